This design comes from an exercise in tuning for small area, a short achievable clock period and few clock cycles on the open sky130 flow, not from production work. In this exercise RTL edits were held to simulation tests only and were not proved equivalent to the original. Order is by start time. A run may have started before the one above it ended, and the first run may already hold edits. Some runs may be left out. An edit can pass the tests and still lose a function that they never use.

==> flow/config.mk <==
export PLATFORM = sky130hd
export DESIGN_NAME = pjon_cipher
export DESIGN_NICKNAME = pjon_cipher
export VERILOG_FILES = /design/flow/design.v
export SDC_FILE = /design/flow/constraint.sdc
export NUM_CORES = 4
export LEC_CHECK = 0
export CAP_MARGIN = 20
export CORE_MARGIN = 2
export CORE_UTILIZATION = 40
export SLEW_MARGIN = 20
==> flow/constraint.sdc <==
create_clock -name core_clock -period 17.0 [get_ports {clk}]
set_input_delay 3.4000 -clock core_clock [delete_from_list [all_inputs] [get_ports {clk}]]
set_output_delay 3.4000 -clock core_clock [all_outputs]
set_load 0.01 [all_outputs]
==> flow/design.v <==
module pjon_cipher (
    input  wire         clk,
    input  wire         rst,         
    input  wire [127:0] key,         
    input  wire         cmd_valid,
    input  wire         cmd_op,      
    input  wire         cmd_ivf,
    input  wire         cmd_side,    
    input  wire [7:0]   cmd_len,
    input  wire [31:0]  cmd_now,
    input  wire         buf_we,
    input  wire [6:0]   buf_addr,
    input  wire [7:0]   buf_wdata,
    output wire [7:0]   buf_rdata,
    output wire         busy,
    output reg          done,
    output reg          err,
    output reg  [7:0]   result
);
    localparam [3:0] S_IDLE  = 4'd0,
                     S_WHT_E = 4'd1,    
                     S_KINIT = 4'd2,    
                     S_KSCH  = 4'd3,    
                     S_KX    = 4'd4,    
                     S_SCAN  = 4'd5,    
                     S_SRCH  = 4'd6,    
                     S_IVX_E = 4'd7,    
                     S_IVX_D = 4'd8,    
                     S_WHT_D = 4'd9;    
    reg [7:0] mem  [0:127];
    reg [5:0] sbox [0:63];
    reg [3:0]  state;
    reg        op_r, ivf_r, side_r;
    reg [7:0]  n_r;        
    reg [7:0]  plen;       
    reg [7:0]  cnt;
    reg [31:0] now_r;
    reg [7:0]  wk;         
    reg [7:0]  ivc;        
    reg [5:0]  ks_i, ks_j, ci, cj;
    reg [255:0] seen;
    reg [7:0]  cand;
    assign busy      = (state != S_IDLE);
    assign buf_rdata = mem[buf_addr];
    wire [7:0] len_m1 = cmd_len - 8'd1;
    wire bad_len = cmd_op ? (cmd_len > 8'd128)
                 : (cmd_ivf & ~cmd_side) ? (cmd_len > 8'd127)
                 : (cmd_ivf &  cmd_side) ? (cmd_len == 8'd0 || cmd_len > 8'd128)
                 : (cmd_len > 8'd128);
    wire [31:0] now_mod  = now_r % 32'd254;
    wire [7:0]  iv_first = now_mod[7:0] + 8'd1;
    wire [5:0] ks_si = sbox[ks_i];
    wire [5:0] ks_jn = ks_j + ks_si + key[{ks_i[3:0], 3'b000} +: 6];
    wire [5:0] ks_sj = sbox[ks_jn];
    wire [5:0] kx_ci  = ci + 6'd1;
    wire [5:0] kx_sci = sbox[kx_ci];
    wire [5:0] kx_cj  = cj + kx_sci;
    wire [5:0] kx_scj = sbox[kx_cj];
    wire [5:0] kx_t   = kx_sci + kx_scj;
    wire [5:0] kx_ks  = (kx_t == kx_ci) ? kx_scj :
                        (kx_t == kx_cj) ? kx_sci : sbox[kx_t];
    wire [7:0] cur      = mem[cnt[6:0]];
    wire [7:0] kx_out   = cur ^ {2'b00, kx_ks};
    wire [7:0] cand_nxt = (cand == 8'd254) ? 8'd1 : cand + 8'd1;
    integer k;
    always @(posedge clk) begin
        done <= 1'b0;
        if (rst) begin
            state  <= S_IDLE;
            err    <= 1'b0;
            result <= 8'd0;
        end else begin
            case (state)
            S_IDLE: begin
                if (buf_we)
                    mem[buf_addr] <= buf_wdata;
                if (cmd_valid) begin
                    op_r   <= cmd_op;
                    ivf_r  <= cmd_ivf;
                    side_r <= cmd_side;
                    n_r    <= cmd_len;
                    now_r  <= cmd_now;
                    cnt    <= 8'd0;
                    seen   <= 256'd0;
                    if (bad_len) begin
                        err    <= 1'b1;
                        result <= 8'd0;
                        done   <= 1'b1;
                    end else begin
                        err <= 1'b0;
                        if (cmd_op) begin
                            plen  <= cmd_len;
                            state <= S_SCAN;
                        end else if (!cmd_side) begin
                            plen <= cmd_len;
                            wk   <= mem[len_m1[6:0]];
                            if (cmd_ivf && cmd_len >= 8'd2)
                                state <= S_WHT_E;
                            else
                                state <= S_KINIT;
                        end else begin
                            if (cmd_ivf) begin
                                plen <= len_m1;
                                ivc  <= mem[len_m1[6:0]];
                                state <= (len_m1 == 8'd0) ? S_KINIT : S_IVX_D;
                            end else begin
                                plen  <= cmd_len;
                                state <= S_KINIT;
                            end
                        end
                    end
                end
            end
            S_WHT_E: begin
                mem[cnt[6:0]] <= cur ^ wk;
                cnt <= cnt + 8'd1;
                if (cnt == n_r - 8'd2) state <= S_KINIT;
            end
            S_IVX_D: begin
                mem[cnt[6:0]] <= cur ^ ivc;
                cnt <= cnt + 8'd1;
                if (cnt == plen - 8'd1) state <= S_KINIT;
            end
            S_KINIT: begin
                for (k = 0; k < 64; k = k + 1)
                    sbox[k] <= k[5:0];
                ks_i  <= 6'd0;
                ks_j  <= 6'd0;
                state <= S_KSCH;
            end
            S_KSCH: begin
                sbox[ks_i]  <= ks_sj;
                sbox[ks_jn] <= ks_si;
                ks_i <= ks_i + 6'd1;
                ks_j <= ks_jn;
                if (ks_i == 6'd63) begin
                    ci  <= 6'd0;
                    cj  <= 6'd0;
                    cnt <= 8'd0;
                    state <= S_KX;
                end
            end
            S_KX: begin
                if (plen == 8'd0) begin
                    if (!side_r && ivf_r) begin
                        state <= S_SCAN;
                    end else begin
                        state  <= S_IDLE;
                        done   <= 1'b1;
                        result <= side_r && ivf_r ? plen : n_r;
                    end
                end else begin
                    sbox[kx_ci] <= kx_scj;
                    sbox[kx_cj] <= kx_sci;
                    ci <= kx_ci;
                    cj <= kx_cj;
                    mem[cnt[6:0]] <= kx_out;
                    cnt <= cnt + 8'd1;
                    if (cnt == plen - 8'd1) begin
                        cnt <= 8'd0;
                        wk  <= kx_out;    
                        if (!side_r) begin
                            if (ivf_r) begin
                                state <= S_SCAN;
                            end else begin
                                state  <= S_IDLE;
                                done   <= 1'b1;
                                result <= n_r;
                            end
                        end else begin
                            if (ivf_r && plen >= 8'd2) begin
                                state <= S_WHT_D;
                            end else begin
                                state  <= S_IDLE;
                                done   <= 1'b1;
                                result <= plen;
                            end
                        end
                    end
                end
            end
            S_SCAN: begin
                if (n_r != 8'd0)
                    seen[cur] <= 1'b1;
                cnt <= cnt + 8'd1;
                if (n_r == 8'd0 || cnt == n_r - 8'd1) begin
                    cnt   <= 8'd0;
                    cand  <= iv_first;
                    state <= S_SRCH;
                end
            end
            S_SRCH: begin
                if (seen[cand]) begin
                    cand <= cand_nxt;
                end else begin
                    ivc <= cand;
                    cnt <= 8'd0;
                    if (op_r) begin
                        state  <= S_IDLE;
                        done   <= 1'b1;
                        result <= cand;
                    end else if (n_r == 8'd0) begin
                        mem[0] <= cand;
                        state  <= S_IDLE;
                        done   <= 1'b1;
                        result <= 8'd1;
                    end else begin
                        state <= S_IVX_E;
                    end
                end
            end
            S_IVX_E: begin
                mem[cnt[6:0]] <= cur ^ ivc;
                cnt <= cnt + 8'd1;
                if (cnt == n_r - 8'd1) begin
                    mem[n_r[6:0]] <= ivc;
                    state  <= S_IDLE;
                    done   <= 1'b1;
                    result <= n_r + 8'd1;
                end
            end
            S_WHT_D: begin
                mem[cnt[6:0]] <= cur ^ wk;
                cnt <= cnt + 8'd1;
                if (cnt == plen - 8'd2) begin
                    state  <= S_IDLE;
                    done   <= 1'b1;
                    result <= plen;
                end
            end
            default: state <= S_IDLE;
            endcase
        end
    end
endmodule
==> flow/run.sh <==
#!/bin/bash
# synth_recipe.tcl (not shown) runs the flow's synth.tcl, then flattens the netlist and writes it again
# the make line also repeats each setting of config.mk as NAME=value (left out here)
make -C /OpenROAD-flow-scripts/flow DESIGN_CONFIG=/design/flow/config.mk WORK_HOME=/design/flow/orfs CLKGATE_MAP_FILE= SYNTH_SCRIPT=/design/flow/synth_recipe.tcl finish
==> flow_summary.json, run 1 <==
{
  "io_pins": 209,
  "hold_violations": 0,
  "die_w_um": 572.8,
  "cts_buffers": 210,
  "htreeDepth": 4,
  "drc": 0,
  "synth_common_cells": "edfxtp_1, mux4_2, nor2_1",
  "synth_area_leader_cell": "edfxtp_1",
  "fp-row-count": 208,
  "crit_start": "now_r[24]$_DFFE_PP_",
  "dp_hpwl_um": 350700,
  "setup_viol": 0,
  "gp_congestion": 1.012,
  "start_util_pct": 40.27,
  "die_area_um2": 328100,
  "nFillCells": 28680,
  "die_y_um": 572.8,
  "wl_per_cell_um": 34.70,
  "synth_nets": 10920,
  "worstPathArrival_ps": 16920,
  "drv_cap": 0,
  "dp_cells": 14620,
  "cts.reportedPaths.clkPinSlew_ps": 60,
  "setup.worst_path.end_class": "register",
  "cpMostUsedCell": "buf_4",
  "slew_violations": 0,
  "synth_edf_count": 1771,
  "io_buffers": 176,
  "area_delta_synth_final_pct": 12.06,
  "grt_pass1_vias": 98910,
  "layout.nets": 10780,
  "antenna_found_initial": 71,
  "cts.sinks": 1798,
  "grt.overflow.total": 0,
  "worstReg2RegEnd": "cand[7]$_DFFE_PP_",
  "finalWirelength_um": 523200,
  "outcome": "timing/DRC/antenna clean",
  "coreArea_um2": 321400,
  "ys_types": 157,
  "worst_path_largest_cell_delay_ps": 600,
  "drtIter0Drc": 17160,
  "cts_root_buf": "clkbuf_16",
  "syn_area_per_cell_um2": 12.12,
  "grt_setup_unrepaired": "no",
  "fin_skew_ps": 141.4,
  "pre_cts_slack_ps": 496.9,
  "clock_latency_ps": 1000,
  "synth-main-ff-cell": "edfxtp_1",
  "path_class": "register to register",
  "timing.rr.start": "now_r[24]$_DFFE_PP_",
  "synthTopCellsByArea": "edfxtp_1, mux4_2, a21oi_1",
  "drtAntennaViolNets": 0,
  "crit_required_ps": 17860,
  "worstMarginPinSlew_ps": 1279,
  "syn-instance-count": 10680,
  "track_usage_pct": 30.98,
  "max_freq_mhz": 62.28,
  "layout-drive-gt1-share_pct": 26.67,
  "stdcell_count": 15080,
  "r2r_slack_ps": 940,
  "ys_warn_count": 1,
  "vias": 105200,
  "yosysMostFrequentCell": "edfxtp_1",
  "cts_tree": "done",
  "setup_tns_ps": 0,
  "critPathCapture": "cand[7]$_DFFE_PP_",
  "clk_path_buf_depth": 4,
  "slowest_stage": "or4_1",
  "min_period_ps": 16060,
  "path_max_fanout": 10,
  "firstDrtPassIters": 8,
  "grt_max_degree": 129,
  "hold_path_class": "register to register",
  "vias_per_cell": 6.980,
  "synth_top_area_share_pct": 41.09,
  "r2r_cells": 57,
  "layout_setup_ws_ps": 943.1,
  "seq_area_frac_synth_pct": 41.51,
  "ys_ff_latch": 1798,
  "hold_buffers": 0,
  "syn_area_um2": 129400,
  "relSlewSlack_pct": 14.46,
  "startpoint_type": "register",
  "grt_pass1_wl_um": 741600,
  "fin_crit_sh_pct": 94.45,
  "hold_slack_ps": 503.2,
  "synthArstFlopShare_pct": 0
}
## cells in the final DEF, fill, tap and decap left out, types with 211 or more instances in the layout
| cell | instances |
|---|---|
| a21oi_1 | 1377 |
| buf_4 | 557 |
| clkbuf_16 | 211 |
| edfxtp_1 | 1771 |
| mux2i_1 | 364 |
| mux4_2 | 1663 |
| nand2_1 | 572 |
| nand3_1 | 289 |
| nor2_1 | 1569 |
| o21ai_0 | 324 |
## worst max-delay path: cells and delay by family (launching register included)
| family | cells | cell delay (ps) |
|---|---|---|
| compound gates | 22 | 5930 |
| xor+xnor | 3 | 480 |
| fa+ha+maj | 1 | 220 |
| buf+inv | 6 | 940 |
| flops | 1 | 560 |
| mux | 2 | 690 |
| simple gates | 23 | 7210 |
## final cells by class
class | instances | area [µm²] | area share [%]
repair buffers | 756 | 6414 | 4.423
clock buffers | 254 | 5461 | 3.766
clock inverters | 132 | 1508 | 1.040
diodes | 57 | 142.6 | 0.09836
inverters | 75 | 284.0 | 0.1958
flip-flops and latches | 1798 | 53750 | 37.06
multi-input cells | 7700 | 72080 | 49.70
well taps | 4305 | 5386 | 3.714
## registers in the layout (all words and copies together) (netlist names), 8 cells and up, named ones only
| signal | flops |
|---|---|
| wk | 8 |
| mem | 1024 |
| sbox | 384 |
| ivc | 8 |
| seen | 256 |
| result | 8 |
| n_r | 8 |
| cand | 8 |
| plen | 8 |
| cnt | 8 |
| now_r | 32 |
## stage by stage
stage	instance area, µm²	utilization, %
2_1_floorplan	129400	-
5_1_grt	144900	45.09
6_report	145000	45.12
3_3_place_gp	137500	42.79
4_1_cts	144600	44.98
3_5_place_dp	137600	42.81
## worst min-delay path by stage
stage                                       from  cells after the start                      to  slack, ps
after CTS                 result[0]$_SDFFE_PP0P_                      2  result[0]$_SDFFE_PP0P_        510
after global routing      result[2]$_SDFFE_PP0P_                      2  result[2]$_SDFFE_PP0P_        560
after detailed placement  result[0]$_SDFFE_PP0P_                      2  result[0]$_SDFFE_PP0P_        500
after floorplan           result[0]$_SDFFE_PP0P_                      2  result[0]$_SDFFE_PP0P_        520
after global placement    result[2]$_SDFFE_PP0P_                      2  result[2]$_SDFFE_PP0P_        500
final                     result[0]$_SDFFE_PP0P_                      2  result[0]$_SDFFE_PP0P_        500
## kinds of logic (layout without fill, tap and decap cells)
family / count (synthesis) / in the layout / share of synthesized area [%]
simple gates: 3048 / 3048 / 10.36
compound gates: 2353 / 2353 / 10.69
mux: 2092 / 2092 / 32.33
flops: 1798 / 1798 / 41.51
buf+inv: 1184 / 1217 / 3.512
xor+xnor: 156 / 156 / 1.067
fa+ha+maj: 51 / 51 / 0.5337
other cells: 0 / 57 / 0
## metal layers
metal / wire, µm / up-vias / track usage, %
li1: - / 42180 / -
met1: 182100 / 52640 / 39.35
met2: 232000 / 8689 / 46.48
met3: 71550 / 1685 / 9.818
met4: 37190 / 42 / 18.22
met5: 287 / - / 0
## repair_timing
item                                    4_1_cts  5_1_grt
setup buffers                                 0       16
endpoints found under the setup margin        0        7
gates resized for setup                       0       23
Testbench counts, summed over its fixed seeds: cycles 111,876.
Power of run 1 is not shown: the default activity estimate is doubtful for this run.
==> inputs of run 2 (changes only) <==
==> flow/design.v (replaced) <==
module pjon_cipher (
    input  wire         clk,
    input  wire         rst,         
    input  wire [127:0] key,         
    input  wire         cmd_valid,
    input  wire         cmd_op,      
    input  wire         cmd_ivf,
    input  wire         cmd_side,    
    input  wire [7:0]   cmd_len,
    input  wire [31:0]  cmd_now,
    input  wire         buf_we,
    input  wire [6:0]   buf_addr,
    input  wire [7:0]   buf_wdata,
    output wire [7:0]   buf_rdata,
    output wire         busy,
    output reg          done,
    output reg          err,
    output reg  [7:0]   result
);
    localparam [1:0] S_IDLE  = 2'd0,
                     S_CRYPT = 2'd1,    
                     S_SRCH  = 2'd2,    
                     S_SCAN  = 2'd3;    
    reg [7:0]   mem [0:127];
    reg [383:0] sb;                     
    reg [95:0]  key_r;                  
    reg [1:0]   state;
    reg         op_r, ivf_r, side_r;
    reg [7:0]   n_r;
    reg [7:0]   plen;                   
    reg [7:0]   xlim;                   
    reg [7:0]   x;                      
    reg         fetch;                  
    reg         pre_ph;                 
    reg [7:0]   cnt;                    
    reg [7:0]   k1;                     
    reg         pv;                     
    reg [5:0]   t_r;
    reg [7:0]   c0, cand;
    reg [128:0] seen;
    reg [7:0]   pend_len, pend_c;
    reg [5:0]   ka, kj;                 
    reg         ks_run, ks_done;
    assign busy = (state != S_IDLE);
    wire [6:0] addr = busy ? cnt[6:0] : buf_addr;
    wire [7:0] pm   = ({1'b0, addr} < pend_len) ? pend_c : 8'd0;
    wire [7:0] rdv  = mem[addr] ^ pm;
    assign buf_rdata = rdv;
    reg [5:0] s_a, s_b, s_t, kb;
    integer e;
    always @(*) begin
        s_a = 6'd0;
        s_t = 6'd0;
        kb  = 6'd0;
        for (e = 0; e < 64; e = e + 1) begin
            if (ka == e)  s_a = sb[6*e +: 6];
            if (t_r == e) s_t = sb[6*e +: 6];
        end
        for (e = 0; e < 16; e = e + 1)
            if (ka[3:0] == e) kb = key_r[6*e +: 6];
    end
    wire [5:0] jb = kj + s_a + (ks_run ? kb : 6'd0);
    always @(*) begin
        s_b = 6'd0;
        for (e = 0; e < 64; e = e + 1)
            if (jb == e) s_b = sb[6*e +: 6];
    end
    wire [5:0] tsum = s_a + s_b;
    wire [95:0] key6;
    genvar g;
    generate for (g = 0; g < 16; g = g + 1) begin : gk
        assign key6[6*g +: 6] = key[8*g +: 6];
    end endgenerate
    wire kdiff = (key6 != key_r);
    wire bad_len = cmd_op ? (cmd_len > 8'd128)
                 : (cmd_ivf & ~cmd_side) ? (cmd_len > 8'd127)
                 : (cmd_ivf &  cmd_side) ? (cmd_len == 8'd0 || cmd_len > 8'd128)
                 : (cmd_len > 8'd128);
    wire [7:0] len_m1 = cmd_len - 8'd1;
    wire [11:0] m1 = {4'd0, cmd_now[7:0]} + {3'd0, cmd_now[15:8], 1'b0}
                   + {2'd0, cmd_now[23:16], 2'b0} + {1'd0, cmd_now[31:24], 3'b0};
    wire [8:0]  m2 = {1'b0, m1[7:0]} + {4'd0, m1[11:8], 1'b0};
    wire [7:0]  m3 = m2[7:0] + {6'd0, m2[8], 1'b0};
    wire [7:0]  iv_first = ((m3 >= 8'd254) ? m3 - 8'd254 : m3) + 8'd1;
    wire tail     = pre_ph && !fetch && (cnt < pend_len);
    wire pre_act  = pre_ph && (fetch || tail);
    wire pre_last = fetch ? !(plen < pend_len) : (tail && (cnt + 8'd1 == pend_len));
    wire pre_free = !pre_act || pre_last;
    wire crypt    = (state == S_CRYPT);
    wire s1_go    = crypt && ks_done && (k1 < plen) && pre_free;
    wire p_last   = crypt && pv && (cnt + 8'd1 == plen);
    wire p_none   = crypt && (plen == 8'd0) && pre_free;
    wire [7:0] ks_out = rdv ^ ((cnt < xlim) ? x : 8'd0) ^ {2'b00, s_t};
    wire [7:0] mv     = (state == S_SCAN) ? rdv : ks_out;
    wire [8:0] mdiff  = {1'b0, mv} - {1'b0, c0};
    wire [7:0] md     = mdiff[8] ? mdiff[7:0] - 8'd2 : mdiff[7:0];
    wire       mark   = ((state == S_SCAN) || (crypt && pv && ivf_r && !side_r))
                        && (mv != 8'd0) && (mv != 8'd255) && (md <= 8'd128);
    wire       found  = (state == S_SRCH) && !seen[0];
    wire [7:0] cand_nxt = (cand == 8'd254) ? 8'd1 : cand + 8'd1;
    wire restart = rst || (!busy && kdiff) || p_last;
    wire       mem_we = busy ? ((crypt && (tail || pv)) || (found && !op_r))
                             : buf_we;
    wire [7:0] mem_wd = !busy ? (buf_wdata ^ pm)
                      : (state == S_SRCH) ? cand
                      : pv ? ks_out : rdv;
    always @(posedge clk)
        if (mem_we) mem[addr] <= mem_wd;
    wire step = ks_run || s1_go;
    always @(posedge clk) begin
        for (e = 0; e < 64; e = e + 1) begin
            if (restart)
                sb[6*e +: 6] <= e[5:0];
            else if (step && ka == e)
                sb[6*e +: 6] <= s_b;
            else if (step && jb == e)
                sb[6*e +: 6] <= s_a;
        end
    end
    always @(posedge clk) begin
        if (restart) begin
            key_r   <= key6;
            ka      <= 6'd0;
            kj      <= 6'd0;
            ks_run  <= 1'b1;
            ks_done <= 1'b0;
        end else if (step) begin
            ka <= ka + 6'd1;
            kj <= jb;
            if (ks_run && ka == 6'd63) begin
                ks_run  <= 1'b0;
                ks_done <= 1'b1;
                ka      <= 6'd1;
                kj      <= 6'd0;
            end
        end
    end
    always @(posedge clk) begin
        if (!busy)
            seen <= 129'd0;
        else if (state == S_SRCH)
            seen <= {1'b0, seen[128:1]};
        else if (mark)
            seen[md] <= 1'b1;
    end
    always @(posedge clk) begin
        done <= 1'b0;
        t_r  <= tsum;
        if (rst) begin
            state    <= S_IDLE;
            err      <= 1'b0;
            result   <= 8'd0;
            pend_len <= 8'd0;
        end else begin
            case (state)
            S_IDLE: begin
                if (cmd_valid) begin
                    op_r   <= cmd_op;
                    ivf_r  <= cmd_ivf;
                    side_r <= cmd_side;
                    n_r    <= cmd_len;
                    c0     <= iv_first;
                    cand   <= iv_first;
                    k1     <= 8'd0;
                    pv     <= 1'b0;
                    if (bad_len) begin
                        err    <= 1'b1;
                        result <= 8'd0;
                        done   <= 1'b1;
                    end else begin
                        err <= 1'b0;
                        if (cmd_op) begin
                            cnt   <= 8'd0;
                            state <= (cmd_len == 8'd0) ? S_SRCH : S_SCAN;
                        end else begin
                            state <= S_CRYPT;
                            plen  <= (cmd_ivf && cmd_side) ? len_m1 : cmd_len;
                            xlim  <= (cmd_ivf && cmd_len >= 8'd2) ? len_m1 : 8'd0;
                            fetch <= cmd_ivf && cmd_len >= 8'd2;
                            pre_ph <= 1'b1;
                            cnt   <= (cmd_ivf && cmd_len >= 8'd2) ? len_m1
                                   : (cmd_ivf && cmd_side) ? len_m1 : cmd_len;
                        end
                    end
                end
            end
            S_CRYPT: begin
                if (fetch) begin
                    x     <= rdv;
                    fetch <= 1'b0;
                    cnt   <= plen;
                end else if (tail) begin
                    cnt <= cnt + 8'd1;
                end
                if (s1_go) begin
                    k1     <= k1 + 8'd1;
                    pre_ph <= 1'b0;
                end
                pv <= s1_go;
                if (pv)
                    cnt <= cnt + 8'd1;
                else if (s1_go)
                    cnt <= 8'd0;
                if (p_last || p_none) begin
                    cnt <= n_r;
                    if (ivf_r && !side_r) begin
                        state <= S_SRCH;
                    end else begin
                        state  <= S_IDLE;
                        done   <= 1'b1;
                        result <= plen;
                        if (ivf_r && plen >= 8'd2) begin
                            pend_len <= plen - 8'd1;
                            pend_c   <= ks_out;
                        end else begin
                            pend_len <= 8'd0;
                        end
                    end
                end
            end
            S_SCAN: begin
                cnt <= cnt + 8'd1;
                if (cnt + 8'd1 == n_r)
                    state <= S_SRCH;
            end
            S_SRCH: begin
                if (seen[0]) begin
                    cand <= cand_nxt;
                end else begin
                    state <= S_IDLE;
                    done  <= 1'b1;
                    if (op_r) begin
                        result <= cand;
                    end else begin
                        result   <= n_r + 8'd1;
                        pend_len <= n_r;
                        pend_c   <= cand;
                    end
                end
            end
            endcase
        end
    end
endmodule
==> flow_summary.json, run 2 <==
{
  "antenna_found_initial": 35,
  "grt_pass1_vias": 77010,
  "seq_area_frac_synth_pct": 52.07,
  "syn_area_per_cell_um2": 10.24,
  "vias_per_cell": 6.920,
  "path_depth": 36,
  "layout-drive-gt1-share_pct": 10.16,
  "path_max_fanout": 34,
  "startpoint_type": "register",
  "min_period_ps": 14180,
  "cts_buffers": 190,
  "area_delta_synth_final_pct": 13.50,
  "io_buffers": 176,
  "r2r_cells": 36,
  "synth_top_area_share_pct": 39.82,
  "largest_register_ffs": 1024,
  "synth_area_leader_cell": "edfxtp_1",
  "hold_slack_ps": 459.6,
  "fp-row-count": 174,
  "slew_violations": 0,
  "drc": 0,
  "setup_tns_ps": 0,
  "htreeDepth": 4,
  "path_class": "register to register",
  "synthTopCellsByArea": "edfxtp_1, dfxtp_1, nand2_1",
  "coreArea_um2": 224700,
  "ys_warn_count": 1,
  "cts_resized": 0,
  "ys_ff_latch": 1751,
  "ys_types": 103,
  "fin_crit_sh_pct": 83.39,
  "synth-adder-area-share_pct": 1.775,
  "synth_common_cells": "edfxtp_1, nand2_1, nor2_1",
  "syn-instance-count": 8823,
  "wl_per_cell_um": 37.29,
  "nFillCells": 20860,
  "crit_required_ps": 17680,
  "start_util_pct": 40.21,
  "grt_setup_unrepaired": "no",
  "critPathCapture": "t_r[5]$_DFF_P_",
  "clk_path_buf_depth": 3,
  "dp_cells": 11660,
  "hold_buffers": 0,
  "multiInputGateArea_um2": 40530,
  "finalWirelength_um": 448700,
  "outcome": "timing/DRC/antenna clean",
  "final_common_cell": "edfxtp_1",
  "synthSimpleGateAreaFrac_pct": 13.47,
  "slowest_stage": "o21ai_0",
  "vias": 83260,
  "cts.reportedPaths.clkPinSlew_ps": 60,
  "syn_area_um2": 90350,
  "regArea_um2": 47060,
  "synth_compound_area_share_pct": 20.53,
  "die_w_um": 479.3,
  "regMostFlops": "mem",
  "firstDrtPassIters": 9,
  "relSlewSlack_pct": 13.11,
  "synth_edf_count": 1198,
  "drtIter0Drc": 14170,
  "gp_congestion": 1.117,
  "io_pins": 209,
  "cts_root_buf": "clkbuf_16",
  "grt_max_degree": 107,
  "drv_cap": 0,
  "layout_setup_ws_ps": 2824,
  "top_regs": "mem: 1024 flops, sb: 384 flops, seen: 129 flops",
  "drtAntennaViolNets": 0,
  "worst_path_largest_cell_delay_ps": 980,
  "grt_pass1_wl_um": 617700,
  "worstMarginPinSlew_ps": 1292,
  "worstReg2RegEnd": "t_r[5]$_DFF_P_",
  "die_y_um": 479.3,
  "synth_nets": 9128,
  "r2r_slack_ps": 2820,
  "hold_path_class": "register to register",
  "synth_comb_area_leader": "compound AO/OA/AOI/OAI gates",
  "pre_cts_slack_ps": 3417,
  "cts_tree": "done",
  "max_freq_mhz": 70.54,
  "cp_top_family": "compound AO/OA/AOI/OAI gates",
  "layout.nets": 9167,
  "worstPathArrival_ps": 14850,
  "yosysMostFrequentCell": "edfxtp_1",
  "fin_skew_ps": 90.48,
  "postCtsSetupBuffers": 0,
  "cpMostUsedCell": "buf_4",
  "grt.overflow.total": 0,
  "dp_hpwl_um": 304300,
  "path_buf_inv": 7,
  "layout_common_cells": "edfxtp_1, nand2_1, nor2_1, a21oi_1, dfxtp_1",
  "setup.worst_path.end_class": "register",
  "crit_start": "ka[0]$_SDFFE_PP0N_",
  "track_usage_pct": 37.70,
  "synth-xor-area-share_pct": 2.577,
  "cts.sinks": 1751,
  "hold_violations": 0,
  "die_area_um2": 229700,
  "clock_latency_ps": 910,
  "synth-main-ff-cell": "edfxtp_1",
  "timing.rr.start": "ka[0]$_SDFFE_PP0N_",
  "hold_depth": 2,
  "synth_mux_area_share_pct": 5.912,
  "stdcell_count": 12030,
  "setup_viol": 0,
  "synthArstFlopShare_pct": 0
}
run 2: changes by cell type in the layout (fill, tap and decap cells not counted), sizes merged, moves of 277 or more:
| cell | previous run | this run |
|---|---|---|
| mux4 | 1663 | 26 |
| a21oi | 1386 | 566 |
| edfxtp | 1771 | 1198 |
| nand2 | 582 | 984 |
| nor2 | 1579 | 781 |
| buf | 586 | 309 |
| dfxtp | 27 | 553 |
run 2: layer usage:
layer	up-vias	wire length, µm	global-route usage [%]
met4	34	26360	18.48
met5	-	212	0
met1	41400	179200	52.37
met3	1407	61990	12.27
li1	33920	-	-
met2	6497	181000	52.47
run 2: worst reg2reg max path, delay by kind of cell (launching register included):
family / cells / cell delay [ps]
DFF: 1 / 420
AOI/OAI and AO/OA: 15 / 5540
adders and majority gates: 4 / 1770
muxes: 1 / 270
buffers and inverters: 7 / 2740
xor gates and xnor gates: 3 / 490
and+or+nand+nor: 6 / 2780
run 2: cell families (layout without fill, tap and decap cells):
group	count (synthesis)	count (layout)
buffers and inverters	790	991
AND/OR/NAND/NOR	2668	2668
XOR/XNOR	260	260
AO/OA/AOI/OAI	2760	2760
adder cells (fa/ha/maj)	115	115
multiplexers	479	479
other	0	15
flip-flops	1751	1751
run 2: final cells by class:
| class | count | share of cell area [%] |
|---|---|---|
| flip-flops and latches | 1751 | 45.89 |
| multi-input cells | 6282 | 39.52 |
| clock buffers | 254 | 5.043 |
| repair buffers | 487 | 4.102 |
| inverters | 150 | 0.5637 |
| well taps | 2992 | 3.651 |
| clock inverters | 100 | 1.196 |
| diodes | 15 | 0.03660 |
run 2: worst min-delay path by stage:
stage / start / to / slack [ps]
after floorplan: ks_done$_SDFFE_PP0P_ / ks_done$_SDFFE_PP0P_ / 430
after global placement: result[3]$_SDFFE_PP0P_ / result[3]$_SDFFE_PP0P_ / 450
after detailed placement: result[3]$_SDFFE_PP0P_ / result[3]$_SDFFE_PP0P_ / 450
after CTS: result[3]$_SDFFE_PP0P_ / result[3]$_SDFFE_PP0P_ / 460
after global routing: result[3]$_SDFFE_PP0P_ / result[3]$_SDFFE_PP0P_ / 470
final: result[0]$_SDFFE_PP0P_ / result[0]$_SDFFE_PP0P_ / 460
run 2: stage by stage:
step,utilization [%],cell area (µm²)
detailed placement,42.75,96050
floorplan,-,90350
CTS,45.60,102400
global placement,42.74,96040
finish,45.64,102500
global route,45.63,102500
Testbench counts for the RTL of run 2, summed over its fixed seeds: cycles 59,781.
Power of run 2 is not shown: default switching activity piles up to over one toggle a cycle in this logic, so the estimate is an artifact.
==> inputs of run 3 (changes only) <==
--- a/flow/config.mk
+++ b/flow/config.mk
@@ -8,4 +8,5 @@
 export CAP_MARGIN = 20
 export CORE_MARGIN = 2
 export CORE_UTILIZATION = 40
+export SETUP_SLACK_MARGIN = 5
 export SLEW_MARGIN = 20
==> flow_summary.json, run 3 <==
{
  "outcome": "timing/DRC/antenna clean",
  "top_regs": "mem: 1024 flops, sb: 384 flops, seen: 129 flops",
  "hold_violations": 0,
  "final_common_cell": "edfxtp_1",
  "layout.nets": 9205,
  "critPathCapture": "t_r[5]$_DFF_P_",
  "drtAntennaViolNets": 0,
  "cts_buffers": 190,
  "grt_pass1_wl_um": 617700,
  "io_pins": 209,
  "drv_cap": 0,
  "seq_area_frac_synth_pct": 52.07,
  "grt_setup_unrepaired": "yes",
  "ys_types": 103,
  "layout_common_cells": "edfxtp_1, nand2_1, nor2_1, a21oi_1, dfxtp_1",
  "crit_required_ps": 17740,
  "slew_violations": 0,
  "setup_tns_ps": 0,
  "setup.worst_path.end_class": "register",
  "coreArea_um2": 224700,
  "start_util_pct": 40.21,
  "synth_common_cells": "edfxtp_1, nand2_1, nor2_1",
  "track_usage_pct": 37.80,
  "grt_pass1_vias": 76880,
  "timing.rr.start": "ka[0]$_SDFFE_PP0N_",
  "startpoint_type": "register",
  "clk_path_buf_depth": 3,
  "hold_buffers": 0,
  "synth_area_leader_cell": "edfxtp_1",
  "stdcell_count": 12080,
  "final_area_um2": 103400,
  "fin_skew_ps": 85.30,
  "dpl_cell_area_um2": 96180,
  "vias": 83280,
  "vias_per_cell": 6.897,
  "min_period_ps": 12610,
  "synth-main-ff-cell": "edfxtp_1",
  "cts.reportedPaths.clkPinSlew_ps": 60,
  "worstMarginPinSlew_ps": 1344,
  "synthArstFlopShare_pct": 0,
  "pre_cts_slack_ps": 3224,
  "slowest_stage": "fa_2",
  "path_class": "register to register",
  "synthTopCellsByArea": "edfxtp_1, dfxtp_1, nand2_1",
  "ys_ff_latch": 1751,
  "syn_area_um2": 90350,
  "syn_area_per_cell_um2": 10.24,
  "grt.overflow.total": 0,
  "max_freq_mhz": 79.28,
  "fp-row-count": 174,
  "yosysMostFrequentCell": "edfxtp_1",
  "cts_root_buf": "clkbuf_16",
  "synth_edf_count": 1198,
  "die_y_um": 479.3,
  "area_delta_synth_final_pct": 14.40,
  "path_max_fanout": 46,
  "die_w_um": 479.3,
  "layout_setup_ws_ps": 4387,
  "io_buffers": 176,
  "hold_path_class": "register to register",
  "setup_viol": 0,
  "finalWirelength_um": 451100,
  "antenna_found_initial": 36,
  "r2r_cells": 33,
  "drc": 0,
  "dp_hpwl_um": 309500,
  "cts.sinks": 1751,
  "syn-instance-count": 8823,
  "worstPathArrival_ps": 13350,
  "regMostFlops": "mem",
  "synth_top_area_share_pct": 39.82,
  "wl_per_cell_um": 37.36,
  "crit_start": "ka[0]$_SDFFE_PP0N_",
  "synth_nets": 9128,
  "worstReg2RegEnd": "t_r[5]$_DFF_P_",
  "r2r_slack_ps": 4390,
  "dp_cells": 11680,
  "clock_latency_ps": 930,
  "layout-drive-gt1-share_pct": 11.19,
  "firstDrtPassIters": 8,
  "relSlewSlack_pct": 10.01,
  "grt_max_degree": 113,
  "min_from": "result[2]$_SDFFE_PP0P_",
  "drtIter0Drc": 13990,
  "htreeDepth": 4,
  "die_area_um2": 229700,
  "ys_warn_count": 1,
  "largest_register_ffs": 1024,
  "cts_tree": "done",
  "worst_path_largest_cell_delay_ps": 840,
  "fin_crit_sh_pct": 74.20,
  "gp_congestion": 1.112
}
==> run 3: cell counts after synthesis <==
No cell type changed its count.
==> run 3: cell families after synthesis <==
| logic type | count (synthesis) | synth area share (%) |
|---|---|---|
| xor gates and xnor gates | 260 | 2.577 |
| and+or+nand+nor | 2668 | 13.47 |
| muxes | 479 | 5.912 |
| AOI/OAI and AO/OA | 2760 | 20.53 |
| DFF | 1751 | 52.07 |
| buffers and inverters | 790 | 3.662 |
| adders and majority gates | 115 | 1.775 |
==> run 3: stage by stage <==
| step | hold slack (ps) | util, % |
|---|---|---|
| global placement | 445.2 | 42.79 |
| finish | 459.9 | 46.00 |
| CTS | 461.7 | 45.85 |
| global route | 490.1 | 45.98 |
| detailed placement | 453.7 | 42.81 |
| floorplan | 428.0 | - |
==> run 3: final cells by class <==
cell class                      count  area [µm²]
Fill cell                       20880      121300
Clock buffer                      253        5197
Clock inverter                    103        1333
Sequential cell                  1751       47060
Timing Repair Buffer              524        4538
Inverter                          150       595.6
Tap cell                         2992        3744
Multi-Input combinational cell   6283       40840
Antenna cell                       19       47.55
==> run 3: timing repair <==
item	4_1_cts	5_1_grt
setup buffers	12	9
endpoints found under the setup margin	432	278
pin swaps	4	6
gates resized for setup	45	45
gates cloned	1	2
==> run 3: worst min path at each step <==
stage	to	slack, ps	cells past startpoint
2_1_floorplan	ks_done$_SDFFE_PP0P_	430	2
3_3_place_gp	seen[95]$_SDFFE_PP0P_	450	2
3_5_place_dp	result[4]$_SDFFE_PP0P_	450	2
4_1_cts	result[4]$_SDFFE_PP0P_	460	2
5_1_grt	result[0]$_SDFFE_PP0P_	490	2
6_report	result[2]$_SDFFE_PP0P_	460	2
==> run 3: metal layers <==
layer  up-vias  wire (µm)  GRT usage, %
met2      6524     183100         52.73
met4        34      25070         18.27
met1     41340     179600         52.54
met3      1356      62930         12.27
met5         -        322             0
li1      34030          -             -
==> run 3: worst max-delay path: cells and delay by family (launching register included) <==
| family | cells | cell delay [ps] |
|---|---|---|
| compound gates | 13 | 4430 |
| buf+inv | 8 | 2580 |
| fa+ha+maj | 5 | 2340 |
| simple gates | 5 | 2330 |
| flops | 1 | 360 |
| xor+xnor | 2 | 270 |
Power of run 3 is left out for the same reason.
==> inputs of run 4 (changes only) <==
--- a/flow/design.v
+++ b/flow/design.v
@@ -35,9 +35,8 @@
     reg [7:0]   cnt;                    
     reg [7:0]   k1;                     
     reg         pv;                     
-    reg [5:0]   t_r;
-    reg [7:0]   c0, cand;
-    reg [128:0] seen;
+    reg [7:0]   c0, cand;               
+    reg [7:0]   seen;
     reg [7:0]   pend_len, pend_c;
     reg [5:0]   ka, kj;                 
     reg         ks_run, ks_done;
@@ -46,26 +45,31 @@
     wire [7:0] pm   = ({1'b0, addr} < pend_len) ? pend_c : 8'd0;
     wire [7:0] rdv  = mem[addr] ^ pm;
     assign buf_rdata = rdv;
-    reg [5:0] s_a, s_b, s_t, kb;
+    reg  [5:0] sa_r;
+    reg  [5:0] kb_r;                    
+    reg  [5:0] ta_r, tb_r;              
+    wire [5:0] ka_nx = (ks_run && ka == 6'd63) ? 6'd1 : ka + 6'd1;
+    reg  [5:0] s_n, s_b, s_t, kb;
+    wire [5:0] t_r = ta_r + tb_r;
     integer e;
     always @(*) begin
-        s_a = 6'd0;
+        s_n = 6'd0;
         s_t = 6'd0;
         kb  = 6'd0;
         for (e = 0; e < 64; e = e + 1) begin
-            if (ka == e)  s_a = sb[6*e +: 6];
-            if (t_r == e) s_t = sb[6*e +: 6];
+            if (ka_nx == e) s_n = sb[6*e +: 6];
+            if (t_r == e)   s_t = sb[6*e +: 6];
         end
         for (e = 0; e < 16; e = e + 1)
-            if (ka[3:0] == e) kb = key_r[6*e +: 6];
-    end
-    wire [5:0] jb = kj + s_a + (ks_run ? kb : 6'd0);
+            if (ka_nx[3:0] == e) kb = key_r[6*e +: 6];
+    end
+    wire [5:0] s_a = sa_r;
+    wire [5:0] jb = kj + s_a + kb_r;
     always @(*) begin
         s_b = 6'd0;
         for (e = 0; e < 64; e = e + 1)
             if (jb == e) s_b = sb[6*e +: 6];
     end
-    wire [5:0] tsum = s_a + s_b;
     wire [95:0] key6;
     genvar g;
     generate for (g = 0; g < 16; g = g + 1) begin : gk
@@ -92,12 +96,23 @@
     wire p_none   = crypt && (plen == 8'd0) && pre_free;
     wire [7:0] ks_out = rdv ^ ((cnt < xlim) ? x : 8'd0) ^ {2'b00, s_t};
     wire [7:0] mv     = (state == S_SCAN) ? rdv : ks_out;
-    wire [8:0] mdiff  = {1'b0, mv} - {1'b0, c0};
+    wire       mv_en  = (state == S_SCAN) || (crypt && pv && ivf_r && !side_r);
+    reg  [7:0] mv_r;
+    reg        mv_v;
+    wire [8:0] mdiff  = {1'b0, mv_r} - {1'b0, c0};
     wire [7:0] md     = mdiff[8] ? mdiff[7:0] - 8'd2 : mdiff[7:0];
-    wire       mark   = ((state == S_SCAN) || (crypt && pv && ivf_r && !side_r))
-                        && (mv != 8'd0) && (mv != 8'd255) && (md <= 8'd128);
-    wire       found  = (state == S_SRCH) && !seen[0];
+    wire       mark   = mv_v && (mv_r != 8'd0) && (mv_r != 8'd255) && (md[7:3] == 5'd0);
+    reg  [7:0] seen_s;
+    always @(*) begin
+        seen_s = seen;
+        if (mark) seen_s[md[2:0]] = 1'b1;
+    end
+    wire       srch   = (state == S_SRCH);
+    wire       found  = srch && !seen_s[0];
+    wire       full   = &seen_s;
     wire [7:0] cand_nxt = (cand == 8'd254) ? 8'd1 : cand + 8'd1;
+    wire [8:0] c0_p8  = {1'b0, c0} + 9'd8;
+    wire [7:0] c0_nxt = (c0_p8 > 9'd254) ? c0_p8[7:0] - 8'd254 : c0_p8[7:0];
     wire restart = rst || (!busy && kdiff) || p_last;
     wire       mem_we = busy ? ((crypt && (tail || pv)) || (found && !op_r))
                              : buf_we;
@@ -120,32 +135,38 @@
     always @(posedge clk) begin
         if (restart) begin
             key_r   <= key6;
+            sa_r    <= 6'd0;
+            kb_r    <= key6[5:0];
             ka      <= 6'd0;
             kj      <= 6'd0;
             ks_run  <= 1'b1;
             ks_done <= 1'b0;
         end else if (step) begin
-            ka <= ka + 6'd1;
-            kj <= jb;
+            ka   <= ka_nx;
+            kj   <= jb;
+            sa_r <= (jb == ka_nx) ? s_a : s_n;
+            kb_r <= (ks_run && ka != 6'd63) ? kb : 6'd0;
             if (ks_run && ka == 6'd63) begin
                 ks_run  <= 1'b0;
                 ks_done <= 1'b1;
-                ka      <= 6'd1;
                 kj      <= 6'd0;
             end
         end
     end
     always @(posedge clk) begin
-        if (!busy)
-            seen <= 129'd0;
-        else if (state == S_SRCH)
-            seen <= {1'b0, seen[128:1]};
-        else if (mark)
-            seen[md] <= 1'b1;
+        mv_r <= mv;
+        mv_v <= busy && mv_en;
+        if (!busy || (srch && full))
+            seen <= 8'd0;
+        else if (srch)
+            seen <= {1'b0, seen_s[7:1]};
+        else
+            seen <= seen_s;
     end
     always @(posedge clk) begin
         done <= 1'b0;
-        t_r  <= tsum;
+        ta_r <= s_a;
+        tb_r <= s_b;
         if (rst) begin
             state    <= S_IDLE;
             err      <= 1'b0;
@@ -204,7 +225,8 @@
                 if (p_last || p_none) begin
                     cnt <= n_r;
                     if (ivf_r && !side_r) begin
-                        state <= S_SRCH;
+                        state    <= S_SRCH;
+                        pend_len <= 8'd0;    
                     end else begin
                         state  <= S_IDLE;
                         done   <= 1'b1;
@@ -220,11 +242,18 @@
             end
             S_SCAN: begin
                 cnt <= cnt + 8'd1;
-                if (cnt + 8'd1 == n_r)
+                if (cnt + 8'd1 == n_r) begin
+                    cnt   <= n_r;
                     state <= S_SRCH;
+                end
             end
             S_SRCH: begin
-                if (seen[0]) begin
+                if (full) begin
+                    c0    <= c0_nxt;
+                    cand  <= c0_nxt;
+                    cnt   <= 8'd0;
+                    state <= S_SCAN;
+                end else if (!found) begin
                     cand <= cand_nxt;
                 end else begin
                     state <= S_IDLE;
==> flow_summary.json, run 4 <==
{
  "grt_setup_unrepaired": "no",
  "worstMarginPinSlew_ps": 1421,
  "relSlewSlack_pct": 4.917,
  "dp_hpwl_um": 361100,
  "cts.reportedPaths.clkPinSlew_ps": 50,
  "io_pins": 209,
  "htreeDepth": 4,
  "synthTopCellsByArea": "edfxtp_1, dfxtp_1, o22ai_1",
  "layout.nets": 8549,
  "ys_ff_latch": 1657,
  "vias": 80790,
  "cts_tree": "done",
  "synth_common_cells": "edfxtp_1, nor2_1, nand2_1",
  "crit_required_ps": 13600,
  "drc": 0,
  "synth_mux_area_share_pct": 5.005,
  "clock_latency_ps": 900,
  "hold_depth": 2,
  "hold_buffers": 0,
  "hold_path_class": "register to register",
  "start_util_pct": 40.15,
  "synthArstFlopShare_pct": 0,
  "syn_area_per_cell_um2": 10.51,
  "top_regs": "mem: 1024 flops, sb: 384 flops, key_r: 96 flops",
  "r2r_cells": 22,
  "slew_violations": 0,
  "fin_skew_ps": 102.0,
  "regMostFlops": "mem",
  "min_from": "result[7]$_SDFFE_PP0P_",
  "path_class": "primary input to output pin",
  "cts_root_buf": "clkbuf_16",
  "gp_congestion": 1.091,
  "largest_register_ffs": 1024,
  "setup.worst_path.end_class": "output pin",
  "synth_comb_area_leader": "compound AO/OA/AOI/OAI gates",
  "fp-row-count": 169,
  "outcome": "timing/DRC/antenna clean",
  "layout_common_cells": "edfxtp_1, nor2_1, nand2_1, o22ai_1, a21oi_1",
  "setup_tns_ps": 0,
  "pre_cts_slack_ps": 3664,
  "yosysMostFrequentCell": "edfxtp_1",
  "startpoint_type": "primary input",
  "synthSimpleGateAreaFrac_pct": 11.24,
  "coreArea_um2": 211700,
  "antenna_found_initial": 47,
  "crit_start": "buf_addr[2]",
  "layout-drive-gt1-share_pct": 12.01,
  "finalWirelength_um": 516400,
  "die_y_um": 464.9,
  "grt.overflow.total": 0,
  "drv_cap": 0,
  "synth_edf_count": 1204,
  "final_area_um2": 97980,
  "synth_nets": 8401,
  "synth_compound_area_share_pct": 22.27,
  "grt_pass1_wl_um": 682400,
  "synth-xor-area-share_pct": 2.649,
  "synth_top_area_share_pct": 42.55,
  "setup_viol": 0,
  "ys_types": 106,
  "clk_path_buf_depth": 3,
  "dpl_cell_area_um2": 91240,
  "firstDrtPassIters": 9,
  "fin_crit_sh_pct": 70.80,
  "grt_max_degree": 131,
  "die_area_um2": 216100,
  "worstPathArrival_ps": 8640,
  "synth-adder-area-share_pct": 2.017,
  "min_period_ps": 12040,
  "wl_per_cell_um": 45.92,
  "worstReg2RegEnd": "sb[333]$_SDFFE_PP0P_",
  "area_delta_synth_final_pct": 15.31,
  "vias_per_cell": 7.184,
  "path_max_fanout": 16,
  "syn-instance-count": 8088,
  "max_freq_mhz": 83.08,
  "drtIter0Drc": 13470,
  "syn_area_um2": 84970,
  "cts.sinks": 1657,
  "synth-main-ff-cell": "edfxtp_1",
  "cts_buffers": 180,
  "timing.rr.start": "sa_r[1]$_SDFFE_PP0P_",
  "layout_setup_ws_ps": 4963,
  "r2r_slack_ps": 6240,
  "whs_endpoint": "result[7]$_SDFFE_PP0P_",
  "synth_area_leader_cell": "edfxtp_1",
  "ys_warn_count": 1,
  "final_common_cell": "edfxtp_1",
  "io_buffers": 176,
  "drtAntennaViolNets": 0,
  "die_w_um": 464.9,
  "grt_pass1_vias": 74890,
  "seq_area_frac_synth_pct": 53.22,
  "track_usage_pct": 46.25,
  "hold_violations": 0
}
run 4: final cells by class:
| class | instances | area (µm²) |
|---|---|---|
| Clock buffer | 233 | 4905 |
| Clock inverter | 104 | 1091 |
| Antenna cell | 34 | 85.08 |
| Multi-Input combinational cell | 5711 | 37750 |
| Sequential cell | 1657 | 45230 |
| Inverter | 133 | 523.0 |
| Fill cell | 19670 | 113700 |
| Tap cell | 2821 | 3530 |
| Timing Repair Buffer | 553 | 4862 |
run 4: kinds of logic (layout without fill, tap and decap cells):
group                    count (synthesis)  count (layout)
XOR/XNOR                               251             251
AO/OA/AOI/OAI                         2789            2789
flip-flops                            1657            1657
buffers and inverters                  725            1023
adder cells (fa/ha/maj)                124             124
multiplexers                           405             406
AND/OR/NAND/NOR                       2137            2141
other                                    0              34
run 4: routing by layer:
metal  GRT usage (%)  share of wire, %  wire, µm  vias up
met5               0             0.034       175        -
met4           33.69               9.1     47170       21
met3           13.90                12     62480     1651
met2           65.81                41    211800     6562
met1           59.46                38    194700    40680
li1                -                 -         -    31880
run 4: worst max path at each step:
stage | cells after the start | endpoint | slack (ps)
finish | 16 | buf_rdata[6] | 4960
global route | 15 | buf_rdata[7] | 5000
global placement | 15 | buf_rdata[6] | 3640
floorplan | 15 | mem[0][3]$_DFFE_PP_ | 6000
CTS | 13 | buf_rdata[6] | 4990
detailed placement | 15 | buf_rdata[6] | 3660
run 4: worst max-delay path, stage by stage:
cell and delay, ps:
clkdlybuf4s50_1 580, mux2i_4 270, buf_12 230, inv_4 190, buf_8 250, nand2_8 260, buf_12 160, o22ai_1 70
o31ai_1 550, a221oi_2 270, a211oi_2 510, a31oi_2 180, a2111oi_4 740, xor2_2 210, inv_1 140, clkdlybuf4s50_1 540
run 4: what timing repair did:
item / in CTS / in global routing
gates resized for setup: 40 / 16
pin swaps: 8 / 7
endpoints found under the setup margin: 8 / 5
cloned: 6 / 2
setup buffers: 14 / 5
run 4: metrics by stage:
step	util, %	instances	hold slack, ps
2_1_floorplan	-	8088	329.0
3_3_place_gp	43.09	10850	452.2
3_5_place_dp	43.11	10850	453.4
4_1_cts	46.15	11200	461.9
5_1_grt	46.27	11230	483.9
6_report	46.29	11250	462.6
Testbench counts for the RTL of run 4, summed over its fixed seeds: cycles 59,781.
Power of run 4 is left out for the same reason.
==> inputs of run 5 (changes only) <==
--- a/flow/design.v
+++ b/flow/design.v
@@ -45,26 +45,22 @@
     wire [7:0] pm   = ({1'b0, addr} < pend_len) ? pend_c : 8'd0;
     wire [7:0] rdv  = mem[addr] ^ pm;
     assign buf_rdata = rdv;
-    reg  [5:0] sa_r;
     reg  [5:0] kb_r;                    
     reg  [5:0] ta_r, tb_r;              
-    wire [5:0] ka_nx = (ks_run && ka == 6'd63) ? 6'd1 : ka + 6'd1;
-    reg  [5:0] s_n, s_b, s_t, kb;
-    wire [5:0] t_r = ta_r + tb_r;
+    wire [5:0] ka_nx = ka + 6'd1;
+    wire [5:0] t_q = ta_r + tb_r - ka;  
+    reg  [5:0] s_b, s_t, kb;
     integer e;
     always @(*) begin
-        s_n = 6'd0;
         s_t = 6'd0;
         kb  = 6'd0;
-        for (e = 0; e < 64; e = e + 1) begin
-            if (ka_nx == e) s_n = sb[6*e +: 6];
-            if (t_r == e)   s_t = sb[6*e +: 6];
-        end
+        for (e = 0; e < 64; e = e + 1)
+            if (t_q == e) s_t = sb[6*e +: 6];
         for (e = 0; e < 16; e = e + 1)
             if (ka_nx[3:0] == e) kb = key_r[6*e +: 6];
     end
-    wire [5:0] s_a = sa_r;
-    wire [5:0] jb = kj + s_a + kb_r;
+    wire [5:0] s_a = ks_run ? sb[5:0] : sb[11:6];
+    wire [5:0] jb = kj + s_a + kb_r;    
     always @(*) begin
         s_b = 6'd0;
         for (e = 0; e < 64; e = e + 1)
@@ -126,16 +122,19 @@
         for (e = 0; e < 64; e = e + 1) begin
             if (restart)
                 sb[6*e +: 6] <= e[5:0];
-            else if (step && ka == e)
-                sb[6*e +: 6] <= s_b;
-            else if (step && jb == e)
-                sb[6*e +: 6] <= s_a;
+            else if (step) begin
+                if ((e == 63 && ks_run) || (e == 0 && !ks_run))
+                    sb[6*e +: 6] <= s_b;
+                else if (jb == ((e + 1) % 64))
+                    sb[6*e +: 6] <= s_a;
+                else
+                    sb[6*e +: 6] <= sb[6*((e + 1) % 64) +: 6];
+            end
         end
     end
     always @(posedge clk) begin
         if (restart) begin
             key_r   <= key6;
-            sa_r    <= 6'd0;
             kb_r    <= key6[5:0];
             ka      <= 6'd0;
             kj      <= 6'd0;
@@ -143,8 +142,7 @@
             ks_done <= 1'b0;
         end else if (step) begin
             ka   <= ka_nx;
-            kj   <= jb;
-            sa_r <= (jb == ka_nx) ? s_a : s_n;
+            kj   <= jb - 6'd1;
             kb_r <= (ks_run && ka != 6'd63) ? kb : 6'd0;
             if (ks_run && ka == 6'd63) begin
                 ks_run  <= 1'b0;
==> flow/flow/run.sh (new file) <==
#!/bin/bash
# Standard layout (standard.sh: standard synthesis, floorplan, place,
# CTS, route, finish), with a larger setup margin for ORFS's timing repair so
# that the resizer keeps improving the critical paths below the clock period.
set -euo pipefail
bash standard.sh SETUP_SLACK_MARGIN=8 finish > standard_flow.log 2>&1
==> flow/standard.sh (new file) <==
#!/bin/bash
# synth_recipe.tcl (not shown) runs the flow's synth.tcl, then flattens the netlist and writes it again
# the make line also repeats each setting of config.mk as NAME=value (left out here)
make -C /OpenROAD-flow-scripts/flow DESIGN_CONFIG=/design/flow/config.mk WORK_HOME=/design/flow/orfs CLKGATE_MAP_FILE= SYNTH_SCRIPT=/design/flow/synth_recipe.tcl "${@:-finish}"
--- a/flow/config.mk
+++ b/flow/config.mk
@@ -8,5 +8,4 @@
 export CAP_MARGIN = 20
 export CORE_MARGIN = 2
 export CORE_UTILIZATION = 40
-export SETUP_SLACK_MARGIN = 5
 export SLEW_MARGIN = 20
removed: flow/run.sh
==> flow_summary.json, run 5 <==
{
  "outcome": "timing/DRC/antenna clean",
  "syn_area_per_cell_um2": 10.53,
  "firstDrtPassIters": 10,
  "slowest_stage": "nand4_1",
  "ys_types": 109,
  "drc": 0,
  "path_class": "primary input to output pin",
  "cts_root_buf": "clkbuf_16",
  "area_delta_synth_final_pct": 18.36,
  "drtIter0Drc": 11120,
  "worstPathArrival_ps": 6730,
  "grt_setup_unrepaired": "yes",
  "path_buf_inv": 7,
  "grt_max_degree": 122,
  "cts.sinks": 1651,
  "htreeDepth": 4,
  "crit_required_ps": 13600,
  "path_max_fanout": 6,
  "worst_path_largest_cell_delay_ps": 520,
  "io_buffers": 176,
  "path_cells": "buf_16, buf_12, nand2_8, o32ai_4, buf_12, buf_12, buf_16, a222oi_1, o211ai_1, a32o_2, a221oi_2, nand4_1, xor2_2, inv_2, buf_6",
  "max_freq_mhz": 98.74,
  "fp-row-count": 165,
  "layout_common_cells": "edfxtp_1, nand2_1, nor2_1, a21oi_1, dfxtp_1",
  "regMostFlops": "mem",
  "drtAntennaViolNets": 0,
  "synthTopCellsByArea": "edfxtp_1, dfxtp_1, nand2_1",
  "setup_viol": 0,
  "startpoint_type": "primary input",
  "synthArstFlopShare_pct": 0,
  "gp_congestion": 1.025,
  "die_area_um2": 207400,
  "start_util_pct": 40.28,
  "layout-drive-gt1-share_pct": 13.12,
  "cpMostUsedCell": "buf_12",
  "worstMarginPinSlew_ps": 1277,
  "hold_violations": 0,
  "wl_per_cell_um": 34.90,
  "vias": 71340,
  "hold_buffers": 0,
  "cts_buffers": 181,
  "synth_top_area_share_pct": 44.36,
  "io_pins": 209,
  "stdcell_count": 10750,
  "min_period_ps": 10130,
  "syn_area_um2": 81500,
  "drv_cap": 0,
  "setup_tns_ps": 0,
  "grt_pass1_vias": 65700,
  "layout.nets": 8231,
  "syn-instance-count": 7737,
  "finalWirelength_um": 375000,
  "die_y_um": 455.4,
  "largest_register_ffs": 1024,
  "yosysMostFrequentCell": "edfxtp_1",
  "setup.worst_path.end_class": "output pin",
  "fin_crit_sh_pct": 59.57,
  "vias_per_cell": 6.639,
  "synth_nets": 8058,
  "top_regs": "mem: 1024 flops, sb: 384 flops, key_r: 96 flops",
  "fin_skew_ps": 115.4,
  "clk_path_buf_depth": 3,
  "slew_violations": 0,
  "relSlewSlack_pct": 14.56,
  "coreArea_um2": 202300,
  "cts.reportedPaths.clkPinSlew_ps": 60,
  "dp_cells": 10250,
  "final_common_cell": "edfxtp_1",
  "grt.overflow.total": 0,
  "dp_hpwl_um": 237500,
  "synth_edf_count": 1204,
  "synth_area_leader_cell": "edfxtp_1",
  "die_w_um": 455.4,
  "seq_area_frac_synth_pct": 55.34,
  "ys_ff_latch": 1651,
  "cp_top_family": "compound AO/OA/AOI/OAI gates",
  "synth_common_cells": "edfxtp_1, nand2_1, nor2_1",
  "grt_pass1_wl_um": 517300,
  "r2r_slack_ps": 8550,
  "hold_slack_ps": 463.2,
  "cts_tree": "done",
  "finish.utilization_pct": 47.68,
  "hold_path_class": "register to register",
  "track_usage_pct": 34.95,
  "clock_latency_ps": 890,
  "synth-main-ff-cell": "edfxtp_1",
  "antenna_found_initial": 10,
  "ys_warn_count": 1
}
run 5: cell types whose count changed in the layout (fill, tap and decap cells not counted), moves of 33 or more:
cell      previous run  this run
buf_4              350       317
o21ai_0            448       234
nor2_1             687       512
a31oi_1             82        44
nand2_1            686      1166
nand3_1            177       263
nor3_1             163        82
o221ai_1           134        34
o211ai_1            57       430
a221oi_1           137        98
mux2i_1            321        91
o22ai_1            515        99
mux2_2              72        38
a211oi_1           139        84
run 5: timing repair:
item	CTS	global route
resized for setup	386	62
endpoints found under the hold margin	0	0
endpoints found under the setup margin	640	22
setup buffers	93	31
gates cloned	23	3
pin swaps	76	64
run 5: kinds of logic (layout without fill, tap and decap cells):
family                     count (synthesis)  count (layout)  share of synthesized area, %
xor gates and xnor gates                 243             243                         2.682
buffers and inverters                    747            1063                         3.988
DFF                                     1651            1651                         55.34
other                                      0              17                             0
adders and majority gates                132             132                         2.263
and+or+nand+nor                         2437            2437                         13.00
AOI/OAI and AO/OA                       2370            2372                         20.47
muxes                                    157             158                         2.258
run 5: worst paths after layout:
check,cells after the start,from,endpoint
worst max-delay path,15,buf_addr[0],buf_rdata[5]
worst min-delay path,2,kj[5]$_SDFFE_PP0P_,kj[5]$_SDFFE_PP0P_
worst max register to register,17,ka[1]$_SDFFE_PP0P_,mem[57][0]$_DFFE_PP_
worst min register to register,2,kj[5]$_SDFFE_PP0P_,kj[5]$_SDFFE_PP0P_
run 5: area by class of cell:
type,count,area [µm²]
Tap cell,2672,3343
Clock inverter,101,1116
Multi-Input combinational cell,5342,35290
Fill cell,18140,105900
Timing Repair Buffer,580,6087
Clock buffer,228,4856
Inverter,154,630.6
Sequential cell,1651,45100
Antenna cell,17,42.54
run 5: worst reg2reg max path, cell delays in order (launching register included):
cell,delay [ps]
dfxtp_1,410
fa_1,570
inv_1,70
fa_4,500
xor2_4,170
buf_4,400
buf_4,570
nor2_1,490
o211ai_1,810
o221ai_1,250
o21ai_0,920
a21oi_1,240
nor2_1,350
a211o_1,180
o211ai_1,290
o311ai_4,450
buf_4,540
buf_4,760
run 5: metal layers:
layer / global-route usage [%] / vias up / part of all wire [%]
met3: 8.153 / 1123 / 11
met1: 47.41 / 35500 / 39
met5: 0 / - / 0.015
met4: 18.70 / 12 / 6.7
met2: 51.76 / 4836 / 43
li1: - / 29870 / -
run 5: metrics by stage:
step	cell area [µm²]	setup slack (ps)
2_1_floorplan	81740	7739
3_3_place_gp	86720	4477
3_5_place_dp	86740	4517
4_1_cts	95720	7030
5_1_grt	96430	6832
6_report	96470	6872
Testbench counts for the RTL of run 5, summed over its fixed seeds: cycles 59,781.
Power of run 5 is left out for the same reason.
==> inputs of run 6 (changes only) <==
--- a/flow/config.mk
+++ b/flow/config.mk
@@ -5,6 +5,7 @@
 export SDC_FILE = /design/flow/constraint.sdc
 export NUM_CORES = 4
 export LEC_CHECK = 0
+export ABC_AREA = 1
 export CAP_MARGIN = 20
 export CORE_MARGIN = 2
 export CORE_UTILIZATION = 40
==> flow_summary.json, run 6 <==
{
  "outcome": "failed layout checks",
  "failed_checks": "max-capacitance violations, max-slew violations",
  "grt.overflow.total": 0,
  "ys_types": 70,
  "grt_pass1_vias": 59630,
  "layout.nets": 8812,
  "cts_buffers": 177,
  "syn_area_um2": 78250,
  "cts.reportedPaths.clkPinSlew_ps": 60,
  "hold_buffers": 0,
  "antenna_found_initial": 8,
  "ys_warn_count": 1,
  "synth_edf_count": 1204,
  "top_regs": "mem: 1024 flops, sb: 384 flops, key_r: 96 flops",
  "yosysMostFrequentCell": "nand2_1",
  "cts_root_buf": "clkbuf_16",
  "io_buffers": 176,
  "synth_common_cells": "nand2_1, edfxtp_1, inv_1",
  "layout-drive-gt1-share_pct": 12.63,
  "drc": 0,
  "hold_violations": 0,
  "ys_ff_latch": 1651,
  "vias_per_cell": 5.832,
  "cts_tree": "done",
  "io_pins": 209,
  "grt_max_degree": 175,
  "syn_area_per_cell_um2": 9.616,
  "synthTopCellsByArea": "edfxtp_1, dfxtp_1, nand2_1",
  "coreArea_um2": 194600,
  "clk_path_buf_depth": 3,
  "dp_hpwl_um": 150700,
  "path_max_fanout": 8,
  "layout_common_cells": "nand2_1, edfxtp_1, o21ai_0, inv_1, nor2_1",
  "track_usage_pct": 25.94,
  "largest_register_ffs": 1024,
  "min_period_ps": 10150,
  "grt_pass1_wl_um": 389800,
  "syn-instance-count": 8138,
  "hold_slack_ps": 470.9,
  "regMostFlops": "mem",
  "fp-row-count": 162,
  "vias": 65280,
  "synth_nets": 8459,
  "hold_path_class": "register to register",
  "setup.worst_path.end_class": "output pin",
  "synthArstFlopShare_pct": 0,
  "worstPathArrival_ps": 6750,
  "finalWirelength_um": 279100,
  "fin_crit_sh_pct": 59.69,
  "worstMarginPinSlew_ps": 2265,
  "gp_congestion": 0.9363,
  "die_w_um": 446.3,
  "drv_cap": 1,
  "relSlewSlack_pct": -51.73,
  "max_freq_mhz": 98.55,
  "start_util_pct": 40.21,
  "fin_skew_ps": 75.61,
  "synth_top_area_share_pct": 46.20,
  "htreeDepth": 4,
  "grt_setup_unrepaired": "yes",
  "cts.sinks": 1651,
  "die_area_um2": 199200,
  "final_common_cell": "nand2_1",
  "drtIter0Drc": 8006,
  "synth_area_leader_cell": "edfxtp_1",
  "synth-main-ff-cell": "edfxtp_1",
  "setup_tns_ps": 0,
  "area_delta_synth_final_pct": 21.43,
  "die_y_um": 446.3,
  "slew_violations": 6,
  "nFillCells": 17530,
  "seq_area_frac_synth_pct": 57.64,
  "setup_viol": 0,
  "firstDrtPassIters": 6,
  "clock_latency_ps": 870,
  "crit_required_ps": 13600,
  "drtAntennaViolNets": 0,
  "wl_per_cell_um": 24.94,
  "path_class": "primary input to output pin",
  "startpoint_type": "primary input"
}
==> run 6: changes by cell type after synthesis, sizes merged, moves of 135 or more <==
cell,previous run,this run
nand2,1189,2018
inv,152,574
o21ai,256,578
o211ai,430,264
buf,231,75
a21oi,496,341
a31oi,52,187
==> run 6: per-layer routing <==
metal | global-route usage (%) | routed length, µm | vias to the layer above
met5 | 0 | 0 | -
met4 | 11.98 | 14610 | 0
met3 | 4.095 | 26030 | 658
met2 | 41.49 | 128100 | 3160
met1 | 34.58 | 110400 | 31680
li1 | - | - | 29780
==> run 6: area by class of cell <==
| cell class | count | area [µm²] | share of cell area [%] |
|---|---|---|---|
| well taps | 2542 | 3181 | 3.347 |
| clock buffers | 230 | 4821 | 5.074 |
| repair buffers | 588 | 7159 | 7.535 |
| diodes | 11 | 27.53 | 0.02897 |
| repair inverters | 1 | 8.758 | 0.009218 |
| multi-input cells | 5480 | 31360 | 33.00 |
| clock inverters | 97 | 1033 | 1.088 |
| flip-flops and latches | 1651 | 45110 | 47.48 |
| inverters | 592 | 2315 | 2.436 |
==> run 6: critical path: stages <==
cell and delay (ps):
buf_6 90, or2_4 230, o21ai_4 70, buf_6 140, nor3_4 40, buf_6 130
buf_6 150, buf_16 160, buf_12 140, a22o_1 200, a221oi_1 270, nand4_1 220
a221oi_1 680, o211ai_1 340, xnor2_2 270, buf_4 180
==> run 6: kinds of logic after synthesis <==
logic type,Yosys count,share of synthesized area [%]
simple gates,3165,16.83
compound gates,1995,16.25
flops,1651,57.64
buf+inv,1022,4.979
xor+xnor,174,1.957
fa+ha+maj,131,2.344
==> run 6: path summary, 6_finish.rpt <==
| check | from | end | slack, ps | cells past startpoint |
|---|---|---|---|---|
| setup / recovery | buf_addr[2] | buf_rdata[6] | 6850 | 16 |
| setup reg to reg | ka[2]$_SDFFE_PP0P_ | mem[59][3]$_DFFE_PP_ | 8300 | 61 |
| hold reg to reg | result[7]$_SDFFE_PP0P_ | result[7]$_SDFFE_PP0P_ | 470 | 2 |
| hold / removal | result[7]$_SDFFE_PP0P_ | result[7]$_SDFFE_PP0P_ | 470 | 2 |
==> run 6: what timing repair did <==
| action | in CTS | in global routing |
|---|---|---|
| cloned | 46 | 45 |
| setup endpoints to repair | 638 | 811 |
| resized for setup | 275 | 266 |
| setup buffers | 69 | 152 |
| pin swaps | 82 | 151 |
==> run 6: through the flow <==
| stage | cells | area, µm² | setup slack [ps] | util (%) |
|---|---|---|---|---|
| CTS | 10980 | 91690 | 6904 | 47.12 |
| detailed placement | 10540 | 82840 | 5084 | 42.57 |
| global placement | 10540 | 82830 | 5111 | 42.57 |
| global route | 11190 | 95010 | 6791 | 48.83 |
| floorplan | 8138 | 78530 | 7967 | - |
| finish | 11190 | 95020 | 6853 | 48.83 |
Power of run 6 is left out for the same reason.
==> inputs of run 7 (changes only) <==
--- a/flow/config.mk
+++ b/flow/config.mk
@@ -8,5 +8,5 @@
 export ABC_AREA = 1
 export CAP_MARGIN = 20
 export CORE_MARGIN = 2
-export CORE_UTILIZATION = 40
+export CORE_UTILIZATION = 60
 export SLEW_MARGIN = 20
==> flow_summary.json, run 7 <==
{
  "cts.sinks": 1651,
  "final_common_cell": "nand2_1",
  "die_y_um": 365.1,
  "grt_pass1_vias": 59970,
  "synth_top_area_share_pct": 46.20,
  "worstPathArrival_ps": 6710,
  "ys_ff_latch": 1651,
  "io_pins": 209,
  "seq_area_frac_synth_pct": 57.64,
  "path_cells": "buf_6, or2_4, o21ai_4, nor3_4, buf_12, buf_16, buf_4, a22o_1, a221oi_2, nand4_1, nand2_1, a41oi_2, a21oi_4, o221ai_4, or2_4, nand2_4, inv_2, buf_6",
  "track_usage_pct": 37.51,
  "drv_cap": 1,
  "gp_congestion": 0.9400,
  "layout.nets": 8738,
  "worstMarginPinSlew_ps": 1998,
  "failed_checks": "max-capacitance violations, max-slew violations",
  "synth-main-ff-cell": "edfxtp_1",
  "path_buf_inv": 6,
  "startpoint_type": "primary input",
  "relSlewSlack_pct": -33.82,
  "start_util_pct": 60.43,
  "cts_tree": "done",
  "cts_root_buf": "clkbuf_16",
  "grt.overflow.total": 0,
  "fin_crit_sh_pct": 59.47,
  "layout_common_cells": "nand2_1, edfxtp_1, o21ai_0, inv_1, nor2_1",
  "hold_violations": 0,
  "setup_tns_ps": 0,
  "crit_required_ps": 13600,
  "syn_area_um2": 78250,
  "drtAntennaViolNets": 0,
  "grtUsageMet3_pct": 7.420,
  "synthArstFlopShare_pct": 0,
  "nFillCells": 9626,
  "hold_path_class": "register to register",
  "top_regs": "mem: 1024 flops, sb: 384 flops, key_r: 96 flops",
  "outcome": "failed layout checks",
  "grt_setup_unrepaired": "yes",
  "coreArea_um2": 129500,
  "cp_top_family": "compound AO/OA/AOI/OAI gates",
  "antenna_found_initial": 5,
  "htreeDepth": 4,
  "top_usage_layer": "met2",
  "io_buffers": 176,
  "finalWirelength_um": 263000,
  "regMostFlops": "mem",
  "synthTopCellsByArea": "edfxtp_1, dfxtp_1, nand2_1",
  "syn_area_per_cell_um2": 9.616,
  "fp-row-count": 132,
  "largest_register_ffs": 1024,
  "setup_viol": 0,
  "clk_path_buf_depth": 3,
  "grt_max_degree": 169,
  "drc": 0,
  "wl_per_cell_um": 25.54,
  "synth_edf_count": 1204,
  "slowest_stage": "a21oi_4",
  "layout-drive-gt1-share_pct": 11.42,
  "use_met1_pct": 49.14,
  "path_class": "primary input to output pin",
  "dp_hpwl_um": 143500,
  "min_period_ps": 10110,
  "cts.reportedPaths.clkPinSlew_ps": 60,
  "grt_pass1_wl_um": 375600,
  "ys_warn_count": 1,
  "fin_skew_ps": 53.72,
  "cts_buffers": 172,
  "synth_nets": 8459,
  "die_area_um2": 133300,
  "setup.worst_path.end_class": "output pin",
  "drtIter0Drc": 8296,
  "synth_area_leader_cell": "edfxtp_1",
  "vias_per_cell": 6.351,
  "yosysMostFrequentCell": "nand2_1",
  "worst_path_largest_cell_delay_ps": 360,
  "ys_types": 70,
  "die_w_um": 365.1,
  "firstDrtPassIters": 8,
  "synth_common_cells": "nand2_1, edfxtp_1, inv_1",
  "clock_latency_ps": 830,
  "syn-instance-count": 8138,
  "grt_util_met2_pct": 59.41,
  "vias": 65410,
  "area_delta_synth_final_pct": 18.25,
  "max_freq_mhz": 98.92,
  "path_max_fanout": 6,
  "slew_violations": 6
}
[run 7: changes by cell type in the layout (fill, tap and decap cells not counted), moves of 7 or more]
cell,change
nand3_2,-8
nand3_1,+8
clkbuf_16,-17
buf_4,-29
nand2_1,+23
clkbuf_8,-7
diode_2,-9
nor2_2,+7
nand2_2,-22
[run 7: cells by family (layout without fill, tap and decap cells)]
logic type | Yosys count | in the layout | synth area share (%)
fa+ha+maj | 131 | 131 | 2.344
simple gates | 3165 | 3174 | 16.83
other cells | 0 | 2 | 0
flops | 1651 | 1651 | 57.64
xor+xnor | 174 | 174 | 1.957
buf+inv | 1022 | 1430 | 4.979
compound gates | 1995 | 1995 | 16.25
[run 7: per-layer routing]
layer  wire (µm)  vias to the layer above
li1            -                    29630
met1       99040                    31170
met2      119500                     3739
met3       27790                      856
met4       16640                        6
met5          35                        -
[run 7: area by class of cell]
class / count / area, µm² / area share (%)
antenna: 2 / 5.005 / 0.005409
tap: 1742 / 2180 / 2.355
clock inverter: 92 / 1037 / 1.121
inverter: 592 / 2278 / 2.462
timing repair buffer: 526 / 6222 / 6.724
multi-input combinational: 5474 / 31120 / 33.63
clock buffer: 220 / 4586 / 4.956
sequential: 1651 / 45110 / 48.75
[run 7: final timing paths]
check,from,to,slack (ps),depth (start not counted)
worst max-delay path,buf_addr[1],buf_rdata[3],6890,18
worst min-delay path,result[7]$_SDFFE_PP0P_,result[7]$_SDFFE_PP0P_,470,2
worst max register to register,ka[2]$_SDFFE_PP0P_,mem[43][0]$_DFFE_PP_,8270,60
worst min register to register,result[7]$_SDFFE_PP0P_,result[7]$_SDFFE_PP0P_,470,2
[run 7: repair_timing]
| item | 4_1_cts | 5_1_grt |
|---|---|---|
| setup buffers | 72 | 107 |
| setup endpoints to repair | 549 | 801 |
| gates resized for setup | 295 | 206 |
| pin swaps | 103 | 118 |
| gates cloned | 41 | 22 |
| hold buffers | 0 | 0 |
[run 7: tightest hold or removal path, stage by stage, from the launching register on]
cell,delay (ps)
dfxtp_1,310
nand2_1,60
a21oi_1,60
[run 7: metrics by stage]
step,area [µm²],utilization (%),worst slack (ps),instances,hold slack [ps]
after detailed placement,81840,63.20,5251,9743,467.7
after global routing,92530,71.46,6849,10300,495.9
final,92540,71.46,6890,10300,474.8
after global placement,81840,63.20,5257,9743,457.4
after floorplan,78530,-,7967,8138,440.6
after CTS,90460,69.86,6972,10170,475.7
Power of run 7 is left out for the same reason.
==> inputs of run 8 (changes only) <==
--- a/flow/design.v
+++ b/flow/design.v
@@ -28,7 +28,6 @@
     reg         op_r, ivf_r, side_r;
     reg [7:0]   n_r;
     reg [7:0]   plen;                   
-    reg [7:0]   xlim;                   
     reg [7:0]   x;                      
     reg         fetch;                  
     reg         pre_ph;                 
@@ -46,9 +45,8 @@
     wire [7:0] rdv  = mem[addr] ^ pm;
     assign buf_rdata = rdv;
     reg  [5:0] kb_r;                    
-    reg  [5:0] ta_r, tb_r;              
+    reg  [5:0] t_q;                     
     wire [5:0] ka_nx = ka + 6'd1;
-    wire [5:0] t_q = ta_r + tb_r - ka;  
     reg  [5:0] s_b, s_t, kb;
     integer e;
     always @(*) begin
@@ -90,7 +88,7 @@
     wire s1_go    = crypt && ks_done && (k1 < plen) && pre_free;
     wire p_last   = crypt && pv && (cnt + 8'd1 == plen);
     wire p_none   = crypt && (plen == 8'd0) && pre_free;
-    wire [7:0] ks_out = rdv ^ ((cnt < xlim) ? x : 8'd0) ^ {2'b00, s_t};
+    wire [7:0] ks_out = rdv ^ ((ivf_r && (cnt + 8'd1 < n_r)) ? x : 8'd0) ^ {2'b00, s_t};
     wire [7:0] mv     = (state == S_SCAN) ? rdv : ks_out;
     wire       mv_en  = (state == S_SCAN) || (crypt && pv && ivf_r && !side_r);
     reg  [7:0] mv_r;
@@ -163,8 +161,7 @@
     end
     always @(posedge clk) begin
         done <= 1'b0;
-        ta_r <= s_a;
-        tb_r <= s_b;
+        t_q  <= s_a + s_b - ka_nx;
         if (rst) begin
             state    <= S_IDLE;
             err      <= 1'b0;
@@ -194,7 +191,6 @@
                         end else begin
                             state <= S_CRYPT;
                             plen  <= (cmd_ivf && cmd_side) ? len_m1 : cmd_len;
-                            xlim  <= (cmd_ivf && cmd_len >= 8'd2) ? len_m1 : 8'd0;
                             fetch <= cmd_ivf && cmd_len >= 8'd2;
                             pre_ph <= 1'b1;
                             cnt   <= (cmd_ivf && cmd_len >= 8'd2) ? len_m1
==> flow/flow/run.sh (replaced) <==
#!/bin/bash
# Standard layout (standard.sh: standard synthesis, floorplan, place,
# CTS, route, finish), with a larger setup margin for ORFS's timing repair so
# that the resizer keeps improving the critical paths below the clock period,
# and without gate cloning (its clones can overload a driver after routing).
set -euo pipefail
bash standard.sh SETUP_SLACK_MARGIN=8 SKIP_GATE_CLONING=1 finish > standard_flow.log 2>&1
--- a/flow/config.mk
+++ b/flow/config.mk
@@ -8,5 +8,5 @@
 export ABC_AREA = 1
 export CAP_MARGIN = 20
 export CORE_MARGIN = 2
-export CORE_UTILIZATION = 60
+export CORE_UTILIZATION = 50
 export SLEW_MARGIN = 20
==> flow_summary.json, run 8 <==
{
  "die_area_um2": 158500,
  "layout_common_cells": "nand2_1, edfxtp_1, o21ai_0, inv_1, nor2_1",
  "fp-row-count": 144,
  "drv_cap": 0,
  "min_from": "result[0]$_SDFFE_PP0P_",
  "drtIter0Drc": 6738,
  "yosysMostFrequentCell": "nand2_1",
  "die_w_um": 398.1,
  "track_usage_pct": 31.58,
  "grt_pass1_wl_um": 379600,
  "grt_pass1_vias": 60180,
  "synth_edf_count": 1196,
  "wl_per_cell_um": 24.53,
  "vias_per_cell": 6.054,
  "clock_latency_ps": 850,
  "cts.reportedPaths.clkPinSlew_ps": 60,
  "cts_root_buf": "clkbuf_16",
  "outcome": "timing/DRC/antenna clean",
  "die_y_um": 398.1,
  "fin_crit_sh_pct": 60.28,
  "hold_violations": 0,
  "dp_hpwl_um": 148700,
  "regMostFlops": "mem",
  "largest_register_ffs": 1024,
  "io_buffers": 176,
  "syn_area_per_cell_um2": 9.618,
  "vias": 63840,
  "top_regs": "mem: 1024 flops, sb: 384 flops, key_r: 96 flops",
  "layout-drive-gt1-share_pct": 11.98,
  "cts_buffers": 176,
  "grt_max_degree": 227,
  "setup_viol": 0,
  "drtAntennaViolNets": 0,
  "worstPathArrival_ps": 6850,
  "seq_area_frac_synth_pct": 57.60,
  "ys_ff_latch": 1637,
  "htreeDepth": 4,
  "ys_warn_count": 1,
  "final_common_cell": "nand2_1",
  "crit_start": "buf_addr[1]",
  "area_delta_synth_final_pct": 18.47,
  "worstMarginPinSlew_ps": 1282,
  "crit_required_ps": 13600,
  "path_class": "primary input to output pin",
  "clk_path_buf_depth": 3,
  "startpoint_type": "primary input",
  "start_util_pct": 50.36,
  "layout.nets": 8667,
  "cts.sinks": 1637,
  "hold_path_class": "register to register",
  "synth_top_area_share_pct": 46.24,
  "relSlewSlack_pct": 14.53,
  "coreArea_um2": 154200,
  "synth_common_cells": "nand2_1, edfxtp_1, o21ai_0",
  "slew_violations": 0,
  "synthTopCellsByArea": "edfxtp_1, dfxtp_1, nand2_1",
  "timing.rr.start": "ks_run$_SDFFE_PP1P_",
  "setup.worst_path.end_class": "output pin",
  "cts_tree": "done",
  "io_pins": 209,
  "synth_nets": 8398,
  "fin_skew_ps": 67.34,
  "finalWirelength_um": 258700,
  "setup_tns_ps": 0,
  "max_freq_mhz": 97.58,
  "min_period_ps": 10250,
  "ys_types": 62,
  "synth_area_leader_cell": "edfxtp_1",
  "syn_area_um2": 77670,
  "syn-instance-count": 8076,
  "gp_congestion": 0.9051,
  "grt_setup_unrepaired": "yes",
  "antenna_found_initial": 4,
  "path_max_fanout": 4,
  "drc": 0,
  "synthArstFlopShare_pct": 0,
  "firstDrtPassIters": 7,
  "synth-main-ff-cell": "edfxtp_1",
  "grt.overflow.total": 0
}
-- run 8: cell types whose count changed after synthesis, moves of 27 or more --
cell / previous run / this run
a21oi_1: 339 / 295
a22oi_1: 338 / 377
inv_1: 556 / 583
nand2_1: 2005 / 1903
o21ai_0: 548 / 619
xnor2_1: 33 / 72
xor2_1: 140 / 74
-- run 8: final timing paths --
path / slack [ps] / end / depth (start not counted)
min reg2reg: 460 / result[0]$_SDFFE_PP0P_ / 2
min: 460 / result[0]$_SDFFE_PP0P_ / 2
max: 6750 / buf_rdata[3] / 19
max reg2reg: 7620 / t_q[5]$_DFF_P_ / 88
-- run 8: critical path: stages --
cell      delay [ps]
buf_6             90
or2_4            230
o21ai_4          130
buf_6            160
nor3_4            40
buf_12           130
buf_16           140
a22o_1           220
a221oi_2         180
nand4_1          350
a32o_2           430
a221o_1          360
nor4_2           190
nand4_1          150
buf_6            180
or2_4            230
nand2_4           70
inv_4             40
buf_6            120
-- run 8: cell type report --
cell class	instances	area [µm²]
multi-input cells	5390	30700
well taps	2044	2557
diodes	5	12.51
flip-flops and latches	1637	44740
inverters	626	2435
clock buffers	228	4761
clock inverters	101	1155
repair buffers	514	5658
fillers	13050	62210
-- run 8: what timing repair did --
| action | CTS | global route |
|---|---|---|
| hold buffers | 0 | 0 |
| endpoints found under the setup margin | 261 | 430 |
| setup buffers | 145 | 63 |
| gates resized for setup | 298 | 233 |
| pin swaps | 90 | 164 |
-- run 8: cells by family after synthesis --
| group | Yosys count | synth area share (%) |
|---|---|---|
| and+or+nand+nor | 3064 | 16.46 |
| AOI/OAI and AO/OA | 2047 | 16.76 |
| DFF | 1637 | 57.60 |
| buffers and inverters | 1049 | 5.130 |
| xor gates and xnor gates | 147 | 1.667 |
| adders and majority gates | 132 | 2.378 |
-- run 8: metal layers --
metal / wire (µm) / track usage, % / up-vias
met4: 10730 / 12.26 / 0
met5: 0 / 0 / -
li1: - / - / 29470
met3: 19030 / 4.402 / 524
met1: 103700 / 41.43 / 31200
met2: 125200 / 53.05 / 2638
-- run 8: per-stage QoR --
step | area, µm² | hold slack (ps) | instances | util (%) | worst slack (ps)
floorplan | 77920 | 440.6 | 8076 | - | 8002
global placement | 81780 | 459.4 | 10000 | 53.03 | 5197
detailed placement | 81780 | 456.0 | 10000 | 53.03 | 5152
CTS | 90480 | 465.2 | 10480 | 58.67 | 6714
global route | 92020 | 489.1 | 10540 | 59.66 | 6688
finish | 92020 | 463.0 | 10550 | 59.66 | 6752
Testbench counts for the RTL of run 8, summed over its fixed seeds: cycles 59,781.
Power of run 8 is not shown: the default activity estimate is doubtful for this run.
==> inputs of run 9 (changes only) <==
--- a/flow/design.v
+++ b/flow/design.v
@@ -36,12 +36,14 @@
     reg         pv;                     
     reg [7:0]   c0, cand;               
     reg [7:0]   seen;
-    reg [7:0]   pend_len, pend_c;
+    reg [7:0]   plo, phi, pend_c;       
+    reg [7:0]   tlo;                    
     reg [5:0]   ka, kj;                 
     reg         ks_run, ks_done;
     assign busy = (state != S_IDLE);
     wire [6:0] addr = busy ? cnt[6:0] : buf_addr;
-    wire [7:0] pm   = ({1'b0, addr} < pend_len) ? pend_c : 8'd0;
+    wire [7:0] pm   = (({1'b0, addr} >= plo) && ({1'b0, addr} < phi)) ? pend_c : 8'd0;
+    wire       scrub = !busy && !buf_we && !cmd_valid && ({1'b0, buf_addr} == plo) && (plo < phi);
     wire [7:0] rdv  = mem[addr] ^ pm;
     assign buf_rdata = rdv;
     reg  [5:0] kb_r;                    
@@ -75,14 +77,16 @@
                  : (cmd_ivf &  cmd_side) ? (cmd_len == 8'd0 || cmd_len > 8'd128)
                  : (cmd_len > 8'd128);
     wire [7:0] len_m1 = cmd_len - 8'd1;
+    wire [7:0] plen_in = (cmd_ivf && cmd_side) ? len_m1 : cmd_len;
+    wire [7:0] tlo_in  = (plen_in > plo) ? plen_in : plo;
     wire [11:0] m1 = {4'd0, cmd_now[7:0]} + {3'd0, cmd_now[15:8], 1'b0}
                    + {2'd0, cmd_now[23:16], 2'b0} + {1'd0, cmd_now[31:24], 3'b0};
     wire [8:0]  m2 = {1'b0, m1[7:0]} + {4'd0, m1[11:8], 1'b0};
     wire [7:0]  m3 = m2[7:0] + {6'd0, m2[8], 1'b0};
     wire [7:0]  iv_first = ((m3 >= 8'd254) ? m3 - 8'd254 : m3) + 8'd1;
-    wire tail     = pre_ph && !fetch && (cnt < pend_len);
+    wire tail     = pre_ph && !fetch && (cnt < phi);
     wire pre_act  = pre_ph && (fetch || tail);
-    wire pre_last = fetch ? !(plen < pend_len) : (tail && (cnt + 8'd1 == pend_len));
+    wire pre_last = fetch ? !(tlo < phi) : (tail && (cnt + 8'd1 == phi));
     wire pre_free = !pre_act || pre_last;
     wire crypt    = (state == S_CRYPT);
     wire s1_go    = crypt && ks_done && (k1 < plen) && pre_free;
@@ -109,8 +113,8 @@
     wire [7:0] c0_nxt = (c0_p8 > 9'd254) ? c0_p8[7:0] - 8'd254 : c0_p8[7:0];
     wire restart = rst || (!busy && kdiff) || p_last;
     wire       mem_we = busy ? ((crypt && (tail || pv)) || (found && !op_r))
-                             : buf_we;
-    wire [7:0] mem_wd = !busy ? (buf_wdata ^ pm)
+                             : (buf_we || scrub);
+    wire [7:0] mem_wd = !busy ? (buf_we ? (buf_wdata ^ pm) : rdv)
                       : (state == S_SRCH) ? cand
                       : pv ? ks_out : rdv;
     always @(posedge clk)
@@ -166,8 +170,10 @@
             state    <= S_IDLE;
             err      <= 1'b0;
             result   <= 8'd0;
-            pend_len <= 8'd0;
+            plo      <= 8'd0;
+            phi      <= 8'd0;
         end else begin
+            if (scrub) plo <= plo + 8'd1;
             case (state)
             S_IDLE: begin
                 if (cmd_valid) begin
@@ -193,8 +199,8 @@
                             plen  <= (cmd_ivf && cmd_side) ? len_m1 : cmd_len;
                             fetch <= cmd_ivf && cmd_len >= 8'd2;
                             pre_ph <= 1'b1;
-                            cnt   <= (cmd_ivf && cmd_len >= 8'd2) ? len_m1
-                                   : (cmd_ivf && cmd_side) ? len_m1 : cmd_len;
+                            tlo   <= tlo_in;
+                            cnt   <= (cmd_ivf && cmd_len >= 8'd2) ? len_m1 : tlo_in;
                         end
                     end
                 end
@@ -203,7 +209,7 @@
                 if (fetch) begin
                     x     <= rdv;
                     fetch <= 1'b0;
-                    cnt   <= plen;
+                    cnt   <= tlo;
                 end else if (tail) begin
                     cnt <= cnt + 8'd1;
                 end
@@ -220,16 +226,19 @@
                     cnt <= n_r;
                     if (ivf_r && !side_r) begin
                         state    <= S_SRCH;
-                        pend_len <= 8'd0;    
+                        plo      <= 8'd0;    
+                        phi      <= 8'd0;
                     end else begin
                         state  <= S_IDLE;
                         done   <= 1'b1;
                         result <= plen;
                         if (ivf_r && plen >= 8'd2) begin
-                            pend_len <= plen - 8'd1;
+                            plo      <= 8'd0;
+                            phi      <= plen - 8'd1;
                             pend_c   <= ks_out;
                         end else begin
-                            pend_len <= 8'd0;
+                            plo      <= 8'd0;
+                            phi      <= 8'd0;
                         end
                     end
                 end
@@ -256,7 +265,8 @@
                         result <= cand;
                     end else begin
                         result   <= n_r + 8'd1;
-                        pend_len <= n_r;
+                        plo      <= 8'd0;
+                        phi      <= n_r;
                         pend_c   <= cand;
                     end
                 end
==> flow_summary.json, run 9 <==
{
  "yosysMostFrequentCell": "nand2_1",
  "startpoint_type": "primary input",
  "drc": 0,
  "wl_per_cell_um": 24.34,
  "fin_crit_sh_pct": 59.44,
  "syn_area_um2": 79270,
  "min_period_ps": 10100,
  "firstDrtPassIters": 6,
  "layout_common_cells": "nand2_1, edfxtp_1, inv_1, o21ai_0, nor2_1",
  "clk_path_buf_depth": 3,
  "synth_edf_count": 1204,
  "dp_hpwl_um": 152600,
  "cts.reportedPaths.clkPinSlew_ps": 60,
  "regMostFlops": "mem",
  "top_regs": "mem: 1024 flops, sb: 384 flops, key_r: 96 flops",
  "crit_required_ps": 13600,
  "grt_pass1_wl_um": 386500,
  "die_w_um": 402.2,
  "gp_congestion": 0.9050,
  "start_util_pct": 50.23,
  "track_usage_pct": 31.31,
  "ys_ff_latch": 1653,
  "vias_per_cell": 6.088,
  "final_common_cell": "nand2_1",
  "synthTopCellsByArea": "edfxtp_1, dfxtp_1, nand2_1",
  "hold_slack_ps": 472.8,
  "area_delta_synth_final_pct": 18.92,
  "cts_tree": "done",
  "drtAntennaViolNets": 0,
  "grt_max_degree": 217,
  "syn-instance-count": 8268,
  "synth_nets": 8613,
  "synth-main-ff-cell": "edfxtp_1",
  "die_area_um2": 161700,
  "die_y_um": 402.2,
  "final_area_um2": 94270,
  "outcome": "timing/DRC/antenna clean",
  "htreeDepth": 4,
  "grt.overflow.total": 0,
  "worstMarginPinSlew_ps": 1101,
  "grt_setup_unrepaired": "yes",
  "slew_violations": 0,
  "antenna_cells": 0,
  "largest_register_ffs": 1024,
  "synth_area_leader_cell": "edfxtp_1",
  "grt_pass1_vias": 61160,
  "finalWirelength_um": 262700,
  "setup_tns_ps": 0,
  "drv_cap": 0,
  "r2r_slack_ps": 7470,
  "layout.nets": 8912,
  "min_from": "result[2]$_SDFFE_PP0P_",
  "pre_cts_slack_ps": 5008,
  "timing.rr.start": "ks_run$_SDFFE_PP1P_",
  "max_freq_mhz": 98.96,
  "synth_top_area_share_pct": 45.61,
  "coreArea_um2": 157800,
  "layout_setup_ws_ps": 6895,
  "hold_violations": 0,
  "worstPathArrival_ps": 6700,
  "setup.worst_path.end_class": "output pin",
  "cts.sinks": 1653,
  "fp-row-count": 146,
  "fin_skew_ps": 70.12,
  "crit_start": "buf_addr[2]",
  "synthArstFlopShare_pct": 0,
  "io_buffers": 176,
  "relSlewSlack_pct": 26.59,
  "path_class": "primary input to output pin",
  "dpl_cell_area_um2": 83240,
  "hold_path_class": "register to register",
  "setup_viol": 0,
  "cts_root_buf": "clkbuf_16",
  "cts_buffers": 177,
  "io_pins": 209,
  "path_max_fanout": 39,
  "antenna_found_initial": 1,
  "seq_area_frac_synth_pct": 56.95,
  "vias": 65710,
  "clock_latency_ps": 850,
  "ys_types": 65,
  "drtIter0Drc": 7152,
  "synth_common_cells": "nand2_1, edfxtp_1, inv_1",
  "ys_warn_count": 1,
  "syn_area_per_cell_um2": 9.588,
  "nFillCells": 13180,
  "layout-drive-gt1-share_pct": 12.57
}
-- run 9: cell types whose count changed after synthesis, sizes merged, moves of 30 or more --
cell / previous run / this run
a21oi: 295 / 251
buf: 44 / 89
clkbuf: 379 / 349
inv: 598 / 642
nand3: 298 / 341
o21ai: 633 / 677
-- run 9: layout make-up --
| class | count | area (µm²) | area share [%] |
|---|---|---|---|
| tap | 2072 | 2592 | 2.750 |
| sequential | 1653 | 45140 | 47.89 |
| clock buffer | 236 | 4863 | 5.159 |
| clock inverter | 97 | 1102 | 1.169 |
| timing repair buffer | 558 | 6076 | 6.445 |
| multi-input combinational | 5512 | 31850 | 33.79 |
| inverter | 665 | 2634 | 2.794 |
-- run 9: logic make-up (layout without fill, tap and decap cells) --
kind of cell | count (synthesis) | count (layout) | share of synthesized area (%)
compound gates | 2080 | 2080 | 16.75
xor+xnor | 150 | 150 | 1.657
fa+ha+maj | 155 | 155 | 2.693
buf+inv | 1103 | 1556 | 5.360
flops | 1653 | 1653 | 56.95
mux | 2 | 2 | 0.02683
simple gates | 3125 | 3125 | 16.56
-- run 9: final timing paths --
kind	to	cells after the start
setup / recovery	buf_rdata[2]	18
hold / removal	result[2]$_SDFFE_PP0P_	2
setup reg to reg	t_q[5]$_DFF_P_	88
hold reg to reg	result[2]$_SDFFE_PP0P_	2
-- run 9: what timing repair did --
action                                  4_1_cts  5_1_grt
setup buffers                               166       93
endpoints found under the setup margin      375      545
hold buffers                                  0        0
gates resized for setup                     344      224
pin swaps                                   114      199
-- run 9: stage by stage --
| step | instances | util, % |
|---|---|---|
| 6_report | 10790 | 59.73 |
| 4_1_cts | 10700 | 58.61 |
| 3_5_place_dp | 10200 | 52.74 |
| 2_1_floorplan | 8268 | - |
| 5_1_grt | 10790 | 59.73 |
| 3_3_place_gp | 10200 | 52.73 |
-- run 9: worst max-delay path: stages --
cell       delay, ps
buf_8            100
or2_4            230
o21ai_4          120
buf_4            170
buf_6             90
nor3_4            50
buf_12           190
a22o_1           300
a221oi_4         200
nand4_1          150
nand2_2          110
nand4_1          350
a22oi_2          440
o2111ai_4        200
or2_4            290
nand2_4           70
inv_2             40
buf_6            120
-- run 9: layer usage --
layer  track usage (%)  vias to the layer above  part of all wire [%]
li1                  -                    30230                     -
met1             42.68                    32030                    41
met2             50.25                     2878                    46
met3             4.698                      569                   7.9
met4             12.72                        0                   4.6
met5                 0                        -                     0
Testbench counts for the RTL of run 9, summed over its fixed seeds: cycles 57,669.
Power of run 9 is not shown: the default activity estimate is doubtful for this run.
==> inputs of run 10 (changes only) <==
--- a/flow/config.mk
+++ b/flow/config.mk
@@ -6,7 +6,7 @@
 export NUM_CORES = 4
 export LEC_CHECK = 0
 export ABC_AREA = 1
-export CAP_MARGIN = 20
+export CAP_MARGIN = 30
 export CORE_MARGIN = 2
 export CORE_UTILIZATION = 50
-export SLEW_MARGIN = 20
+export SLEW_MARGIN = 30
==> flow_summary.json, run 10 <==
{
  "track_usage_pct": 31.30,
  "setup_tns_ps": 0,
  "cts_tree": "done",
  "layout-drive-gt1-share_pct": 12.94,
  "top_regs": "mem: 1024 flops, sb: 384 flops, key_r: 96 flops",
  "clk_path_buf_depth": 3,
  "startpoint_type": "primary input",
  "antenna_found_initial": 4,
  "final_common_cell": "nand2_1",
  "path_depth": 18,
  "outcome": "timing/DRC/antenna clean",
  "cts.sinks": 1653,
  "regMostFlops": "mem",
  "wl_per_cell_um": 24.57,
  "min_period_ps": 10100,
  "firstDrtPassIters": 6,
  "synthTopCellsByArea": "edfxtp_1, dfxtp_1, nand2_1",
  "grt_util_met2_pct": 50.34,
  "fp-row-count": 146,
  "htreeDepth": 4,
  "coreArea_um2": 157800,
  "ys_types": 65,
  "hold_path_class": "register to register",
  "drv_cap": 0,
  "io_pins": 209,
  "synth_common_cells": "nand2_1, edfxtp_1, inv_1",
  "die_w_um": 402.2,
  "relSlewSlack_pct": 30.07,
  "grt_max_degree": 217,
  "syn_area_um2": 79270,
  "yosysMostFrequentCell": "nand2_1",
  "worstMarginPinSlew_ps": 1045,
  "synth_area_leader_cell": "edfxtp_1",
  "cts_root_buf": "clkbuf_16",
  "cts.reportedPaths.clkPinSlew_ps": 60,
  "synth_nets": 8613,
  "grt_pass1_wl_um": 386300,
  "cp_top_family": "simple AND/OR/NAND/NOR gates",
  "die_y_um": 402.2,
  "worstPathArrival_ps": 6700,
  "vias": 65650,
  "synthArstFlopShare_pct": 0,
  "ys_warn_count": 1,
  "path_class": "primary input to output pin",
  "grt_setup_unrepaired": "yes",
  "finalWirelength_um": 265100,
  "layout_common_cells": "nand2_1, edfxtp_1, inv_1, o21ai_0, nor2_1",
  "path_cells": "buf_8, or2_4, o21ai_4, nor3_4, buf_12, buf_16, buf_16, buf_12, a22oi_2, nand4_1, nand2_1, nand4_1, a22oi_2, o2111ai_4, or2_4, nand2_4, inv_2, buf_6",
  "ys_ff_latch": 1653,
  "grt_pass1_vias": 61180,
  "fin_crit_sh_pct": 59.38,
  "top_usage_layer": "met2",
  "r2r_cells": 86,
  "grtUsageMet3_pct": 4.503,
  "synth_edf_count": 1204,
  "gp_congestion": 0.9050,
  "path_buf_inv": 7,
  "die_area_um2": 161700,
  "start_util_pct": 50.23,
  "synth-main-ff-cell": "edfxtp_1",
  "setup_viol": 0,
  "dp_hpwl_um": 152600,
  "max_freq_mhz": 99.06,
  "grt.overflow.total": 0,
  "syn_area_per_cell_um2": 9.588,
  "seq_area_frac_synth_pct": 56.95,
  "use_met1_pct": 43.20,
  "area_delta_synth_final_pct": 19.04,
  "clock_latency_ps": 840,
  "crit_required_ps": 13600,
  "drtIter0Drc": 7440,
  "slew_violations": 0,
  "synth_top_area_share_pct": 45.61,
  "worst_path_largest_cell_delay_ps": 470,
  "largest_register_ffs": 1024,
  "syn-instance-count": 8268,
  "vias_per_cell": 6.084,
  "hold_depth": 2,
  "fin_skew_ps": 63.34,
  "setup.worst_path.end_class": "output pin",
  "drc": 0,
  "drtAntennaViolNets": 0,
  "io_buffers": 176,
  "layout.nets": 8920,
  "cts_buffers": 178,
  "hold_violations": 0,
  "slowest_stage": "a22oi_2",
  "path_max_fanout": 6
}
==> run 10: cell counts after synthesis <==
No cell type changed its count.
==> run 10: area by class of cell <==
| type | count | area, µm² |
|---|---|---|
| antenna | 3 | 7.507 |
| clock inverter | 83 | 937.1 |
| fill | 13240 | 63460 |
| inverter | 665 | 2636 |
| timing repair buffer | 565 | 6276 |
| tap | 2072 | 2592 |
| multi-input combinational | 5512 | 31920 |
| sequential | 1653 | 45140 |
| clock buffer | 238 | 4853 |
==> run 10: cells by family after synthesis <==
| group | synth area share (%) |
|---|---|
| xor gates and xnor gates | 1.657 |
| AOI/OAI and AO/OA | 16.75 |
| buffers and inverters | 5.360 |
| DFF | 56.95 |
| and+or+nand+nor | 16.56 |
| adders and majority gates | 2.693 |
| muxes | 0.02683 |
==> run 10: final timing paths <==
| kind | startpoint | endpoint | slack, ps |
|---|---|---|---|
| worst min register to register | sb[282]$_SDFFE_PP1P_ | sb[276]$_SDFFE_PP0P_ | 460 |
| worst max-delay path | buf_addr[2] | buf_rdata[2] | 6900 |
| worst min-delay path | sb[282]$_SDFFE_PP1P_ | sb[276]$_SDFFE_PP0P_ | 460 |
| worst max register to register | ks_run$_SDFFE_PP1P_ | t_q[5]$_DFF_P_ | 7550 |
==> run 10: stage by stage <==
step	cell area (µm²)	util (%)	std cells	hold slack [ps]	setup WS, ps
2_1_floorplan	79490	-	8268	440.5	7970
3_3_place_gp	83220	52.73	10200	459.3	4927
3_5_place_dp	83290	52.77	10200	460.4	4988
4_1_cts	92290	58.47	10690	462.8	6906
5_1_grt	94360	59.79	10790	486.0	6834
6_report	94370	59.79	10790	459.8	6905
==> run 10: worst register-to-register path, delay by kind of cell (launching register included) <==
kind                     cells  cell delay, ps
buffers and inverters        8             910
XOR/XNOR                     2             370
flip-flops                   1             330
AND/OR/NAND/NOR             67            5620
adder cells (fa/ha/maj)      4            1370
AO/OA/AOI/OAI                5             750
==> run 10: what timing repair did <==
item                                   4_1_cts  5_1_grt
setup endpoints to repair                  396      521
setup buffers                              166       97
hold buffers                                 0        0
pin swaps                                  112      211
resized for setup                          343      242
gates cloned                                 0        0
endpoints found under the hold margin        0        0
==> run 10: routing by layer <==
metal / share of wire [%] / up-vias
li1: - / 30200
met1: 41 / 32070
met2: 46 / 2833
met3: 8.1 / 543
met4: 4.2 / 4
met5: 0.012 / -
Power of run 10 is not shown: the default activity estimate is doubtful for this run.
==> inputs of run 11 (changes only) <==
--- a/flow/config.mk
+++ b/flow/config.mk
@@ -8,5 +8,5 @@
 export ABC_AREA = 1
 export CAP_MARGIN = 30
 export CORE_MARGIN = 2
-export CORE_UTILIZATION = 50
+export CORE_UTILIZATION = 60
 export SLEW_MARGIN = 30
==> flow_summary.json, run 11 <==
{
  "top_layer": "met4",
  "fin_skew_ps": 113.3,
  "multiInputGateArea_um2": 32380,
  "firstDrtPassIters": 6,
  "cts.reportedPaths.clkPinSlew_ps": 60,
  "start_util_pct": 60.38,
  "synth_edf_count": 1204,
  "cts.sinks": 1653,
  "regMostFlops": "mem",
  "synth_top_area_share_pct": 45.61,
  "r2r_slack_ps": 7580,
  "startpoint_type": "primary input",
  "hold_violations": 0,
  "worstPathArrival_ps": 6730,
  "htreeDepth": 4,
  "drtAntennaViolNets": 0,
  "crit_required_ps": 13600,
  "syn_area_per_cell_um2": 9.588,
  "dpl_cell_area_um2": 82810,
  "setup_tns_ps": 0,
  "dp_hpwl_um": 147000,
  "crit_start": "buf_addr[1]",
  "grt_setup_unrepaired": "yes",
  "gp_congestion": 0.9353,
  "finish.utilization_pct": 72.30,
  "coreArea_um2": 131300,
  "seq_area_frac_synth_pct": 56.95,
  "final_area_um2": 94920,
  "drv_cap": 0,
  "vias_per_cell": 6.424,
  "synth_nets": 8613,
  "die_w_um": 367.5,
  "yosysMostFrequentCell": "nand2_1",
  "top_regs": "mem: 1024 flops, sb: 384 flops, key_r: 96 flops",
  "min_from": "sb[378]$_SDFFE_PP1P_",
  "track_usage_pct": 38.11,
  "synthArstFlopShare_pct": 0,
  "synth-main-ff-cell": "edfxtp_1",
  "layout-drive-gt1-share_pct": 14.46,
  "fin_crit_sh_pct": 59.56,
  "antenna_found_initial": 3,
  "clock_latency_ps": 870,
  "clk_path_buf_depth": 3,
  "slew_violations": 0,
  "path_class": "primary input to output pin",
  "outcome": "timing/DRC/antenna clean",
  "worstMarginPinSlew_ps": 1184,
  "drtIter0Drc": 8634,
  "grt_pass1_wl_um": 390200,
  "io_buffers": 176,
  "grt_max_degree": 204,
  "fp-row-count": 133,
  "synth_area_leader_cell": "edfxtp_1",
  "wl_met1_um": 101600,
  "r2r_cells": 89,
  "cts_buffers": 172,
  "area_delta_synth_final_pct": 19.75,
  "grt_pass1_vias": 62230,
  "vias": 67430,
  "wl_met2_um": 121800,
  "nFillCells": 9369,
  "min_period_ps": 10130,
  "syn_area_um2": 79270,
  "hold_path_class": "register to register",
  "path_max_fanout": 15,
  "relSlewSlack_pct": 21.08,
  "max_freq_mhz": 98.76,
  "ys_types": 65,
  "finalWirelength_um": 269200,
  "syn-instance-count": 8268,
  "synth_common_cells": "nand2_1, edfxtp_1, inv_1",
  "timing.rr.start": "ks_run$_SDFFE_PP1P_",
  "layout_common_cells": "nand2_1, edfxtp_1, inv_1, o21ai_0, dfxtp_1",
  "dr_wl_met3_um": 28330,
  "synthTopCellsByArea": "edfxtp_1, dfxtp_1, nand2_1",
  "layout.nets": 8942,
  "die_area_um2": 135000,
  "largest_register_ffs": 1024,
  "final_common_cell": "nand2_1",
  "critPathCapture": "buf_rdata[3]",
  "ys_warn_count": 1,
  "ys_ff_latch": 1653,
  "wl_per_cell_um": 25.65,
  "worstReg2RegEnd": "t_q[5]$_DFF_P_",
  "cts_root_buf": "clkbuf_16",
  "die_y_um": 367.5,
  "regArea_um2": 45140,
  "grt.overflow.total": 0,
  "setup_viol": 0,
  "setup.worst_path.end_class": "output pin",
  "cts_tree": "done",
  "drc": 0,
  "io_pins": 209
}
[run 11: cell count changes in the layout (fill, tap and decap cells not counted), sizes merged]
cell / change
buf: +28
clkdlybuf4s50: +5
clkinvlp: -6
diode: -1
inv: +3
dlygate4sd2: +2
dlymetal6s2s: -6
clkinv: +10
clkbuf: -13
[run 11: metrics by stage]
stage          instances  hold WS (ps)  setup WS [ps]
2_1_floorplan       8268         440.5           7970
3_3_place_gp        9871         456.6           4995
3_5_place_dp        9872         466.5           4902
4_1_cts            10410         457.9           6901
5_1_grt            10490         493.6           6881
6_report           10500         457.3           6875
[run 11: logic make-up (layout without fill, tap and decap cells)]
logic type	after synthesis	after routing	synth area share [%]
muxes	2	2	0.02683
xor gates and xnor gates	150	150	1.657
adders and majority gates	155	155	2.693
buffers and inverters	1103	1574	5.360
AOI/OAI and AO/OA	2080	2080	16.75
and+or+nand+nor	3125	3125	16.56
other	0	2	0
DFF	1653	1653	56.95
[run 11: worst min-delay path by stage]
stage | endpoint | slack, ps | cells past startpoint
floorplan | ks_done$_SDFFE_PP0P_ | 440 | 1
global placement | err$_SDFFE_PP0P_ | 460 | 2
detailed placement | result[3]$_SDFFE_PP0P_ | 470 | 2
CTS | sb[372]$_SDFFE_PP0P_ | 460 | 2
global route | result[5]$_SDFFE_PP0P_ | 490 | 2
finish | sb[372]$_SDFFE_PP0P_ | 460 | 2
[run 11: what timing repair did]
action	CTS	global route
setup buffers	220	79
hold buffers	0	0
pin swaps	99	202
resized for setup	324	418
setup endpoints to repair	375	1391
cloned	0	0
[run 11: cell type report]
class / instances / area share [%]
diodes: 2 / 0.005272
clock buffers: 226 / 4.885
clock inverters: 90 / 1.087
inverters: 665 / 2.756
multi-input cells: 5512 / 34.11
flip-flops and latches: 1653 / 47.56
well taps: 1755 / 2.313
repair buffers: 593 / 7.283
[run 11: routing by layer]
| layer | up-vias | GRT usage (%) |
|---|---|---|
| met3 | 912 | 6.732 |
| met2 | 3974 | 59.09 |
| met5 | - | 0.1781 |
| li1 | 30270 | - |
| met1 | 32270 | 51.11 |
| met4 | 0 | 20.88 |
[run 11: worst max-delay path: stages]
cell     delay (ps)
buf_6           100
inv_4            70
nand2_4          70
o21ai_4         170
buf_6           160
nor3_4           40
buf_12          150
buf_16          160
buf_16          190
buf_16          190
nand2_1          70
nand2_1          60
a21oi_2         110
nand4_1         170
nand2_1         120
a21oi_2          90
nor4_2          370
nand4_1         500
xor2_4          340
buf_6           160
Power of run 11 is not shown: the default activity estimate is doubtful for this run.
==> inputs of run 12 (changes only) <==
--- a/flow/flow/run.sh
+++ b/flow/flow/run.sh
@@ -4,4 +4,4 @@
 # that the resizer keeps improving the critical paths below the clock period,
 # and without gate cloning (its clones can overload a driver after routing).
 set -euo pipefail
-bash standard.sh SETUP_SLACK_MARGIN=8 SKIP_GATE_CLONING=1 finish > standard_flow.log 2>&1
+bash standard.sh SETUP_SLACK_MARGIN=7 SKIP_GATE_CLONING=1 finish > standard_flow.log 2>&1
--- a/flow/config.mk
+++ b/flow/config.mk
@@ -8,5 +8,5 @@
 export ABC_AREA = 1
 export CAP_MARGIN = 30
 export CORE_MARGIN = 2
-export CORE_UTILIZATION = 60
+export CORE_UTILIZATION = 50
 export SLEW_MARGIN = 30
==> flow_summary.json, run 12 <==
{
  "largest_register_ffs": 1024,
  "drv_cap": 0,
  "startpoint_type": "primary input",
  "layout_setup_ws_ps": 6754,
  "grt_pass1_wl_um": 380100,
  "clock_latency_ps": 840,
  "drtIter0Drc": 6931,
  "cts_tree": "done",
  "start_util_pct": 50.23,
  "layout-drive-gt1-share_pct": 11.12,
  "antenna_cells": 0,
  "slew_violations": 0,
  "hold_path_class": "register to register",
  "synth_edf_count": 1204,
  "drtAntennaViolNets": 0,
  "regArea_um2": 45140,
  "pre_cts_slack_ps": 4897,
  "coreArea_um2": 157800,
  "finalWirelength_um": 257800,
  "fin_skew_ps": 58.25,
  "path_cells": "buf_6, or2_4, o21ai_4, inv_2, buf_4, nor3_2, buf_12, buf_16, buf_12, a22oi_1, nand4_1, nand2_1, nand4_1, nand2_2, a31o_2, nand2_4, inv_1, clkdlybuf4s15_1",
  "die_y_um": 402.2,
  "fp-row-count": 146,
  "seq_area_frac_synth_pct": 56.95,
  "fin_crit_sh_pct": 60.27,
  "final_area_um2": 92730,
  "setup_tns_ps": 0,
  "gp_congestion": 0.9000,
  "crit_start": "buf_addr[2]",
  "nFillCells": 13430,
  "min_period_ps": 10250,
  "crit_required_ps": 13600,
  "final_common_cell": "nand2_1",
  "max_freq_mhz": 97.59,
  "layout_common_cells": "nand2_1, edfxtp_1, inv_1, o21ai_0, nor2_1",
  "slowest_stage": "nand4_1",
  "dpl_cell_area_um2": 83160,
  "outcome": "timing/DRC/antenna clean",
  "synth-main-ff-cell": "edfxtp_1",
  "multiInputGateArea_um2": 31260,
  "clk_path_buf_depth": 3,
  "ys_types": 65,
  "setup_viol": 0,
  "synth_common_cells": "nand2_1, edfxtp_1, inv_1",
  "grt_pass1_vias": 60540,
  "firstDrtPassIters": 6,
  "top_regs": "mem: 1024 flops, sb: 384 flops, key_r: 96 flops",
  "wl_per_cell_um": 24.00,
  "regMostFlops": "mem",
  "grt_max_degree": 194,
  "synthTopCellsByArea": "edfxtp_1, dfxtp_1, nand2_1",
  "grt_setup_unrepaired": "yes",
  "syn_area_per_cell_um2": 9.588,
  "vias_per_cell": 6.038,
  "path_max_fanout": 21,
  "cts_root_buf": "clkbuf_16",
  "grt.overflow.total": 0,
  "synth_area_leader_cell": "edfxtp_1",
  "syn-instance-count": 8268,
  "htreeDepth": 4,
  "hold_buffers": 0,
  "dp_hpwl_um": 153000,
  "path_class": "primary input to output pin",
  "worstPathArrival_ps": 6850,
  "vias": 64870,
  "cts.reportedPaths.clkPinSlew_ps": 60,
  "io_buffers": 176,
  "die_area_um2": 161700,
  "yosysMostFrequentCell": "nand2_1",
  "die_w_um": 402.2,
  "area_delta_synth_final_pct": 16.97,
  "synthArstFlopShare_pct": 0,
  "hold_slack_ps": 464.6,
  "min_from": "result[6]$_SDFFE_PP0P_",
  "ys_ff_latch": 1653,
  "io_pins": 209,
  "ys_warn_count": 1,
  "worstMarginPinSlew_ps": 1267,
  "track_usage_pct": 30.73,
  "layout.nets": 8870,
  "worst_path_largest_cell_delay_ps": 320,
  "synth_nets": 8613,
  "cts_buffers": 178,
  "drc": 0,
  "timing.rr.start": "ks_run$_SDFFE_PP1P_",
  "syn_area_um2": 79270,
  "cts.sinks": 1653,
  "setup.worst_path.end_class": "output pin",
  "hold_violations": 0,
  "antenna_found_initial": 2,
  "relSlewSlack_pct": 15.50,
  "synth_top_area_share_pct": 45.61
}
-- run 12: cell types whose count changed in the layout (fill, tap and decap cells not counted), moves of 14 or more --
cell	before	now
nor2_1	412	480
nand3_1	256	322
nand3_2	80	16
nor2_2	95	41
buf_6	71	29
nand2_1	1824	1859
buf_12	72	44
buf_16	41	21
nand2_2	45	25
nor2_4	27	13
-- run 12: per-layer routing --
layer	up-vias	GRT usage, %	wire, µm
met5	-	0	13
met4	2	11.54	10520
met3	513	4.658	18760
met2	2605	49.89	121400
met1	31640	41.74	107000
li1	30110	-	-
-- run 12: cell families (layout without fill, tap and decap cells) --
logic type	Yosys count	count (layout)	share of synthesized area (%)
buffers and inverters	1103	1506	5.360
AO/OA/AOI/OAI	2080	2080	16.75
XOR/XNOR	150	150	1.657
AND/OR/NAND/NOR	3125	3125	16.56
multiplexers	2	2	0.02683
adder cells (fa/ha/maj)	155	155	2.693
flip-flops	1653	1653	56.95
-- run 12: final timing paths --
check	endpoint	slack, ps	depth (start not counted)
worst min-delay path	result[6]$_SDFFE_PP0P_	460	2
worst min register to register	result[6]$_SDFFE_PP0P_	460	2
worst max-delay path	buf_rdata[5]	6750	18
worst max register to register	t_q[5]$_DFF_P_	7580	84
-- run 12: per-stage QoR --
stage,util (%),std cells
after CTS,57.72,10640
final,58.75,10740
after detailed placement,52.69,10200
after global placement,52.67,10200
after floorplan,-,8268
after global routing,58.75,10740
-- run 12: what timing repair did --
action,CTS,global route
setup buffers,108,104
pin swaps,50,109
hold endpoints to repair,0,0
setup endpoints to repair,11,88
gates resized for setup,268,143
-- run 12: area by class of cell --
| type | count | area share (%) |
|---|---|---|
| Clock buffer | 229 | 5.187 |
| Multi-Input combinational cell | 5512 | 33.71 |
| Timing Repair Buffer | 515 | 5.902 |
| Sequential cell | 1653 | 48.69 |
| Tap cell | 2072 | 2.796 |
| Clock inverter | 97 | 0.9081 |
| Inverter | 665 | 2.811 |
-- run 12: worst max-delay path: cells and delay by family --
family,cells,cell delay [ps]
buffers and inverters,8,1470
AOI/OAI and AO/OA,3,490
and+or+nand+nor,7,1390
Power of run 12 is not shown: the default activity estimate is doubtful for this run.
==> inputs of run 13 (changes only) <==
--- a/flow/design.v
+++ b/flow/design.v
@@ -27,17 +27,14 @@
     reg [1:0]   state;
     reg         op_r, ivf_r, side_r;
     reg [7:0]   n_r;
-    reg [7:0]   plen;                   
     reg [7:0]   x;                      
     reg         fetch;                  
     reg         pre_ph;                 
     reg [7:0]   cnt;                    
-    reg [7:0]   k1;                     
     reg         pv;                     
     reg [7:0]   c0, cand;               
     reg [7:0]   seen;
     reg [7:0]   plo, phi, pend_c;       
-    reg [7:0]   tlo;                    
     reg [5:0]   ka, kj;                 
     reg         ks_run, ks_done;
     assign busy = (state != S_IDLE);
@@ -79,6 +76,8 @@
     wire [7:0] len_m1 = cmd_len - 8'd1;
     wire [7:0] plen_in = (cmd_ivf && cmd_side) ? len_m1 : cmd_len;
     wire [7:0] tlo_in  = (plen_in > plo) ? plen_in : plo;
+    wire [7:0] plen = n_r - {7'd0, ivf_r & side_r};
+    wire [7:0] tlo  = (plen > plo) ? plen : plo;
     wire [11:0] m1 = {4'd0, cmd_now[7:0]} + {3'd0, cmd_now[15:8], 1'b0}
                    + {2'd0, cmd_now[23:16], 2'b0} + {1'd0, cmd_now[31:24], 3'b0};
     wire [8:0]  m2 = {1'b0, m1[7:0]} + {4'd0, m1[11:8], 1'b0};
@@ -89,7 +88,7 @@
     wire pre_last = fetch ? !(tlo < phi) : (tail && (cnt + 8'd1 == phi));
     wire pre_free = !pre_act || pre_last;
     wire crypt    = (state == S_CRYPT);
-    wire s1_go    = crypt && ks_done && (k1 < plen) && pre_free;
+    wire s1_go    = crypt && ks_done && pre_free && (pv ? (cnt + 8'd1 < plen) : (plen != 8'd0));
     wire p_last   = crypt && pv && (cnt + 8'd1 == plen);
     wire p_none   = crypt && (plen == 8'd0) && pre_free;
     wire [7:0] ks_out = rdv ^ ((ivf_r && (cnt + 8'd1 < n_r)) ? x : 8'd0) ^ {2'b00, s_t};
@@ -183,7 +182,6 @@
                     n_r    <= cmd_len;
                     c0     <= iv_first;
                     cand   <= iv_first;
-                    k1     <= 8'd0;
                     pv     <= 1'b0;
                     if (bad_len) begin
                         err    <= 1'b1;
@@ -196,10 +194,8 @@
                             state <= (cmd_len == 8'd0) ? S_SRCH : S_SCAN;
                         end else begin
                             state <= S_CRYPT;
-                            plen  <= (cmd_ivf && cmd_side) ? len_m1 : cmd_len;
                             fetch <= cmd_ivf && cmd_len >= 8'd2;
                             pre_ph <= 1'b1;
-                            tlo   <= tlo_in;
                             cnt   <= (cmd_ivf && cmd_len >= 8'd2) ? len_m1 : tlo_in;
                         end
                     end
@@ -214,7 +210,6 @@
                     cnt <= cnt + 8'd1;
                 end
                 if (s1_go) begin
-                    k1     <= k1 + 8'd1;
                     pre_ph <= 1'b0;
                 end
                 pv <= s1_go;
==> flow/flow/run.sh (replaced) <==
#!/bin/bash
# Standard layout (standard.sh: standard synthesis, floorplan, place,
# CTS, route, finish), with a larger setup margin (7 ns) for ORFS's timing repair so
# that the resizer keeps improving the critical paths below the clock period,
# and without gate cloning (its clones can overload a driver after routing).
set -euo pipefail
bash standard.sh SETUP_SLACK_MARGIN=7 SKIP_GATE_CLONING=1 finish > standard_flow.log 2>&1
==> flow_summary.json, run 13 <==
{
  "outcome": "timing/DRC/antenna clean",
  "die_w_um": 401.3,
  "crit_required_ps": 13600,
  "fp-row-count": 145,
  "die_y_um": 401.3,
  "path_class": "primary input to output pin",
  "slowest_stage": "a221oi_2",
  "final_common_cell": "nand2_1",
  "nFillCells": 13410,
  "relSlewSlack_pct": 31.69,
  "largest_register_ffs": 1024,
  "drtAntennaViolNets": 0,
  "synth_edf_count": 1180,
  "cts_root_buf": "clkbuf_16",
  "layout_common_cells": "nand2_1, edfxtp_1, inv_1, o21ai_0, nor2_1",
  "worst_path_largest_cell_delay_ps": 480,
  "vias": 64720,
  "critPathCapture": "buf_rdata[3]",
  "hold_slack_ps": 446.9,
  "drv_cap": 0,
  "grt_pass1_vias": 61150,
  "io_pins": 209,
  "top_regs": "mem: 1024 flops, sb: 384 flops, key_r: 96 flops",
  "die_area_um2": 161100,
  "start_util_pct": 50.41,
  "path_buf_inv": 6,
  "path_max_fanout": 7,
  "synthTopCellsByArea": "edfxtp_1, dfxtp_1, nand2_1",
  "ys_warn_count": 1,
  "clock_latency_ps": 830,
  "syn_area_per_cell_um2": 9.471,
  "htreeDepth": 4,
  "slew_violations": 0,
  "crit_start": "buf_addr[0]",
  "setup_tns_ps": 0,
  "track_usage_pct": 31.40,
  "synth_top_area_share_pct": 44.89,
  "drc": 0,
  "syn_area_um2": 78930,
  "synth_area_leader_cell": "edfxtp_1",
  "layout.nets": 8924,
  "setup.worst_path.end_class": "output pin",
  "cts.sinks": 1629,
  "grt_setup_unrepaired": "yes",
  "antenna_found_initial": 0,
  "finalWirelength_um": 260400,
  "wl_per_cell_um": 24.17,
  "io_buffers": 176,
  "path_depth": 17,
  "worstMarginPinSlew_ps": 1021,
  "r2r_slack_ps": 7560,
  "grt_pass1_wl_um": 387100,
  "cts_tree": "done",
  "firstDrtPassIters": 9,
  "min_period_ps": 10210,
  "synth_common_cells": "nand2_1, edfxtp_1, inv_1",
  "fin_crit_sh_pct": 60.03,
  "vias_per_cell": 6.008,
  "coreArea_um2": 156600,
  "startpoint_type": "primary input",
  "worstReg2RegEnd": "t_q[5]$_DFF_P_",
  "synth_nets": 8690,
  "ys_ff_latch": 1629,
  "seq_area_frac_synth_pct": 56.28,
  "final_area_um2": 91880,
  "cp_top_family": "compound AO/OA/AOI/OAI gates",
  "syn-instance-count": 8334,
  "r2r_cells": 90,
  "ys_types": 70,
  "area_delta_synth_final_pct": 16.41,
  "hold_path_class": "register to register",
  "clk_path_buf_depth": 3,
  "worstPathArrival_ps": 6810,
  "hold_violations": 0,
  "dpl_cell_area_um2": 82900,
  "timing.rr.start": "ks_run$_SDFFE_PP1P_",
  "synthArstFlopShare_pct": 0,
  "synth-main-ff-cell": "edfxtp_1",
  "regMostFlops": "mem",
  "cts_buffers": 174,
  "grt_max_degree": 222,
  "max_freq_mhz": 97.99,
  "fin_skew_ps": 68.38,
  "antenna_cells": 0,
  "yosysMostFrequentCell": "nand2_1",
  "drtIter0Drc": 7301,
  "gp_congestion": 0.9290,
  "path_cells": "buf_8, o21ai_4, buf_6, nor3_4, buf_12, buf_16, a22o_1, a221oi_4, nand4_1, nand2_2, nand4_1, a221oi_2, o211ai_1, or2_4, nand2_4, inv_2, buf_6",
  "cts.reportedPaths.clkPinSlew_ps": 60,
  "dp_hpwl_um": 155900,
  "setup_viol": 0,
  "layout-drive-gt1-share_pct": 10.03,
  "grt.overflow.total": 0
}
## run 13: cell types whose count changed after synthesis, sizes merged, moves of 24 or more
cell / change
xor2: +92
a21oi: +24
a22oi: -60
clkbuf: +26
nor4: +25
buf: -28
xnor2: -65
nand2: +45
edfxtp: -24
a22o: +27
a221oi: +27
nand3: -46
inv: +77
## run 13: final cells by class
class | count | area, µm² | share of cell area [%]
sequential | 1629 | 44420 | 48.35
clock inverter | 91 | 913.4 | 0.9941
timing repair buffer | 494 | 5159 | 5.615
inverter | 743 | 2884 | 3.139
tap | 2058 | 2575 | 2.803
multi-input combinational | 5526 | 31200 | 33.96
clock buffer | 232 | 4725 | 5.142
## run 13: stage by stage
step | setup slack [ps] | std cells | utilization [%]
6_report | 6795 | 10770 | 58.68
5_1_grt | 6733 | 10770 | 58.68
4_1_cts | 6883 | 10700 | 58.00
3_5_place_dp | 4711 | 10270 | 52.95
3_3_place_gp | 4748 | 10270 | 52.94
2_1_floorplan | 7375 | 8334 | -
## run 13: how the worst min path moves through the flow
stage / from / endpoint / depth (start not counted)
6_report: sb[292]$_SDFFE_PP1P_ / sb[286]$_SDFFE_PP0P_ / 2
3_5_place_dp: result[2]$_SDFFE_PP0P_ / result[2]$_SDFFE_PP0P_ / 2
5_1_grt: sb[292]$_SDFFE_PP1P_ / sb[286]$_SDFFE_PP0P_ / 2
3_3_place_gp: err$_SDFFE_PP0P_ / err$_SDFFE_PP0P_ / 2
2_1_floorplan: ks_done$_SDFFE_PP0P_ / ks_done$_SDFFE_PP0P_ / 1
4_1_cts: sb[292]$_SDFFE_PP1P_ / sb[286]$_SDFFE_PP0P_ / 2
## run 13: cell families after synthesis
logic type                 after synthesis  share of synthesized area (%)
and+or+nand+nor                       3122                          16.48
AOI/OAI and AO/OA                     2061                          16.69
DFF                                   1629                          56.28
buffers and inverters                 1179                          5.688
xor gates and xnor gates               177                          1.983
adders and majority gates              166                          2.879
## run 13: worst register-to-register path: cells and delay by family, from the launching register on
kind                     cells  cell delay [ps]
AND/OR/NAND/NOR             68             4750
adder cells (fa/ha/maj)      5             2130
AO/OA/AOI/OAI                7             1000
buffers and inverters        8              760
XOR/XNOR                     2              390
flip-flops                   1              330
## run 13: metal layers
metal,vias to the layer above,track usage [%],part of all wire (%)
li1,30140,-,-
met1,31310,42.66,41
met2,2702,50.47,46
met3,566,4.840,7.8
met4,0,12.69,4.7
met5,-,0,0
## run 13: timing repair
| item | in CTS | in global routing |
|---|---|---|
| pin swaps | 52 | 78 |
| setup buffers | 109 | 70 |
| resized for setup | 260 | 103 |
| hold buffers | 0 | 0 |
| endpoints found under the setup margin | 20 | 13 |
Testbench counts for the RTL of run 13, summed over its fixed seeds: cycles 57,669.
Power of run 13 is not shown: the default activity estimate is doubtful for this run.
==> inputs of run 14 (changes only) <==
--- a/flow/config.mk
+++ b/flow/config.mk
@@ -8,5 +8,5 @@
 export ABC_AREA = 1
 export CAP_MARGIN = 30
 export CORE_MARGIN = 2
-export CORE_UTILIZATION = 50
+export CORE_UTILIZATION = 45
 export SLEW_MARGIN = 30
==> flow_summary.json, run 14 <==
{
  "outcome": "timing/DRC/antenna clean",
  "io_pins": 209,
  "r2r_cells": 92,
  "syn_area_um2": 78930,
  "path_max_fanout": 7,
  "relSlewSlack_pct": 27.26,
  "antenna_found_initial": 5,
  "startpoint_type": "primary input",
  "final_common_cell": "nand2_1",
  "dpl_cell_area_um2": 83260,
  "worstPathArrival_ps": 6670,
  "gp_congestion": 0.8971,
  "coreArea_um2": 174000,
  "clock_latency_ps": 860,
  "syn_area_per_cell_um2": 9.471,
  "track_usage_pct": 28.74,
  "synth_area_leader_cell": "edfxtp_1",
  "hold_path_class": "register to register",
  "worstReg2RegEnd": "t_q[5]$_DFF_P_",
  "synth-main-ff-cell": "edfxtp_1",
  "slew_violations": 0,
  "firstDrtPassIters": 6,
  "finalWirelength_um": 270700,
  "yosysMostFrequentCell": "nand2_1",
  "layout_common_cells": "nand2_1, edfxtp_1, inv_1, o21ai_0, nor2_1",
  "ys_ff_latch": 1629,
  "synth_common_cells": "nand2_1, edfxtp_1, inv_1",
  "drv_cap": 0,
  "drc": 0,
  "r2r_slack_ps": 7660,
  "die_w_um": 422.8,
  "worstMarginPinSlew_ps": 1087,
  "layout.nets": 8995,
  "dp_hpwl_um": 157300,
  "setup_tns_ps": 0,
  "area_delta_synth_final_pct": 18.14,
  "drtAntennaViolNets": 0,
  "start_util_pct": 45.36,
  "nFillCells": 15220,
  "io_buffers": 176,
  "layout-drive-gt1-share_pct": 10.83,
  "grt_max_degree": 220,
  "cts.reportedPaths.clkPinSlew_ps": 60,
  "setup.worst_path.end_class": "output pin",
  "grt_setup_unrepaired": "yes",
  "critPathCapture": "buf_rdata[1]",
  "grt_pass1_vias": 61080,
  "die_area_um2": 178800,
  "syn-instance-count": 8334,
  "timing.rr.start": "ks_run$_SDFFE_PP1P_",
  "min_period_ps": 10070,
  "final_area_um2": 93250,
  "grt.overflow.total": 0,
  "crit_start": "buf_addr[0]",
  "synthArstFlopShare_pct": 0,
  "fp-row-count": 153,
  "dp_cells": 10530,
  "cts_buffers": 174,
  "cts_tree": "done",
  "synthTopCellsByArea": "edfxtp_1, dfxtp_1, nand2_1",
  "synth_nets": 8690,
  "cts.sinks": 1629,
  "crit_required_ps": 13600,
  "synth_top_area_share_pct": 44.89,
  "die_y_um": 422.8,
  "htreeDepth": 4,
  "stdcell_count": 11110,
  "clk_path_buf_depth": 3,
  "setup_viol": 0,
  "fin_crit_sh_pct": 59.25,
  "cts_root_buf": "clkbuf_16",
  "ys_types": 70,
  "vias_per_cell": 5.937,
  "grt_pass1_wl_um": 392000,
  "ys_warn_count": 1,
  "path_class": "primary input to output pin",
  "seq_area_frac_synth_pct": 56.28,
  "drtIter0Drc": 7276,
  "top_regs": "mem: 1024 flops, sb: 384 flops, key_r: 96 flops",
  "largest_register_ffs": 1024,
  "fin_skew_ps": 87.17,
  "vias": 65950,
  "antenna_cells": 0,
  "wl_per_cell_um": 24.37,
  "hold_violations": 0,
  "finish.utilization_pct": 53.59,
  "regMostFlops": "mem",
  "max_freq_mhz": 99.28,
  "synth_edf_count": 1180
}
==> run 14: cell families (layout without fill, tap and decap cells) <==
group / Yosys count / in the layout / synth area share, %
buf+inv: 1179 / 1628 / 5.688
compound gates: 2061 / 2061 / 16.69
flops: 1629 / 1629 / 56.28
xor+xnor: 177 / 177 / 1.983
simple gates: 3122 / 3122 / 16.48
fa+ha+maj: 166 / 166 / 2.879
==> run 14: metal layers <==
| metal | GRT usage (%) | vias up | wire length, µm |
|---|---|---|---|
| met3 | 4.591 | 632 | 22760 |
| met4 | 11.61 | 2 | 12750 |
| li1 | - | 30240 | - |
| met1 | 39.40 | 31980 | 111000 |
| met2 | 45.52 | 3097 | 124200 |
| met5 | 0 | - | 9 |
==> run 14: through the flow <==
step | hold WS (ps) | setup slack [ps]
floorplan | 441.3 | 7375
global placement | 458.5 | 4852
detailed placement | 462.2 | 4796
CTS | 471.8 | 6974
global route | 484.5 | 6800
finish | 471.1 | 6927
==> run 14: cell type report <==
cell class	count	area [µm²]	area share, %
clock buffer	237	4722	5.064
clock inverter	83	948.4	1.017
inverter	743	2883	3.091
multi-input combinational	5526	31300	33.56
sequential	1629	44420	47.64
tap	2325	2909	3.120
timing repair buffer	565	6068	6.508
==> run 14: how the worst min path moves through the flow <==
| stage | from | to | slack (ps) | cells past startpoint |
|---|---|---|---|---|
| detailed placement | result[5]$_SDFFE_PP0P_ | result[5]$_SDFFE_PP0P_ | 460 | 2 |
| global placement | err$_SDFFE_PP0P_ | err$_SDFFE_PP0P_ | 460 | 2 |
| global route | result[2]$_SDFFE_PP0P_ | result[2]$_SDFFE_PP0P_ | 480 | 2 |
| CTS | result[5]$_SDFFE_PP0P_ | result[5]$_SDFFE_PP0P_ | 470 | 2 |
| finish | result[5]$_SDFFE_PP0P_ | result[5]$_SDFFE_PP0P_ | 470 | 2 |
| floorplan | ks_done$_SDFFE_PP0P_ | ks_done$_SDFFE_PP0P_ | 440 | 1 |
==> run 14: worst max-delay path: stages <==
cell and delay (ps):
buf_4 120, o21ai_4 70, buf_12 150, clkinvlp_4 120
buf_4 140, nor3_4 50, buf_12 160, buf_16 170
buf_16 160, buf_6 150, a22oi_1 140, nand4_1 160
a22o_1 310, a221oi_4 290, nand3_2 190, nor4_4 360
xor2_2 250, inv_2 100, buf_2 150
==> run 14: repair_timing <==
| action | CTS | global route |
|---|---|---|
| cloned | 0 | 0 |
| hold endpoints to repair | 0 | 0 |
| endpoints found under the setup margin | 11 | 13 |
| setup buffers | 146 | 108 |
| pin swaps | 74 | 97 |
| gates resized for setup | 270 | 114 |
| hold buffers | 0 | 0 |
Power of run 14 is not shown: the default activity estimate is doubtful for this run.
==> inputs of run 15 (changes only) <==
==> flow/run.sh (new file) <==
#!/bin/bash
# synth_recipe.tcl (not shown) runs the flow's synth.tcl, then flattens the netlist and writes it again
# the make line also repeats each setting of config.mk as NAME=value (left out here)
make -C /OpenROAD-flow-scripts/flow DESIGN_CONFIG=/design/flow/config.mk WORK_HOME=/design/flow/orfs CLKGATE_MAP_FILE= SYNTH_SCRIPT=/design/flow/synth_recipe.tcl finish
--- a/flow/config.mk
+++ b/flow/config.mk
@@ -8,5 +8,6 @@
 export ABC_AREA = 1
 export CAP_MARGIN = 30
 export CORE_MARGIN = 2
-export CORE_UTILIZATION = 45
+export CORE_UTILIZATION = 50
+export SETUP_SLACK_MARGIN = 5
 export SLEW_MARGIN = 30
removed: flow/flow/run.sh
removed: flow/standard.sh
==> flow_summary.json, run 15 <==
{
  "clk_path_buf_depth": 3,
  "r2r_slack_ps": 5950,
  "ys_types": 70,
  "cts_root_buf": "clkbuf_16",
  "start_util_pct": 50.41,
  "yosysMostFrequentCell": "nand2_1",
  "r2r_cells": 90,
  "largest_register_ffs": 1024,
  "firstDrtPassIters": 6,
  "setup_viol": 0,
  "grt_setup_unrepaired": "no",
  "drtIter0Drc": 6523,
  "layout.nets": 8731,
  "slowest_stage": "nor4_1",
  "nFillCells": 13690,
  "syn-instance-count": 8334,
  "synthSimpleGateAreaFrac_pct": 16.48,
  "fin_crit_sh_pct": 68.88,
  "fp-row-count": 145,
  "worstReg2RegEnd": "t_q[5]$_DFF_P_",
  "regMostFlops": "mem",
  "synth_mux_area_share_pct": 0,
  "min_from": "result[3]$_SDFFE_PP0P_",
  "grt.overflow.total": 0,
  "syn_area_um2": 78930,
  "syn_area_per_cell_um2": 9.471,
  "synth_compound_area_share_pct": 16.69,
  "path_buf_inv": 7,
  "slew_violations": 0,
  "grt_pass1_vias": 59570,
  "seq_area_frac_synth_pct": 56.28,
  "cts_buffers": 173,
  "crit_required_ps": 13600,
  "io_pins": 209,
  "hold_path_class": "register to register",
  "track_usage_pct": 29.29,
  "cts.reportedPaths.clkPinSlew_ps": 60,
  "setup.worst_path.end_class": "output pin",
  "grt_max_degree": 195,
  "fin_skew_ps": 61.66,
  "path_cells": "clkdlybuf4s50_1, inv_1, nand2_1, o21ai_1, inv_1, nor3_2, buf_12, buf_6, a22oi_1, nand4_1, a22o_1, a221oi_1, nand3_1, nor4_1, xor2_1, inv_1, clkdlybuf4s50_1",
  "setup_tns_ps": 0,
  "synth-xor-area-share_pct": 1.983,
  "synthArstFlopShare_pct": 0,
  "hold_slack_ps": 470.7,
  "synthTopCellsByArea": "edfxtp_1, dfxtp_1, nand2_1",
  "finalWirelength_um": 240600,
  "timing.rr.start": "ks_run$_SDFFE_PP1P_",
  "synth_area_leader_cell": "edfxtp_1",
  "synth-main-ff-cell": "edfxtp_1",
  "layout_common_cells": "nand2_1, edfxtp_1, inv_1, o21ai_0, nor2_1",
  "drc": 0,
  "path_max_fanout": 91,
  "hold_depth": 2,
  "cts_tree": "done",
  "io_buffers": 176,
  "wl_per_cell_um": 22.77,
  "relSlewSlack_pct": 33.86,
  "vias": 62810,
  "die_w_um": 401.3,
  "cts.sinks": 1629,
  "die_y_um": 401.3,
  "gp_congestion": 0.9207,
  "htreeDepth": 4,
  "synth_nets": 8690,
  "worstMarginPinSlew_ps": 988.5,
  "drtAntennaViolNets": 0,
  "cp_top_family": "buffers and inverters",
  "startpoint_type": "primary input",
  "synth_comb_area_leader": "compound AO/OA/AOI/OAI gates",
  "path_class": "primary input to output pin",
  "coreArea_um2": 156600,
  "antenna_found_initial": 1,
  "worstPathArrival_ps": 8310,
  "outcome": "timing/DRC/antenna clean",
  "min_period_ps": 11710,
  "hold_violations": 0,
  "layout-drive-gt1-share_pct": 6.089,
  "synth_common_cells": "nand2_1, edfxtp_1, inv_1",
  "final_common_cell": "nand2_1",
  "die_area_um2": 161100,
  "ys_ff_latch": 1629,
  "clock_latency_ps": 840,
  "max_freq_mhz": 85.40,
  "hold_buffers": 0,
  "synth-adder-area-share_pct": 2.879,
  "whs_endpoint": "result[3]$_SDFFE_PP0P_",
  "ys_warn_count": 1,
  "dp_hpwl_um": 155400,
  "cpMostUsedCell": "inv_1",
  "grt_pass1_wl_um": 365700,
  "synth_top_area_share_pct": 44.89,
  "synth_edf_count": 1180,
  "drv_cap": 0,
  "worst_path_largest_cell_delay_ps": 670,
  "top_regs": "mem: 1024 flops, sb: 384 flops, key_r: 96 flops",
  "area_delta_synth_final_pct": 12.17,
  "vias_per_cell": 5.945,
  "postCtsSetupBuffers": 0
}
[run 15: cell counts after synthesis]
Identical to the previous run, type by type.
[run 15: area by class of cell]
type                       count  area [µm²]  area share (%)
sequential                  1629       44420           50.17
multi-input combinational   5526       30330           34.25
clock buffer                 218        4602           5.198
timing repair buffer         302        2854           3.223
inverter                     743        2814           3.178
tap                         2058        2575           2.908
clock inverter                89       943.4           1.066
antenna                        1       2.502        0.002826
[run 15: repair_timing]
item                       in CTS  in global routing
gates resized for setup         6                  7
setup endpoints to repair       6                  6
gates cloned                    0                  0
[run 15: metal layers]
metal,track usage [%],wire (µm)
met5,0,13
met4,11.12,9007
met1,40.32,103200
met3,3.908,16560
met2,47.24,111800
[run 15: cell families after synthesis]
group,Yosys count
xor gates and xnor gates,177
AOI/OAI and AO/OA,2061
adders and majority gates,166
and+or+nand+nor,3122
DFF,1629
buffers and inverters,1179
[run 15: worst max-delay path by stage]
stage               depth (start not counted)  slack, ps             endpoint                 from
floorplan                                  20       5910  mem[0][6]$_DFFE_PP_          buf_addr[1]
global placement                           16       4870         buf_rdata[4]          buf_addr[0]
detailed placement                         16       4870         buf_rdata[4]          buf_addr[0]
CTS                                        18       5030         buf_rdata[4]          buf_addr[2]
global route                               90       5010       t_q[5]$_DFF_P_  ks_run$_SDFFE_PP1P_
finish                                     17       5290         buf_rdata[1]          buf_addr[2]
[run 15: stage by stage]
stage / area [µm²] / std cells / util [%] / worst slack (ps)
2_1_floorplan: 78930 / 8334 / - / 5914
3_3_place_gp: 82850 / 10260 / 52.92 / 4873
3_5_place_dp: 82870 / 10260 / 52.93 / 4871
4_1_cts: 88450 / 10560 / 56.49 / 5030
5_1_grt: 88540 / 10570 / 56.55 / 5008
6_report: 88540 / 10570 / 56.55 / 5291
[run 15: tightest hold or removal path: cells and delay by family (launching register included)]
kind | cells | cell delay [ps]
compound gates | 1 | 50
simple gates | 1 | 60
flops | 1 | 310
Power of run 15 is not shown: the default activity estimate is doubtful for this run.
==> inputs of run 16 (changes only) <==
==> flow/flow/run.sh (new file) <==
#!/bin/bash
# Standard layout (standard.sh: standard synthesis, floorplan, place,
# CTS, route, finish), with a larger setup margin (6 ns) for ORFS's timing repair so
# that the resizer keeps improving the critical paths below the clock period,
# and without gate cloning (its clones can overload a driver after routing).
set -euo pipefail
bash standard.sh SETUP_SLACK_MARGIN=6 SKIP_GATE_CLONING=1 finish > standard_flow.log 2>&1
==> flow/standard.sh (new file) <==
#!/bin/bash
# synth_recipe.tcl (not shown) runs the flow's synth.tcl, then flattens the netlist and writes it again
# the make line also repeats each setting of config.mk as NAME=value (left out here)
make -C /OpenROAD-flow-scripts/flow DESIGN_CONFIG=/design/flow/config.mk WORK_HOME=/design/flow/orfs CLKGATE_MAP_FILE= SYNTH_SCRIPT=/design/flow/synth_recipe.tcl "${@:-finish}"
--- a/flow/config.mk
+++ b/flow/config.mk
@@ -8,6 +8,5 @@
 export ABC_AREA = 1
 export CAP_MARGIN = 30
 export CORE_MARGIN = 2
-export CORE_UTILIZATION = 50
-export SETUP_SLACK_MARGIN = 5
+export CORE_UTILIZATION = 45
 export SLEW_MARGIN = 30
removed: flow/run.sh
==> flow_summary.json, run 16 <==
{
  "dp_hpwl_um": 157300,
  "hold_buffers": 0,
  "cts_buffers": 174,
  "hold_depth": 2,
  "setup_tns_ps": 0,
  "final_common_cell": "nand2_1",
  "setup_viol": 0,
  "drv_cap": 0,
  "synth_edf_count": 1180,
  "dpl_cell_area_um2": 83260,
  "synth-main-ff-cell": "edfxtp_1",
  "relSlewSlack_pct": 30.22,
  "layout-drive-gt1-share_pct": 7.089,
  "synthArstFlopShare_pct": 0,
  "path_class": "primary input to output pin",
  "vias_per_cell": 5.849,
  "worstMarginPinSlew_ps": 1043,
  "cts.sinks": 1629,
  "whs_endpoint": "result[5]$_SDFFE_PP0P_",
  "track_usage_pct": 27.34,
  "fp-row-count": 153,
  "die_y_um": 422.8,
  "worstPathArrival_ps": 7520,
  "r2r_cells": 84,
  "cts_tree": "done",
  "synth_top_area_share_pct": 44.89,
  "grt_max_degree": 220,
  "cts.reportedPaths.clkPinSlew_ps": 60,
  "clk_path_buf_depth": 3,
  "regMostFlops": "mem",
  "cp_top_family": "simple AND/OR/NAND/NOR gates",
  "grt.overflow.total": 0,
  "path_buf_inv": 7,
  "start_util_pct": 45.36,
  "hold_path_class": "register to register",
  "grt_setup_unrepaired": "yes",
  "grt_pass1_wl_um": 376600,
  "yosysMostFrequentCell": "nand2_1",
  "drtIter0Drc": 6368,
  "vias": 63680,
  "cts_root_buf": "clkbuf_16",
  "slowest_stage": "clkdlybuf4s50_1",
  "io_buffers": 176,
  "top_regs": "mem: 1024 flops, sb: 384 flops, key_r: 96 flops",
  "ys_types": 70,
  "nFillCells": 15600,
  "grt_pass1_vias": 59970,
  "worstReg2RegEnd": "t_q[5]$_DFF_P_",
  "seq_area_frac_synth_pct": 56.28,
  "crit_required_ps": 13600,
  "die_area_um2": 178800,
  "io_pins": 209,
  "htreeDepth": 4,
  "syn_area_per_cell_um2": 9.471,
  "worst_path_largest_cell_delay_ps": 500,
  "max_freq_mhz": 91.61,
  "clock_latency_ps": 840,
  "gp_congestion": 0.8971,
  "slew_violations": 0,
  "die_w_um": 422.8,
  "hold_violations": 0,
  "coreArea_um2": 174000,
  "path_cells": "clkdlybuf4s50_1, inv_1, nand2_1, o21ai_4, inv_4, nor3_2, buf_6, buf_16, a221oi_1, nand4_1, nand2_2, nand4_1, a221oi_4, nand3_2, or2_2, nand2_2, inv_1, dlygate4sd2_1",
  "fin_skew_ps": 76.75,
  "layout.nets": 8774,
  "synthTopCellsByArea": "edfxtp_1, dfxtp_1, nand2_1",
  "setup.worst_path.end_class": "output pin",
  "firstDrtPassIters": 6,
  "ys_ff_latch": 1629,
  "finalWirelength_um": 252700,
  "synth_nets": 8690,
  "min_period_ps": 10920,
  "syn-instance-count": 8334,
  "antenna_found_initial": 2,
  "synth_common_cells": "nand2_1, edfxtp_1, inv_1",
  "timing.rr.start": "ks_run$_SDFFE_PP1P_",
  "syn_area_um2": 78930,
  "path_max_fanout": 39,
  "outcome": "timing/DRC/antenna clean",
  "min_from": "result[5]$_SDFFE_PP0P_",
  "area_delta_synth_final_pct": 14.10,
  "ys_warn_count": 1,
  "layout_common_cells": "nand2_1, edfxtp_1, inv_1, o21ai_0, nor2_1",
  "largest_register_ffs": 1024,
  "r2r_slack_ps": 6830,
  "startpoint_type": "primary input",
  "drtAntennaViolNets": 0,
  "antenna_cells": 0,
  "wl_per_cell_um": 23.21,
  "fin_crit_sh_pct": 64.21,
  "drc": 0,
  "synth_area_leader_cell": "edfxtp_1",
  "final_area_um2": 90060
}
## run 16: repair_timing
action	4_1_cts	5_1_grt
pin swaps	17	21
endpoints found under the setup margin	8	11
setup buffers	19	15
endpoints found under the hold margin	0	0
resized for setup	84	33
## run 16: through the flow
step	utilization [%]	hold slack (ps)	cells	setup slack, ps
global placement	47.83	458.5	10530	4852
detailed placement	47.85	462.2	10530	4796
CTS	51.52	471.8	10870	5884
global route	51.75	484.5	10890	5810
floorplan	-	441.3	8334	7375
finish	51.75	470.1	10890	6084
## run 16: cell type report
class	count	area, µm²	share of cell area (%)
timing repair buffer	344	3586	3.982
tap	2325	2909	3.230
clock buffer	237	4722	5.243
clock inverter	83	948.4	1.053
multi-input combinational	5526	30640	34.02
sequential	1629	44420	49.33
inverter	743	2831	3.144
## run 16: layer usage
| layer | share of wire (%) | vias up | track usage, % |
|---|---|---|---|
| met1 | 43 | 30780 | 38.14 |
| met2 | 46 | 2637 | 43.41 |
| met3 | 7.7 | 467 | 3.869 |
| met4 | 3.6 | 2 | 9.970 |
| met5 | 0.0051 | - | 0 |
| li1 | - | 29790 | - |
## run 16: cell families (layout without fill, tap and decap cells)
| family | after synthesis | after routing | synth area share [%] |
|---|---|---|---|
| xor+xnor | 177 | 177 | 1.983 |
| flops | 1629 | 1629 | 56.28 |
| fa+ha+maj | 166 | 166 | 2.879 |
| buf+inv | 1179 | 1407 | 5.688 |
| simple gates | 3122 | 3122 | 16.48 |
| compound gates | 2061 | 2061 | 16.69 |
## run 16: worst max path at each step
stage | endpoint | cells after the start | start
after global routing | t_q[5]$_DFF_P_ | 90 | ks_run$_SDFFE_PP1P_
final | buf_rdata[2] | 18 | buf_addr[1]
after floorplan | buf_rdata[6] | 16 | buf_addr[1]
after global placement | buf_rdata[2] | 18 | buf_addr[1]
after CTS | buf_rdata[4] | 18 | buf_addr[0]
after detailed placement | buf_rdata[2] | 19 | buf_addr[2]
## run 16: worst reg2reg max path, delay by kind of cell, from the launching register on
family	cells	cell delay, ps
AO/OA/AOI/OAI	7	1170
XOR/XNOR	2	450
adder cells (fa/ha/maj)	5	2130
buffers and inverters	8	1080
flip-flops	1	310
AND/OR/NAND/NOR	62	4930
Power of run 16 is not shown: the default activity estimate is doubtful for this run.
==> inputs of run 17 (changes only) <==
==> flow/flow/run.sh (replaced) <==
#!/bin/bash
# Standard layout (standard.sh: standard synthesis, floorplan, place,
# CTS, route, finish), with a larger setup margin (7 ns) for ORFS's timing repair so
# that the resizer keeps improving the critical paths below the clock period,
# and without gate cloning (its clones can overload a driver after routing).
set -euo pipefail
bash standard.sh SETUP_SLACK_MARGIN=7 SKIP_GATE_CLONING=1 finish > standard_flow.log 2>&1
--- a/flow/config.mk
+++ b/flow/config.mk
@@ -8,5 +8,7 @@
 export ABC_AREA = 1
 export CAP_MARGIN = 30
 export CORE_MARGIN = 2
-export CORE_UTILIZATION = 45
+export CORE_UTILIZATION = 50
+export CTS_CLUSTER_DIAMETER = 80
+export CTS_CLUSTER_SIZE = 20
 export SLEW_MARGIN = 30
==> flow_summary.json, run 17 <==
{
  "outcome": "timing/DRC/antenna clean",
  "nFillCells": 13610,
  "worst_path_largest_cell_delay_ps": 490,
  "cts.reportedPaths.clkPinSlew_ps": 80,
  "ys_ff_latch": 1629,
  "track_usage_pct": 31.24,
  "whs_endpoint": "result[2]$_SDFFE_PP0P_",
  "worstPathArrival_ps": 6750,
  "synthArstFlopShare_pct": 0,
  "grt_max_degree": 222,
  "synthTopCellsByArea": "edfxtp_1, dfxtp_1, nand2_1",
  "cts_root_buf": "clkbuf_16",
  "top_layer": "met5",
  "layout_common_cells": "nand2_1, edfxtp_1, inv_1, o21ai_0, nor2_1",
  "min_from": "result[2]$_SDFFE_PP0P_",
  "timing.rr.start": "ks_run$_SDFFE_PP1P_",
  "synth_area_leader_cell": "edfxtp_1",
  "setup_viol": 0,
  "cp_top_family": "simple AND/OR/NAND/NOR gates",
  "slew_violations": 0,
  "coreArea_um2": 156600,
  "setup_tns_ps": 0,
  "gp_congestion": 0.9290,
  "cpMostUsedCell": "buf_6",
  "die_y_um": 401.3,
  "path_max_fanout": 36,
  "layout-drive-gt1-share_pct": 9.845,
  "die_w_um": 401.3,
  "final_common_cell": "nand2_1",
  "synth_edf_count": 1180,
  "syn_area_per_cell_um2": 9.471,
  "synth-main-ff-cell": "edfxtp_1",
  "grt_pass1_vias": 60280,
  "top_regs": "mem: 1024 flops, sb: 384 flops, key_r: 96 flops",
  "start_util_pct": 50.41,
  "ys_types": 70,
  "hold_buffers": 0,
  "path_class": "primary input to output pin",
  "io_buffers": 176,
  "synth_common_cells": "nand2_1, edfxtp_1, inv_1",
  "clock_latency_ps": 780,
  "min_period_ps": 10150,
  "io_pins": 209,
  "drv_cap": 0,
  "clk_path_buf_depth": 3,
  "layout_setup_ws_ps": 6846,
  "synth_nets": 8690,
  "grt_setup_unrepaired": "yes",
  "final_area_um2": 89860,
  "setup.worst_path.end_class": "output pin",
  "vias": 64520,
  "hold_depth": 2,
  "cts_buffers": 103,
  "ys_warn_count": 1,
  "drtAntennaViolNets": 0,
  "r2r_slack_ps": 7560,
  "path_buf_inv": 7,
  "dr_wl_met3_um": 20010,
  "hold_violations": 0,
  "dpl_cell_area_um2": 82900,
  "area_delta_synth_final_pct": 13.85,
  "cts.sinks": 1629,
  "regMostFlops": "mem",
  "largest_register_ffs": 1024,
  "slowest_stage": "a221oi_2",
  "relSlewSlack_pct": 31.19,
  "syn-instance-count": 8334,
  "layout.nets": 8856,
  "finalWirelength_um": 259600,
  "dp_hpwl_um": 155900,
  "hold_path_class": "register to register",
  "drc": 0,
  "worstMarginPinSlew_ps": 1028,
  "startpoint_type": "primary input",
  "htreeDepth": 3,
  "fin_crit_sh_pct": 59.73,
  "vias_per_cell": 6.072,
  "grt.overflow.total": 0,
  "syn_area_um2": 78930,
  "pre_cts_slack_ps": 4711,
  "synth_top_area_share_pct": 44.89,
  "cts_tree": "done",
  "drtIter0Drc": 7294,
  "die_area_um2": 161100,
  "yosysMostFrequentCell": "nand2_1",
  "fp-row-count": 145,
  "crit_required_ps": 13600,
  "r2r_cells": 90,
  "wl_met1_um": 108400,
  "antenna_found_initial": 4,
  "firstDrtPassIters": 8,
  "path_cells": "buf_8, inv_4, nand2_4, o21ai_4, buf_4, nor3_2, buf_6, buf_6, a221oi_2, nand4_1, nand2_2, nand4_1, a221oi_2, o211ai_1, or2_4, nand2_4, inv_2, buf_6",
  "worstReg2RegEnd": "t_q[5]$_DFF_P_",
  "wl_met2_um": 120100,
  "wl_per_cell_um": 24.44,
  "max_freq_mhz": 98.48,
  "grt_pass1_wl_um": 385300,
  "fin_skew_ps": 66.91,
  "seq_area_frac_synth_pct": 56.28
}
run 17: what timing repair did:
action	CTS	global route
setup endpoints to repair	19	13
setup buffers	124	58
cloned	0	0
pin swaps	58	138
resized for setup	277	167
run 17: area by class of cell:
class,count,area (µm²),area share [%]
multi-input cells,5526,31420,34.97
diodes,4,10.01,0.01114
well taps,2058,2575,2.866
flip-flops and latches,1629,44420,49.44
clock buffers,128,2734,3.042
inverters,743,2907,3.235
clock inverters,40,574.3,0.6391
repair buffers,497,5216,5.805
run 17: cell families after synthesis:
family / count (synthesis) / synth area share [%]
flip-flops: 1629 / 56.28
buffers and inverters: 1179 / 5.688
adder cells (fa/ha/maj): 166 / 2.879
AND/OR/NAND/NOR: 3122 / 16.48
XOR/XNOR: 177 / 1.983
AO/OA/AOI/OAI: 2061 / 16.69
run 17: worst reg2reg max path, delay by kind of cell (launching register included):
family | cells | cell delay, ps
AOI/OAI and AO/OA | 7 | 1010
xor gates and xnor gates | 2 | 380
adders and majority gates | 5 | 2110
buffers and inverters | 8 | 730
DFF | 1 | 350
and+or+nand+nor | 68 | 4760
run 17: layer usage:
| metal | vias to the layer above | global-route usage [%] |
|---|---|---|
| met5 | - | 0 |
| met3 | 499 | 4.876 |
| met2 | 2715 | 50.26 |
| li1 | 29920 | - |
| met1 | 31390 | 42.62 |
| met4 | 2 | 12.00 |
run 17: how the worst max path moves through the flow:
| stage | from | end | slack (ps) | cells after the start |
|---|---|---|---|---|
| final | buf_addr[2] | buf_rdata[3] | 6850 | 18 |
| after global placement | buf_addr[1] | buf_rdata[2] | 4750 | 18 |
| after CTS | buf_addr[1] | buf_rdata[0] | 6870 | 18 |
| after detailed placement | buf_addr[1] | buf_rdata[2] | 4710 | 18 |
| after global routing | ks_run$_SDFFE_PP1P_ | t_q[5]$_DFF_P_ | 6810 | 88 |
| after floorplan | buf_addr[1] | buf_rdata[6] | 7370 | 16 |
run 17: stage by stage:
stage / instances / hold slack [ps] / utilization, %
after floorplan: 8334 / 441.3 / -
after global placement: 10270 / 458.7 / 52.94
after detailed placement: 10270 / 466.7 / 52.95
after CTS: 10560 / 478.8 / 56.62
after global routing: 10620 / 507.4 / 57.39
final: 10630 / 474.6 / 57.39
Power of run 17 is not shown: the default activity estimate is doubtful for this run.
==> inputs of run 18 (changes only) <==
==> flow/flow/run.sh (replaced) <==
#!/bin/bash
# Standard layout (standard.sh: standard synthesis, floorplan, place,
# CTS, route, finish) with these changes:
# - a larger setup margin (7 ns) for ORFS's timing repair, so that the resizer
#   keeps improving the critical paths below the clock period;
# - no gate cloning (its clones can overload a driver after routing);
# - every port still gets a buffer, but a small one (buf_1) to start from;
#   timing repair upsizes those on critical paths.
set -euo pipefail
bash standard.sh SETUP_SLACK_MARGIN=7 SKIP_GATE_CLONING=1 \
    'BUFFER_PORTS_ARGS=-buffer_cell sky130_fd_sc_hd__buf_1' finish > standard_flow.log 2>&1
==> flow_summary.json, run 18 <==
{
  "io_pins": 209,
  "die_w_um": 401.3,
  "syn-instance-count": 8334,
  "path_buf_inv": 6,
  "grt_setup_unrepaired": "yes",
  "max_freq_mhz": 99.05,
  "cts.sinks": 1629,
  "syn_area_per_cell_um2": 9.471,
  "grt_pass1_vias": 60100,
  "cts_tree": "done",
  "clk_path_buf_depth": 3,
  "startpoint_type": "primary input",
  "layout.nets": 8823,
  "yosysMostFrequentCell": "nand2_1",
  "synth_top_area_share_pct": 44.89,
  "start_util_pct": 50.41,
  "cts_root_buf": "clkbuf_16",
  "cpMostUsedCell": "buf_4",
  "vias": 64380,
  "seq_area_frac_synth_pct": 56.28,
  "final_common_cell": "nand2_1",
  "hold_violations": 0,
  "drtAntennaViolNets": 0,
  "layout_common_cells": "nand2_1, edfxtp_1, inv_1, o21ai_0, nor2_1",
  "ys_types": 70,
  "synth_edf_count": 1180,
  "setup_tns_ps": 0,
  "top_regs": "mem: 1024 flops, sb: 384 flops, key_r: 96 flops",
  "slew_violations": 0,
  "dp_hpwl_um": 154900,
  "synth_nets": 8690,
  "dpl_cell_area_um2": 81830,
  "finalWirelength_um": 260400,
  "area_delta_synth_final_pct": 11.97,
  "coreArea_um2": 156600,
  "grt_pass1_wl_um": 385000,
  "die_area_um2": 161100,
  "drv_cap": 0,
  "pre_cts_slack_ps": 5679,
  "vias_per_cell": 6.079,
  "worstMarginPinSlew_ps": 1014,
  "syn_area_um2": 78930,
  "hold_path_class": "register to register",
  "antenna_found_initial": 2,
  "track_usage_pct": 31.28,
  "synthArstFlopShare_pct": 0,
  "synth-main-ff-cell": "edfxtp_1",
  "setup.worst_path.end_class": "output pin",
  "gp_congestion": 0.9208,
  "fin_crit_sh_pct": 59.39,
  "io_buffers": 176,
  "synth_common_cells": "nand2_1, edfxtp_1, inv_1",
  "fin_skew_ps": 76.49,
  "cp_top_family": "compound AO/OA/AOI/OAI gates",
  "drtIter0Drc": 7164,
  "die_y_um": 401.3,
  "r2r_slack_ps": 7580,
  "path_class": "primary input to output pin",
  "drc": 0,
  "cts_buffers": 106,
  "relSlewSlack_pct": 31.84,
  "final_area_um2": 88380,
  "htreeDepth": 3,
  "path_cells": "buf_4, o21ai_4, buf_4, nor3_2, buf_12, buf_16, a22oi_1, nand3_1, o21ai_2, nand4_1, a221oi_2, o211ai_1, or2_4, nand2_4, inv_2, buf_6",
  "outcome": "timing/DRC/antenna clean",
  "worst_path_largest_cell_delay_ps": 490,
  "wl_per_cell_um": 24.59,
  "synthTopCellsByArea": "edfxtp_1, dfxtp_1, nand2_1",
  "min_period_ps": 10100,
  "slowest_stage": "a221oi_2",
  "largest_register_ffs": 1024,
  "path_max_fanout": 21,
  "ys_warn_count": 1,
  "cts.reportedPaths.clkPinSlew_ps": 80,
  "grt_max_degree": 265,
  "fp-row-count": 145,
  "hold_buffers": 0,
  "firstDrtPassIters": 6,
  "setup_viol": 0,
  "ys_ff_latch": 1629,
  "synth_area_leader_cell": "edfxtp_1",
  "clock_latency_ps": 790,
  "worstPathArrival_ps": 6700,
  "layout-drive-gt1-share_pct": 8.604,
  "layout_setup_ws_ps": 6905,
  "crit_required_ps": 13600,
  "regMostFlops": "mem",
  "grt.overflow.total": 0
}
-- run 18: cell families (layout without fill, tap and decap cells) --
family	after synthesis	in the layout	synth area share (%)
buffers and inverters	1179	1376	5.688
xor gates and xnor gates	177	177	1.983
AOI/OAI and AO/OA	2061	2061	16.69
adders and majority gates	166	166	2.879
and+or+nand+nor	3122	3122	16.48
other	0	1	0
DFF	1629	1629	56.28
-- run 18: cell type report --
type                    count  area, µm²
diodes                      1      2.502
clock inverters            43      624.3
multi-input cells        5526      31140
flip-flops and latches   1629      44420
well taps                2058       2575
inverters                 743       2877
repair buffers            461       3946
fillers                 13540      68190
clock buffers             129       2791
-- run 18: worst paths after layout --
| path | from | endpoint | cells past startpoint |
|---|---|---|---|
| worst max-delay path | buf_addr[0] | buf_rdata[3] | 16 |
| worst min-delay path | result[5]$_SDFFE_PP0P_ | result[5]$_SDFFE_PP0P_ | 2 |
| worst max register to register | ks_run$_SDFFE_PP1P_ | t_q[5]$_DFF_P_ | 85 |
| worst min register to register | result[5]$_SDFFE_PP0P_ | result[5]$_SDFFE_PP0P_ | 2 |
-- run 18: metrics by stage --
| stage | util (%) | cells | hold WS [ps] |
|---|---|---|---|
| after global routing | 56.45 | 10590 | 486.4 |
| after floorplan | - | 8334 | 441.3 |
| final | 56.45 | 10590 | 474.9 |
| after detailed placement | 52.26 | 10260 | 460.7 |
| after global placement | 52.24 | 10260 | 454.5 |
| after CTS | 55.78 | 10530 | 458.6 |
-- run 18: repair_timing --
| item | in CTS | in global routing |
|---|---|---|
| setup endpoints to repair | 13 | 13 |
| setup buffers | 91 | 60 |
| gates resized for setup | 182 | 104 |
| pin swaps | 47 | 74 |
-- run 18: routing by layer --
metal  GRT usage [%]  vias up  share of wire (%)
met5               0        -             0.0050
met4           13.00        2                4.5
met3           4.202      540                7.7
met2           50.14     2781                 46
met1           42.90    31210                 42
li1                -    29840                  -
-- run 18: worst reg2reg max path, delay by kind of cell, from the launching register on --
family | cells | cell delay (ps)
compound gates | 7 | 1080
xor+xnor | 2 | 400
fa+ha+maj | 5 | 2110
buf+inv | 9 | 800
flops | 1 | 350
simple gates | 62 | 4560
Power of run 18 is not shown: the default activity estimate is doubtful for this run.
==> inputs of run 19 (changes only) <==
--- a/flow/config.mk
+++ b/flow/config.mk
@@ -8,7 +8,7 @@
 export ABC_AREA = 1
 export CAP_MARGIN = 30
 export CORE_MARGIN = 2
-export CORE_UTILIZATION = 50
+export CORE_UTILIZATION = 45
 export CTS_CLUSTER_DIAMETER = 80
 export CTS_CLUSTER_SIZE = 20
 export SLEW_MARGIN = 30
==> flow_summary.json, run 19 <==
{
  "hold_violations": 0,
  "crit_required_ps": 13600,
  "r2r_cells": 87,
  "final_common_cell": "nand2_1",
  "min_from": "sb[339]$_SDFFE_PP1P_",
  "layout_common_cells": "nand2_1, edfxtp_1, inv_1, o21ai_0, nor2_1",
  "layout.nets": 8851,
  "io_buffers": 176,
  "grt_max_degree": 247,
  "wl_per_cell_um": 23.92,
  "path_max_fanout": 7,
  "fp-row-count": 153,
  "firstDrtPassIters": 6,
  "start_util_pct": 45.36,
  "area_delta_synth_final_pct": 12.50,
  "vias": 64510,
  "drtIter0Drc": 7185,
  "regMostFlops": "mem",
  "startpoint_type": "primary input",
  "worstPathArrival_ps": 6760,
  "gp_congestion": 0.9351,
  "clock_latency_ps": 800,
  "setup.worst_path.end_class": "output pin",
  "cts_buffers": 101,
  "timing.rr.start": "ks_run$_SDFFE_PP1P_",
  "finalWirelength_um": 260200,
  "slew_violations": 0,
  "antenna_found_initial": 1,
  "cts.sinks": 1629,
  "synth-main-ff-cell": "edfxtp_1",
  "largest_register_ffs": 1024,
  "vias_per_cell": 5.928,
  "fin_crit_sh_pct": 59.76,
  "r2r_slack_ps": 7630,
  "clk_path_buf_depth": 3,
  "synth_top_area_share_pct": 44.89,
  "synthArstFlopShare_pct": 0,
  "yosysMostFrequentCell": "nand2_1",
  "path_class": "primary input to output pin",
  "crit_start": "buf_addr[1]",
  "grt_pass1_wl_um": 378600,
  "layout-drive-gt1-share_pct": 8.521,
  "syn_area_per_cell_um2": 9.471,
  "relSlewSlack_pct": 31.74,
  "whs_endpoint": "sb[333]$_SDFFE_PP0P_",
  "synth_area_leader_cell": "edfxtp_1",
  "hold_path_class": "register to register",
  "cts.reportedPaths.clkPinSlew_ps": 80,
  "seq_area_frac_synth_pct": 56.28,
  "htreeDepth": 3,
  "drc": 0,
  "setup_viol": 0,
  "io_pins": 209,
  "synth_edf_count": 1180,
  "max_freq_mhz": 98.43,
  "drv_cap": 0,
  "cts_tree": "done",
  "ys_types": 70,
  "min_period_ps": 10160,
  "setup_tns_ps": 0,
  "syn-instance-count": 8334,
  "die_area_um2": 178800,
  "coreArea_um2": 174000,
  "cts_root_buf": "clkbuf_16",
  "syn_area_um2": 78930,
  "grt.overflow.total": 0,
  "worstMarginPinSlew_ps": 1020,
  "track_usage_pct": 27.60,
  "ys_ff_latch": 1629,
  "grt_setup_unrepaired": "yes",
  "synth_common_cells": "nand2_1, edfxtp_1, inv_1",
  "synth_nets": 8690,
  "hold_buffers": 0,
  "worstReg2RegEnd": "t_q[5]$_DFF_P_",
  "synthTopCellsByArea": "edfxtp_1, dfxtp_1, nand2_1",
  "die_y_um": 422.8,
  "outcome": "timing/DRC/antenna clean",
  "dp_hpwl_um": 155800,
  "ys_warn_count": 1,
  "grt_pass1_vias": 59060,
  "hold_depth": 2,
  "die_w_um": 422.8,
  "top_regs": "mem: 1024 flops, sb: 384 flops, key_r: 96 flops",
  "fin_skew_ps": 94.02,
  "drtAntennaViolNets": 0
}
## run 19: worst max-delay path by stage
stage | end | slack, ps | cells past startpoint
after floorplan | buf_rdata[6] | 7370 | 16
after global routing | t_q[5]$_DFF_P_ | 6820 | 90
after CTS | buf_rdata[3] | 6980 | 21
after global placement | buf_rdata[2] | 5570 | 19
after detailed placement | buf_rdata[4] | 5540 | 16
final | buf_rdata[3] | 6840 | 19
## run 19: cell type report
class	count	area, µm²
fillers	15680	85220
flip-flops and latches	1629	44420
multi-input cells	5526	31030
repair buffers	494	4420
well taps	2325	2909
inverters	743	2870
clock buffers	134	2724
clock inverters	29	415.4
diodes	1	2.502
## run 19: logic make-up (layout without fill, tap and decap cells)
| kind of cell | Yosys count | count (layout) | synth area share (%) |
|---|---|---|---|
| AO/OA/AOI/OAI | 2061 | 2061 | 16.69 |
| XOR/XNOR | 177 | 177 | 1.983 |
| adder cells (fa/ha/maj) | 166 | 166 | 2.879 |
| buffers and inverters | 1179 | 1400 | 5.688 |
| flip-flops | 1629 | 1629 | 56.28 |
| other | 0 | 1 | 0 |
| AND/OR/NAND/NOR | 3122 | 3122 | 16.48 |
## run 19: per-layer routing
layer | track usage [%] | part of all wire (%) | wire length (µm)
met1 | 38.52 | 42 | 109500
met2 | 44.10 | 46 | 120000
met3 | 3.926 | 7.8 | 20290
met4 | 9.411 | 4.0 | 10430
met5 | 0 | 0.0050 | 13
## run 19: repair_timing
action / 4_1_cts / 5_1_grt
setup buffers: 88 / 94
pin swaps: 43 / 62
setup endpoints to repair: 13 / 13
cloned: 0 / 0
gates resized for setup: 178 / 108
## run 19: through the flow
step | worst slack, ps | util (%) | instances | hold WS (ps) | instance area [µm²]
2_1_floorplan | 7375 | - | 8334 | 441.3 | 78940
3_3_place_gp | 5566 | 47.19 | 10530 | 455.0 | 82120
3_5_place_dp | 5536 | 47.22 | 10530 | 459.0 | 82170
4_1_cts | 6984 | 50.12 | 10780 | 450.9 | 87220
5_1_grt | 6819 | 51.03 | 10880 | 476.3 | 88790
6_report | 6840 | 51.03 | 10880 | 453.0 | 88790
## run 19: critical path, stage by stage
cell and delay, ps:
buf_8 90, inv_6 30, nand2_4 50, o21ai_4 110, inv_2 150, nor3_2 70
buf_6 150, buf_16 150, a22o_1 200, a221oi_2 160, nand4_1 260, nand2_2 170
nand4_1 390, a221oi_2 490, o211ai_1 300, or2_4 320, nand2_4 70, inv_2 40
buf_6 120
Power of run 19 is not shown: the default activity estimate is doubtful for this run.
==> inputs of run 20 (changes only) <==
--- a/flow/config.mk
+++ b/flow/config.mk
@@ -8,7 +8,7 @@
 export ABC_AREA = 1
 export CAP_MARGIN = 30
 export CORE_MARGIN = 2
-export CORE_UTILIZATION = 45
-export CTS_CLUSTER_DIAMETER = 80
-export CTS_CLUSTER_SIZE = 20
+export CORE_UTILIZATION = 50
+export CTS_CLUSTER_DIAMETER = 90
+export CTS_CLUSTER_SIZE = 25
 export SLEW_MARGIN = 30
==> flow_summary.json, run 20 <==
{
  "outcome": "timing/DRC/antenna clean",
  "nFillCells": 13600,
  "layout-drive-gt1-share_pct": 8.157,
  "start_util_pct": 50.41,
  "hold_buffers": 0,
  "relSlewSlack_pct": 30.20,
  "setup.worst_path.end_class": "output pin",
  "setup_viol": 0,
  "firstDrtPassIters": 6,
  "die_area_um2": 161100,
  "antenna_found_initial": 0,
  "synth_area_leader_cell": "edfxtp_1",
  "syn-instance-count": 8334,
  "synth_common_cells": "nand2_1, edfxtp_1, inv_1",
  "crit_required_ps": 13600,
  "layout_common_cells": "nand2_1, edfxtp_1, inv_1, o21ai_0, nor2_1",
  "fin_skew_ps": 69.59,
  "grt.overflow.total": 0,
  "worstPathArrival_ps": 6690,
  "synthTopCellsByArea": "edfxtp_1, dfxtp_1, nand2_1",
  "wl_per_cell_um": 24.45,
  "synthArstFlopShare_pct": 0,
  "startpoint_type": "primary input",
  "multiInputGateArea_um2": 31080,
  "layout.nets": 8792,
  "coreArea_um2": 156600,
  "max_freq_mhz": 99.14,
  "slew_violations": 0,
  "io_pins": 209,
  "hold_depth": 2,
  "synth_nets": 8690,
  "htreeDepth": 3,
  "drv_cap": 0,
  "cts_root_buf": "clkbuf_16",
  "r2r_slack_ps": 7600,
  "ys_warn_count": 1,
  "r2r_cells": 84,
  "worstReg2RegEnd": "t_q[5]$_DFF_P_",
  "finalWirelength_um": 258100,
  "largest_register_ffs": 1024,
  "timing.rr.start": "ks_run$_SDFFE_PP1P_",
  "die_w_um": 401.3,
  "cts.reportedPaths.clkPinSlew_ps": 100,
  "io_buffers": 176,
  "wl_met2_um": 120200,
  "hold_violations": 0,
  "grt_setup_unrepaired": "yes",
  "ys_ff_latch": 1629,
  "cts_buffers": 86,
  "final_common_cell": "nand2_1",
  "vias": 63770,
  "regArea_um2": 44420,
  "dp_hpwl_um": 154900,
  "syn_area_um2": 78930,
  "finish.utilization_pct": 55.96,
  "grt_max_degree": 265,
  "die_y_um": 401.3,
  "vias_per_cell": 6.041,
  "whs_endpoint": "sb[286]$_SDFFE_PP0P_",
  "synth_top_area_share_pct": 44.89,
  "fin_crit_sh_pct": 59.33,
  "gp_congestion": 0.9208,
  "syn_area_per_cell_um2": 9.471,
  "synth-main-ff-cell": "edfxtp_1",
  "area_delta_synth_final_pct": 11.00,
  "grt_pass1_wl_um": 380600,
  "path_max_fanout": 24,
  "cts.sinks": 1629,
  "wl_met1_um": 107700,
  "seq_area_frac_synth_pct": 56.28,
  "drtAntennaViolNets": 0,
  "top_regs": "mem: 1024 flops, sb: 384 flops, key_r: 96 flops",
  "top_layer": "met4",
  "clock_latency_ps": 770,
  "regMostFlops": "mem",
  "grt_pass1_vias": 59330,
  "fp-row-count": 145,
  "dr_wl_met3_um": 19150,
  "drtIter0Drc": 7197,
  "min_period_ps": 10090,
  "drc": 0,
  "synth_edf_count": 1180,
  "min_from": "sb[292]$_SDFFE_PP1P_",
  "yosysMostFrequentCell": "nand2_1",
  "cts_tree": "done",
  "track_usage_pct": 30.88,
  "setup_tns_ps": 0,
  "hold_path_class": "register to register",
  "ys_types": 70,
  "worstMarginPinSlew_ps": 1043,
  "clk_path_buf_depth": 3,
  "path_class": "primary input to output pin"
}
-- run 20: cell counts after synthesis --
No cell type changed its count.
-- run 20: cells by family (layout without fill, tap and decap cells) --
family	count (synthesis)	count (layout)	synth area share, %
flops	1629	1629	56.28
buf+inv	1179	1341	5.688
simple gates	3122	3122	16.48
xor+xnor	177	177	1.983
other cells	0	1	0
compound gates	2061	2061	16.69
fa+ha+maj	166	166	2.879
-- run 20: metal layers --
metal  GRT usage, %  vias up
li1               -    29760
met1          42.68    30900
met2          50.12     2622
met3          3.864      481
met4          11.14        0
met5              0        -
-- run 20: worst max-delay path, cell delays in order --
cell	delay, ps
buf_8	110
o21ai_4	200
buf_12	150
nor3_2	50
buf_12	190
buf_16	190
a221oi_4	330
nand4_1	160
nand2_2	130
nand4_1	360
a221oi_2	500
o211ai_1	300
or2_4	320
nand2_4	80
inv_2	50
buf_6	120
-- run 20: worst max path at each step --
| stage | slack, ps | to | startpoint |
|---|---|---|---|
| 3_5_place_dp | 5680 | buf_rdata[1] | buf_addr[2] |
| 6_report | 6910 | buf_rdata[3] | buf_addr[0] |
| 3_3_place_gp | 5720 | buf_rdata[1] | buf_addr[2] |
| 5_1_grt | 6770 | t_q[5]$_DFF_P_ | ks_run$_SDFFE_PP1P_ |
| 2_1_floorplan | 7370 | buf_rdata[6] | buf_addr[1] |
| 4_1_cts | 6910 | buf_rdata[3] | buf_addr[1] |
-- run 20: final cells by class --
cell class | count | share of cell area (%)
Sequential cell | 1629 | 50.71
Multi-Input combinational cell | 5526 | 35.48
Timing Repair Buffer | 450 | 4.303
Inverter | 743 | 3.286
Tap cell | 2058 | 2.939
Clock buffer | 109 | 2.626
Clock inverter | 39 | 0.6569
Antenna cell | 1 | 0.002856
-- run 20: timing repair --
action / 4_1_cts / 5_1_grt
setup buffers: 72 / 69
setup endpoints to repair: 13 / 13
cloned: 0 / 0
resized for setup: 159 / 112
pin swaps: 48 / 64
-- run 20: metrics by stage --
| stage | instance area, µm² | worst slack [ps] | cells | hold slack [ps] |
|---|---|---|---|---|
| after floorplan | 78940 | 7375 | 8334 | 441.3 |
| after global placement | 81790 | 5723 | 10260 | 454.5 |
| after detailed placement | 81830 | 5679 | 10260 | 460.7 |
| after CTS | 86480 | 6914 | 10480 | 473.7 |
| after global routing | 87610 | 6774 | 10550 | 492.6 |
| final | 87610 | 6913 | 10560 | 467.0 |
Power of run 20 is not shown: the default activity estimate is doubtful for this run.
==> inputs of run 21 (changes only) <==
==> flow/run.sh (new file) <==
#!/bin/bash
# synth_recipe.tcl (not shown) runs the flow's synth.tcl, then flattens the netlist and writes it again
# the make line also repeats each setting of config.mk as NAME=value (left out here)
make -C /OpenROAD-flow-scripts/flow DESIGN_CONFIG=/design/flow/config.mk WORK_HOME=/design/flow/orfs CLKGATE_MAP_FILE= SYNTH_SCRIPT=/design/flow/synth_recipe.tcl finish
--- a/flow/config.mk
+++ b/flow/config.mk
@@ -9,6 +9,7 @@
 export CAP_MARGIN = 30
 export CORE_MARGIN = 2
 export CORE_UTILIZATION = 50
-export CTS_CLUSTER_DIAMETER = 90
-export CTS_CLUSTER_SIZE = 25
+export CTS_CLUSTER_DIAMETER = 80
+export CTS_CLUSTER_SIZE = 20
+export SETUP_SLACK_MARGIN = 5
 export SLEW_MARGIN = 30
removed: flow/flow/run.sh
removed: flow/standard.sh
==> flow_summary.json, run 21 <==
{
  "outcome": "timing/DRC/antenna clean",
  "cts_root_buf": "clkbuf_16",
  "layout_common_cells": "nand2_1, edfxtp_1, inv_1, o21ai_0, nor2_1",
  "setup_tns_ps": 0,
  "synth_edf_count": 1180,
  "start_util_pct": 50.41,
  "fin_skew_ps": 66.63,
  "vias_per_cell": 5.957,
  "synthArstFlopShare_pct": 0,
  "finalWirelength_um": 239000,
  "clk_path_buf_depth": 3,
  "regMostFlops": "mem",
  "slew_violations": 0,
  "htreeDepth": 3,
  "layout-drive-gt1-share_pct": 5.043,
  "dp_hpwl_um": 155400,
  "wl_per_cell_um": 22.92,
  "setup_viol": 0,
  "crit_required_ps": 13600,
  "die_w_um": 401.3,
  "synthTopCellsByArea": "edfxtp_1, dfxtp_1, nand2_1",
  "cpMostUsedCell": "inv_1",
  "die_y_um": 401.3,
  "io_buffers": 176,
  "syn_area_um2": 78930,
  "path_max_fanout": 91,
  "grt_max_degree": 195,
  "max_freq_mhz": 85.24,
  "top_regs": "mem: 1024 flops, sb: 384 flops, key_r: 96 flops",
  "nFillCells": 13870,
  "path_class": "primary input to output pin",
  "grt.overflow.total": 0,
  "synth_top_area_share_pct": 44.89,
  "cts_tree": "done",
  "worstPathArrival_ps": 8330,
  "antenna_cells": 0,
  "synth-main-ff-cell": "edfxtp_1",
  "fin_crit_sh_pct": 69.01,
  "largest_register_ffs": 1024,
  "firstDrtPassIters": 6,
  "drv_cap": 0,
  "fp-row-count": 145,
  "ys_ff_latch": 1629,
  "drtAntennaViolNets": 0,
  "multiInputGateArea_um2": 30340,
  "seq_area_frac_synth_pct": 56.28,
  "relSlewSlack_pct": 32.99,
  "layout.nets": 8662,
  "slowest_stage": "nor4_1",
  "final_common_cell": "nand2_1",
  "clock_latency_ps": 790,
  "hold_buffers": 0,
  "setup.worst_path.end_class": "output pin",
  "cts.reportedPaths.clkPinSlew_ps": 90,
  "area_delta_synth_final_pct": 9.364,
  "syn_area_per_cell_um2": 9.471,
  "grt_setup_unrepaired": "no",
  "gp_congestion": 0.9207,
  "synth_area_leader_cell": "edfxtp_1",
  "vias": 62110,
  "io_pins": 209,
  "ys_types": 70,
  "hold_violations": 0,
  "postCtsSetupBuffers": 0,
  "worstMarginPinSlew_ps": 1001,
  "worst_path_largest_cell_delay_ps": 680,
  "min_period_ps": 11730,
  "track_usage_pct": 28.99,
  "hold_path_class": "register to register",
  "cts.sinks": 1629,
  "ys_warn_count": 1,
  "drtIter0Drc": 6534,
  "antenna_found_initial": 1,
  "grt_pass1_wl_um": 362800,
  "synth_nets": 8690,
  "yosysMostFrequentCell": "nand2_1",
  "coreArea_um2": 156600,
  "path_cells": "clkdlybuf4s50_1, inv_1, nand2_1, o21ai_1, inv_1, nor3_2, buf_12, buf_6, a22oi_1, nand4_1, a22o_1, a221oi_1, nand3_1, nor4_1, xor2_1, inv_1, clkdlybuf4s50_1",
  "drc": 0,
  "r2r_slack_ps": 6080,
  "cts_buffers": 105,
  "grt_pass1_vias": 58630,
  "syn-instance-count": 8334,
  "regArea_um2": 44420,
  "startpoint_type": "primary input",
  "synth_common_cells": "nand2_1, edfxtp_1, inv_1",
  "die_area_um2": 161100
}
run 21: cell counts after synthesis:
Identical to the previous run, type by type.
run 21: per-layer routing:
layer | vias to the layer above | track usage, % | share of wire (%)
met4 | 2 | 9.977 | 3.7
met1 | 30130 | 40.33 | 44
li1 | 29480 | - | -
met5 | - | 0 | 0.0054
met2 | 2118 | 47.17 | 47
met3 | 384 | 3.306 | 6.0
run 21: cells by family after synthesis:
family / count (synthesis) / share of synthesized area [%]
adders and majority gates: 166 / 2.879
xor gates and xnor gates: 177 / 1.983
DFF: 1629 / 56.28
and+or+nand+nor: 3122 / 16.48
buffers and inverters: 1179 / 5.688
AOI/OAI and AO/OA: 2061 / 16.69
run 21: critical path, delay by kind of cell:
family                    cells  cell delay, ps
and+or+nand+nor               5            1200
xor gates and xnor gates      1             420
AOI/OAI and AO/OA             4            1070
buffers and inverters         7            2170
run 21: timing repair:
action	CTS	global route
gates resized for setup	5	9
endpoints found under the setup margin	6	9
pin swaps	0	0
run 21: final timing paths:
path,start,end,cells after the start
worst max-delay path,buf_addr[2],buf_rdata[1],17
worst min-delay path,sb[127]$_SDFFE_PP0P_,sb[121]$_SDFFE_PP0P_,2
worst max register to register,ks_run$_SDFFE_PP1P_,t_q[5]$_DFF_P_,90
worst min register to register,sb[127]$_SDFFE_PP0P_,sb[121]$_SDFFE_PP0P_,2
run 21: cell type report:
type,count,share of cell area [%]
Timing Repair Buffer,301,3.293
Clock inverter,42,0.6769
Inverter,743,3.260
Clock buffer,127,3.176
Tap cell,2058,2.983
Multi-Input combinational cell,5526,35.15
Sequential cell,1629,51.46
run 21: through the flow:
step,std cells,hold slack (ps),instance area [µm²],util (%),setup slack [ps]
floorplan,8334,441.3,78930,-,5914
detailed placement,10260,466.0,82870,52.93,4871
global placement,10260,456.3,82850,52.92,4873
finish,10430,458.7,86320,55.13,5268
CTS,10430,465.8,86230,55.07,4961
global route,10430,491.5,86320,55.13,5030
Power of run 21 is not shown: the default activity estimate is doubtful for this run.
==> inputs of run 22 (changes only) <==
==> flow/flow/run.sh (new file) <==
#!/bin/bash
# Standard layout (standard.sh: standard synthesis, floorplan, place,
# CTS, route, finish) with these changes:
# - a larger setup margin (7 ns) for ORFS's timing repair, so that the resizer
#   keeps improving the critical paths below the clock period;
# - no gate cloning (its clones can overload a driver after routing);
# - every port still gets a buffer, but a small one (buf_1) to start from;
#   timing repair upsizes those on critical paths.
set -euo pipefail
bash standard.sh SETUP_SLACK_MARGIN=7 SKIP_GATE_CLONING=1 \
    'BUFFER_PORTS_ARGS=-buffer_cell sky130_fd_sc_hd__buf_1' finish > standard_flow.log 2>&1
==> flow/standard.sh (new file) <==
#!/bin/bash
# synth_recipe.tcl (not shown) runs the flow's synth.tcl, then flattens the netlist and writes it again
# the make line also repeats each setting of config.mk as NAME=value (left out here)
make -C /OpenROAD-flow-scripts/flow DESIGN_CONFIG=/design/flow/config.mk WORK_HOME=/design/flow/orfs CLKGATE_MAP_FILE= SYNTH_SCRIPT=/design/flow/synth_recipe.tcl "${@:-finish}"
--- a/flow/config.mk
+++ b/flow/config.mk
@@ -11,5 +11,5 @@
 export CORE_UTILIZATION = 50
 export CTS_CLUSTER_DIAMETER = 80
 export CTS_CLUSTER_SIZE = 20
-export SETUP_SLACK_MARGIN = 5
+export GPL_ROUTABILITY_DRIVEN = 0
 export SLEW_MARGIN = 30
removed: flow/run.sh
==> flow_summary.json, run 22 <==
{
  "outcome": "timing/DRC/antenna clean",
  "clk_path_buf_depth": 3,
  "top_regs": "mem: 1024 flops, sb: 384 flops, key_r: 96 flops",
  "antenna_found_initial": 2,
  "drtAntennaViolNets": 0,
  "whs_endpoint": "result[3]$_SDFFE_PP0P_",
  "firstDrtPassIters": 9,
  "r2r_slack_ps": 7390,
  "slew_violations": 0,
  "synth_top_area_share_pct": 44.89,
  "wl_per_cell_um": 24.83,
  "hold_buffers": 0,
  "dp_cells": 10250,
  "grt_max_degree": 243,
  "worstReg2RegEnd": "t_q[5]$_DFF_P_",
  "vias_per_cell": 6.102,
  "max_freq_mhz": 98.29,
  "timing.rr.start": "ks_run$_SDFFE_PP1P_",
  "syn_area_per_cell_um2": 9.471,
  "final_common_cell": "nand2_1",
  "ys_ff_latch": 1629,
  "ys_types": 70,
  "grt_setup_unrepaired": "yes",
  "htreeDepth": 3,
  "r2r_cells": 90,
  "synth_common_cells": "nand2_1, edfxtp_1, inv_1",
  "fin_skew_ps": 83.64,
  "yosysMostFrequentCell": "nand2_1",
  "synthTopCellsByArea": "edfxtp_1, dfxtp_1, nand2_1",
  "io_buffers": 176,
  "stdcell_count": 10600,
  "relSlewSlack_pct": 28.48,
  "io_pins": 209,
  "fp-row-count": 145,
  "path_buf_inv": 8,
  "worst_path_largest_cell_delay_ps": 600,
  "path_class": "primary input to output pin",
  "setup_tns_ps": 0,
  "cts_buffers": 105,
  "setup_viol": 0,
  "dp_hpwl_um": 152900,
  "hold_path_class": "register to register",
  "min_period_ps": 10170,
  "synth_edf_count": 1180,
  "cts_tree": "done",
  "grt_pass1_vias": 59640,
  "regMostFlops": "mem",
  "cts.sinks": 1629,
  "setup.worst_path.end_class": "output pin",
  "syn_area_um2": 78930,
  "finalWirelength_um": 263300,
  "synth_nets": 8690,
  "syn-instance-count": 8334,
  "largest_register_ffs": 1024,
  "path_cells": "buf_1, or2_2, o21ai_0, inv_1, nor2_2, buf_4, inv_1, nor2_1, a21oi_4, nand4_1, buf_4, buf_4, nand2_1, nand2_2, inv_1, buf_1",
  "start_util_pct": 50.41,
  "cts_root_buf": "clkbuf_16",
  "cts.reportedPaths.clkPinSlew_ps": 80,
  "area_delta_synth_final_pct": 12.19,
  "slowest_stage": "nor2_1",
  "layout_common_cells": "nand2_1, edfxtp_1, inv_1, o21ai_0, nor2_1",
  "cp_top_family": "buffers and inverters",
  "layout.nets": 8831,
  "die_y_um": 401.3,
  "synth_area_leader_cell": "edfxtp_1",
  "synthArstFlopShare_pct": 0,
  "startpoint_type": "primary input",
  "grt_pass1_wl_um": 383700,
  "layout-drive-gt1-share_pct": 8.920,
  "worstMarginPinSlew_ps": 1069,
  "die_w_um": 401.3,
  "min_from": "result[3]$_SDFFE_PP0P_",
  "hold_depth": 2,
  "clock_latency_ps": 800,
  "hold_violations": 0,
  "seq_area_frac_synth_pct": 56.28,
  "crit_required_ps": 13600,
  "track_usage_pct": 31.27,
  "vias": 64710,
  "drtIter0Drc": 7507,
  "path_depth": 16,
  "fin_crit_sh_pct": 59.85,
  "coreArea_um2": 156600,
  "grt.overflow.total": 0,
  "path_max_fanout": 16,
  "die_area_um2": 161100,
  "drc": 0,
  "synth-main-ff-cell": "edfxtp_1",
  "worstPathArrival_ps": 6770,
  "drv_cap": 0,
  "ys_warn_count": 1
}
## run 22: how the worst max path moves through the flow
stage / startpoint / to / slack [ps]
6_report: buf_addr[4] / buf_rdata[4] / 6830
5_1_grt: ks_run$_SDFFE_PP1P_ / t_q[5]$_DFF_P_ / 6690
4_1_cts: buf_addr[6] / buf_rdata[1] / 6970
3_5_place_dp: buf_addr[0] / buf_rdata[4] / 5610
3_3_place_gp: buf_addr[1] / buf_rdata[1] / 5660
2_1_floorplan: buf_addr[1] / buf_rdata[6] / 7370
## run 22: kinds of logic (layout without fill, tap and decap cells)
logic type	count (synthesis)	after routing	share of synthesized area, %
adder cells (fa/ha/maj)	166	166	2.879
buffers and inverters	1179	1388	5.688
AND/OR/NAND/NOR	3122	3122	16.48
flip-flops	1629	1629	56.28
AO/OA/AOI/OAI	2061	2061	16.69
XOR/XNOR	177	177	1.983
other	0	3	0
## run 22: area by class of cell
| cell class | count | area, µm² |
|---|---|---|
| diodes | 3 | 7.507 |
| clock buffers | 130 | 2743 |
| clock inverters | 45 | 560.5 |
| fillers | 13620 | 68020 |
| inverters | 743 | 2868 |
| multi-input cells | 5526 | 31180 |
| flip-flops and latches | 1629 | 44420 |
| well taps | 2058 | 2575 |
| repair buffers | 470 | 4190 |
## run 22: routing by layer
layer / share of wire [%] / vias to the layer above / track usage (%)
met4: 4.6 / 2 / 12.09
met5: 0.0049 / - / 0
met2: 46 / 2923 / 49.98
li1: - / 29850 / -
met3: 8.5 / 545 / 4.684
met1: 41 / 31390 / 43.04
## run 22: through the flow
step / hold WS, ps / area (µm²) / utilization [%] / setup WS [ps]
6_report: 474.3 / 88550 / 56.56 / 6826
3_5_place_dp: 461.5 / 81750 / 52.21 / 5607
4_1_cts: 474.2 / 87160 / 55.67 / 6973
2_1_floorplan: 441.3 / 78940 / - / 7375
5_1_grt: 504.7 / 88540 / 56.55 / 6692
3_3_place_gp: 456.9 / 81730 / 52.20 / 5655
## run 22: worst reg2reg max path: cells and delay by family, from the launching register on
| kind | cells | cell delay (ps) |
|---|---|---|
| simple gates | 68 | 4890 |
| fa+ha+maj | 5 | 2100 |
| compound gates | 7 | 1030 |
| buf+inv | 8 | 760 |
| xor+xnor | 2 | 410 |
| flops | 1 | 340 |
## run 22: what timing repair did
| action | in CTS | in global routing |
|---|---|---|
| pin swaps | 47 | 100 |
| setup buffers | 90 | 81 |
| gates resized for setup | 174 | 139 |
| endpoints found under the setup margin | 13 | 13 |
Power of run 22 is not shown: the default activity estimate is doubtful for this run.

afterwards: timing with drivers on the ports:
The results above use ideal ports. As a check the final layouts listed here were re-extracted and re-timed, cells and wires unchanged. Step 1 sets driving cells, clkbuf_16 on the clock port and buf_2 on the other inputs (assumed; they add their load-dependent delay and slew). Step 2 moves the port delays by t, midway between the first and last clock arrival at a register: inputs arrive t later, outputs are due t later. That takes back most of the time a late clock gives input paths. Slacks: ideal / step 1 / step 2; pairs: ideal / step 1.
run	shift t [ns]	setup WS [ns]	slew at the worst register clock pin (ns)	worst slew at a driven data input, ns
run 1	1.039	0.943 / 0.943 / 0.943	0.07 / 0.07	0.23
run 2	0.953	2.824 / 2.824 / 2.824	0.08 / 0.08	0.13
run 3	0.961	4.387 / 4.387 / 4.387	0.08 / 0.08	0.13
run 4	0.955	4.963 / 4.913 / 4.913	0.07 / 0.07	0.12
run 5	0.918	6.872 / 6.807 / 6.807	0.07 / 0.07	0.11
run 6	0.919	6.853 / 6.820 / 6.820	0.07 / 0.07	0.08
run 7	0.888	6.890 / 6.853 / 6.853	0.07 / 0.07	0.09
run 8	0.901	6.752 / 6.720 / 6.720	0.07 / 0.07	0.10
run 9	0.903	6.895 / 6.856 / 6.856	0.07 / 0.07	0.07
run 10	0.896	6.905 / 6.865 / 6.865	0.07 / 0.07	0.08
run 11	0.903	6.875 / 6.837 / 6.837	0.08 / 0.08	0.07
run 12	0.893	6.754 / 6.721 / 6.721	0.07 / 0.07	0.07
run 13	0.889	6.795 / 6.736 / 6.736	0.07 / 0.07	0.08
run 14	0.911	6.927 / 6.823 / 6.823	0.07 / 0.07	0.13
run 15	0.900	5.291 / 5.268 / 5.268	0.07 / 0.07	0.07
run 16	0.899	6.084 / 5.996 / 5.996	0.07 / 0.07	0.12
run 17	0.841	6.846 / 6.804 / 6.804	0.09 / 0.09	0.08
run 18	0.841	6.905 / 6.855 / 6.855	0.09 / 0.09	0.08
run 19	0.843	6.840 / 6.705 / 6.705	0.09 / 0.09	0.13
run 20	0.826	6.913 / 6.854 / 6.854	0.11 / 0.11	0.08
run 21	0.851	5.268 / 5.245 / 5.245	0.09 / 0.09	0.08
run 22	0.840	6.826 / 6.795 / 6.795	0.09 / 0.09	0.09
The setup slack of run 19, which loses most, moves by -0.135 ns with the drivers and by -0.135 ns with both steps.
